Source: an optimization exercise on an open RTL-to-GDS flow (aim: small area). Production flows keep margins and buffers that such runs may drop.
At most, simulation tests tie the RTL to the original design; equivalence was not proved.
The runs stand in the order in which they began. Some may have run side by side, so a run need not build on the results above it, and the first need not be the original design.
Some runs may be left out. An edit can pass the tests and still lose a function that they never use.
For run 9, only the layout was checked, not whether the RTL still works.

`run.sh`:
```
#!/bin/bash
# synth_recipe.tcl (not shown) runs the flow's synth.tcl, then flattens the netlist and writes it again
# the make line also repeats each setting of config.mk as NAME=value (left out here)
make -C /OpenROAD-flow-scripts/flow DESIGN_CONFIG=/design/flow/config.mk WORK_HOME=/design/flow/orfs CLKGATE_MAP_FILE= SYNTH_SCRIPT=/design/flow/synth_recipe.tcl finish
```
`config.mk`:
```
export PLATFORM = sky130hd
export DESIGN_NAME = cpu16
export DESIGN_NICKNAME = cpu16
export VERILOG_FILES = /design/flow/design.v
export SDC_FILE = /design/flow/constraint.sdc
export NUM_CORES = 4
export LEC_CHECK = 0
export CAP_MARGIN = 20
export CORE_MARGIN = 2
export CORE_UTILIZATION = 40
export PLACE_DENSITY = 0.6
export SLEW_MARGIN = 20
```
`constraint.sdc`:
```
create_clock -name core_clock -period 10.0 [get_ports {clk}]
set_input_delay 2.0000 -clock core_clock [delete_from_list [all_inputs] [get_ports {clk}]]
set_output_delay 2.0000 -clock core_clock [all_outputs]
set_load 0.01 [all_outputs]
```
`design.v`:
```
module cpu16_alu (
    input  wire [2:0]  sel,      
    input  wire [15:0] a,
    input  wire [15:0] b,
    output reg  [15:0] result,
    output wire        n,
    output wire        z,
    output reg         c,
    output reg         v
);
    wire [16:0] sum  = {1'b0, a} + {1'b0, b};
    wire [15:0] diff = a - b;
    wire [3:0]  amt  = b[3:0];
    wire        right = b[15];
    wire [31:0] shl  = {16'b0, a} << amt;    
    wire [31:0] shr  = {a, 16'b0} >> amt;    
    always @(*) begin
        result = 16'h0000;
        c      = 1'b0;
        v      = 1'b0;
        case (sel)
            3'd0: begin
                result = sum[15:0];
                c      = sum[16];
                v      = (a[15] == b[15]) && (sum[15] != a[15]);
            end
            3'd1: begin
                result = diff;
                c      = (a >= b);
                v      = (a[15] != b[15]) && (diff[15] != a[15]);
            end
            3'd2: result = a & b;
            3'd3: result = a | b;
            3'd4: begin
                if (amt == 4'd0) begin
                    result = a;
                    c      = 1'b0;
                end else if (right) begin
                    result = shr[31:16];
                    c      = shr[15];
                end else begin
                    result = shl[15:0];
                    c      = shl[16];
                end
            end
            default: ;
        endcase
    end
    assign n = result[15];
    assign z = (result == 16'h0000);
endmodule
module cpu16 (
    input  wire        clk,
    input  wire        rst,           
    output wire [15:0] imem_addr,
    input  wire [15:0] imem_rdata,
    output reg  [15:0] dmem_addr,
    output reg  [15:0] dmem_wdata,
    output reg         dmem_we,
    input  wire [15:0] dmem_rdata,
    input  wire [3:0]  dbg_sel,       
    output wire [15:0] dbg_rdata,
    output wire [15:0] pc_o,
    output wire [15:0] sp_o,
    output wire [15:0] ir_o,
    output wire [3:0]  flags_o,       
    output wire        halted,
    output wire        faulted
);
    localparam [16:0] IMEM_SIZE = 17'd256;
    localparam [16:0] DMEM_SIZE = 17'd256;
    localparam [15:0] SP_INIT   = 16'd256;
    localparam [3:0] OP_LOADI = 4'h0, OP_LUI  = 4'h1, OP_LOAD = 4'h2, OP_STORE = 4'h3,
                     OP_ADDI  = 4'h4, OP_ADD  = 4'h5, OP_SUB  = 4'h6, OP_AND   = 4'h7,
                     OP_OR    = 4'h8, OP_SHFT = 4'h9, OP_BEQ  = 4'hA, OP_BNE   = 4'hB,
                     OP_B     = 4'hC, OP_CALL = 4'hD, OP_RET  = 4'hE, OP_HALT  = 4'hF;
    localparam PH_FETCH = 1'b0, PH_EXEC = 1'b1;
    reg [15:0] regs [0:15];
    reg [15:0] pc, sp, ir;
    reg        flag_n, flag_z, flag_c, flag_v;
    reg        halted_r, faulted_r;
    reg        phase;
    wire [3:0]  op    = ir[15:12];
    wire [3:0]  rd    = ir[11:8];
    wire [3:0]  ra    = ir[7:4];
    wire [3:0]  rb    = ir[3:0];
    wire [15:0] imm4  = {{12{ir[3]}}, ir[3:0]};
    wire [7:0]  imm8  = ir[7:0];
    wire [15:0] off8  = {{8{ir[7]}}, ir[7:0]};
    wire [15:0] val_rd = regs[rd];
    wire [15:0] val_ra = regs[ra];
    wire [15:0] val_rb = regs[rb];
    reg  [2:0]  alu_sel;
    wire [15:0] alu_b = (op == OP_ADDI) ? imm4 : val_rb;
    wire [15:0] alu_result;
    wire        alu_n, alu_z, alu_c, alu_v;
    always @(*) begin
        case (op)
            OP_SUB:  alu_sel = 3'd1;
            OP_AND:  alu_sel = 3'd2;
            OP_OR:   alu_sel = 3'd3;
            OP_SHFT: alu_sel = 3'd4;
            default: alu_sel = 3'd0;      
        endcase
    end
    cpu16_alu u_alu (
        .sel    (alu_sel),
        .a      (val_ra),
        .b      (alu_b),
        .result (alu_result),
        .n      (alu_n),
        .z      (alu_z),
        .c      (alu_c),
        .v      (alu_v)
    );
    wire [15:0] ea_load  = val_ra + imm4;        
    wire [15:0] ea_store = val_rd + imm4;        
    wire [15:0] sp_dec   = sp - 16'd1;
    wire [15:0] sp_inc   = sp + 16'd1;
    wire [15:0] br_target = pc + off8;           
    wire        is_alu = (op == OP_ADDI) || (op == OP_ADD) || (op == OP_SUB) ||
                         (op == OP_AND)  || (op == OP_OR)  || (op == OP_SHFT);
    always @(*) begin
        dmem_addr  = 16'h0000;
        dmem_wdata = 16'h0000;
        case (op)
            OP_LOAD:  dmem_addr = ea_load;
            OP_STORE: begin dmem_addr = ea_store; dmem_wdata = val_ra; end
            OP_CALL:  begin dmem_addr = sp_dec;   dmem_wdata = pc;     end
            OP_RET:   dmem_addr = sp;
            default:  ;
        endcase
    end
    wire dmem_in_range = ({1'b0, dmem_addr} < DMEM_SIZE);
    wire exec_active   = !rst && !halted_r && !faulted_r && (phase == PH_EXEC);
    always @(*) begin
        dmem_we = exec_active && dmem_in_range && ((op == OP_STORE) || (op == OP_CALL));
    end
    wire fetch_in_range = ({1'b0, pc} < IMEM_SIZE);
    assign imem_addr = pc;
    integer i;
    always @(posedge clk) begin
        if (rst) begin
            for (i = 0; i < 16; i = i + 1)
                regs[i] <= 16'h0000;
            pc        <= 16'h0000;
            sp        <= SP_INIT;
            ir        <= 16'h0000;
            flag_n    <= 1'b0;
            flag_z    <= 1'b0;
            flag_c    <= 1'b0;
            flag_v    <= 1'b0;
            halted_r  <= 1'b0;
            faulted_r <= 1'b0;
            phase     <= PH_FETCH;
        end else if (!halted_r && !faulted_r) begin
            if (phase == PH_FETCH) begin
                if (fetch_in_range) begin
                    ir    <= imem_rdata;
                    pc    <= pc + 16'd1;
                    phase <= PH_EXEC;
                end else begin
                    faulted_r <= 1'b1;
                end
            end else begin
                phase <= PH_FETCH;
                if (is_alu) begin
                    regs[rd] <= alu_result;
                    flag_n   <= alu_n;
                    flag_z   <= alu_z;
                    flag_c   <= alu_c;
                    flag_v   <= alu_v;
                end
                case (op)
                    OP_LOADI: regs[rd] <= {8'h00, imm8};
                    OP_LUI:   regs[rd] <= {imm8, val_rd[7:0]};
                    OP_LOAD:  begin
                        if (dmem_in_range) regs[rd] <= dmem_rdata;
                        else               faulted_r <= 1'b1;
                    end
                    OP_STORE: begin
                        if (!dmem_in_range) faulted_r <= 1'b1;
                    end
                    OP_BEQ:   if (flag_z)  pc <= br_target;
                    OP_BNE:   if (!flag_z) pc <= br_target;
                    OP_B:     pc <= br_target;
                    OP_CALL:  begin
                        sp <= sp_dec;
                        if (dmem_in_range) pc <= br_target;
                        else               faulted_r <= 1'b1;
                    end
                    OP_RET:   begin
                        if (dmem_in_range) begin
                            pc <= dmem_rdata;
                            sp <= sp_inc;
                        end else begin
                            faulted_r <= 1'b1;
                        end
                    end
                    OP_HALT:  halted_r <= 1'b1;
                    default:  ;
                endcase
            end
        end
    end
    assign dbg_rdata = regs[dbg_sel];
    assign pc_o      = pc;
    assign sp_o      = sp;
    assign ir_o      = ir;
    assign flags_o   = {flag_n, flag_z, flag_c, flag_v};
    assign halted    = halted_r;
    assign faulted   = faulted_r;
endmodule
```
==> run notes, run 1 <==
The flow ran to the end and the layout has no timing, DRC or antenna violations. STA classifies the critical path startpoint as a flip-flop. The routed design could run at a clock period as short as around 9.1 ns.

The total congestion overflow came out at 0. The final routed wirelength across all metal layers is between 100,000 and 150,000 um. The final routed DRC violation total came out at 0. The die area is about 0.069 sq mm. The setup TNS is 0 ns. The largest net degree at the start of global routing is 59. The insertion delay of the later-clocked pin in the worst-skew pair came out at around 0.60 ns. The number of buffers on the longest clock path came out at 3. The count of boundary I/O pins is around 160. The post-route clock period utilization came out at 91.2%. The area growth from synthesis to final layout is 13.7%. The root buffer cell is sky130_fd_sc_hd__clkbuf_16.

The floorplan has 94 rows. The number of detailed-route iterations in the first pass came out at 5. The synthesized netlist cell count is around 2,500. The y dimension of the die is ~260 um. The total of endpoints with negative setup slack in the final report came out at 0. After filler insertion, the fill cell instance count of the layout stands at between 6,000 and 7,000. The proportion of netlist area held by the largest area contributor is 28.9%. The post-detailed-route count of antenna-violating nets is 0. The number of global-route vias before repair came out at around 23,000. After synthesis, the cell types taking the most area are sky130_fd_sc_hd__edfxtp_1 29%, sky130_fd_sc_hd__mux4_2 26%, sky130_fd_sc_hd__nor2_1 6.2%, sky130_fd_sc_hd__dfxtp_1 5.0%, sky130_fd_sc_hd__ha_1 3.9%. Counting distinct cell types in the post-synthesis netlist gives 81.

Setup repair after global routing left no endpoint under its margin. The half-perimeter wire length of the detailed placement result came out at 80,300 um. The number of antenna violations at the first check in global routing is 5.

Summing over every cut layer, the via total after detailed routing is ~23,000. During placement, the flow inserted port buffers numbering between 150 and 200. The total count of hold-check failures in the final report came out at 0. The congestion estimate from routability-driven global placement came to between 1 and 1.5. The cell area after technology mapping came out at 0.0266 sq mm. For the worst setup path, the data required time is 8.00 ns. TritonCTS built the clock tree. The worst setup path is captured at a primary output.

The critical setup path kind is reg -> out. After the first detailed-routing iteration, the DRC count stood at roughly 3,000. The deepest level of the CTS H-tree came out at 2. The die is roughly 260 um wide. Derived from the worst setup path, the maximum achievable clock frequency is 110 MHz. Using the TritonRoute via totals, the vias-per-cell ratio works out to 6.79. The share of the yosys chip area belonging to registers is around 34%. The ratio of cells with drive above 1 in the final layout came out at between 10% and 20%. The top fanout value on the critical path came out at 30.

The most area-hungry cell type in the Yosys netlist is sky130_fd_sc_hd__edfxtp_1. Data on the critical path arrives at its endpoint at 7.12 ns. The number of synthesized register bits is 323. The first-pass GRT wire length came out at 160,000 um.

The synthesized area per cell came out at roughly 11 sq um. Among all flip-flop cells after synthesis, the most frequent one is sky130_fd_sc_hd__edfxtp_1. The hold buffer count at cts came out at 0. Measured against its own limit, the worst slew margin works out to 28.6%. Global routing used about 32% of the available tracks across all layers. Counting flops with a built-in enable in the synthesized netlist gives 256. The TritonCTS buffer count came out at 39. The post-CTS resize count came out at 0.

The post-CTS repair timing setup buffer count came out at 0. The actual transition at the worst max-transition pin came out at between 1 and 1.5 ns. After floorplanning, the core was sized to cover roughly 0.066 sq mm. The net count of the finished layout is between 2,000 and 3,000. The async set or reset register ratio after synthesis is 0%. The Yosys warning count came out at 2.

The initial core utilization came out at between 40% and 50%. The path class of the tightest hold or removal check is reg -> reg. The total of max-cap violations came out at 0.

On the final layout, the worst clock skew is between 0.03 and 0.04 ns. The number of sinks on the clock net came out at ~320. Clock-pin slew was measured on the worst setup and hold paths at ~0.060 ns.

The wire length per cell after detailed routing is 32.0 um. The count of pins over their slew limit is 0.
[metal layers]
metal	vias up	GRT usage (%)	part of all wire, %
li1	9742	-	-
met1	11653	39.8	36
met2	1706	53.3	48
met3	319	6.77	10
met4	4	16.3	5.6
met5	-	0	0.028
[state kept, by name, summed over array words and instances, names as in the netlist, named ones only]
name       count
faulted_r      1
flag_c         1
halted_r       1
flag_v         1
pc            16
regs         256
flag_z         1
flag_n         1
phase          1
ir            16
sp            16
[cell usage in the layout, fill, tap and decap left out, types with 10 or more instances in the layout]
cell	n
sky130_fd_sc_hd__nor2_1	438
sky130_fd_sc_hd__mux4_2	302
sky130_fd_sc_hd__edfxtp_1	256
sky130_fd_sc_hd__nand2_1	186
sky130_fd_sc_hd__clkdlybuf4s50_1	153
sky130_fd_sc_hd__o21ai_0	134
sky130_fd_sc_hd__a21oi_1	128
sky130_fd_sc_hd__buf_4	83
sky130_fd_sc_hd__ha_1	82
sky130_fd_sc_hd__nand3_1	73
sky130_fd_sc_hd__inv_1	65
sky130_fd_sc_hd__mux2i_1	61
sky130_fd_sc_hd__dfxtp_1	60
sky130_fd_sc_hd__nor3_1	43
sky130_fd_sc_hd__clkbuf_16	39
sky130_fd_sc_hd__xor2_1	26
sky130_fd_sc_hd__o22ai_1	21
sky130_fd_sc_hd__a211oi_1	21
sky130_fd_sc_hd__a21o_1	20
sky130_fd_sc_hd__xnor2_1	18
sky130_fd_sc_hd__or3_1	16
sky130_fd_sc_hd__o221ai_1	16
sky130_fd_sc_hd__a22o_1	16
sky130_fd_sc_hd__nor2b_1	15
sky130_fd_sc_hd__nand2b_1	13
sky130_fd_sc_hd__mux2_2	13
sky130_fd_sc_hd__a31oi_1	13
sky130_fd_sc_hd__a221oi_1	13
sky130_fd_sc_hd__and2_1	10
sky130_fd_sc_hd__o21a_1	10
sky130_fd_sc_hd__o31ai_1	10
sky130_fd_sc_hd__nand4_1	10
sky130_fd_sc_hd__a22oi_1	10
sky130_fd_sc_hd__nor4_1	10
[cell type report]
class | instances | area [sq um] | share of cell area [%]
repair buffers | 240 | 2200 | 7.27
inverters | 67 | 251 | 0.832
well taps | 864 | 1080 | 3.58
clock buffers | 43 | 1000 | 3.31
multi-input cells | 1882 | 16300 | 54.0
flip-flops and latches | 323 | 9050 | 29.9
diodes | 2 | 5.00 | 0.0166
clock inverters | 29 | 332 | 1.10
[synthesized netlist by cell type (10+ instances only)]
master and instances:
sky130_fd_sc_hd__a22oi_1 10, sky130_fd_sc_hd__and2_1 11, sky130_fd_sc_hd__buf_1 39, sky130_fd_sc_hd__o22ai_1 21, sky130_fd_sc_hd__nand4_1 10, sky130_fd_sc_hd__inv_1 65, sky130_fd_sc_hd__a211oi_1 21, sky130_fd_sc_hd__nor2_1 439
sky130_fd_sc_hd__a31oi_1 13, sky130_fd_sc_hd__o221ai_1 16, sky130_fd_sc_hd__o21ai_0 134, sky130_fd_sc_hd__nand2b_1 13, sky130_fd_sc_hd__buf_4 26, sky130_fd_sc_hd__nor3_1 43, sky130_fd_sc_hd__xnor2_1 18, sky130_fd_sc_hd__nand2_1 191
sky130_fd_sc_hd__mux4_2 302, sky130_fd_sc_hd__a22o_1 16, sky130_fd_sc_hd__xor2_1 26, sky130_fd_sc_hd__o21a_1 10, sky130_fd_sc_hd__buf_2 12, sky130_fd_sc_hd__a21oi_1 129, sky130_fd_sc_hd__nand3_1 73, sky130_fd_sc_hd__ha_1 82
sky130_fd_sc_hd__a221oi_1 13, sky130_fd_sc_hd__o31ai_1 10, sky130_fd_sc_hd__dfxtp_1 67, sky130_fd_sc_hd__mux2_2 13, sky130_fd_sc_hd__or3_1 16, sky130_fd_sc_hd__clkbuf_1 145, sky130_fd_sc_hd__edfxtp_1 256, sky130_fd_sc_hd__a21o_1 20
sky130_fd_sc_hd__nor4_1 10, sky130_fd_sc_hd__mux2i_1 61, sky130_fd_sc_hd__nor2b_1 16
[worst max-delay path: stages, from the launching register on]
cell                              delay [ns]
sky130_fd_sc_hd__dfxtp_4                0.75
sky130_fd_sc_hd__buf_4                  0.47
sky130_fd_sc_hd__mux4_2                 0.56
sky130_fd_sc_hd__mux4_2                 0.60
sky130_fd_sc_hd__inv_1                  0.12
sky130_fd_sc_hd__o21ai_0                0.24
sky130_fd_sc_hd__ha_1                   0.54
sky130_fd_sc_hd__o21ai_0                0.13
sky130_fd_sc_hd__a21oi_1                0.27
sky130_fd_sc_hd__nand3_1                0.14
sky130_fd_sc_hd__or2_2                  0.32
sky130_fd_sc_hd__nor4_1                 0.21
sky130_fd_sc_hd__o21ai_0                0.14
sky130_fd_sc_hd__a31o_2                 0.26
sky130_fd_sc_hd__or4_4                  0.45
sky130_fd_sc_hd__or3_1                  0.50
sky130_fd_sc_hd__nor2_1                 0.23
sky130_fd_sc_hd__clkdlybuf4s50_1        0.57
[per-stage QoR]
stage | worst slack, ns | util, % | area (sq um) | hold slack [ns] | cells
floorplan | 1.78 | - | 26600 | 0.477 | 2502
global placement | 1.58 | 43.9 | 28900 | 0.503 | 3375
detailed placement | 1.53 | 43.9 | 28900 | 0.518 | 3376
CTS | 0.910 | 45.9 | 30200 | 0.526 | 3448
global route | 0.489 | 46.0 | 30200 | 0.547 | 3448
finish | 0.885 | 46.0 | 30200 | 0.529 | 3450
[cell families after synthesis]
| logic type | count (synthesis) | synth area share, % |
|---|---|---|
| compound gates | 494 | 11.9 |
| xor+xnor | 44 | 1.45 |
| flops | 323 | 34.0 |
| buf+inv | 297 | 4.86 |
| mux | 376 | 28.4 |
| fa+ha+maj | 86 | 4.16 |
| simple gates | 882 | 15.2 |
[final timing paths]
check	start	end	slack, ns	cells after the start
setup / recovery	flip-flop	dmem_we	0.88	17
hold / removal	flag_n	flag_n	0.53	2
setup reg to reg	flip-flop	regs[6][14]	1.77	19
hold reg to reg	flag_n	flag_n	0.53	2
Power of run 1 is not shown: the default activity estimate is doubtful for this run.
==> run 2, diff against run 1 <==
==> design.v (replaced) <==
module cpu16_alu (
    input  wire       x,         
    input  wire       y,         
    input  wire       cin,       
    input  wire       is_and,
    input  wire       is_or,
    output wire       r,         
    output wire       cout
);
    wire s = x ^ y ^ cin;
    assign cout = (x & y) | (cin & (x ^ y));
    assign r = is_and ? (x & y) : is_or ? (x | y) : s;
endmodule
module cpu16 (
    input  wire        clk,
    input  wire        rst,           
    output wire [15:0] imem_addr,
    input  wire [15:0] imem_rdata,
    output wire [15:0] dmem_addr,
    output wire [15:0] dmem_wdata,
    output wire        dmem_we,
    input  wire [15:0] dmem_rdata,
    input  wire [3:0]  dbg_sel,
    output wire [15:0] dbg_rdata,
    output wire [15:0] pc_o,
    output wire [15:0] sp_o,
    output wire [15:0] ir_o,
    output wire [3:0]  flags_o,       
    output wire        halted,
    output wire        faulted
);
    localparam [1:0] ST_FE = 2'd0, ST_P1 = 2'd1, ST_P2 = 2'd2, ST_SW = 2'd3;
    reg [255:0] rf;           
    reg [15:0]  pc, ir, T;
    reg [8:0]   sp;           
    reg [3:0]   t;            
    reg [1:0]   st;
    reg         clr;          
    reg         fn, fz, fc, fv;
    reg         halted_r, faulted_r;
    reg         cy;
    reg [3:0]   shn;          
    reg         shr;          
    wire ended = halted_r | faulted_r;
    wire run   = ~ended;
    wire [3:0] op = ir[15:12];
    wire [3:0] rd = ir[11:8];
    wire [3:0] ra = ir[7:4];
    wire [3:0] rb = ir[3:0];
    wire op_loadi = op == 4'h0;
    wire op_lui   = op == 4'h1;
    wire op_load  = op == 4'h2;
    wire op_store = op == 4'h3;
    wire op_addi  = op == 4'h4;
    wire op_sub   = op == 4'h6;
    wire op_and   = op == 4'h7;
    wire op_or    = op == 4'h8;
    wire op_shft  = op == 4'h9;
    wire op_beq   = op == 4'hA;
    wire op_bne   = op == 4'hB;
    wire op_b     = op == 4'hC;
    wire op_call  = op == 4'hD;
    wire op_ret   = op == 4'hE;
    wire op_halt  = op == 4'hF;
    wire op_alu   = (op >= 4'h4) && (op <= 4'h8);    
    wire op_addsub = (op >= 4'h4) && (op <= 4'h6);
    wire s_fe = st == ST_FE;
    wire s_p1 = st == ST_P1;
    wire s_p2 = st == ST_P2;
    wire s_sw = st == ST_SW;
    wire t0   = t == 4'd0;
    wire t15  = t == 4'd15;
    wire [3:0]  wsel = ended ? dbg_sel :
                       s_fe  ? imem_rdata[3:0] :
                       (s_p1 & op_store) ? rd : ra;
    wire [15:0] w    = rf[{wsel, 4'b0} +: 16];
    wire [31:0] w2   = {w, w};
    wire [15:0] word = w2[(5'd16 - {1'b0, t}) +: 16];    
    wire pa = w[0];                        
    wire pb = rf[{rb, 4'b0}];              
    wire       sext4 = op_addi | op_load | op_store;
    wire [2:0] iidx  = (sext4 & (t[3] | t[2])) ? 3'd3 : t[2:0];
    wire       ibit  = ir[iidx];
    wire y   = sext4 ? ibit : (pb ^ op_sub);
    wire cin = t0 ? op_sub : cy;
    wire alu_r, cout;
    cpu16_alu u_alu (
        .x(pa), .y(y), .cin(cin), .is_and(op_and), .is_or(op_or),
        .r(alu_r), .cout(cout)
    );
    wire [3:0] tidx = shr ? ~shn : (shn - 4'd1);
    wire       tap  = T[tidx];
    wire       shnz = shn != 4'd0;
    wire [7:0] ea;
    genvar gi;
    generate for (gi = 0; gi < 8; gi = gi + 1) begin : g_ea
        assign ea[gi] = T[15 - gi];
    end endgenerate
    wire oor = |T[7:0];
    wire wbit = clr ? 1'b0 :
                s_p2 ? (op_shft ? tap : dmem_rdata[t]) :
                op_loadi ? (ibit & ~t[3]) :
                op_lui   ? ibit : alu_r;
    wire wen  = clr | (run & ((s_p1 & (op_loadi | (op_lui & t[3]) | op_alu)) |
                              (s_p2 & (op_shft | (op_load & ~oor)))));
    integer r;
    always @(posedge clk) begin
        for (r = 0; r < 16; r = r + 1)
            rf[16*r +: 16] <= {(wen & (clr | (rd == r))) ? wbit : rf[16*r],
                               rf[16*r+1 +: 15]};
    end
    wire fetch    = run & s_fe & t15;
    wire fetch_ok = fetch & (pc[15:8] == 8'h00);
    wire br_take  = run & s_p1 & t0 & ((op_beq & fz) | (op_bne & ~fz) | op_b);
    wire call_ok  = run & s_p1 & op_call & (t == 4'd1) & ~sp[8];
    wire ret_ok   = run & s_p1 & op_ret & t0 & ~sp[8];
    wire [9:0] pc_add = {1'b0, pc[8:0]} +
                        (s_fe ? 10'd1 : {{2{ir[7]}}, ir[7:0]});
    always @(posedge clk) begin
        t <= rst ? 4'd0 : t + 4'd1;
        cy <= cout;
        if (fetch_ok) begin
            ir  <= imem_rdata;
            shn <= word[3:0];
            shr <= word[15] | (word[3:0] == 4'd0);
        end
        if (rst)
            pc <= 16'h0000;
        else if (fetch_ok | br_take | call_ok)
            pc <= {{6{pc_add[9]}}, pc_add};
        else if (ret_ok)
            pc <= dmem_rdata;
        if (rst)
            sp <= 9'h100;
        else if (run & s_p1 & t0 & op_call)
            sp <= sp - 9'd1;
        else if (ret_ok)
            sp <= sp + 9'd1;
        if (run & s_p1 & (op_load | op_store | op_shft))
            T <= {T[14:0], op_shft ? (pa & shr) : alu_r};
        else if (run & s_p2 & op_shft)
            T <= {T[14:0], pa & ~shr};
        if (rst) begin
            st        <= ST_FE;
            clr       <= 1'b1;
            halted_r  <= 1'b0;
            faulted_r <= 1'b0;
            fn <= 1'b0; fz <= 1'b0; fc <= 1'b0; fv <= 1'b0;
        end else if (run) begin
            case (st)
                ST_FE: if (t15) begin
                    clr <= 1'b0;
                    if (pc[15:8] != 8'h00) faulted_r <= 1'b1;
                    else                   st <= ST_P1;
                end else if (t0 & ~clr & op_shft & ~shr) begin
                    fc <= tap & shnz;             
                end
                ST_P1: begin
                    if (op_alu) begin
                        fn <= alu_r;
                        fz <= ~alu_r & (t0 | fz);
                        fc <= op_addsub & cout;
                        fv <= op_addsub & (cin ^ cout);
                    end
                    if (op_shft & shr & t15)
                        fc <= tap & shnz;         
                    if (t0 & op_halt) halted_r <= 1'b1;
                    if (t0 & op_ret & sp[8]) faulted_r <= 1'b1;
                    if ((t == 4'd1) & op_call & sp[8]) faulted_r <= 1'b1;
                    if (t15)
                        st <= (op_load | op_shft) ? ST_P2 : op_store ? ST_SW : ST_FE;
                end
                ST_P2: begin
                    if (op_shft) begin
                        fn <= wbit;
                        fz <= ~wbit & (t0 | fz);
                        fv <= 1'b0;
                    end
                    if (t0 & op_load & oor) faulted_r <= 1'b1;
                    if (t15) st <= ST_FE;
                end
                ST_SW: begin
                    if (oor) faulted_r <= 1'b1;
                    st <= ST_FE;
                end
            endcase
        end
    end
    assign dmem_we    = run & ((s_sw & ~oor) | call_ok);
    assign dmem_addr  = {8'h00, ir[14] ? sp[7:0] : ea};
    assign dmem_wdata = ir[14] ? pc : word;
    assign imem_addr = pc;
    assign dbg_rdata = word;
    assign pc_o      = pc;
    assign sp_o      = {{7{sp[8] & sp[7]}}, sp};
    assign ir_o      = ir;
    assign flags_o   = {fn, fz, fc, fv};
    assign halted    = halted_r;
    assign faulted   = faulted_r;
endmodule
==> run notes, run 2 <==
For this run, the top clock speed supported by timing is about 110 MHz. For the pin with the worst max-slew slack, the measured transition is 1.00 ns. Once the floorplan was initialized, standard cells occupied between 40% and 50% of the core. The TritonCTS buffer count came out at 37. In this run, post-CTS repair resized a total of 0 instances.

In this run the tool buffered the top-level ports with between 100 and 150 buffer cells. The top fanout value on the critical path came out at 34. The number of buffers on the longest clock path came out at 3.

The ratio of cells with drive above 1 in the final layout is approximately an eighth. The number of detailed-route iterations in the first pass came out at 5. In the synthesized netlist, the cells that appear most often are 295 x sky130_fd_sc_hd__dfxtp_1, 91 x sky130_fd_sc_hd__mux2i_1, 88 x sky130_fd_sc_hd__nor2_1. TritonCTS built the clock tree. The register bank with the most flops is rf.

The overall track demand over capacity in global routing came out at about a quarter. The min-delay analysis places its worst path in the category reg -> reg. The async set or reset register ratio after synthesis came out at 0%. The post-place setup slack came out at about 1.2 ns. A synthesized cell averages around 10 sq um. The worst setup path is launched from a primary input. After floorplanning, the core was divided into 70 placement rows.

The hold buffer count at cts came out at 0. The cell area after technology mapping came out at ~0.015 sq mm. The chip width is ~200 um. The wire length per cell after detailed routing is 23.0 um. After detailed routing, the total wire length is roughly 46,000 um. The proportion of netlist area held by the largest area contributor is about two fifths.

The routability-driven placement congestion ratio is 0.896. The clock slew seen by the registers of the worst setup and hold paths came out at about 0.060 ns. The met2 demand-to-capacity share in global routing came out at 38.0%. The global routing met3 resource utilization is between 5 and 6%. The violation count after the first detailed-routing iteration is around 1,000.

The busiest layer in global routing is met2. For this run, the post-layout net count is 1,574. The library cell with the highest instance count after synthesis is sky130_fd_sc_hd__dfxtp_1. The clock tree skew after final layout came out at around 0.017 ns. Of the available clock period, the critical path in the final layout requires about nine tenths. The via-per-instance ratio is between 5 and 6. The post-CTS repair timing setup buffer count came out at 0. The most used flip-flop cell after synthesis is sky130_fd_sc_hd__dfxtp_1. The total of endpoints with negative setup slack in the final report came out at 0. The half-perimeter wire length of the detailed placement result is 32,900 um. The share of the yosys chip area belonging to registers came out at about 48%. The critical setup path kind is in -> out. The setup TNS is 0 ns. Data arrives at the worst endpoint at 6.85 ns. The area growth from synthesis to final layout is 20.5%. The total of max-cap violations came out at 0.

In this run the remaining antenna-violating nets after routing total 0. The total congestion overflow came out at 0. The count of pins over their slew limit is 0.

The capturing element type of the critical path is a primary output. In the routed design, unresolved DRC markers number 0. The number of synthesized register bits is 332. Entering global routing, the biggest net connects 56 pins. The y dimension of the die is 195 um. The Yosys warning count is 1.

The met1 demand-to-capacity share in global routing came out at about a third. The deepest level of the CTS H-tree is 2. The register with the most flip-flops in the layout has around 260 of them. The number of enable-type register cells in the synthesized netlist came out at 37. Sorting the synthesized cells by area gives the leading types as sky130_fd_sc_hd__dfxtp_1 40%, sky130_fd_sc_hd__edfxtp_1 7.6%, sky130_fd_sc_hd__mux2i_1 6.2%, sky130_fd_sc_hd__a211oi_1 4.2%, sky130_fd_sc_hd__mux4_2 3.4%. The cell sitting at the root of the clock tree is a sky130_fd_sc_hd__clkbuf_16. The instance count after placement with tap cells included is about 1,900. Setup repair after global routing left no endpoint under its margin. In this run, distinct cell masters in the synthesized netlist total 80. Of all cell types, the one taking the most synthesized area is sky130_fd_sc_hd__dfxtp_1. The die covers between 0.03 and 0.04 sq mm. The worst path meets setup with between 1 and 1.5 ns of slack.

The insertion delay of the later-clocked pin in the worst-skew pair is 0.56 ns. The total via count after detailed routing came out at about 12,000. The diode insertion count for antenna repair came out at 0. The first global-routing pass estimated 70,100 um of wire. The number of global-route vias before repair came out at approximately 12,000.

The total count of hold-check failures in the final report is 0. The flow ran to the end and the layout has no timing, DRC or antenna violations. The count of boundary I/O pins is 157.

The number of antenna violations at the first check in global routing is 0. After the flow finishes, the layout carries non-filler instances totaling 2,006. The data required time of the critical path is 8.00 ns. The synthesized netlist cell count is between 1,000 and 1,500.

The library cells used most frequently in the layout, excluding fill and tap cells, are 295 x sky130_fd_sc_hd__dfxtp_1, 148 x sky130_fd_sc_hd__clkdlybuf4s50_1, 91 x sky130_fd_sc_hd__mux2i_1, 87 x sky130_fd_sc_hd__nor2_1, 86 x sky130_fd_sc_hd__nand2_1. The tree built by TritonCTS fans out to between 300 and 400 sinks. Headroom to the max-slew limit came out at about a third. In this run the standard cell core region covers between 0.03 and 0.04 sq mm. The most common library cell in the layout ignoring fill and taps is sky130_fd_sc_hd__dfxtp_1. The minimum period implied by the final worst setup slack is around 8.8 ns.
==> run 2: metal layers <==
layer / vias to the layer above / part of all wire [%]
met4: 0 / 3.6
met5: - / 0
met1: 5634 / 43
li1: 5410 / -
met2: 547 / 45
met3: 110 / 8.1
==> run 2: kinds of logic after synthesis <==
family / synth area share (%)
AO/OA/AOI/OAI: 17.0
XOR/XNOR: 1.43
adder cells (fa/ha/maj): 2.37
buffers and inverters: 5.22
flip-flops: 47.9
multiplexers: 13.1
other: 0.0256
AND/OR/NAND/NOR: 12.9
==> run 2: critical path, stage by stage <==
cell                              delay [ns]
sky130_fd_sc_hd__clkdlybuf4s50_1        0.44
sky130_fd_sc_hd__a22o_1                 0.49
sky130_fd_sc_hd__nor2_4                 0.84
sky130_fd_sc_hd__buf_4                  0.40
sky130_fd_sc_hd__a211oi_1               0.13
sky130_fd_sc_hd__or4_4                  0.58
sky130_fd_sc_hd__mux2_2                 0.28
sky130_fd_sc_hd__mux4_2                 0.50
sky130_fd_sc_hd__a221oi_2               0.26
sky130_fd_sc_hd__o21ai_1                0.14
sky130_fd_sc_hd__mux2_4                 0.27
sky130_fd_sc_hd__clkdlybuf4s50_1        0.48
==> run 2: layout make-up <==
| type | instances | area, sq um |
|---|---|---|
| repair buffers | 178 | 1720 |
| inverters | 22 | 82.6 |
| fillers | 3342 | 18700 |
| clock inverters | 18 | 312 |
| flip-flops and latches | 332 | 7020 |
| well taps | 468 | 586 |
| multi-input cells | 939 | 6930 |
| clock buffers | 49 | 1030 |
==> run 2: final timing paths <==
check,cells past startpoint,from,slack (ns),endpoint
worst min-delay path,0,rf[214],0.34,rf[213]
worst min register to register,0,rf[214],0.34,rf[213]
worst max register to register,13,st[0],3.89,shr
worst max-delay path,12,imem_rdata[0],1.15,dmem_wdata[13]
==> run 2: stage by stage <==
stage          util, %  hold WS (ns)  area (sq um)
3_3_place_gp      44.9         0.327         16300
4_1_cts           48.6         0.339         17700
5_1_grt           48.6         0.352         17700
6_report          48.6         0.340         17700
2_1_floorplan        -         0.323         14700
3_5_place_dp      44.9         0.328         16300
Power of run 2 is not shown: the default activity estimate is doubtful for this run.
==> run 3, diff against run 2 <==
==> flow/run.sh (new file) <==
#!/bin/bash
# Own layout flow: the standard ORFS flow (standard.sh) with three changes:
#  - synthesis maps logic with an area-oriented ABC script (flow/abc_area.script);
#    everything else in synthesis is the standard script, so registers are unchanged;
#  - ports are buffered with the smallest buffer (buf_1);
#  - clock tree synthesis uses small clock buffers and no dummy loads.
set -euo pipefail
W=$PWD
rm -rf "$W/own_scripts"
cp -r "$FLOW_HOME/scripts" "$W/own_scripts"
cp "$W/flow/abc_area.script" "$W/own_scripts/abc_area.script"

export BUFFER_PORTS_ARGS="-buffer_cell sky130_fd_sc_hd__buf_1"
export CTS_ARGS="-sink_clustering_enable -repair_clock_nets -dont_use_dummy_load -buf_list {sky130_fd_sc_hd__clkbuf_2 sky130_fd_sc_hd__clkbuf_4 sky130_fd_sc_hd__clkbuf_8}"

SCRIPTS_DIR="$W/own_scripts" bash standard.sh synth > "$W/synth.log" 2>&1
bash standard.sh > "$W/layout.log" 2>&1
test -f "$W/out/final.def"
==> flow/abc_area.script (new file) <==
strash
dch
amap
topo
==> standard.sh (new file) <==
#!/bin/bash
# synth_recipe.tcl (not shown) runs the flow's synth.tcl, then flattens the netlist and writes it again
# the make line also repeats each setting of config.mk as NAME=value (left out here)
make -C /OpenROAD-flow-scripts/flow DESIGN_CONFIG=/design/flow/config.mk WORK_HOME=/design/flow/orfs CLKGATE_MAP_FILE= SYNTH_SCRIPT=/design/flow/synth_recipe.tcl "${@:-finish}"
--- a/config.mk
+++ b/config.mk
@@ -7,2 +7,3 @@
 export LEC_CHECK = 0
+export ABC_AREA = 1
 export CAP_MARGIN = 20
removed: run.sh
==> run notes, run 3 <==
Setup repair after global routing left no endpoint under its margin. In the routed design, unresolved DRC markers number 0. For this design, the slowest cell found on the critical path is sky130_fd_sc_hd__nor3_1. The final net count is ~1,500. The cell count of the worst reg-to-reg path is 23. Dividing the detail-routed wire length by the instance count gives 20.7 um. For the pin with the worst max-slew slack, the measured transition is between 1 and 1.5 ns. Counting along the longest clock path gives a buffer depth of 3. The number of global-route vias before repair came out at around 10,000. The ratio of cells with drive above 1 in the final layout is about 6.5%.

The chip width came out at 182 um. After detailed routing, the met2 layer carries about 18,000 um of wire. The die area is 0.0330 sq mm.

The path type of the worst min-delay path is reg -> reg. The total count of hold-check failures in the final report is 0. The cell count of the worst hold path came out at 0. The half-perimeter wire length of the detailed placement result came out at 26,200 um. The highest clock rate came out at roughly 120 MHz. The number of enable-type register cells in the synthesized netlist came out at 37. The post-detailed-route count of antenna-violating nets came out at 0. The number of synthesized register bits is between 300 and 400. The worst register-to-register path begins at ir[13]. The netlist uses 41 different library cells. In this run the top signal layer used is met4. The synthesized netlist cell count is ~1,200. For this run, asynchronously set or reset flops after synthesis account for 0%.

The clock slew seen by the registers of the worst setup and hold paths is 0.06 ns. The total via count after detailed routing is ~11,000. The TritonCTS buffer count came out at 55. The via-per-instance ratio is slightly below 6. The family with the most delay on the worst path is compound AO/OA/AOI/OAI gates. The Yosys warning count is 1. The routability-driven placement congestion ratio is 0.924. The first TritonRoute pass finished after 5 iterations. The tightest hold path in the finished design has a slack of roughly 0.25 ns. In the synthesized netlist, the cells that appear most often are 295 x sky130_fd_sc_hd__dfxtp_1, 116 x sky130_fd_sc_hd__o22ai_1, 104 x sky130_fd_sc_hd__nor2_1. By instance count, the leading cell after synthesis is sky130_fd_sc_hd__dfxtp_1. The count of pins over their slew limit is 0. Once the clock tree was built, the resizer swapped 0 gates to a different size. The proportion of netlist area held by the largest area contributor is 46.8%. The total congestion overflow came out at 0. The post-CTS repair timing setup buffer count came out at 0. The synthesized area per cell is ~10 sq um. The hold buffer count at cts is 0. The insertion delay of the later-clocked pin in the worst-skew pair came out at roughly 0.63 ns. The area growth from synthesis to final layout came out at 14.3%. The diode insertion count for antenna repair is 0.

In the layout the commonest cells are 295 x sky130_fd_sc_hd__dfxtp_1, 148 x sky130_fd_sc_hd__buf_1, 112 x sky130_fd_sc_hd__o22ai_1, 104 x sky130_fd_sc_hd__nor2_1, 95 x sky130_fd_sc_hd__clkinv_1. The y dimension of the die came out at between 150 and 200 um. In the global route stage, overall resource usage came out at ~22%. The maximum single-stage delay on the critical path is slightly above 0.8 ns. The run finished with no timing, DRC or antenna violations. Setup violations remaining at the end of the flow were counted as 0.

The clock tree from TritonCTS is done. The root buffer cell chosen for the clock tree is sky130_fd_sc_hd__clkbuf_8. The first global-routing pass estimated 57,600 um of wire. The end point of the worst hold path is rf[46]. Counting I/O delays and the setup requirement, the final critical path takes approximately 8.6 ns.

The endpoint arrival time on the critical path is between 6 and 7 ns. For the worst setup path, the data required time is around 8.0 ns. The number of sinks on the clock net came out at 332. The setup path with the least slack is of type reg -> out.

The critical path contains buffers and inverters numbering 5 combined. The initial core utilization is 40.3%. The reg-to-reg setup timing slack came out at about 3.3 ns. The register bank with the most flops is rf. The biggest area contributor in the post-synthesis netlist is sky130_fd_sc_hd__dfxtp_1. Wires add up to roughly 37,000 um. The clock tree skew after final layout is ~0.099 ns.

The worst register-to-register path ends at fz. Traced cell by cell, the critical path runs through clkinv_1 -> nor2_1 -> clkinv_1 -> nor3_1 -> o22ai_1 -> o22a_1 -> o22ai_4 -> buf_4 -> buf_4 -> o22ai_1 -> o22ai_1 -> o221a_1 -> a31oi_1 -> o22a_1 -> or2_1 -> o21a_1 -> o22a_1 -> o22ai_1 -> o22a_1 -> buf_1. The worst pin sits at a relative slew slack of 26.9%. The share of the yosys chip area belonging to registers came out at between 50% and 60%. The quantity of I/O buffers inserted on ports came out at about 150. The post-route clock period utilization is 85.6%. The layout filler cell count came out at roughly 3,000. The cell area after technology mapping came out at ~0.013 sq mm.

The number of antenna violations at the first check in global routing came out at 0. Detailed routing placed a total of 2060 um of wire on met3. The total of max-cap violations came out at 0.

The worst setup path is captured at a primary output. The wire length on met1 is 16,400 um. The area of the placeable core is about 0.031 sq mm. The flip-flop cell with the highest count after synthesis is sky130_fd_sc_hd__dfxtp_1. After floorplanning, the core was divided into between 60 and 70 placement rows. The largest net degree at the start of global routing is 71. The worst hold path begins at rf[47]. The flip-flop count of the largest register, all copies and words added came out at 256. After synthesis, the cell types taking the most area are sky130_fd_sc_hd__dfxtp_1 47%, sky130_fd_sc_hd__edfxtp_1 8.8%, sky130_fd_sc_hd__o22ai_1 5.8%, sky130_fd_sc_hd__o22a_1 5.5%, sky130_fd_sc_hd__a22oi_1 4.0%.

The violation count after the first detailed-routing iteration came out at 784. Of all nets on the critical path, the largest fanout is 70. During I/O placement, the number of pins put on the boundary was roughly 160.

The deepest level of the CTS H-tree is 2. The startpoint type of the worst setup path is a flip-flop. Leaving out fill and tap cells, the most frequent cell in the layout is sky130_fd_sc_hd__dfxtp_1.
==> run 3: layout make-up <==
| type | instances | area [sq um] | area share, % |
|---|---|---|---|
| sequential | 332 | 7020 | 48.6 |
| multi-input combinational | 759 | 5090 | 35.3 |
| tap | 402 | 503 | 3.49 |
| timing repair buffer | 164 | 688 | 4.77 |
| inverter | 99 | 375 | 2.60 |
| clock buffer | 55 | 757 | 5.25 |
==> run 3: cells by family after synthesis <==
kind of cell	after synthesis	synth area share [%]
AOI/OAI and AO/OA	513	29.3
buffers and inverters	133	4.97
DFF	332	55.6
other	1	0.0297
and+or+nand+nor	212	7.31
adders and majority gates	26	2.76
==> run 3: through the flow <==
stage | worst slack (ns) | util, % | instance area (sq um) | std cells | TNS (ns)
global placement | 1.88 | 43.7 | 13700 | 1756 | 0
global route | 1.04 | 46.1 | 14400 | 1811 | 0
finish | 1.44 | 46.1 | 14400 | 1811 | 0
CTS | 1.40 | 46.1 | 14400 | 1811 | 0
detailed placement | 1.82 | 43.7 | 13700 | 1756 | 0
floorplan | -0.584 | - | 12700 | 1224 | -13.03
==> run 3: routing by layer <==
metal	vias to the layer above	track usage, %
met5	-	0
met4	0	7.74
met3	57	3.63
met2	399	37.8
met1	5042	28.5
li1	5094	-
==> run 3: worst max path at each step <==
stage / startpoint / end / slack [ns] / cells past startpoint
2_1_floorplan: imem_rdata[0] / dmem_wdata[5] / -0.58 / 14
6_report: ir[13] / dmem_wdata[2] / 1.44 / 20
3_3_place_gp: imem_rdata[0] / dmem_wdata[2] / 1.88 / 16
4_1_cts: ir[13] / dmem_wdata[2] / 1.40 / 20
5_1_grt: ir[13] / dmem_wdata[2] / 1.04 / 20
3_5_place_dp: imem_rdata[0] / dmem_wdata[2] / 1.82 / 16
Power of run 3 is not shown: the default activity estimate is doubtful for this run.
==> run 4, diff against run 3 <==
--- a/flow/run.sh
+++ b/flow/run.sh
@@ -13,3 +13,3 @@
 export BUFFER_PORTS_ARGS="-buffer_cell sky130_fd_sc_hd__buf_1"
-export CTS_ARGS="-sink_clustering_enable -repair_clock_nets -dont_use_dummy_load -buf_list {sky130_fd_sc_hd__clkbuf_2 sky130_fd_sc_hd__clkbuf_4 sky130_fd_sc_hd__clkbuf_8}"
+export CTS_ARGS="-sink_clustering_enable -repair_clock_nets -dont_use_dummy_load -sink_clustering_size 8 -sink_clustering_max_diameter 40 -buf_list {sky130_fd_sc_hd__clkbuf_4}"
 
--- a/config.mk
+++ b/config.mk
@@ -10,4 +10,4 @@
 export CORE_MARGIN = 2
-export CORE_UTILIZATION = 40
-export PLACE_DENSITY = 0.6
+export CORE_UTILIZATION = 60
+export PLACE_DENSITY = 0.75
 export SLEW_MARGIN = 20
==> run notes, run 4 <==
The initial core utilization is around three fifths. By area the synthesized netlist is led by sky130_fd_sc_hd__dfxtp_1 47%, sky130_fd_sc_hd__edfxtp_1 8.8%, sky130_fd_sc_hd__o22ai_1 5.8%, sky130_fd_sc_hd__o22a_1 5.5%, sky130_fd_sc_hd__a22oi_1 4.0%. The ratio of cells with drive above 1 in the final layout is 6.33%. The die area is approximately 0.022 sq mm. The cell area after technology mapping came out at 0.0126 sq mm. The top fanout value on the critical path is 33.

The area of the placeable core is between 0.02 and 0.025 sq mm. The minimum period implied by the final worst setup slack came out at 8.53 ns. The flip-flop count of the largest register, all copies and words added is 256. The overall track demand over capacity in global routing is a little under a third. The number of global-route vias before repair is between 9,000 and 10,000. Leaving out fill and tap cells, the most frequent cells in the layout are 294 x sky130_fd_sc_hd__dfxtp_1, 148 x sky130_fd_sc_hd__buf_1, 112 x sky130_fd_sc_hd__o22ai_1, 104 x sky130_fd_sc_hd__nor2_1, 95 x sky130_fd_sc_hd__clkinv_1.

The area growth from synthesis to final layout came out at 10.2%. The first global-routing pass estimated about 54,000 um of wire. The register with the most flip-flops in the final layout is rf. The critical setup path kind is reg -> out.

The post-detailed-route count of antenna-violating nets is 0. The worst setup path is captured at a primary output. The number of antenna violations at the first check in global routing came out at 1. The die is 149 um wide.

Broken down by cell family, the worst path's largest delay share belongs to compound AO/OA/AOI/OAI gates. The async set or reset register ratio after synthesis is 0%. The deepest level of the CTS H-tree is 2. The startpoint type of the worst setup path is a flip-flop. The largest net degree at the start of global routing is between 90 and 100. The worst slew margin relative to its limit came out at 32.6%.

The multi-input combinational cells in the finished layout cover a total of approximately 0.0051 sq mm. For the worst flop-to-flop path, the logic depth is 23. Averaged over all synthesized cells, the footprint is 10.4 sq um. The count of boundary I/O pins is between 150 and 200. For this run, the register share of the synthesized area comes to a little under three fifths.

The synthesized netlist cell count came out at 1,217. After detailed routing, the average wire length per cell comes to around 20 um. The layout filler cell count came out at roughly 1,700.

After clock tree synthesis, the repair step resized 0 gates. The flip-flop and latch area came out at ~0.0070 sq mm. After global routing the overflow that remains totals 0.

The quantity of I/O buffers inserted on ports is ~150. The cell sitting at the root of the clock tree is a sky130_fd_sc_hd__clkbuf_4. Clock-pin slew was measured on the worst setup and hold paths at about 0.09 ns. After routing, the total negative slack on setup checks comes to 0 ns. The number of buffers and inverters on the critical path is 6. The routability-driven placement congestion ratio came out at 0.988. The clock tree skew after final layout is between 0.09 and 0.1 ns. The final net count came out at between 1,000 and 1,500. The number of buffers on the longest clock path came out at 3.

Across the run, the number of max-cap violations was 0. The total stage count of the critical path is 18. In this run, post-CTS hold repair placed 0 buffers. The y dimension of the die came out at 149 um. After synthesis, the most frequently instantiated cells are 295 x sky130_fd_sc_hd__dfxtp_1, 116 x sky130_fd_sc_hd__o22ai_1, 104 x sky130_fd_sc_hd__nor2_1.

The endpoint arrival time on the critical path is 6.53 ns. The Yosys warning count is 1. The number of detailed-route iterations in the first pass came out at 7. The library cell used most frequently in the layout, excluding fill and tap cells, is sky130_fd_sc_hd__dfxtp_1. Clock tree synthesis inserted a total of between 50 and 60 buffers. The number of sinks on the clock net is ~330.

Setup repair after global routing left no endpoint under its margin. The data required time of the critical path is ~8.0 ns. The flip-flop cell with the highest count after synthesis is sky130_fd_sc_hd__dfxtp_1. Setup violations remaining at the end of the flow were counted as 0. Derived from the worst setup path, the maximum achievable clock frequency is ~120 MHz. The maximum single-stage delay on the critical path is around 0.85 ns. The cell with the largest stage delay on the worst path is sky130_fd_sc_hd__clkinv_1.

The most area-hungry cell type in the Yosys netlist is sky130_fd_sc_hd__dfxtp_1. The critical path goes through clkinv_1 -> nor2_1 -> clkinv_1 -> nor3_1 -> clkinv_1 -> a221oi_1 -> nor3_1 -> a21oi_2 -> buf_4 -> clkinv_1 -> o221ai_1 -> a32oi_1 -> o22a_1 -> o22a_1 -> o22a_1 -> o22ai_1 -> o22a_1 -> buf_1. The most common cell in the synthesized netlist is sky130_fd_sc_hd__dfxtp_1. In the routed layout, each cell is associated on average with a via count of ~6.4. The number of synthesized register bits came out at about 330. In the finished design, the share of the clock period the worst path needs comes to 85.3%. The run finished with no timing, DRC or antenna violations. The violation count after the first detailed-routing iteration is roughly 920. The later pin in the worst-skew pair is clocked with a latency of between 0.7 and 0.8 ns.

The proportion of netlist area held by the largest area contributor came out at a little under half. TritonCTS built the clock tree. Counting flops with a built-in enable in the synthesized netlist gives 37. The total count of hold-check failures in the final report is 0. The routed layout has roughly 11,000 vias.

The cell count of the worst hold path is 0. The count of pins over their slew limit is 0. The path type of the worst min-delay path is reg -> reg. Counting distinct cell types in the post-synthesis netlist gives 41. The initialized floorplan defines 53 standard-cell rows. After detailed routing, the number of remaining DRC violations is 0. The final routed wirelength across all metal layers came out at 34,600 um. Detailed placement finished with a half-perimeter wire length of ~24,000 um. Once the clock tree was built, the setup fixing pass inserted 0 buffers. For the pin with the worst max-slew slack, the measured transition is 0.985 ns.
-- run 4: changes by cell type in the layout (fill, tap and decap cells not counted) --
cell                       delta
sky130_fd_sc_hd__o21ai_1      +1
sky130_fd_sc_hd__dfxtp_1      -1
sky130_fd_sc_hd__buf_12       -1
sky130_fd_sc_hd__clkbuf_4    +53
sky130_fd_sc_hd__o21ai_0      -1
sky130_fd_sc_hd__clkbuf_8    -55
sky130_fd_sc_hd__diode_2      +4
sky130_fd_sc_hd__dfxtp_2      +1
-- run 4: cells by family after synthesis --
group | after synthesis | synth area share, %
flops | 332 | 55.6
other cells | 1 | 0.0297
fa+ha+maj | 26 | 2.76
compound gates | 513 | 29.3
simple gates | 212 | 7.31
buf+inv | 133 | 4.97
-- run 4: final cells by class --
class | instances | share of cell area, %
timing repair buffer | 163 | 4.81
clock buffer | 53 | 2.86
tap | 275 | 2.48
inverter | 99 | 2.70
antenna | 4 | 0.0720
sequential | 332 | 50.5
multi-input combinational | 759 | 36.6
-- run 4: worst reg2reg max path: stages, from the launching register on --
cell and delay, ns:
sky130_fd_sc_hd__edfxtp_1 0.41, sky130_fd_sc_hd__clkinv_1 0.17, sky130_fd_sc_hd__nor2_1 0.17, sky130_fd_sc_hd__clkinv_1 0.21
sky130_fd_sc_hd__nor3_1 0.51, sky130_fd_sc_hd__clkinv_1 0.27, sky130_fd_sc_hd__a221oi_1 0.34, sky130_fd_sc_hd__nor3_1 0.09
sky130_fd_sc_hd__a21oi_2 0.19, sky130_fd_sc_hd__buf_4 0.40, sky130_fd_sc_hd__clkinv_1 0.86, sky130_fd_sc_hd__a221o_1 0.55
sky130_fd_sc_hd__nand3_1 0.10, sky130_fd_sc_hd__o21ai_2 0.15, sky130_fd_sc_hd__fa_1 0.56, sky130_fd_sc_hd__nor2_1 0.05
sky130_fd_sc_hd__a21oi_1 0.15, sky130_fd_sc_hd__o32ai_1 0.15, sky130_fd_sc_hd__nor2_1 0.13, sky130_fd_sc_hd__a21oi_1 0.05
sky130_fd_sc_hd__a22oi_1 0.22, sky130_fd_sc_hd__o221ai_1 0.17, sky130_fd_sc_hd__a221oi_1 0.50, sky130_fd_sc_hd__nor3_1 0.10
-- run 4: path summary, 6_finish.rpt --
path              slack, ns            end    start
setup / recovery       1.47  dmem_wdata[0]   ir[13]
hold / removal         0.28        rf[222]  rf[223]
setup reg to reg       3.31             fz   ir[13]
hold reg to reg        0.28        rf[222]  rf[223]
-- run 4: through the flow --
step	worst slack (ns)	util, %	std cells	cell area [sq um]	hold WS [ns]
after floorplan	-0.584	-	1224	12700	0.331
after global placement	2.18	64.8	1628	13500	0.332
after detailed placement	2.12	64.8	1628	13500	0.336
after CTS	1.66	66.7	1681	13900	0.264
after global routing	1.09	66.8	1685	13900	0.283
final	1.47	66.8	1685	13900	0.281
-- run 4: layer usage --
metal | vias up | global-route usage, % | share of wire [%]
met5 | - | 0 | 0
met4 | 0 | 10.7 | 2.8
met3 | 72 | 4.98 | 6.5
met2 | 456 | 50.9 | 48
met1 | 5125 | 41.1 | 43
li1 | 5109 | - | -
Power of run 4 is not shown: the default activity estimate is doubtful for this run.
==> run 5, diff against run 4 <==
--- a/flow/run.sh
+++ b/flow/run.sh
@@ -13,3 +13,3 @@
 export BUFFER_PORTS_ARGS="-buffer_cell sky130_fd_sc_hd__buf_1"
-export CTS_ARGS="-sink_clustering_enable -repair_clock_nets -dont_use_dummy_load -sink_clustering_size 8 -sink_clustering_max_diameter 40 -buf_list {sky130_fd_sc_hd__clkbuf_4}"
+export CTS_ARGS="-sink_clustering_enable -repair_clock_nets -dont_use_dummy_load -sink_clustering_size 16 -sink_clustering_max_diameter 50 -buf_list {sky130_fd_sc_hd__clkbuf_8}"
 
==> run notes, run 5 <==
The commonest cells after synthesis are 295 x sky130_fd_sc_hd__dfxtp_1, 116 x sky130_fd_sc_hd__o22ai_1, 104 x sky130_fd_sc_hd__nor2_1. The ratio of cells with drive above 1 in the final layout came out at ~4.8%. The startpoint identified for the worst register-to-register timing path is ir[13]. The clock tree skew after final layout is between 0.07 and 0.08 ns. The finished layout holds 1,659 standard cells, fillers aside.

The flip-flop count of the largest register, all copies and words added came out at approximately 260. The actual transition at the worst max-transition pin is 1.03 ns. In this run the deepest clock path goes through 3 buffers.

The data required time of the critical path came out at 8.00 ns. The deepest level of the CTS H-tree came out at 1. The total of max-cap violations came out at 0.

Counting cells, the worst reg-to-reg path comes to 23. The post-synthesis compound-gate area fraction is ~29%. The register bank with the most flops is rf. For the worst setup path, the data arrival time is between 6 and 7 ns. TritonCTS built the clock tree. The die is 149 um tall. The cell area after technology mapping came out at about 0.013 sq mm.

The diode insertion count for antenna repair came out at 0. The first-pass GRT wire length is 52,900 um. The via-per-instance ratio came out at between 6 and 7. The most used flip-flop cell after synthesis is sky130_fd_sc_hd__dfxtp_1.

The startpoint type of the worst setup path is a flip-flop. The final routed DRC violation total came out at 0. The worst hold path begins at rf[61]. The most common library cell in the layout ignoring fill and taps is sky130_fd_sc_hd__dfxtp_1.

The quantity of I/O buffers inserted on ports is 148. The xor and xnor area share after synthesis came out at 0%. Of the total synthesized cell area, the portion taken by full adders, half adders and majority gates is between 2 and 3%. The flow ran to the end and the layout has no timing, DRC or antenna violations. The reg-to-reg setup timing slack came out at 3.35 ns. CTS placed an instance of sky130_fd_sc_hd__clkbuf_8 at the clock tree root. The number of global-route vias before repair came out at between 9,000 and 10,000. Walking the worst path, the cells encountered are clkinv_1 -> nor2_1 -> clkinv_1 -> nor3_1 -> clkinv_1 -> a221oi_1 -> nor3_1 -> a21oi_2 -> buf_4 -> clkinv_1 -> o221ai_1 -> a32oi_1 -> o22a_1 -> o22a_1 -> o22a_1 -> o22ai_1 -> o22a_1 -> buf_1. The count of pins over their slew limit was 0. The share of the yosys chip area belonging to registers came out at a little under three fifths. The number of antenna violations at the first check in global routing is 0. The number of enable-type register cells in the synthesized netlist is 37. The flip-flop and latch area came out at 0.00702 sq mm. The overall track demand over capacity in global routing came out at a little under a third.

The insertion delay of the later-clocked pin in the worst-skew pair is around 0.61 ns. The initial core utilization is slightly above 60%. The die area is ~0.022 sq mm. The footprint of the multi-input gates came out at 0.00509 sq mm. Relative to the synthesized area, the layout overhead comes to 10.3%.

The post-route clock period utilization came out at approximately 85%. The final routed wirelength across all metal layers is between 30,000 and 40,000 um. The violation count after the first detailed-routing iteration is roughly 960. The number of detailed-route iterations in the first pass is 6.

The number of synthesized register bits is 332. The critical setup path kind is reg -> out. The synthesized netlist cell count came out at approximately 1,200. After routing, the total negative slack on setup checks comes to 0 ns. The largest net degree at the start of global routing came out at 96. The post-CTS resize count came out at 0.

The top fanout value on the critical path is 33. In this run the remaining antenna-violating nets after routing total 0. The worst hold path passes through 0 cells.

The async set or reset register ratio after synthesis is 0%. The minimum period implied by the final worst setup slack came out at 8.46 ns. The number of cell rows is 53. The routability-driven placement congestion ratio came out at just under 1. The end point of the worst hold path is rf[60]. After synthesis, the cell types taking the most area are sky130_fd_sc_hd__dfxtp_1 47%, sky130_fd_sc_hd__edfxtp_1 8.8%, sky130_fd_sc_hd__o22ai_1 5.8%, sky130_fd_sc_hd__o22a_1 5.5%, sky130_fd_sc_hd__a22oi_1 4.0%. The proportion of synthesized area in mux cells came out at 0%.

The routed layout has ~11,000 vias. Once detailed placement completed, the half-perimeter wirelength came to between 20,000 and 25,000 um. The simple-gate area share of the yosys netlist is under 10%.

The layout filler cell count is about 1,700. For this design, the slowest cell found on the critical path is sky130_fd_sc_hd__clkinv_1. The TritonCTS buffer count is 31.

Setup repair after global routing left no endpoint under its margin. On the worst path, the slowest cell contributes a delay of 0.85 ns. The worst slew margin relative to its limit is a little under a third. The number of distinct standard cells referenced by the synthesized netlist is between 40 and 50.

After detailed routing, the average wire length per cell comes to just over 20 um. Summed over its instances, the top area cell type makes up 46.8% of the synthesized netlist area. The hold buffer count at cts is 0. In the final design database the tool counted around 1,500 nets. Counting tap cells, the placed design contains a total of between 1,500 and 2,000 instances. By area, the combinational part of the netlist is dominated by compound AO/OA/AOI/OAI gates. The synthesized area per cell came out at just over 10 sq um. STA classifies the critical path endpoint as a primary output. The area of the placeable core is ~0.021 sq mm. The total congestion overflow came out at 0. By instance count, the leading cell after synthesis is sky130_fd_sc_hd__dfxtp_1. The highest clock rate came out at 118 MHz. In this run the count of I/O pins placed on the die edge is between 150 and 200. The tightest min-delay check is of the reg -> reg type. The endpoint identified for the worst register-to-register timing path is fz. The chip width came out at 149 um. The top cell types in the final layout, fill and taps aside, are 294 x sky130_fd_sc_hd__dfxtp_1, 148 x sky130_fd_sc_hd__buf_1, 112 x sky130_fd_sc_hd__o22ai_1, 104 x sky130_fd_sc_hd__nor2_1, 95 x sky130_fd_sc_hd__clkinv_1. The total of endpoints with negative setup slack in the final report came out at 0. The number of sinks on the clock net came out at 332. The clock slew seen by the registers of the worst setup and hold paths is 0.09 ns.

The most area-hungry cell type in the Yosys netlist is sky130_fd_sc_hd__dfxtp_1. The post-CTS repair timing setup buffer count came out at 0. The total count of hold-check failures in the final report came out at 0. For this run, the number of Yosys warnings is 1.
[run 5: cell types whose count changed in the layout (fill, tap and decap cells not counted)]
cell,before,now
sky130_fd_sc_hd__clkbuf_4,53,0
sky130_fd_sc_hd__diode_2,4,0
sky130_fd_sc_hd__clkbuf_8,0,31
[run 5: metrics by stage]
| step | setup WS, ns | instance area (sq um) | utilization [%] | hold slack [ns] |
|---|---|---|---|---|
| floorplan | -0.584 | 12700 | - | 0.331 |
| global placement | 2.18 | 13500 | 64.8 | 0.332 |
| detailed placement | 2.12 | 13500 | 64.8 | 0.336 |
| CTS | 1.76 | 13900 | 66.8 | 0.297 |
| global route | 1.19 | 13900 | 66.8 | 0.283 |
| finish | 1.54 | 13900 | 66.8 | 0.303 |
[run 5: final cells by class]
cell class	instances	area share, %
Sequential cell	332	50.4
Multi-Input combinational cell	759	36.5
Timing Repair Buffer	163	4.80
Tap cell	275	2.47
Inverter	99	2.70
Clock buffer	31	3.07
[run 5: cells by family (layout without fill, tap and decap cells)]
family,after synthesis,after routing
buf+inv,133,293
flops,332,332
simple gates,212,212
compound gates,513,513
other cells,1,8
fa+ha+maj,26,26
[run 5: worst max-delay path, delay by kind of cell, from the launching register on]
kind | cells | cell delay [ns]
flops | 1 | 0.40
compound gates | 9 | 2.63
buf+inv | 6 | 2.04
simple gates | 3 | 0.78
[run 5: how the worst max path moves through the flow]
stage | from | to | slack (ns) | depth (start not counted)
after floorplan | imem_rdata[0] | dmem_wdata[5] | -0.58 | 14
final | ir[13] | dmem_wdata[0] | 1.54 | 18
after detailed placement | imem_rdata[0] | dmem_wdata[0] | 2.12 | 15
after CTS | ir[13] | dmem_wdata[0] | 1.76 | 18
after global placement | imem_rdata[0] | dmem_wdata[0] | 2.18 | 15
after global routing | ir[13] | dmem_wdata[2] | 1.19 | 19
[run 5: per-layer routing]
| metal | GRT usage (%) | vias up | part of all wire, % |
|---|---|---|---|
| li1 | - | 5047 | - |
| met1 | 40.8 | 4995 | 43 |
| met2 | 49.2 | 436 | 47 |
| met3 | 4.95 | 91 | 6.8 |
| met4 | 11.0 | 0 | 3.8 |
| met5 | 0 | - | 0 |
Power of run 5 is not shown: the default activity estimate is doubtful for this run.
==> run 6, diff against run 5 <==
--- a/design.v
+++ b/design.v
@@ -40,3 +40,4 @@
     reg         halted_r, faulted_r;
-    reg         cy;
+    reg         cy;           
+    reg         pcy;          
     reg [3:0]   shn;          
@@ -72,2 +73,3 @@
     wire t15  = t == 4'd15;
+    wire tsp  = (t <= 4'd8);               
     wire [3:0]  wsel = ended ? dbg_sel :
@@ -81,9 +83,14 @@
     wire       sext4 = op_addi | op_load | op_store;
-    wire [2:0] iidx  = (sext4 & (t[3] | t[2])) ? 3'd3 : t[2:0];
+    wire       sext8 = op[3] & (op[2] | op[1]);      
+    wire [2:0] iidx  = (sext4 & (t[3] | t[2])) ? 3'd3 :
+                       (sext8 & t[3]) ? 3'd7 : t[2:0];
     wire       ibit  = ir[iidx];
-    wire y   = sext4 ? ibit : (pb ^ op_sub);
-    wire cin = t0 ? op_sub : cy;
+    wire sp_mode = (op_call & s_p1) | (op_ret & (s_p1 | s_p2));
+    wire x   = sp_mode ? sp[0] : pa;
+    wire y   = sp_mode ? (op_call & tsp) :
+               sext4   ? ibit : (pb ^ op_sub);
+    wire cin = t0 ? (op_sub | (op_ret & s_p2)) : cy;
     wire alu_r, cout;
     cpu16_alu u_alu (
-        .x(pa), .y(y), .cin(cin), .is_and(op_and), .is_or(op_or),
+        .x(x), .y(y), .cin(cin), .is_and(op_and), .is_or(op_or),
         .r(alu_r), .cout(cout)
@@ -99,4 +106,5 @@
     wire oor = |T[7:0];
+    wire rdbit = dmem_rdata[t];
     wire wbit = clr ? 1'b0 :
-                s_p2 ? (op_shft ? tap : dmem_rdata[t]) :
+                s_p2 ? (op_shft ? tap : rdbit) :
                 op_loadi ? (ibit & ~t[3]) :
@@ -111,13 +119,20 @@
     end
-    wire fetch    = run & s_fe & t15;
-    wire fetch_ok = fetch & (pc[15:8] == 8'h00);
-    wire br_take  = run & s_p1 & t0 & ((op_beq & fz) | (op_bne & ~fz) | op_b);
-    wire call_ok  = run & s_p1 & op_call & (t == 4'd1) & ~sp[8];
-    wire ret_ok   = run & s_p1 & op_ret & t0 & ~sp[8];
-    wire [9:0] pc_add = {1'b0, pc[8:0]} +
-                        (s_fe ? 10'd1 : {{2{ir[7]}}, ir[7:0]});
+    wire br_take = (op_beq & fz) | (op_bne & ~fz) | op_b;
+    wire pc_p1   = s_p1;
+    wire pc_call = s_p2 & op_call & ~oor;
+    wire pc_ret  = s_p2 & op_ret & ~oor;
+    wire py      = ((pc_p1 & br_take) | pc_call) & ibit;
+    wire pcin    = t0 ? pc_p1 : pcy;
+    wire pc_sum  = pc[0] ^ py ^ pcin;
+    wire pc_cout = (pc[0] & py) | (pcin & (pc[0] ^ py));
+    wire pc_en   = clr | (run & (pc_p1 | pc_call | pc_ret));
+    wire pc_in   = clr ? 1'b0 : pc_ret ? rdbit : pc_sum;
+    wire sp_en   = clr ? tsp : (run & tsp & ((s_p1 & (op_call | op_ret)) | (s_p2 & op_ret & ~oor)));
+    wire sp_in   = clr ? t[3] : alu_r;
+    wire fetch    = run & s_fe & t15 & ~clr & (pc[15:8] == 8'h00);
     always @(posedge clk) begin
-        t <= rst ? 4'd0 : t + 4'd1;
-        cy <= cout;
-        if (fetch_ok) begin
+        t   <= rst ? 4'd0 : t + 4'd1;
+        cy  <= cout;
+        pcy <= pc_cout;
+        if (fetch) begin
             ir  <= imem_rdata;
@@ -126,16 +141,6 @@
         end
-        if (rst)
-            pc <= 16'h0000;
-        else if (fetch_ok | br_take | call_ok)
-            pc <= {{6{pc_add[9]}}, pc_add};
-        else if (ret_ok)
-            pc <= dmem_rdata;
-        if (rst)
-            sp <= 9'h100;
-        else if (run & s_p1 & t0 & op_call)
-            sp <= sp - 9'd1;
-        else if (ret_ok)
-            sp <= sp + 9'd1;
-        if (run & s_p1 & (op_load | op_store | op_shft))
-            T <= {T[14:0], op_shft ? (pa & shr) : alu_r};
+        if (pc_en) pc <= {pc_in, pc[15:1]};
+        if (sp_en) sp <= {sp_in, sp[8:1]};
+        if (run & s_p1 & (op_load | op_store | op_shft | op_call | op_ret))
+            T <= {T[14:0], op_shft ? (pa & shr) : (alu_r & (tsp | ~sp_mode))};
         else if (run & s_p2 & op_shft)
@@ -152,4 +157,6 @@
                     clr <= 1'b0;
-                    if (pc[15:8] != 8'h00) faulted_r <= 1'b1;
-                    else                   st <= ST_P1;
+                    if (~clr) begin
+                        if (pc[15:8] != 8'h00) faulted_r <= 1'b1;
+                        else                   st <= ST_P1;
+                    end
                 end else if (t0 & ~clr & op_shft & ~shr) begin
@@ -166,7 +173,7 @@
                         fc <= tap & shnz;         
-                    if (t0 & op_halt) halted_r <= 1'b1;
-                    if (t0 & op_ret & sp[8]) faulted_r <= 1'b1;
-                    if ((t == 4'd1) & op_call & sp[8]) faulted_r <= 1'b1;
-                    if (t15)
-                        st <= (op_load | op_shft) ? ST_P2 : op_store ? ST_SW : ST_FE;
+                    if (t15) begin
+                        if (op_halt) halted_r <= 1'b1;
+                        st <= (op_load | op_shft | op_call | op_ret) ? ST_P2 :
+                              op_store ? ST_SW : ST_FE;
+                    end
                 end
@@ -178,3 +185,3 @@
                     end
-                    if (t0 & op_load & oor) faulted_r <= 1'b1;
+                    if (t0 & (op_load | op_call | op_ret) & oor) faulted_r <= 1'b1;
                     if (t15) st <= ST_FE;
@@ -188,4 +195,4 @@
     end
-    assign dmem_we    = run & ((s_sw & ~oor) | call_ok);
-    assign dmem_addr  = {8'h00, ir[14] ? sp[7:0] : ea};
+    assign dmem_we    = run & ~oor & (s_sw | (s_p2 & op_call & t0));
+    assign dmem_addr  = {8'h00, ea};
     assign dmem_wdata = ir[14] ? pc : word;
--- a/flow/run.sh
+++ b/flow/run.sh
@@ -13,3 +13,3 @@
 export BUFFER_PORTS_ARGS="-buffer_cell sky130_fd_sc_hd__buf_1"
-export CTS_ARGS="-sink_clustering_enable -repair_clock_nets -dont_use_dummy_load -sink_clustering_size 16 -sink_clustering_max_diameter 50 -buf_list {sky130_fd_sc_hd__clkbuf_8}"
+export CTS_ARGS="-sink_clustering_enable -repair_clock_nets -dont_use_dummy_load -sink_clustering_size 16 -sink_clustering_max_diameter 80 -buf_list {sky130_fd_sc_hd__clkbuf_8}"
 
==> run notes, run 6 <==
The most used flip-flop cell after synthesis is sky130_fd_sc_hd__dfxtp_1. The violation count after the first detailed-routing iteration came out at 820. The number of enable-type register cells in the synthesized netlist is 62. The maximum single-stage delay on the critical path is about 0.94 ns.

The wire length per cell after detailed routing came out at roughly 21 um. Among all cell types in the netlist, the one instantiated most often is sky130_fd_sc_hd__dfxtp_1. The count of boundary I/O pins came out at between 150 and 200. The top cell types in the final layout, fill and taps aside, are 271 x sky130_fd_sc_hd__dfxtp_1, 148 x sky130_fd_sc_hd__buf_1, 130 x sky130_fd_sc_hd__nor2_1, 100 x sky130_fd_sc_hd__o22ai_1, 76 x sky130_fd_sc_hd__o22a_1. The run finished with no timing, DRC or antenna violations. The cell with the largest stage delay on the worst path is sky130_fd_sc_hd__clkinv_1. The total of endpoints with negative setup slack in the final report is 0. The post-CTS resize count came out at 0. The cell area after technology mapping is roughly 0.012 sq mm. The post-detailed-route count of antenna-violating nets is 0.

After synthesis, the most frequently instantiated cells are 271 x sky130_fd_sc_hd__dfxtp_1, 132 x sky130_fd_sc_hd__nor2_1, 103 x sky130_fd_sc_hd__o22ai_1. For the final routed database, the setup TNS stands at 0 ns. The area growth from synthesis to layout is 9.29%. Setup repair after global routing left no endpoint under its margin.

The chip width is 146 um. After synthesis, the mean cell area works out to between 10 and 15 sq um. The most prevalent standard cell on the critical path is sky130_fd_sc_hd__clkinv_1. Global routing used between 20% and 30% of the available tracks.

The hold buffer count at cts came out at 0. The via-per-instance ratio is ~6.3. The post-route clock period utilization is approximately nine tenths.

The y dimension of the die came out at about 150 um. The worst slew margin relative to its limit came out at ~29%. Final hold analysis gives a worst-case slack of roughly 0.32 ns. Sorting the synthesized cells by area gives the leading types as sky130_fd_sc_hd__dfxtp_1 45%, sky130_fd_sc_hd__edfxtp_1 15%, sky130_fd_sc_hd__o22a_1 5.5%, sky130_fd_sc_hd__o22ai_1 5.3%, sky130_fd_sc_hd__a22oi_1 4.6%.

The post-synthesis compound-gate area fraction came out at a little over a quarter. After synthesis, the largest family of logic cells by area is compound AO/OA/AOI/OAI gates. The share of the yosys chip area belonging to registers is roughly three fifths. Excluding fillers, the count of instances in the completed layout stands at about 1,500. For this run, the post-layout net count is between 1,000 and 1,500. The die area is between 0.02 and 0.025 sq mm. Of all nets on the critical path, the largest fanout is 33.

The final routed wirelength across all metal layers came out at ~32,000 um. The final routed DRC violation total came out at 0. The diode insertion count for antenna repair came out at 0.

The initial core utilization is 61.7%. The number of detailed-route iterations in the first pass is 5. The clock tree skew after final layout is around 0.058 ns.

The synthesized netlist cell count came out at between 1,000 and 1,500. Clock latency on the worst-skew pair, taken at its later pin, is roughly 0.57 ns. For this run, the number of Yosys warnings is 1. The tightest min-delay check is of the reg -> reg type. The total count of hold-check failures in the final report came out at 0. The deepest level of the CTS H-tree came out at 1. The instance count after placement with tap cells included is around 1,500. The number of antenna violations at the first check in global routing came to 0. The highest clock rate is around 110 MHz.

Of the total synthesized cell area, the portion taken by full adders, half adders and majority gates is 1.47%. Traced cell by cell, the critical path runs through clkinv_1 -> buf_4 -> nand2_1 -> nor3_1 -> clkinv_1 -> a221oi_1 -> nor3_1 -> a21oi_2 -> buf_4 -> clkinv_1 -> o22a_1 -> o22ai_1 -> clkinv_1 -> o21a_1 -> o21a_1 -> o21a_1 -> o22ai_1 -> o22a_1 -> buf_1. Summing the areas of all xor and xnor instances in the mapped netlist gives 0% of the synthesized area. The number of synthesized register bits came out at around 330. The critical setup path kind is reg -> out. Leaving out fill and tap cells, the most frequent cell in the layout is sky130_fd_sc_hd__dfxtp_1. The number of buffers on the longest clock path came out at 3. The async set or reset register ratio after synthesis came out at 0%. STA classifies the critical path startpoint as a flip-flop. Counting the fill cells in the layout gives approximately 1,600. The proportion of synthesized area in mux cells came out at 0%. The minimum period implied by the final worst setup slack is roughly 9.0 ns. The worst setup path is captured at a primary output. On the critical path the largest part of the delay comes from buffers and inverters. The post-CTS repair timing setup buffer count is 0. The post-route netlist has about 4.3% of its cells at a drive strength greater than 1. The number of distinct standard cells referenced by the synthesized netlist came out at a little over 40. The cell sitting at the root of the clock tree is a sky130_fd_sc_hd__clkbuf_8. The number of buffers and inverters on the critical path came out at 7. For this block, the via count after detailed routing is ~9,500. The routability-driven placement congestion ratio came out at between 0.9 and 1. The flip-flop count of the largest register, all copies and words added is roughly 260.

Summing the areas of all and, or, nand and nor instances in the mapped netlist gives under 10% of the synthesized area. The half-perimeter wire length of the detailed placement result came out at around 22,000 um. The number of global-route vias before repair is ~9,100. The number of cell rows came out at slightly above 50. The total of max-cap violations is 0. Buffers placed on the I/O ports in this run total 148. The total congestion overflow came out at 0. Entering global routing, the biggest net connects 119 pins. Counting flops per register, the top entry is rf. TritonCTS built the clock tree. The TritonCTS buffer count is 25.

The number of sinks on the clock net came out at approximately 330. The data required time of the critical path is about 8 ns. At the pin with the least slew margin, the transition time is approximately 1.1 ns. The proportion of netlist area held by the largest area contributor came out at between 40% and 50%. The endpoint arrival time on the critical path came out at approximately 7 ns. The post-place setup slack is 1.64 ns.

Clock-pin slew was measured on the worst setup and hold paths at about 0.10 ns. The largest total area in the synthesized netlist belongs to sky130_fd_sc_hd__dfxtp_1. The count of pins over their slew limit is 0. The core region is approximately 0.020 sq mm. The post-route worst setup slack is between 0.9 and 1 ns. The first global-routing pass estimated roughly 49,000 um of wire.
==> run 6: cell count changes after synthesis, sizes merged, moves of 13 or more <==
cell | previous run | this run
edfxtp | 37 | 62
clkinv | 99 | 59
nand3 | 16 | 1
nor2 | 104 | 132
dfxtp | 295 | 271
o21ai | 40 | 17
o22ai | 116 | 103
==> run 6: cell type report <==
| class | count | area, sq um | share of cell area, % |
|---|---|---|---|
| Multi-Input combinational cell | 671 | 4390 | 33.2 |
| Tap cell | 265 | 332 | 2.51 |
| Clock buffer | 25 | 344 | 2.60 |
| Inverter | 59 | 223 | 1.69 |
| Sequential cell | 333 | 7290 | 55.1 |
| Timing Repair Buffer | 159 | 642 | 4.86 |
==> run 6: metal layers <==
layer	GRT usage [%]	share of wire, %	wire (um)	vias to the layer above
li1	-	-	-	4537
met1	37.2	41	13000	4508
met2	49.8	49	15600	401
met3	4.29	7.3	2310	70
met4	9.26	2.9	928	0
met5	0	0	0	-
==> run 6: worst register-to-register path: cells and delay by family, from the launching register on <==
family / cells / cell delay (ns)
AO/OA/AOI/OAI: 11 / 2.82
adder cells (fa/ha/maj): 1 / 0.50
AND/OR/NAND/NOR: 5 / 1.24
flip-flops: 1 / 0.67
buffers and inverters: 6 / 2.49
==> run 6: final timing paths <==
kind / start / end / slack, ns / cells after the start
min: rf[190] / rf[189] / 0.32 / 0
max: ir[14] / dmem_wdata[1] / 0.99 / 19
min reg2reg: rf[190] / rf[189] / 0.32 / 0
max reg2reg: ir[14] / rf[15] / 2.18 / 23
==> run 6: cell families after synthesis <==
kind of cell,count (synthesis)
AO/OA/AOI/OAI,450
buffers and inverters,101
flip-flops,333
AND/OR/NAND/NOR,200
adder cells (fa/ha/maj),13
other,1
==> run 6: stage by stage <==
stage	cell area, sq um	utilization (%)
after floorplan	12200	-
after global placement	12900	65.6
after detailed placement	12900	65.6
after CTS	13200	67.4
after global routing	13200	67.5
final	13200	67.5
Power of run 6 is not shown: the default activity estimate is doubtful for this run.
==> run 7, diff against run 6 <==
--- a/design.v
+++ b/design.v
@@ -31,3 +31,3 @@
 );
-    localparam [1:0] ST_FE = 2'd0, ST_P1 = 2'd1, ST_P2 = 2'd2, ST_SW = 2'd3;
+    localparam [1:0] ST_FE = 2'd0, ST_P1 = 2'd1, ST_P2 = 2'd2;
     reg [255:0] rf;           
@@ -67,2 +67,3 @@
     wire op_addsub = (op >= 4'h4) && (op <= 4'h6);
+    wire op_2r    = (op >= 4'h5) && (op <= 4'h8);    
     wire s_fe = st == ST_FE;
@@ -70,3 +71,2 @@
     wire s_p2 = st == ST_P2;
-    wire s_sw = st == ST_SW;
     wire t0   = t == 4'd0;
@@ -76,8 +76,18 @@
                        s_fe  ? imem_rdata[3:0] :
-                       (s_p1 & op_store) ? rd : ra;
-    wire [15:0] w    = rf[{wsel, 4'b0} +: 16];
-    wire [31:0] w2   = {w, w};
-    wire [15:0] word = w2[(5'd16 - {1'b0, t}) +: 16];    
+                       (s_p1 & op_store) ? rd :
+                       (s_p1 & op_2r) ? rb : ra;
+    wire [63:0] wq;
+    genvar gq;
+    generate for (gq = 0; gq < 4; gq = gq + 1) begin : g_wq
+        assign wq[16*gq +: 16] = wsel[1] ? (wsel[0] ? rf[64*gq+48 +: 16] : rf[64*gq+32 +: 16])
+                                         : (wsel[0] ? rf[64*gq+16 +: 16] : rf[64*gq +: 16]);
+    end endgenerate
+    wire [15:0] w    = wsel[3] ? (wsel[2] ? wq[48 +: 16] : wq[32 +: 16])
+                               : (wsel[2] ? wq[16 +: 16] : wq[0 +: 16]);
+    wire [15:0] wr0  = t[0] ? {w[14:0], w[15]} : w;
+    wire [15:0] wr1  = t[1] ? {wr0[13:0], wr0[15:14]} : wr0;
+    wire [15:0] wr2  = t[2] ? {wr1[11:0], wr1[15:12]} : wr1;
+    wire [15:0] word = t[3] ? {wr2[7:0], wr2[15:8]} : wr2;
     wire pa = w[0];                        
-    wire pb = rf[{rb, 4'b0}];              
+    wire pb = T[15];                       
     wire       sext4 = op_addi | op_load | op_store;
@@ -100,2 +110,4 @@
     wire       shnz = shn != 4'd0;
+    wire [3:0] cpos = shr ? (shn - 4'd1) : (4'd0 - shn);    
+    wire       sh_c = (t == cpos) ? (pa & shnz) : (~t0 & fc);
     wire [7:0] ea;
@@ -108,7 +120,7 @@
     wire wbit = clr ? 1'b0 :
-                s_p2 ? (op_shft ? tap : rdbit) :
+                s_p2 ? (op_shft ? tap : op_2r ? alu_r : rdbit) :
                 op_loadi ? (ibit & ~t[3]) :
                 op_lui   ? ibit : alu_r;
-    wire wen  = clr | (run & ((s_p1 & (op_loadi | (op_lui & t[3]) | op_alu)) |
-                              (s_p2 & (op_shft | (op_load & ~oor)))));
+    wire wen  = clr | (run & ((s_p1 & (op_loadi | (op_lui & t[3]) | op_addi)) |
+                              (s_p2 & (op_shft | op_2r | (op_load & ~oor)))));
     integer r;
@@ -143,5 +155,5 @@
         if (sp_en) sp <= {sp_in, sp[8:1]};
-        if (run & s_p1 & (op_load | op_store | op_shft | op_call | op_ret))
-            T <= {T[14:0], op_shft ? (pa & shr) : (alu_r & (tsp | ~sp_mode))};
-        else if (run & s_p2 & op_shft)
+        if (run & s_p1 & (op_load | op_store | op_shft | op_call | op_ret | op_2r))
+            T <= {T[14:0], (op_shft | op_2r) ? (pa & (shr | op_2r)) : (alu_r & (tsp | ~sp_mode))};
+        else if (run & s_p2 & (op_shft | op_2r))
             T <= {T[14:0], pa & ~shr};
@@ -154,2 +166,8 @@
         end else if (run) begin
+            if ((s_p1 & op_addi) | (s_p2 & (op_shft | op_2r))) begin
+                fn <= wbit;
+                fz <= ~wbit & (t0 | fz);
+                fc <= op_shft ? sh_c : (op_addsub & cout);
+                fv <= op_addsub & (cin ^ cout);
+            end
             case (st)
@@ -161,32 +179,10 @@
                     end
-                end else if (t0 & ~clr & op_shft & ~shr) begin
-                    fc <= tap & shnz;             
                 end
-                ST_P1: begin
-                    if (op_alu) begin
-                        fn <= alu_r;
-                        fz <= ~alu_r & (t0 | fz);
-                        fc <= op_addsub & cout;
-                        fv <= op_addsub & (cin ^ cout);
-                    end
-                    if (op_shft & shr & t15)
-                        fc <= tap & shnz;         
-                    if (t15) begin
-                        if (op_halt) halted_r <= 1'b1;
-                        st <= (op_load | op_shft | op_call | op_ret) ? ST_P2 :
-                              op_store ? ST_SW : ST_FE;
-                    end
+                ST_P1: if (t15) begin
+                    if (op_halt) halted_r <= 1'b1;
+                    st <= (op_load | op_store | op_shft | op_call | op_ret | op_2r) ? ST_P2 : ST_FE;
                 end
-                ST_P2: begin
-                    if (op_shft) begin
-                        fn <= wbit;
-                        fz <= ~wbit & (t0 | fz);
-                        fv <= 1'b0;
-                    end
-                    if (t0 & (op_load | op_call | op_ret) & oor) faulted_r <= 1'b1;
+                default: begin
+                    if (t0 & (op_load | op_store | op_call | op_ret) & oor) faulted_r <= 1'b1;
                     if (t15) st <= ST_FE;
-                end
-                ST_SW: begin
-                    if (oor) faulted_r <= 1'b1;
-                    st <= ST_FE;
                 end
@@ -195,3 +191,3 @@
     end
-    assign dmem_we    = run & ~oor & (s_sw | (s_p2 & op_call & t0));
+    assign dmem_we    = run & ~oor & s_p2 & t0 & (op_store | op_call);
     assign dmem_addr  = {8'h00, ea};
--- a/flow/run.sh
+++ b/flow/run.sh
@@ -13,3 +13,3 @@
 export BUFFER_PORTS_ARGS="-buffer_cell sky130_fd_sc_hd__buf_1"
-export CTS_ARGS="-sink_clustering_enable -repair_clock_nets -dont_use_dummy_load -sink_clustering_size 16 -sink_clustering_max_diameter 80 -buf_list {sky130_fd_sc_hd__clkbuf_8}"
+export CTS_ARGS="-sink_clustering_enable -repair_clock_nets -dont_use_dummy_load -sink_clustering_size 18 -sink_clustering_max_diameter 100 -buf_list {sky130_fd_sc_hd__clkbuf_8}"
 
--- a/config.mk
+++ b/config.mk
@@ -8,6 +8,6 @@
 export ABC_AREA = 1
-export CAP_MARGIN = 20
+export CAP_MARGIN = 0
 export CORE_MARGIN = 2
-export CORE_UTILIZATION = 60
-export PLACE_DENSITY = 0.75
-export SLEW_MARGIN = 20
+export CORE_UTILIZATION = 70
+export PLACE_DENSITY = 0.8
+export SLEW_MARGIN = 0
==> run notes, run 7 <==
The run finished with no timing, DRC or antenna violations. The quantity of I/O buffers inserted on ports came out at approximately 150. Synthesis handed over a netlist of between 1,000 and 1,500 instances. The highest clock rate came out at approximately 110 MHz. The clock tree skew after final layout is between 0.03 and 0.04 ns. The violation count after the first detailed-routing iteration came out at 908. The proportion of netlist area held by the largest area contributor came out at between 40 and 50%. The post-layout instance count excluding filler cells is ~1,400.

The insertion delay of the later-clocked pin in the worst-skew pair came out at 0.54 ns. STA puts the critical path data arrival time at about 7.2 ns. The worst slew margin relative to its limit is a little under a third. The number of global-route vias before repair is 8,609. The critical path starts at ir[14]. The library cell with the highest instance count after synthesis is sky130_fd_sc_hd__dfxtp_1.

The first global-routing pass estimated approximately 45,000 um of wire. The number of detailed-route iterations in the first pass is 6. CTS placed an instance of sky130_fd_sc_hd__clkbuf_8 at the clock tree root. Setup violations remaining at the end of the flow were counted as 0.

The total count of hold-check failures in the final report is 0. After synthesis, the most frequently instantiated cells are 271 x sky130_fd_sc_hd__dfxtp_1, 134 x sky130_fd_sc_hd__o22ai_1, 123 x sky130_fd_sc_hd__nor2_1. For this run, the number of Yosys warnings is 1. The count of pins over their slew limit came out at 0.

The minimum period implied by the final worst setup slack came out at 9.22 ns. The initial utilization of the core area, before any placement, comes to 71.5%. The total of max-cap violations is 0.

The floorplan step defined a die boundary enclosing roughly 0.018 sq mm. The worst setup path is of the reg -> out kind. The TritonCTS buffer count came out at 22.

Setup repair after global routing left no endpoint under its margin. For the worst setup path, the data required time is 8.00 ns. Summed over all instances, the cell type with the most area after synthesis is sky130_fd_sc_hd__dfxtp_1. Dividing the final minimum period by the clock period gives about 92%. The final routed DRC violation total came out at 0. Across all register-to-register paths, the minimum setup slack is around 1.8 ns.

The actual transition at the worst max-transition pin is ~1.0 ns. For this block, the via count after detailed routing is between 9,000 and 10,000. Leaving out fill and tap cells, the most frequent cell in the layout is sky130_fd_sc_hd__dfxtp_1. After the last flow step, the layout net total stands at about 1,300.

Of the total synthesized cell area, the portion taken by XOR and XNOR cells is 0%. The total congestion overflow is 0. The diode insertion count for antenna repair is 0. Yosys mapped a number of flops with a built-in enable equal to 62.

Relative to the synthesized area, the layout overhead comes to 8.43%. For this run, the total global-route usage over all layers was measured as 31.9%. Clock tree synthesis found a total of between 300 and 400 sinks. Sequential elements use between 60% and 70% of the synthesized area. In this run, distinct cell masters in the synthesized netlist total 37. The number of cell rows came out at 47. The wire length per cell after detailed routing came out at slightly above 20 um. The top fanout value on the critical path came out at 100.

The final routed wirelength across all metal layers came out at approximately 30,000 um. The via-per-instance ratio is approximately 6.6. Synthesis inferred ~330 register bits.

Routability-driven placement finished with a final weighted congestion of between 0.9 and 1. The worst slack on hold paths came out at between 0.3 and 0.4 ns. Detailed placement ended at an HPWL of ~20,000 um. After clock tree synthesis, the clock-pin slew on the worst setup and hold paths is roughly 0.11 ns.

The post-CTS resize count came out at 0. The number of antenna violations at the first check in global routing was 0. The area share of fa/ha/maj cells after synthesis is ~1.5%.

Sorting the synthesized cells by area gives the leading types as sky130_fd_sc_hd__dfxtp_1 46%, sky130_fd_sc_hd__edfxtp_1 16%, sky130_fd_sc_hd__o22ai_1 7.1%, sky130_fd_sc_hd__o22a_1 5.2%, sky130_fd_sc_hd__a22oi_1 4.8%. The cell count of the worst reg-to-reg path came out at 28. The post-CTS repair timing setup buffer count came out at 0. The simple-gate area share of the yosys netlist came out at approximately 6.2%. The largest net degree at the start of global routing is between 100 and 150. The clock tree from TritonCTS is done. The flip-flop count of the largest register, all copies and words added is about 260. The capturing element type of the critical path is a primary output. The worst setup path is launched from a flip-flop.

The critical register-to-register path startpoint is ir[14]. Summing the areas of all compound-gate instances in the mapped netlist gives 26.6% of the synthesized area. In this run, placement finished with an instance count of 1,405. The top cell types in the final layout, fill and taps aside, are 271 x sky130_fd_sc_hd__dfxtp_1, 148 x sky130_fd_sc_hd__buf_1, 131 x sky130_fd_sc_hd__o22ai_1, 123 x sky130_fd_sc_hd__nor2_1, 76 x sky130_fd_sc_hd__a22oi_1. The path class of the tightest hold or removal check is reg -> reg.

The count of boundary I/O pins is around 160. The y dimension of the die came out at 134 um. The combinational family with the most area after synthesis is compound AO/OA/AOI/OAI gates. The detail route stage leaves a number of antenna-violating nets equal to 0. Following the worst setup path forward leads to its endpoint at dmem_wdata[15].

The ratio of cells with drive above 1 in the final layout came out at between 3 and 4%. In the synthesized netlist the async set-or-reset flop fraction comes to 0%. rf holds more flip-flops than any other register. CTS built an H-tree with a depth of 1. Summing every instance area after synthesis gives 0.0118 sq mm. The chip width came out at 134 um. The worst flop-to-flop path endpoint is fn.

The number of buffers on the longest clock path is 3. The flip-flop cell with the highest count after synthesis is sky130_fd_sc_hd__dfxtp_1. The hold buffer count at cts is 0. In this run the standard cell core region covers about 0.017 sq mm. The portion of synthesized area spent on multiplexers is 0%. Averaged over all synthesized cells, the footprint is between 10 and 15 sq um.
run 7: worst min path at each step:
stage / endpoint / slack, ns / cells after the start / from
detailed placement: rf[200] / 0.34 / 0 / rf[201]
floorplan: rf[0] / 0.33 / 0 / rf[1]
CTS: rf[237] / 0.33 / 0 / rf[238]
global route: rf[92] / 0.33 / 0 / rf[93]
finish: rf[124] / 0.33 / 0 / rf[125]
global placement: rf[12] / 0.33 / 0 / rf[13]
run 7: logic make-up after synthesis:
logic type / Yosys count
compound gates: 439
fa+ha+maj: 13
buf+inv: 90
flops: 333
other cells: 1
simple gates: 182
run 7: layout make-up:
| class | instances | area, sq um |
|---|---|---|
| Timing Repair Buffer | 162 | 661 |
| Fill cell | 1150 | 3740 |
| Multi-Input combinational cell | 642 | 4140 |
| Tap cell | 220 | 275 |
| Clock buffer | 22 | 303 |
| Inverter | 48 | 181 |
| Sequential cell | 333 | 7290 |
run 7: routing by layer:
metal	wire length (um)	track usage [%]	up-vias	share of wire, %
li1	-	-	4395	-
met1	12400	44.4	4429	42
met2	13700	51.1	443	46
met3	2290	4.50	82	7.7
met4	1250	13.0	0	4.2
met5	0	0	-	0
run 7: through the flow:
stage	area (sq um)	utilization [%]	setup TNS, ns	worst slack [ns]
floorplan	11900	-	-2.74	-0.192
global placement	12500	75.6	0	1.65
detailed placement	12500	75.6	0	1.42
CTS	12800	77.5	0	0.840
global route	12800	77.5	0	0.115
finish	12800	77.5	0	0.781
run 7: worst max-delay path: stages (launching register included):
cell                       delay [ns]
sky130_fd_sc_hd__edfxtp_1        0.84
sky130_fd_sc_hd__clkinv_1        0.71
sky130_fd_sc_hd__nand2_1         0.29
sky130_fd_sc_hd__nor2_1          0.09
sky130_fd_sc_hd__a31oi_1         0.30
sky130_fd_sc_hd__nor2_1          0.17
sky130_fd_sc_hd__o22ai_1         0.14
sky130_fd_sc_hd__a22oi_1         0.10
sky130_fd_sc_hd__o22ai_1         0.17
sky130_fd_sc_hd__nand2_1         0.12
sky130_fd_sc_hd__o21ai_4         0.30
sky130_fd_sc_hd__buf_4           0.90
sky130_fd_sc_hd__o22ai_1         0.16
sky130_fd_sc_hd__a221oi_1        0.34
sky130_fd_sc_hd__nor3_1          0.08
sky130_fd_sc_hd__a21oi_1         0.54
sky130_fd_sc_hd__a21oi_1         0.19
sky130_fd_sc_hd__o22a_1          0.25
sky130_fd_sc_hd__o22a_1          0.21
sky130_fd_sc_hd__o22ai_1         0.24
sky130_fd_sc_hd__clkinv_1        0.15
sky130_fd_sc_hd__a21oi_1         0.16
sky130_fd_sc_hd__buf_1           0.18
Power of run 7 is not shown: the default activity estimate is doubtful for this run.
==> run 8, diff against run 7 <==
--- a/design.v
+++ b/design.v
@@ -78,10 +78,4 @@
                        (s_p1 & op_2r) ? rb : ra;
-    wire [63:0] wq;
-    genvar gq;
-    generate for (gq = 0; gq < 4; gq = gq + 1) begin : g_wq
-        assign wq[16*gq +: 16] = wsel[1] ? (wsel[0] ? rf[64*gq+48 +: 16] : rf[64*gq+32 +: 16])
-                                         : (wsel[0] ? rf[64*gq+16 +: 16] : rf[64*gq +: 16]);
-    end endgenerate
-    wire [15:0] w    = wsel[3] ? (wsel[2] ? wq[48 +: 16] : wq[32 +: 16])
-                               : (wsel[2] ? wq[16 +: 16] : wq[0 +: 16]);
+    wire [15:0] w;
+    cpu16_wmux u_wmux (.rf(rf), .sel(wsel), .w(w));
     wire [15:0] wr0  = t[0] ? {w[14:0], w[15]} : w;
@@ -203 +197,23 @@
 endmodule
+module cpu16_wmux (
+    input  wire [255:0] rf,
+    input  wire [3:0]   sel,
+    output wire [15:0]  w
+);
+    wire [15:0] oh = 16'b1 << sel;
+    genvar i, g;
+    generate for (i = 0; i < 16; i = i + 1) begin : g_bit
+        wire [15:0] tm;
+        for (g = 0; g < 16; g = g + 1) begin : g_term
+            assign tm[g] = rf[16*g+i] & oh[g];
+        end
+        wire [5:0] n;
+        assign n[0] = ~(tm[0]  | tm[1]  | tm[2]);
+        assign n[1] = ~(tm[3]  | tm[4]  | tm[5]);
+        assign n[2] = ~(tm[6]  | tm[7]  | tm[8]);
+        assign n[3] = ~(tm[9]  | tm[10] | tm[11]);
+        assign n[4] = ~(tm[12] | tm[13] | tm[14]);
+        assign n[5] = ~tm[15];
+        assign w[i] = ~(&n);
+    end endgenerate
+endmodule
--- a/flow/run.sh
+++ b/flow/run.sh
@@ -2,3 +2,5 @@
 # Own layout flow: the standard ORFS flow (standard.sh) with three changes:
-#  - synthesis maps logic with an area-oriented ABC script (flow/abc_area.script);
+#  - synthesis maps logic with area-oriented ABC scripts: the word mux module
+#    cpu16_wmux (kept as a module until the end of synthesis, then flattened as
+#    usual) with flow/abc_mux.script, the rest with flow/abc_area.script;
 #    everything else in synthesis is the standard script, so registers are unchanged;
@@ -11,2 +13,14 @@
 cp "$W/flow/abc_area.script" "$W/own_scripts/abc_area.script"
+cp "$W/flow/abc_mux.script" "$W/own_scripts/abc_mux.script"
+python3 - "$W/own_scripts/synth.tcl" <<'PY'
+import sys
+p = sys.argv[1]
+s = open(p).read()
+old = "  log_cmd abc {*}$abc_args\n"
+assert s.count(old) == 1
+new = ("  log_cmd abc {*}[lreplace $abc_args 1 1 $::env(SCRIPTS_DIR)/abc_mux.script] cpu16_wmux\n"
+       + old)
+open(p, "w").write(s.replace(old, new))
+PY
+export SYNTH_KEEP_MODULES=cpu16_wmux
 
==> flow/abc_mux.script (new file) <==
strash
&get -n
&dch
&nf -R 1000
&put
topo
==> run notes, run 8 <==
The total placed instance area came out at about 0.012 sq mm. The area of all placed cells without fillers came out at 0.0124 sq mm. In the final design database the tool counted around 1,200 nets. The count of boundary I/O pins is between 150 and 200. Summing the sequential cell areas from Yosys gives between 60 and 70% of the chip area. The first-pass GRT wire length is around 46,000 um. The termination of the worst setup path is dmem_wdata[15]. The area growth from synthesis to layout is 8.98%. The half-perimeter wire length of the detailed placement result came out at around 21,000 um. Once detail routing completed, the nets flagged for antenna violations numbered 0.

The worst slew margin relative to its limit came out at ~14%. Counting distinct cell types in the post-synthesis netlist gives 39. Dividing the detail-routed wire length by the instance count gives between 20 and 25 um. The chip width is approximately 130 um. For this run, the number of Yosys warnings is 1. The number of enable-type register cells in the synthesized netlist came out at 62. The capturing element type of the critical path is a primary output. The proportion of netlist area held by the largest area contributor came out at between 40% and 50%. The data required time of the critical path is approximately 8.0 ns. In the finished design, the share of the clock period the worst path needs comes to 93.6%. For the worst flop-to-flop path, the logic depth is 29. The ratio of cells with drive above 1 in the final layout came out at under 10%.

The finished layout holds about 1,300 standard cells, fillers aside. Summed over all layers, the global routing overflow is 0. Global routing used about a third of the available tracks across all layers. The library cell with the highest instance count after synthesis is sky130_fd_sc_hd__dfxtp_1. After Yosys synthesis, and, or, nand and nor cells account for roughly 10% of the synthesized area. The hold buffer count at cts came out at 0. The synthesized area per cell is roughly 12 sq um. The async set or reset register ratio after synthesis is 0%.

The top fanout value on the critical path came out at 23. By startpoint and endpoint, the worst setup path is classified as reg -> out. The flip-flop cell with the highest count after synthesis is sky130_fd_sc_hd__dfxtp_1. The number of synthesized register bits is 333. Setup slack on the critical path of the routed design comes to between 0.6 and 0.7 ns. After clock tree synthesis, the repair step resized 0 gates. The y dimension of the die came out at around 130 um. After synthesis, the largest family of logic cells by area is compound AO/OA/AOI/OAI gates. The minimum period implied by the final worst setup slack is about 9.4 ns. The area share of fa/ha/maj cells after synthesis came out at under 10%.

The path type of the worst min-delay path is reg -> reg. The number of sinks on the clock net came out at 333. The post-CTS repair timing setup buffer count came out at 0. The synthesized netlist occupies a cell area of between 0.01 and 0.015 sq mm.

The most prevalent standard cell on the critical path is sky130_fd_sc_hd__clkinv_1. The top cell types in the final layout, fill and taps aside, are 271 x sky130_fd_sc_hd__dfxtp_1, 148 x sky130_fd_sc_hd__buf_1, 124 x sky130_fd_sc_hd__nor2_1, 80 x sky130_fd_sc_hd__a222oi_1, 62 x sky130_fd_sc_hd__edfxtp_1. By count the netlist is led by 271 x sky130_fd_sc_hd__dfxtp_1, 124 x sky130_fd_sc_hd__nor2_1, 80 x sky130_fd_sc_hd__a222oi_1. The synthesized netlist cell count is approximately 980. The actual transition at the worst max-transition pin came out at ~1.3 ns. The library cell used most frequently in the layout, excluding fill and tap cells, is sky130_fd_sc_hd__dfxtp_1. The total via count after detailed routing is about 9,000. The flip-flop count of the largest register, all copies and words added is between 200 and 300. Once the floorplan was initialized, standard cells occupied 71.5% of the core. The initialized floorplan defines 46 standard-cell rows. The total of max-cap violations came out at 0. TritonCTS built the clock tree. The endpoint identified for the worst register-to-register timing path is fn. The diode insertion count for antenna repair is 0. The detailed router finished its first iteration with about 1,500 violations.

The via-per-instance ratio came out at about 6.7. The proportion of synthesized area in mux cells is 0%. The run finished with no timing, DRC or antenna violations. The count of pins over their slew limit is 0.

After filler insertion, the fill cell instance count of the layout stands at 1,039. The synthesized netlist devotes 0% of its cell area to XOR and XNOR gates. The post-place setup slack is approximately 1.4 ns. The total count of hold-check failures in the final report is 0. Across the routed clock network, the largest skew measured is approximately 0.044 ns. The endpoint arrival time on the critical path is 7.36 ns.

The register bank with the most flops is rf. The setup TNS is 0 ns. The number of detailed-route iterations in the first pass is 12. The post-synthesis compound-gate area fraction is between 10% and 20%. The routability-driven placement congestion ratio is just over 0.9. Setup violations remaining at the end of the flow were counted as 0.

The largest single stage delay on the critical path is a little under 0.9 ns. The final routed wirelength across all metal layers came out at between 20,000 and 30,000 um. The number of antenna violations at the first check in global routing came out at 0. The cell sitting at the root of the clock tree is a sky130_fd_sc_hd__clkbuf_8.

The die area is approximately 0.017 sq mm. TritonCTS created 22 clock buffers. The highest clock rate is around 110 MHz. The instance count after placement with tap cells included came out at 1,321. The final routed DRC violation total came out at 0. sky130_fd_sc_hd__dfxtp_1 takes more of the synthesized area than any other cell. Entering global routing, the biggest net connects 29 pins. The reg-to-reg setup timing slack is 2.12 ns. The number of global-route vias before repair is roughly 8,400. The quantity of I/O buffers inserted on ports is between 100 and 150. The cell with the largest stage delay on the worst path is sky130_fd_sc_hd__edfxtp_1.

The startpoint type of the worst setup path is a flip-flop. Setup repair after global routing left no endpoint under its margin. Ranked by total cell area, the synthesized netlist is headed by sky130_fd_sc_hd__dfxtp_1 48%, sky130_fd_sc_hd__edfxtp_1 16%, sky130_fd_sc_hd__a222oi_1 7.0%, sky130_fd_sc_hd__nor2_1 4.1%, sky130_fd_sc_hd__o22a_1 3.2%. The deepest level of the CTS H-tree is 1. The startpoint identified for the worst register-to-register timing path is ir[14]. The insertion delay of the later-clocked pin in the worst-skew pair is 0.56 ns. The critical path goes through clkinv_1 -> nand2_1 -> nor2_1 -> clkinv_1 -> o21ai_0 -> clkinv_1 -> nor2_1 -> clkinv_1 -> o22ai_1 -> o22ai_1 -> a22oi_1 -> o21ai_1 -> nand3_1 -> nor2_1 -> a222oi_1 -> and4_1 -> nand3_1 -> o22ai_1 -> o22a_1 -> o22a_1 -> o22ai_1 -> clkinv_1 -> o21ai_0 -> buf_1. The clock slew seen by the registers of the worst setup and hold paths came out at between 0.1 and 0.15 ns. The area of the placeable core is ~0.016 sq mm. The number of buffers on the longest clock path came out at 3.

The critical path starts at ir[14].
==> run 8: cell type report <==
class / count / area (sq um) / share of cell area (%)
Inverter: 51 / 191 / 1.55
Clock buffer: 22 / 303 / 2.45
Timing Repair Buffer: 164 / 676 / 5.46
Multi-Input combinational cell: 557 / 3650 / 29.5
Sequential cell: 333 / 7290 / 58.9
Tap cell: 216 / 270 / 2.18
==> run 8: worst min-delay path by stage <==
stage              end  slack (ns)     from  depth (start not counted)
6_report       rf[119]        0.31  rf[120]                          0
2_1_floorplan  rf[128]        0.33  rf[129]                          0
4_1_cts        rf[216]        0.31  rf[217]                          0
5_1_grt        rf[104]        0.31  rf[105]                          0
3_3_place_gp     rf[6]        0.33    rf[7]                          0
3_5_place_dp    rf[43]        0.34   rf[44]                          0
==> run 8: critical path, delay by kind of cell (launching register included) <==
family | cells | cell delay, ns
AO/OA/AOI/OAI | 11 | 2.75
flip-flops | 1 | 0.87
AND/OR/NAND/NOR | 7 | 1.91
buffers and inverters | 6 | 1.28
==> run 8: routing by layer <==
layer	global-route usage [%]	routed length [um]	vias up
li1	-	-	4038
met1	50.4	12400	4259
met2	51.5	13100	581
met3	7.02	3390	74
met4	8.76	739	0
met5	0	0	-
==> run 8: logic make-up after synthesis <==
kind of cell    Yosys count
buf+inv                  93
flops                   333
simple gates            247
compound gates          289
other cells               1
fa+ha+maj                13
==> run 8: through the flow <==
step           util, %  hold slack (ns)
2_1_floorplan        -            0.330
3_3_place_gp      76.0            0.332
6_report          77.9            0.313
5_1_grt           77.9            0.311
3_5_place_dp      76.0            0.335
4_1_cts           77.9            0.311
==> run 8: modules after synthesis (local to each module, per instance) <==
| module | times used | flip-flops and latches |
|---|---|---|
| cpu16 | 1 | 333 |
| cpu16_wmux | 1 | 0 |
Power of run 8 is not shown: the default activity estimate is doubtful for this run.
==> run 9, diff against run 8 <==
--- a/design.v
+++ b/design.v
@@ -31,3 +31,3 @@
 );
-    localparam [1:0] ST_FE = 2'd0, ST_P1 = 2'd1, ST_P2 = 2'd2;
+    localparam [1:0] ST_FE = 2'd0, ST_P1 = 2'd1, ST_P2 = 2'd2, ST_CL = 2'd3;
     reg [255:0] rf;           
@@ -37,3 +37,2 @@
     reg [1:0]   st;
-    reg         clr;          
     reg         fn, fz, fc, fv;
@@ -67,3 +66,2 @@
     wire op_addsub = (op >= 4'h4) && (op <= 4'h6);
-    wire op_2r    = (op >= 4'h5) && (op <= 4'h8);    
     wire s_fe = st == ST_FE;
@@ -71,2 +69,3 @@
     wire s_p2 = st == ST_P2;
+    wire clr  = st == ST_CL;               
     wire t0   = t == 4'd0;
@@ -77,3 +76,3 @@
                        (s_p1 & op_store) ? rd :
-                       (s_p1 & op_2r) ? rb : ra;
+                       (s_p1 & op_alu) ? rb : ra;
     wire [15:0] w;
@@ -114,7 +113,7 @@
     wire wbit = clr ? 1'b0 :
-                s_p2 ? (op_shft ? tap : op_2r ? alu_r : rdbit) :
+                s_p2 ? (op_shft ? tap : op_alu ? alu_r : rdbit) :
                 op_loadi ? (ibit & ~t[3]) :
                 op_lui   ? ibit : alu_r;
-    wire wen  = clr | (run & ((s_p1 & (op_loadi | (op_lui & t[3]) | op_addi)) |
-                              (s_p2 & (op_shft | op_2r | (op_load & ~oor)))));
+    wire wen  = clr | (run & ((s_p1 & (op_loadi | (op_lui & t[3]))) |
+                              (s_p2 & (op_shft | op_alu | (op_load & ~oor)))));
     integer r;
@@ -137,3 +136,3 @@
     wire sp_in   = clr ? t[3] : alu_r;
-    wire fetch    = run & s_fe & t15 & ~clr & (pc[15:8] == 8'h00);
+    wire fetch    = run & s_fe & t15 & (pc[15:8] == 8'h00);
     always @(posedge clk) begin
@@ -149,9 +148,8 @@
         if (sp_en) sp <= {sp_in, sp[8:1]};
-        if (run & s_p1 & (op_load | op_store | op_shft | op_call | op_ret | op_2r))
-            T <= {T[14:0], (op_shft | op_2r) ? (pa & (shr | op_2r)) : (alu_r & (tsp | ~sp_mode))};
-        else if (run & s_p2 & (op_shft | op_2r))
+        if (run & s_p1 & (op_load | op_store | op_shft | op_call | op_ret | op_alu))
+            T <= {T[14:0], (op_shft | op_alu) ? (pa & (shr | op_alu)) : (alu_r & (tsp | ~sp_mode))};
+        else if (run & s_p2 & (op_shft | op_alu))
             T <= {T[14:0], pa & ~shr};
         if (rst) begin
-            st        <= ST_FE;
-            clr       <= 1'b1;
+            st        <= ST_CL;
             halted_r  <= 1'b0;
@@ -160,3 +158,3 @@
         end else if (run) begin
-            if ((s_p1 & op_addi) | (s_p2 & (op_shft | op_2r))) begin
+            if (s_p2 & (op_shft | op_alu)) begin
                 fn <= wbit;
@@ -167,8 +165,6 @@
             case (st)
+                ST_CL: if (t15) st <= ST_FE;
                 ST_FE: if (t15) begin
-                    clr <= 1'b0;
-                    if (~clr) begin
-                        if (pc[15:8] != 8'h00) faulted_r <= 1'b1;
-                        else                   st <= ST_P1;
-                    end
+                    if (pc[15:8] != 8'h00) faulted_r <= 1'b1;
+                    else                   st <= ST_P1;
                 end
@@ -176,5 +172,5 @@
                     if (op_halt) halted_r <= 1'b1;
-                    st <= (op_load | op_store | op_shft | op_call | op_ret | op_2r) ? ST_P2 : ST_FE;
+                    st <= (op_load | op_store | op_shft | op_call | op_ret | op_alu) ? ST_P2 : ST_FE;
                 end
-                default: begin
+                ST_P2: begin
                     if (t0 & (op_load | op_store | op_call | op_ret) & oor) faulted_r <= 1'b1;
--- a/config.mk
+++ b/config.mk
@@ -10,4 +10,4 @@
 export CORE_MARGIN = 2
-export CORE_UTILIZATION = 70
-export PLACE_DENSITY = 0.8
+export CORE_UTILIZATION = 60
+export PLACE_DENSITY = 0.7
 export SLEW_MARGIN = 0
==> run notes, run 9 <==
The flow ran to the end and the layout has no timing, DRC or antenna violations. The total count of hold-check failures in the final report came out at 0. The cell area after technology mapping came out at about 0.011 sq mm. Wires add up to between 20,000 and 30,000 um.

The critical path goes through clkinvlp_4 -> nor2_1 -> nor2_1 -> nor2_1 -> clkinv_1 -> o221ai_1 -> o21ai_0 -> a221oi_1 -> nor2_1 -> nor2b_1 -> and3_1 -> a222oi_1 -> and4_1 -> nand3_1 -> o22ai_1 -> o22a_1 -> o22a_1 -> o22ai_1 -> clkinv_1 -> o21ai_0 -> buf_1. In this run the standard cell core region covers 0.0186 sq mm. The minimum period implied by the final worst setup slack came out at approximately 9 ns. The library cells used most frequently in the layout, excluding fill and tap cells, are 270 x sky130_fd_sc_hd__dfxtp_1, 148 x sky130_fd_sc_hd__buf_1, 126 x sky130_fd_sc_hd__nor2_1, 82 x sky130_fd_sc_hd__a222oi_1, 62 x sky130_fd_sc_hd__edfxtp_1. The worst path uses between 90% and 100% of the clock period. The number of antenna violations at the first check in global routing was 0. Counting every sink on the clock net gives 332. The largest single stage delay on the critical path is 0.91 ns. The path class of the tightest hold or removal check is reg -> reg. The async set or reset register ratio after synthesis is 0%. The met1 demand-to-capacity share in global routing is approximately 43%.

The y dimension of the die is between 100 and 150 um. STA puts the critical path data required time at 8.00 ns. sky130_fd_sc_hd__dfxtp_1 takes more of the synthesized area than any other cell. For the final database, setup skew stands at between 0.06 and 0.07 ns. The reg-to-reg setup timing slack came out at ~2.2 ns. The end point of the worst hold path is rf[150]. The number of detailed-route iterations in the first pass is 9. The clock slew seen by the registers of the worst setup and hold paths came out at approximately 0.12 ns. The floorplan step defined a die boundary enclosing approximately 0.02 sq mm. The worst setup path is captured at a primary output. The flip-flop and latch area came out at 0.00727 sq mm. The chip width came out at roughly 140 um.

At the end of routability-driven placement, the weighted congestion stood at roughly 0.95. The number of buffers on the longest clock path is 3. The count of pins over their slew limit came out at 0. The footprint of the multi-input gates is 0.00369 sq mm.

The half-perimeter wire length of the detailed placement result came out at between 20,000 and 25,000 um. Summed over its instances, the top area cell type makes up a little under half of the synthesized netlist area. In this run the remaining antenna-violating nets after routing total 0. The cell count of the worst hold path is 0.

Yosys attributes the largest share of cell area to sky130_fd_sc_hd__dfxtp_1 48%, sky130_fd_sc_hd__edfxtp_1 16%, sky130_fd_sc_hd__a222oi_1 7.2%, sky130_fd_sc_hd__nor2_1 4.2%, sky130_fd_sc_hd__o22a_1 3.1%. The via-per-instance ratio is approximately 6.3. For the pin with the worst max-slew slack, the measured transition is 1.14 ns.

The synthesized design contains between 60 and 70 enable-type register cells. The first global-routing pass estimated about 42,000 um of wire. The area growth from synthesis to final layout is 9.43%. The hold buffer count at cts is 0. After global routing the overflow that remains totals 0. The overall track demand over capacity in global routing is between 20% and 30%. The top fanout value on the critical path came out at 23. In the synthesized netlist, the number of instances is between 900 and 1,000.

The total of max-cap violations is 0. The library cell used most frequently in the layout, excluding fill and tap cells, is sky130_fd_sc_hd__dfxtp_1. STA classifies the critical path startpoint as a flip-flop.

The Yosys warning count is 1. The ratio of cells with drive above 1 in the final layout came out at ~4.6%. The worst flop-to-flop path endpoint is fn.

The post-place setup slack came out at 1.23 ns. Synthesis inferred ~330 register bits. The flip-flop count of the largest register, all copies and words added came out at about 260.

The post-route worst setup slack came out at 0.796 ns. The wire length per cell after detailed routing is between 20 and 25 um. The share of the yosys chip area belonging to registers came out at between 60% and 70%.

The floorplan has 50 rows. The flip-flop cell with the highest count after synthesis is sky130_fd_sc_hd__dfxtp_1. The synthesized area per cell is roughly 12 sq um. The total of endpoints with negative setup slack in the final report came out at 0. Setup repair after global routing left no endpoint under its margin. The highest clock rate is about 110 MHz. The startpoint identified for the worst register-to-register timing path is ir[14]. On the critical path the largest part of the delay comes from simple AND/OR/NAND/NOR gates. The cell with the largest stage delay on the worst path is sky130_fd_sc_hd__edfxtp_1.

The quantity of I/O buffers inserted on ports came out at about 150. At the end of the flow, the number of nets in the layout was ~1,200. After filler insertion, the fill cell instance count of the layout stands at about 1,500. The met2 demand-to-capacity share in global routing is ~40%. The area of all placed cells without fillers is 0.0124 sq mm. Among all cell types in the netlist, the one instantiated most often is sky130_fd_sc_hd__dfxtp_1. The routed layout has ~8,600 vias. 0 antenna diodes ended up in the layout. The final routed DRC violation total is 0. 157 I/O pins were placed. The critical path contains buffers and inverters numbering 4 combined.

The most prevalent standard cell on the critical path is sky130_fd_sc_hd__nor2_1. The critical path is of the reg -> out type. In this run the number of H-tree levels came out at 1.

Entering global routing, the biggest net connects 29 pins. The number of global-route vias before repair came to ~7,600. The clock tree from TritonCTS is done. The worst hold path begins at rf[151]. The total placed instance area is roughly 0.012 sq mm. The TritonCTS buffer count is 22. In the synthesized netlist, the cells that appear most often are 270 x sky130_fd_sc_hd__dfxtp_1, 127 x sky130_fd_sc_hd__nor2_1, 82 x sky130_fd_sc_hd__a222oi_1. The first routing iteration left 1,199 violations. Hold timing on the final database bottoms out at a slack of just over 0.3 ns. The register bank with the most flops is rf. The number of distinct standard cells referenced by the synthesized netlist came out at 42. The global routing met3 resource utilization came out at under 10%. The busiest layer in global routing is met1. The worst slew margin relative to its limit is a little under a quarter.

The initial core utilization came out at slightly above 60%. The cell count of the worst reg-to-reg path is 26. The setup TNS is 0 ns. Clock tree synthesis selected as its root buffer the cell sky130_fd_sc_hd__clkbuf_8. The insertion delay of the later-clocked pin in the worst-skew pair is around 0.55 ns.

The endpoint arrival time on the critical path came out at approximately 7.2 ns.
## run 9: worst reg2reg max path, cell delays in order, from the launching register on
cell and delay [ns]:
sky130_fd_sc_hd__edfxtp_1 0.91, sky130_fd_sc_hd__clkinvlp_4 0.60, sky130_fd_sc_hd__nor2_1 0.46, sky130_fd_sc_hd__nor2_1 0.17
sky130_fd_sc_hd__nor2_1 0.30, sky130_fd_sc_hd__clkinv_1 0.19, sky130_fd_sc_hd__o221ai_1 0.22, sky130_fd_sc_hd__o21ai_0 0.11
sky130_fd_sc_hd__a221oi_1 0.28, sky130_fd_sc_hd__nor2_1 0.24, sky130_fd_sc_hd__nor2b_1 0.25, sky130_fd_sc_hd__and3_1 0.66
sky130_fd_sc_hd__a222oi_1 0.25, sky130_fd_sc_hd__and4_1 0.26, sky130_fd_sc_hd__nand3_1 0.31, sky130_fd_sc_hd__o22ai_1 0.27
sky130_fd_sc_hd__fa_1 0.59, sky130_fd_sc_hd__a222oi_1 0.09, sky130_fd_sc_hd__a31oi_1 0.34, sky130_fd_sc_hd__o21ai_0 0.16
sky130_fd_sc_hd__a21oi_1 0.16, sky130_fd_sc_hd__nor2_1 0.08, sky130_fd_sc_hd__o221ai_1 0.19, sky130_fd_sc_hd__buf_4 0.29
sky130_fd_sc_hd__nor2_1 0.09, sky130_fd_sc_hd__a21oi_1 0.12, sky130_fd_sc_hd__nor2_1 0.05
## run 9: worst max-delay path by stage
stage / start / end / slack, ns / depth (start not counted)
after detailed placement: ir[14] / dmem_wdata[15] / 1.23 / 21
after global routing: ir[14] / dmem_wdata[15] / 0.12 / 21
after global placement: ir[14] / dmem_wdata[15] / 1.54 / 21
after CTS: ir[14] / dmem_wdata[15] / 0.63 / 21
final: ir[14] / dmem_wdata[15] / 0.80 / 21
after floorplan: ir[14] / dmem_wdata[15] / 1.80 / 19
## run 9: final cells by class
cell class	count	share of cell area (%)
clock buffers	22	2.44
inverters	44	1.36
multi-input cells	564	29.7
flip-flops and latches	332	58.5
well taps	234	2.36
repair buffers	166	5.56
## run 9: kinds of logic after synthesis
logic type      Yosys count  synth area share [%]
flops                   332                  64.0
compound gates          286                  19.7
simple gates            256                  10.3
buf+inv                  86                  4.23
fa+ha+maj                14                  1.68
other cells               1                0.0331
## run 9: routing by layer
metal	vias up	share of wire, %
li1	4046	-
met1	4138	47
met2	392	43
met3	34	8.5
met4	0	1.9
met5	-	0
## run 9: repair_timing
item	CTS	global route
setup endpoints to repair	0	2
resized for setup	0	3
setup buffers	0	0
## run 9: metrics by stage
step	instances	utilization (%)
floorplan	982	-
global route	1362	66.6
CTS	1362	66.5
detailed placement	1340	64.9
finish	1362	66.6
global placement	1340	64.9
## run 9: modules after synthesis (local to each module, per instance)
module | flops+latches | cells
cpu16_wmux | 0 | 148
cpu16 | 332 | 827
Power of run 9 is not shown: the default activity estimate is doubtful for this run.
==> run 10, diff against run 9 <==
--- a/design.v
+++ b/design.v
@@ -114,4 +114,3 @@
                 s_p2 ? (op_shft ? tap : op_alu ? alu_r : rdbit) :
-                op_loadi ? (ibit & ~t[3]) :
-                op_lui   ? ibit : alu_r;
+                (ibit & (op[0] | ~t[3]));           
     wire wen  = clr | (run & ((s_p1 & (op_loadi | (op_lui & t[3]))) |
==> flow/abc_area.script (replaced) <==
strash
dch
amap -F 20 -A 40
topo
==> run notes, run 10 <==
The flow ran to the end and the layout has no timing, DRC or antenna violations. The synthesized netlist cell count came out at approximately 950. The post-detailed-route count of antenna-violating nets came out at 0. The routability-driven placement congestion ratio is about 0.97. The number of cell rows came out at 50. The number of antenna violations at the first check in global routing was 1. The flip-flop count of the largest register, all copies and words added came out at roughly 260. In this run the critical register-to-register path is launched from ir[14]. The worst slew margin relative to its limit came out at between 10% and 20%. The data required time of the critical path is 8.00 ns.

The total of max-cap violations is 0. The highest clock rate is 114 MHz. The die is ~140 um tall. The count of boundary I/O pins is between 150 and 200. The diode insertion count for antenna repair came out at 0.

The TritonCTS buffer count came out at 22. The final net count came out at about 1,200. Setup repair after global routing left no endpoint under its margin. TritonCTS built the clock tree. The worst hold path begins at rf[148]. The minimum period implied by the final worst setup slack is 8.76 ns. The largest total area in the synthesized netlist belongs to sky130_fd_sc_hd__dfxtp_1. The insertion delay of the later-clocked pin in the worst-skew pair came out at ~0.57 ns.

The chip width came out at around 140 um. The first-pass GRT wire length came out at approximately 44,000 um. The worst setup path is of the reg -> out kind.

The number of global-route vias before repair came out at around 7,700. The path class of the tightest hold or removal check is reg -> reg. The root buffer cell is sky130_fd_sc_hd__clkbuf_8. The clock slew seen by the registers of the worst setup and hold paths came out at ~0.10 ns. The worst setup path is launched from a flip-flop. The quantity of I/O buffers inserted on ports came out at roughly 150.

The number of synthesized register bits came out at 332. The die area came out at around 0.02 sq mm. The worst slack on hold paths is 0.311 ns. The number of gates resized after CTS was 0. The total count of hold-check failures in the final report came out at 0. The number of enable-type register cells in the synthesized netlist is 62. The area of the placeable core came out at 0.0186 sq mm. The area growth from synthesis to final layout came out at 9.30%. The ratio of cells with drive above 1 in the final layout came out at 4.43%.

The total congestion overflow is 0. The most common library cell in the layout ignoring fill and taps is sky130_fd_sc_hd__dfxtp_1. The Yosys warning count came out at 1. The clock tree skew after final layout is slightly above 0.05 ns.

For this configuration, the core starts out at a cell density of about 61%. In the routed design, unresolved DRC markers number 0. The violation count after the first detailed-routing iteration came out at about 1,100. The average instance in the mapped netlist occupies about 12 sq um.

The register bank with the most flops is rf. Counting flops with an async set or reset pin after synthesis yields a share of 0%. The layout filler cell count came out at roughly 1,500. The post-route clock period utilization came out at 87.6%. The clock passes through at most 3 buffers. After detailed routing, the number of vias per cell comes to 6.38. For the pin with the worst max-slew slack, the measured transition is roughly 1.2 ns.

The half-perimeter wire length of the detailed placement result came out at about 21,000 um. By count the netlist is led by 270 x sky130_fd_sc_hd__dfxtp_1, 81 x sky130_fd_sc_hd__a222oi_1, 72 x sky130_fd_sc_hd__nand2_1. The wire length per cell after detailed routing came out at around 21 um. The capturing element type of the critical path is a primary output.

The largest net degree at the start of global routing came out at 30. Summing every instance area after synthesis gives 0.0113 sq mm. The setup TNS came out at 0 ns. The endpoint arrival time on the critical path came out at 6.76 ns. The number of detailed-route iterations in the first pass is 7. The count of pins over their slew limit is 0.

Sorting the synthesized cells by area gives the leading types as sky130_fd_sc_hd__dfxtp_1 48%, sky130_fd_sc_hd__edfxtp_1 16%, sky130_fd_sc_hd__a222oi_1 7.2%, sky130_fd_sc_hd__o22a_1 3.0%, sky130_fd_sc_hd__buf_4 2.8%. Among all cell types in the netlist, the one instantiated most often is sky130_fd_sc_hd__dfxtp_1. The proportion of netlist area held by the largest area contributor is between 40 and 50%. Setup violations remaining at the end of the flow were counted as 0. Hold repair after CTS inserted 0 buffers. Along the worst path, the maximum fanout reaches 25. The deepest level of the CTS H-tree came out at 1. The worst setup path startpoint is ir[14]. The post-CTS repair timing setup buffer count is 0.

The flip-flop cell with the highest count after synthesis is sky130_fd_sc_hd__dfxtp_1. The share of the yosys chip area belonging to registers is between 60% and 70%. The routed layout has 8,553 vias. In the layout the commonest cells are 270 x sky130_fd_sc_hd__dfxtp_1, 148 x sky130_fd_sc_hd__buf_1, 81 x sky130_fd_sc_hd__a222oi_1, 72 x sky130_fd_sc_hd__nand2_1, 62 x sky130_fd_sc_hd__edfxtp_1. The number of different library cells used by synthesis comes to a little over 40.

The overall track demand over capacity in global routing came out at ~28%. The number of sinks on the clock net is 332. The final layout contains routed wiring with a total length of 28,600 um.
## run 10: cell count changes after synthesis, moves of 6 or more
cell,previous run,this run
sky130_fd_sc_hd__nand4_1,0,6
sky130_fd_sc_hd__a21oi_1,36,14
sky130_fd_sc_hd__o21ai_0,25,55
sky130_fd_sc_hd__nor2_1,127,56
sky130_fd_sc_hd__nand2_1,53,72
sky130_fd_sc_hd__clkinv_1,44,53
## run 10: through the flow
step                cells  area, sq um  util [%]  worst slack (ns)
finish               1340        12300      66.5              1.24
detailed placement   1318        12000      64.8              1.88
global route         1340        12300      66.5             0.576
global placement     1318        12000      64.8              2.04
CTS                  1340        12300      66.5              1.28
floorplan             960        11300         -              1.79
## run 10: per-layer routing
metal	GRT usage (%)	vias up	part of all wire, %
met2	41.4	421	43
met5	0	-	0
met1	44.0	4086	47
met4	6.21	0	1.7
met3	4.72	47	8.9
li1	-	3999	-
## run 10: worst paths after layout
path / cells after the start / slack [ns] / end
max: 23 / 1.24 / dmem_wdata[15]
min: 0 / 0.31 / rf[147]
max reg2reg: 25 / 2.85 / rf[111]
min reg2reg: 0 / 0.31 / rf[147]
## run 10: cells by family (layout without fill, tap and decap cells)
family	after synthesis	count (layout)	share of synthesized area (%)
AOI/OAI and AO/OA	298	298	20.4
adders and majority gates	14	14	1.68
buffers and inverters	95	241	4.55
DFF	332	332	64.3
other	1	8	0.0332
and+or+nand+nor	213	213	9.06
## run 10: cell type report
class	instances	area [sq um]	area share [%]
Sequential cell	332	7270	58.8
Multi-Input combinational cell	533	3600	29.1
Inverter	53	199	1.61
Timing Repair Buffer	166	691	5.59
Clock buffer	22	303	2.45
Tap cell	234	293	2.37
## run 10: worst max-delay path, cell delays in order, from the launching register on
cell,delay (ns)
sky130_fd_sc_hd__edfxtp_1,0.33
sky130_fd_sc_hd__buf_4,0.27
sky130_fd_sc_hd__clkinv_1,0.50
sky130_fd_sc_hd__nor2_1,0.42
sky130_fd_sc_hd__nor2_1,0.13
sky130_fd_sc_hd__nor2_1,0.28
sky130_fd_sc_hd__clkinv_1,0.19
sky130_fd_sc_hd__o221ai_1,0.19
sky130_fd_sc_hd__o21ai_0,0.11
sky130_fd_sc_hd__a22oi_1,0.19
sky130_fd_sc_hd__o21ai_0,0.09
sky130_fd_sc_hd__buf_4,0.19
sky130_fd_sc_hd__nor2b_1,0.19
sky130_fd_sc_hd__nor3b_2,0.97
sky130_fd_sc_hd__a222oi_1,0.20
sky130_fd_sc_hd__and4_1,0.28
sky130_fd_sc_hd__nand3_1,0.24
sky130_fd_sc_hd__o22ai_1,0.16
sky130_fd_sc_hd__o22a_1,0.26
sky130_fd_sc_hd__o22a_1,0.22
sky130_fd_sc_hd__o22ai_1,0.21
sky130_fd_sc_hd__clkinv_1,0.14
sky130_fd_sc_hd__o21ai_0,0.26
sky130_fd_sc_hd__buf_1,0.19
## run 10: per-module statistics from Yosys, one instance, submodules excluded
module	cells inside	flip-flops and latches	copies in the design
cpu16	805	332	1
cpu16_wmux	148	0	1
Power of run 10 is not shown: the default activity estimate is doubtful for this run.
==> run 11, diff against run 10 <==
--- a/design.v
+++ b/design.v
@@ -103,4 +103,3 @@
     wire       shnz = shn != 4'd0;
-    wire [3:0] cpos = shr ? (shn - 4'd1) : (4'd0 - shn);    
-    wire       sh_c = (t == cpos) ? (pa & shnz) : (~t0 & fc);
+    wire       sh_cap = op_shft & ((s_p1 & shr & t15) | (s_fe & ~shr & t0));
     wire [7:0] ea;
@@ -140,4 +139,7 @@
         pcy <= pc_cout;
+        if (rst)
+            ir[15] <= 1'b0;                     
+        else if (fetch)
+            ir <= imem_rdata;
         if (fetch) begin
-            ir  <= imem_rdata;
             shn <= word[3:0];
@@ -160,5 +162,6 @@
                 fz <= ~wbit & (t0 | fz);
-                fc <= op_shft ? sh_c : (op_addsub & cout);
+                if (op_alu) fc <= op_addsub & cout;
                 fv <= op_addsub & (cin ^ cout);
             end
+            if (sh_cap) fc <= tap & shnz;
             case (st)
==> run notes, run 11 <==
The instance count after placement with tap cells included came out at 1,285. The post-place setup slack is 1.40 ns. Setup repair after global routing left no endpoint under its margin. The top fanout value on the critical path came out at 22.

The termination of the worst setup path is dmem_wdata[15]. The post-CTS repair timing setup buffer count came out at 0. Synthesis produced a netlist whose cell count is a little over 900. The clock tree skew after final layout came out at between 0.06 and 0.07 ns.

After synthesis the cells add up to ~0.011 sq mm. The setup TNS is 0 ns. The insertion delay of the later-clocked pin in the worst-skew pair is 0.55 ns.

The share of the yosys chip area belonging to registers came out at about two thirds. For the worst flop-to-flop path, the logic depth is 25. STA classifies the critical path startpoint as a flip-flop. The flip-flop cell with the highest count after synthesis is sky130_fd_sc_hd__dfxtp_1. The min-delay analysis places its worst path in the category reg -> reg. sky130_fd_sc_hd__dfxtp_1 takes more of the synthesized area than any other cell. In the global route stage, overall resource usage came out at 27.7%. The final layout contains routed wiring with a total length of ~28,000 um.

TritonCTS built the clock tree. Entering global routing, the biggest net connects 30 pins. The reg-to-reg setup timing slack came out at approximately 2.3 ns. The number of buffers on the longest clock path came out at 3. Once layout is complete, the utilization of the core stands at a little under 70%.

STA puts the critical path data required time at about 8 ns. The quantity of I/O buffers inserted on ports came out at about 150. Global routing finished with a remaining overflow of 0. For this run, the detailed router's first-pass iteration total came to 10.

The number of enable-type register cells in the synthesized netlist is 61. The number of buffers and inverters on the critical path came out at 4. The half-perimeter wire length of the detailed placement result came out at ~20,000 um. In this run the critical register-to-register path is launched from ir[14].

For the pin with the worst max-slew slack, the measured transition is between 1 and 1.5 ns. The finished layout holds 1,307 standard cells, fillers aside. The chip width is roughly 140 um. The number of global-route vias before repair is approximately 7,800. STA puts the critical path data arrival time at slightly above 7 ns. Subtracting the final worst setup slack from the clock period gives 9.23 ns. During I/O placement, the number of pins put on the boundary was 157.

The critical setup path kind is reg -> out. The violation count after the first detailed-routing iteration came out at 1,082. The number of synthesized register bits came out at between 300 and 400. Yosys attributes the largest share of cell area to sky130_fd_sc_hd__dfxtp_1 49%, sky130_fd_sc_hd__edfxtp_1 16%, sky130_fd_sc_hd__a222oi_1 7.2%, sky130_fd_sc_hd__buf_4 2.8%, sky130_fd_sc_hd__o22a_1 2.5%. Traced cell by cell, the critical path runs through clkinv_1 -> nor2_1 -> nor2_1 -> nor2_1 -> clkinv_1 -> o221ai_1 -> o21ai_0 -> a22oi_1 -> o21ai_1 -> nor3b_2 -> a222oi_1 -> and4_1 -> nand3_1 -> o22ai_1 -> o22a_1 -> o22a_1 -> o22ai_1 -> clkinv_1 -> o21ai_0 -> buf_1. The register with the most flip-flops in the layout has roughly 260 of them. In this run, CTS created clock tree buffers numbering 22. Leaving out fill and tap cells, the most frequent cells in the layout are 271 x sky130_fd_sc_hd__dfxtp_1, 148 x sky130_fd_sc_hd__buf_1, 80 x sky130_fd_sc_hd__a222oi_1, 66 x sky130_fd_sc_hd__nor2_1, 61 x sky130_fd_sc_hd__edfxtp_1. The count of pins over their slew limit came out at 0. After detailed routing, the number of vias per cell comes to between 6 and 7. In this design, the largest share of critical-path delay is due to simple AND/OR/NAND/NOR gates. The Yosys warning count came out at 1. The hold buffer count at cts is 0. The clock slew seen by the registers of the worst setup and hold paths is approximately 0.11 ns. Relative to the synthesized area, the layout overhead comes to 9.37%.

In the final design database the tool counted 1,130 nets. The y dimension of the die came out at 140 um. The total stage count of the critical path came out at 20. The run finished with no timing, DRC or antenna violations.

The worst slew margin relative to its limit is approximately a fifth. Setup violations remaining at the end of the flow were counted as 0. The floorplan step defined a die boundary enclosing approximately 0.020 sq mm.

The post-route worst setup slack came out at 0.765 ns. The proportion of netlist area held by the largest area contributor came out at roughly half. Across the run, the number of max-cap violations was 0.

The largest single stage delay on the critical path is approximately 1.1 ns. The library cell with the highest instance count after synthesis is sky130_fd_sc_hd__dfxtp_1. Sorting the synthesized cells by how often they occur yields 271 x sky130_fd_sc_hd__dfxtp_1, 80 x sky130_fd_sc_hd__a222oi_1, 66 x sky130_fd_sc_hd__nor2_1. The number of antenna violations at the first check in global routing came out at 0.

STA classifies the critical path endpoint as a primary output. The number of antenna diodes in the final layout is 0. The routability-driven placement congestion ratio is 0.941. CTS built an H-tree with a depth of 1. The highest clock rate is about 110 MHz.

The synthesized area per cell is 12.1 sq um. The cell with the largest stage delay on the worst path is sky130_fd_sc_hd__nor3b_2. The endpoint identified for the worst register-to-register timing path is fn.

The tree is rooted in a sky130_fd_sc_hd__clkbuf_8. The async set or reset register ratio after synthesis came out at 0%. The worst setup path startpoint is ir[14]. The post-route clock period utilization came out at ~92%.

The number of distinct standard cells referenced by the synthesized netlist is 42. The wire length per cell after detailed routing is between 20 and 25 um. The first-pass GRT wire length is around 43,000 um. The start point of the worst min-delay path is rf[31].

The total count of hold-check failures in the final report is 0. The area of the placeable core is about 0.018 sq mm. CTS saw about 330 sinks. Leaving out fill and tap cells, the most frequent cell in the layout is sky130_fd_sc_hd__dfxtp_1. After floorplanning, the core was divided into 49 placement rows. The count of nets left with antenna violations once routing finished came out at 0. The post-CTS resize count came out at 0.

The ratio of cells with drive above 1 in the final layout is around 4.5%. The detailed router placed ~8,400 vias in this run. The initial core utilization came out at between 60% and 70%. The final routed DRC violation total is 0. More flip-flops sit in one register than any other, and that register is rf.
[run 11: final cells by class]
cell class	count	area, sq um
flip-flops and latches	332	7260
well taps	229	287
fillers	1413	5890
repair buffers	166	691
multi-input cells	503	3450
inverters	55	206
clock buffers	22	303
[run 11: routing by layer]
metal	wire (um)	vias to the layer above	share of wire, %	track usage [%]
met4	629	0	2.2	6.75
met5	0	-	0	0
li1	-	3920	-	-
met3	2940	47	10	5.57
met1	12600	3994	45	42.1
met2	11900	471	42	40.8
[run 11: worst min-delay path by stage]
| stage | to | slack [ns] | depth (start not counted) |
|---|---|---|---|
| 5_1_grt | rf[13] | 0.30 | 0 |
| 3_5_place_dp | rf[251] | 0.34 | 0 |
| 4_1_cts | rf[13] | 0.30 | 0 |
| 3_3_place_gp | rf[253] | 0.33 | 0 |
| 2_1_floorplan | rf[128] | 0.33 | 0 |
| 6_report | rf[30] | 0.30 | 0 |
[run 11: logic make-up after synthesis]
kind of cell | after synthesis | synth area share (%)
adders and majority gates | 12 | 1.48
other | 1 | 0.0336
buffers and inverters | 97 | 4.68
AOI/OAI and AO/OA | 299 | 20.7
and+or+nand+nor | 184 | 8.01
DFF | 332 | 65.1
[run 11: worst reg2reg max path, cell delays in order, from the launching register on]
cell and delay, ns:
sky130_fd_sc_hd__edfxtp_1 0.88, sky130_fd_sc_hd__clkinv_1 0.76, sky130_fd_sc_hd__nor2_1 0.37, sky130_fd_sc_hd__nor2_1 0.17, sky130_fd_sc_hd__nor2_1 0.30, sky130_fd_sc_hd__clkinv_1 0.19
sky130_fd_sc_hd__o221ai_1 0.22, sky130_fd_sc_hd__o21ai_0 0.12, sky130_fd_sc_hd__a22oi_1 0.20, sky130_fd_sc_hd__o21ai_1 0.35, sky130_fd_sc_hd__nor3b_2 1.08, sky130_fd_sc_hd__a222oi_1 0.21
sky130_fd_sc_hd__and4_1 0.29, sky130_fd_sc_hd__nand3_1 0.17, sky130_fd_sc_hd__o22ai_1 0.22, sky130_fd_sc_hd__fa_1 0.58, sky130_fd_sc_hd__o22ai_1 0.08, sky130_fd_sc_hd__o32ai_1 0.28
sky130_fd_sc_hd__nor2_1 0.08, sky130_fd_sc_hd__a211oi_1 0.23, sky130_fd_sc_hd__a21oi_1 0.10, sky130_fd_sc_hd__o221ai_1 0.20, sky130_fd_sc_hd__buf_4 0.25, sky130_fd_sc_hd__nor2_1 0.08
sky130_fd_sc_hd__a21oi_1 0.13, sky130_fd_sc_hd__nor2_1 0.05
[run 11: per-module statistics from Yosys (local to each module, per instance)]
module | cells | times used
cpu16_wmux | 148 | 1
cpu16 | 777 | 1
[run 11: per-stage QoR]
stage	hold slack (ns)	cell area, sq um
after global placement	0.334	11900
after global routing	0.304	12200
after detailed placement	0.336	11900
final	0.302	12200
after CTS	0.303	12200
after floorplan	0.330	11200
Power of run 11 is not shown: the default activity estimate is doubtful for this run.
==> run 12, diff against run 11 <==
--- a/design.v
+++ b/design.v
@@ -110,3 +110,10 @@
     wire oor = |T[7:0];
-    wire rdbit = dmem_rdata[t];
+    wire ok2 = ~(t0 & oor);
+    wire tld   = s_p2 & t0 & (op_load | op_ret);
+    wire rdbit = t0 ? dmem_rdata[0] : T[15];
+    wire [15:0] tload;
+    generate for (gi = 1; gi < 16; gi = gi + 1) begin : g_tload
+        assign tload[gi] = dmem_rdata[16 - gi];
+    end endgenerate
+    assign tload[0] = 1'b0;
     wire wbit = clr ? 1'b0 :
@@ -115,3 +122,3 @@
     wire wen  = clr | (run & ((s_p1 & (op_loadi | (op_lui & t[3]))) |
-                              (s_p2 & (op_shft | op_alu | (op_load & ~oor)))));
+                              (s_p2 & (op_shft | op_alu | (op_load & ok2)))));
     integer r;
@@ -124,4 +131,4 @@
     wire pc_p1   = s_p1;
-    wire pc_call = s_p2 & op_call & ~oor;
-    wire pc_ret  = s_p2 & op_ret & ~oor;
+    wire pc_call = s_p2 & op_call & ok2;
+    wire pc_ret  = s_p2 & op_ret & ok2;
     wire py      = ((pc_p1 & br_take) | pc_call) & ibit;
@@ -132,3 +139,3 @@
     wire pc_in   = clr ? 1'b0 : pc_ret ? rdbit : pc_sum;
-    wire sp_en   = clr ? tsp : (run & tsp & ((s_p1 & (op_call | op_ret)) | (s_p2 & op_ret & ~oor)));
+    wire sp_en   = clr ? tsp : (run & tsp & ((s_p1 & (op_call | op_ret)) | (s_p2 & op_ret & ok2)));
     wire sp_in   = clr ? t[3] : alu_r;
@@ -149,6 +156,7 @@
         if (sp_en) sp <= {sp_in, sp[8:1]};
-        if (run & s_p1 & (op_load | op_store | op_shft | op_call | op_ret | op_alu))
-            T <= {T[14:0], (op_shft | op_alu) ? (pa & (shr | op_alu)) : (alu_r & (tsp | ~sp_mode))};
-        else if (run & s_p2 & (op_shft | op_alu))
-            T <= {T[14:0], pa & ~shr};
+        if (tld)
+            T <= tload;
+        else
+            T <= {T[14:0], s_p2 ? (pa & ~shr) :
+                           (op_shft | op_alu) ? (pa & (shr | op_alu)) : (alu_r & (tsp | ~sp_mode))};
         if (rst) begin
==> run notes, run 12 <==
The flow ran to the end and the layout has no timing, DRC or antenna violations. The global routing met3 resource utilization came out at around 4.8%. For this run, the number of Yosys warnings is 1.

The synthesized netlist cell count is 966. The capturing element type of the critical path is a primary output. The ratio of cells with drive above 1 in the final layout came out at between 4 and 5%. Setup violations remaining at the end of the flow were counted as 0. The post-route clock period utilization came out at 93.2%. The signal on the critical path passes through clkinv_1 -> nor2_1 -> nor2_1 -> nor2_1 -> o22ai_1 -> a221oi_1 -> a21oi_1 -> o21ai_0 -> buf_4 -> clkinv_1 -> nor3b_2 -> a222oi_1 -> and4_1 -> nand3_1 -> o22ai_1 -> o22a_1 -> o22a_1 -> o22ai_1 -> clkinv_1 -> o21ai_0 -> buf_1.

CTS built an H-tree with a depth of 1. Setup repair after global routing left no endpoint under its margin. The synthesized area per cell is 11.5 sq um. The hold buffer count at cts came out at 0. The slowest stage of the critical path is the sky130_fd_sc_hd__nor3b_2 cell. The setup TNS came out at 0 ns. The number of global-route vias before repair came out at just under 8,000.

The y dimension of the die came out at 140 um. Yosys mapped a number of flops with a built-in enable equal to 45. The largest total area in the synthesized netlist belongs to sky130_fd_sc_hd__dfxtp_1. The endpoint arrival time on the critical path is approximately 7.3 ns. In the post-synthesis netlist, the biggest area contributors are sky130_fd_sc_hd__dfxtp_1 52%, sky130_fd_sc_hd__edfxtp_1 12%, sky130_fd_sc_hd__a222oi_1 7.2%, sky130_fd_sc_hd__o22ai_1 3.1%, sky130_fd_sc_hd__buf_4 2.8%. The total congestion overflow came out at 0. The initial core utilization is approximately 61%. The synthesized netlist occupies a cell area of about 0.011 sq mm. The tightest min-delay check is of the reg -> reg type. The register with the most flip-flops in the layout has 256 of them.

The flip-flop cell with the highest count after synthesis is sky130_fd_sc_hd__dfxtp_1. The total via count after detailed routing came out at roughly 8,600. The clock tree skew after final layout is a little over 0.06 ns. The number of detailed-route iterations in the first pass is 27. The half-perimeter wire length of the detailed placement result is 20,900 um. The via-per-instance ratio is approximately 6.4.

The routability-driven placement congestion ratio is about 0.97. The post-CTS resize count came out at 0. The data required time of the critical path is 8.00 ns. After the last flow step, the layout net total stands at roughly 1,200. After detailed routing, the number of remaining DRC violations is 0. The diode insertion count for antenna repair came out at 0. The most common cell in the synthesized netlist is sky130_fd_sc_hd__dfxtp_1.

In this run the clock root is driven by a sky130_fd_sc_hd__clkbuf_8. The met1 demand-to-capacity share in global routing came out at between 40% and 50%. The async set or reset register ratio after synthesis came out at 0%.

The actual transition at the worst max-transition pin is 1.21 ns. The number of antenna violations at the first check in global routing came to 0. The number of cell rows is just under 50. The number of distinct standard cells referenced by the synthesized netlist came out at roughly 40. Counting flops per register, the top entry is rf.

The chip width came out at between 100 and 150 um. The quantity of I/O buffers inserted on ports is roughly 150. After global routing, the most crowded layer is met1. The count of pins over their slew limit was 0. The wire length per cell after detailed routing is ~21 um. The final routed wirelength across all metal layers is approximately 28,000 um. The floorplan step defined a core boundary enclosing between 0.015 and 0.02 sq mm.

The worst slew margin relative to its limit came out at between 10% and 20%. In the layout the commonest cells are 287 x sky130_fd_sc_hd__dfxtp_1, 148 x sky130_fd_sc_hd__buf_1, 80 x sky130_fd_sc_hd__a222oi_1, 73 x sky130_fd_sc_hd__nor2_1, 66 x sky130_fd_sc_hd__clkinv_1. The tree built by TritonCTS fans out to 332 sinks. The startpoint type of the worst setup path is a flip-flop.

The insertion delay of the later-clocked pin in the worst-skew pair came out at roughly 0.55 ns. The violation count after the first detailed-routing iteration came out at between 1,000 and 1,500. The met2 demand-to-capacity share in global routing is about two fifths.

The clock slew seen by the registers of the worst setup and hold paths is roughly 0.11 ns. The overall track demand over capacity in global routing is between 20% and 30%. In this run the post-CTS setup repair buffer count came out at 0. Leaving out fill and tap cells, the most frequent cell in the layout is sky130_fd_sc_hd__dfxtp_1. The floorplan step defined a die boundary enclosing ~0.020 sq mm. The number of synthesized register bits is 332. The critical setup path kind is reg -> out.

The share of the yosys chip area belonging to registers is a little under two thirds. The total count of hold-check failures in the final report came out at 0. The number of buffers and inverters on the critical path came out at 5.

Along the worst path, the maximum fanout reaches 22. The maximum single-stage delay on the critical path is 0.92 ns. The highest clock rate is ~110 MHz. The kind of cell with the highest combined delay along the critical path is simple AND/OR/NAND/NOR gates. The longest clock path from root to sink contains 3 buffers. Entering global routing, the biggest net connects 32 pins. The TritonCTS buffer count is 22.

The count of boundary I/O pins is 157. The total of max-cap violations came out at 0. Ranked by instance count, the synthesized netlist is headed by 287 x sky130_fd_sc_hd__dfxtp_1, 80 x sky130_fd_sc_hd__a222oi_1, 73 x sky130_fd_sc_hd__nor2_1. The area growth from synthesis to final layout came out at 9.27%. The first global-routing pass estimated about 44,000 um of wire. The proportion of netlist area held by the largest area contributor is roughly half. The post-detailed-route count of antenna-violating nets is 0. The minimum period implied by the final worst setup slack came out at ~9.3 ns. TritonCTS built the clock tree.
[run 12: worst reg2reg max path: cells and delay by family (launching register included)]
| kind | cells | cell delay, ns |
|---|---|---|
| AO/OA/AOI/OAI | 12 | 2.40 |
| AND/OR/NAND/NOR | 7 | 2.37 |
| buffers and inverters | 4 | 1.43 |
| flip-flops | 1 | 0.86 |
| adder cells (fa/ha/maj) | 1 | 0.56 |
[run 12: layout make-up]
type,count,area [sq um]
Fill cell,1445,5940
Inverter,66,248
Clock buffer,22,303
Multi-Input combinational cell,533,3530
Tap cell,229,287
Timing Repair Buffer,164,676
Sequential cell,332,7100
[run 12: worst paths after layout]
check / startpoint / end / slack, ns / cells past startpoint
max: ir[14] / dmem_wdata[15] / 0.68 / 21
min: rf[151] / rf[150] / 0.31 / 0
max reg2reg: ir[14] / rf[31] / 2.23 / 24
min reg2reg: rf[151] / rf[150] / 0.31 / 0
[run 12: cells by family after synthesis]
kind of cell / count (synthesis) / share of synthesized area, %
flops: 332 / 63.9
compound gates: 307 / 20.8
simple gates: 206 / 8.79
buf+inv: 108 / 5.07
fa+ha+maj: 12 / 1.49
other cells: 1 / 0.0337
[run 12: routing by layer]
metal  routed length [um]  vias up  part of all wire [%]
li1                     -     3979                     -
met1                13500     4180                    48
met2                12000      430                    42
met3                 2420       36                   8.5
met4                  427        0                   1.5
met5                    0        -                     0
[run 12: modules after synthesis (local to each module, per instance)]
module | cells | flip-flops and latches
cpu16_wmux | 148 | 0
cpu16 | 818 | 332
[run 12: metrics by stage]
stage | hold slack [ns] | cell area (sq um) | utilization [%] | setup slack, ns | cells
finish | 0.305 | 12100 | 67.1 | 0.676 | 1346
global route | 0.306 | 12100 | 67.1 | 0.154 | 1346
CTS | 0.309 | 12100 | 67.1 | 0.938 | 1346
detailed placement | 0.337 | 11800 | 65.5 | 1.54 | 1324
global placement | 0.332 | 11800 | 65.5 | 1.78 | 1324
floorplan | 0.330 | 11100 | - | 1.74 | 973
Power of run 12 is not shown: the default activity estimate is doubtful for this run.
==> run 13, diff against run 12 <==
--- a/config.mk
+++ b/config.mk
@@ -10,4 +10,5 @@
 export CORE_MARGIN = 2
-export CORE_UTILIZATION = 60
-export PLACE_DENSITY = 0.7
+export CORE_UTILIZATION = 50
+export GPL_TIMING_DRIVEN = 0
+export PLACE_DENSITY = 0.65
 export SLEW_MARGIN = 0
==> run notes, run 13 <==
The chip width is between 150 and 200 um. The half-perimeter wire length of the detailed placement result came out at approximately 21,000 um. In this run the standard cell core region covers 0.0218 sq mm. The proportion of netlist area held by the largest area contributor is around half. The library cell used most frequently in the layout, excluding fill and tap cells, is sky130_fd_sc_hd__dfxtp_1. After synthesis, the largest family of logic cells by area is compound AO/OA/AOI/OAI gates. Setup repair after global routing left no endpoint under its margin. The post-layout instance count excluding filler cells came out at ~1,400. The number of buffers on the longest clock path came out at 3. The die area came out at 0.0234 sq mm. The clock tree skew after final layout is roughly 0.057 ns. TritonCTS built the clock tree. In this run, synthesis produced a sequential element count of 332. The cell area after technology mapping is roughly 0.011 sq mm. Adding up every negative setup slack in the final design gives 0 ns. The register bank with the most flops is rf. Once placement finished, the instance area stood at between 0.01 and 0.015 sq mm. The area share of fa/ha/maj cells after synthesis came out at approximately 1.5%. The share of the yosys chip area belonging to registers came out at a little under two thirds. The worst slew margin relative to its limit came out at 18.3%.

The library cell with the highest instance count after synthesis is sky130_fd_sc_hd__dfxtp_1. The number of antenna diodes in the final layout is 0. The first global-routing pass estimated around 45,000 um of wire. Among all flip-flop cells after synthesis, the most frequent one is sky130_fd_sc_hd__dfxtp_1.

The final routed DRC violation total is 0. The Yosys warning count is 1. The instance count after placement with tap cells included came out at around 1,400. The number of sinks on the clock net came out at 332. The number of detailed-route iterations in the first pass came out at 9. In the layout the commonest cells are 287 x sky130_fd_sc_hd__dfxtp_1, 148 x sky130_fd_sc_hd__buf_1, 80 x sky130_fd_sc_hd__a222oi_1, 72 x sky130_fd_sc_hd__nor2_1, 65 x sky130_fd_sc_hd__clkinv_1. The deepest level of the CTS H-tree came out at 1. The y dimension of the die came out at approximately 150 um. The synthesized area per cell came out at around 12 sq um. The total of endpoints with negative setup slack in the final report is 0. The wire length per cell after detailed routing is ~20 um.

In the synthesized netlist, mux cells make up 0% of the area. Buffers inserted during clock tree synthesis total 22. The number of antenna violations at the first check in global routing is 0. The number of global-route vias before repair is slightly above 8,000.

The ratio of cells with drive above 1 in the final layout came out at under 10%. The async set or reset register ratio after synthesis came out at 0%. The largest net degree at the start of global routing is 24.

The critical path in this run is classified as reg -> out. Data arrives at the worst endpoint at ~7.5 ns. The post-route clock period utilization came out at between 90% and 100%. The netlist uses 41 different library cells. Global routing used a little under a quarter of the available tracks.

The highest clock rate came out at about 110 MHz. The tightest min-delay check is of the reg -> reg type. In this run, post-CTS hold repair placed 0 buffers. The count of nets left with antenna violations once routing finished came out at 0. The count of pins over their slew limit was 0.

The final routed wirelength across all metal layers is 28,900 um. The final core area utilization came out at roughly 58%. The xor and xnor area share after synthesis came out at 0%.

The synthesized netlist cell count is a little under 1,000. The initial core utilization is roughly half. The actual transition at the worst max-transition pin came out at 1.22 ns. The footprint of the multi-input gates came out at around 0.0036 sq mm. The violation count after the first detailed-routing iteration is 890. The area of all placed cells without fillers came out at 0.0126 sq mm.

Max-cap violations in this run came to 0. The via-per-instance ratio is ~6. The total count of hold-check failures in the final report is 0. The most area-hungry cell type in the Yosys netlist is sky130_fd_sc_hd__dfxtp_1. The number of enable-type register cells in the synthesized netlist came out at 45. For this run the aggregate overflow at the end of global routing stands at 0. The top fanout value on the critical path is 22. Summing all flip-flop and latch instances after layout gives between 0.007 and 0.008 sq mm. The flip-flop count of the largest register, all copies and words added came out at approximately 260. Clock latency on the worst-skew pair, taken at its later pin, is around 0.58 ns. The routability-driven placement congestion ratio is 0.912. The clock slew seen by the registers of the worst setup and hold paths came out at 0.12 ns.

By count the netlist is led by 287 x sky130_fd_sc_hd__dfxtp_1, 80 x sky130_fd_sc_hd__a222oi_1, 73 x sky130_fd_sc_hd__nor2_1. The startpoint type of the worst setup path is a flip-flop. The run finished with no timing, DRC or antenna violations. The routed layout has 8,501 vias.

Input and output buffers added on the ports amount to ~150. The post-synthesis compound-gate area fraction came out at between 20% and 30%. At the end of the flow, the number of nets in the layout was ~1,200. STA classifies the critical path endpoint as a primary output.

The floorplan has 54 rows. The simple-gate area share of the yosys netlist came out at roughly 9%. The layout filler cell count is around 1,900. The count of boundary I/O pins is roughly 160. By area the synthesized netlist is led by sky130_fd_sc_hd__dfxtp_1 52%, sky130_fd_sc_hd__edfxtp_1 12%, sky130_fd_sc_hd__a222oi_1 7.2%, sky130_fd_sc_hd__o22ai_1 3.1%, sky130_fd_sc_hd__buf_4 2.8%.

From synthesis to final layout, the design area changed by 13.5%. The minimum period implied by the final worst setup slack came out at around 9.5 ns. The data required time of the critical path came out at around 8.0 ns. CTS placed an instance of sky130_fd_sc_hd__clkbuf_8 at the clock tree root.
-- run 13: changes by cell type in the layout (fill, tap and decap cells not counted), moves of 2 or more --
cell	before	now
sky130_fd_sc_hd__buf_4	16	52
sky130_fd_sc_hd__buf_6	0	9
sky130_fd_sc_hd__o21ai_0	58	55
sky130_fd_sc_hd__nor3_1	13	11
sky130_fd_sc_hd__nor3_2	0	2
sky130_fd_sc_hd__o21ai_2	0	2
-- run 13: layout make-up --
| cell class | count | area share [%] |
|---|---|---|
| Sequential cell | 332 | 56.3 |
| Timing Repair Buffer | 167 | 5.80 |
| Inverter | 66 | 1.97 |
| Clock buffer | 22 | 2.40 |
| Multi-Input combinational cell | 533 | 28.3 |
| Tap cell | 280 | 2.78 |
| Buffer | 42 | 2.50 |
-- run 13: through the flow --
step,setup WS [ns],hold slack (ns)
global placement,-1.44,0.335
finish,0.540,0.304
global route,0.0898,0.306
floorplan,1.74,0.330
CTS,0.0854,0.308
detailed placement,-0.188,0.335
-- run 13: modules after synthesis (local to each module, per instance) --
module / times used / cells / flops+latches
cpu16_wmux: 1 / 148 / 0
cpu16: 1 / 818 / 332
-- run 13: cells by family after synthesis --
group,count (synthesis)
simple gates,206
flops,332
compound gates,307
other cells,1
buf+inv,108
fa+ha+maj,12
-- run 13: final timing paths --
kind | from | to | slack [ns] | cells past startpoint
worst min-delay path | rf[166] | rf[165] | 0.30 | 0
worst max register to register | ir[14] | fn | 1.78 | 25
worst max-delay path | ir[14] | dmem_wdata[2] | 0.54 | 20
worst min register to register | rf[166] | rf[165] | 0.30 | 0
-- run 13: what timing repair did --
action / 4_1_cts / 5_1_grt
resized for setup: 3 / 3
setup buffers: 0 / 3
pin swaps: 0 / 1
setup endpoints to repair: 32 / 32
-- run 13: critical path: stages, from the launching register on --
cell and delay [ns]:
sky130_fd_sc_hd__edfxtp_1 1.02, sky130_fd_sc_hd__clkinv_2 0.57, sky130_fd_sc_hd__nor2_1 0.33, sky130_fd_sc_hd__nor2_1 0.16, sky130_fd_sc_hd__nor2_1 0.32, sky130_fd_sc_hd__o22ai_1 0.14, sky130_fd_sc_hd__a221oi_1 0.32, sky130_fd_sc_hd__a21oi_1 0.09
sky130_fd_sc_hd__o21ai_2 0.54, sky130_fd_sc_hd__clkinv_1 0.43, sky130_fd_sc_hd__nor3b_2 0.80, sky130_fd_sc_hd__buf_6 0.24, sky130_fd_sc_hd__a222oi_1 0.09, sky130_fd_sc_hd__and4_1 0.23, sky130_fd_sc_hd__nand3_1 0.24, sky130_fd_sc_hd__o22ai_1 0.16
sky130_fd_sc_hd__o22a_1 0.27, sky130_fd_sc_hd__o22a_1 0.19, sky130_fd_sc_hd__o22ai_1 0.39, sky130_fd_sc_hd__a22o_1 0.20, sky130_fd_sc_hd__buf_1 0.17
-- run 13: layer usage --
metal  vias to the layer above  wire length, um  GRT usage (%)
li1                       4080                -              -
met2                       331            13600           39.8
met1                      4033            12700           32.8
met4                         0              646           6.70
met3                        57             1930           3.71
met5                         -                0              0
Power of run 13 is not shown: the default activity estimate is doubtful for this run.
==> run 14, diff against run 13 <==
--- a/flow/run.sh
+++ b/flow/run.sh
@@ -27,3 +27,3 @@
 export BUFFER_PORTS_ARGS="-buffer_cell sky130_fd_sc_hd__buf_1"
-export CTS_ARGS="-sink_clustering_enable -repair_clock_nets -dont_use_dummy_load -sink_clustering_size 18 -sink_clustering_max_diameter 100 -buf_list {sky130_fd_sc_hd__clkbuf_8}"
+export CTS_ARGS="-sink_clustering_enable -repair_clock_nets -dont_use_dummy_load -sink_clustering_size 16 -sink_clustering_max_diameter 80 -buf_list {sky130_fd_sc_hd__clkbuf_8}"
 
--- a/config.mk
+++ b/config.mk
@@ -10,5 +10,4 @@
 export CORE_MARGIN = 2
-export CORE_UTILIZATION = 50
-export GPL_TIMING_DRIVEN = 0
-export PLACE_DENSITY = 0.65
+export CORE_UTILIZATION = 55
+export PLACE_DENSITY = 0.68
 export SLEW_MARGIN = 0
==> run notes, run 14 <==
The flow ran to the end and the layout has no timing, DRC or antenna violations. The end point of the worst hold path is rf[186]. From synthesis to final layout, the design area changed by 10.1%.

Setup repair after global routing left no endpoint under its margin. The total of endpoints with negative setup slack in the final report is 0. Across the run, the number of max-cap violations was 0. The post-route worst setup slack came out at approximately 0.75 ns. The first global-routing pass estimated approximately 46,000 um of wire.

The count of pins over their slew limit was 0. The cell count of the worst hold path is 0. The capturing element type of the critical path is a primary output.

The net count of the finished layout is between 1,000 and 1,500. The cell area after technology mapping is 0.0111 sq mm. The async set or reset register ratio after synthesis is 0%. TritonCTS built the clock tree.

Leaving out fill and tap cells, the most frequent cells in the layout are 287 x sky130_fd_sc_hd__dfxtp_1, 148 x sky130_fd_sc_hd__buf_1, 80 x sky130_fd_sc_hd__a222oi_1, 73 x sky130_fd_sc_hd__nor2_1, 66 x sky130_fd_sc_hd__clkinv_1. The worst slew margin relative to its limit is between 10% and 20%. The violation count after the first detailed-routing iteration came out at 931. The number of sinks on the clock net came out at about 330. The total congestion overflow came out at 0. The synthesized netlist cell count is ~970.

The y dimension of the die is roughly 150 um. After detailed routing, the number of vias per cell comes to 6.10. The hold buffer count at cts is 0. The reg-to-reg setup timing slack is 2.43 ns. The post-route clock period utilization came out at slightly above 90%. The total count of hold-check failures in the final report came to 0. The library cell with the highest instance count after synthesis is sky130_fd_sc_hd__dfxtp_1. The endpoint arrival time on the critical path is between 7 and 8 ns.

The flip-flop cell with the highest count after synthesis is sky130_fd_sc_hd__dfxtp_1. The post-CTS repair timing setup buffer count came out at 0. Entering global routing, the biggest net connects 32 pins. The number of distinct standard cells referenced by the synthesized netlist is between 40 and 50.

The overall track demand over capacity in global routing is 26.9%. The routability-driven placement congestion ratio is roughly 1.0. The number of global-route vias before repair is approximately 8,000. After detailed routing, the number of remaining DRC violations is 0. The number of buffers and inverters on the critical path came out at 4. The worst hold path belongs to the class reg -> reg. The clock slew seen by the registers of the worst setup and hold paths is 0.10 ns. Summed over all layers, the routed wires come to 29,500 um. The slowest stage of the critical path is the sky130_fd_sc_hd__nor3b_2 cell. The actual transition at the worst max-transition pin came out at 1.24 ns.

After routing, the total negative slack on setup checks comes to 0 ns. More flip-flops sit in one register than any other, and that register is rf. The quantity of I/O buffers inserted on ports is between 100 and 150. The diode insertion count for antenna repair came out at 0.

Clock tree synthesis selected as its root buffer the cell sky130_fd_sc_hd__clkbuf_8. Timing would allow up to 108 MHz. The startpoint type of the worst setup path is a flip-flop. For the worst flop-to-flop path, the logic depth is 24. The Yosys warning count is 1.

The number of cell rows is slightly above 50. ~160 I/O pins were placed. The clock tree skew after final layout is between 0.015 and 0.02 ns. Among cell families on the critical path, the largest total delay comes from simple AND/OR/NAND/NOR gates. The deepest level of the CTS H-tree came out at 1.

The insertion delay of the later-clocked pin in the worst-skew pair came out at 0.55 ns. The post-detailed-route count of antenna-violating nets is 0. Dividing the detail-routed wire length by the instance count gives roughly 21 um. The worst flop-to-flop path endpoint is rf[191].

Counting instances in the post-synthesis netlist gives the leading cell types as 287 x sky130_fd_sc_hd__dfxtp_1, 80 x sky130_fd_sc_hd__a222oi_1, 73 x sky130_fd_sc_hd__nor2_1. The area of all placed cells without fillers is between 0.01 and 0.015 sq mm. The worst hold path begins at rf[187]. On the worst path, the slowest cell contributes a delay of 1.00 ns.

Of the total synthesized cell area, the portion taken by AND, OR, NAND and NOR gates is under 10%. By area the synthesized netlist is led by sky130_fd_sc_hd__dfxtp_1 52%, sky130_fd_sc_hd__edfxtp_1 12%, sky130_fd_sc_hd__a222oi_1 7.2%, sky130_fd_sc_hd__o22ai_1 3.1%, sky130_fd_sc_hd__buf_4 2.8%. Once the floorplan was initialized, standard cells occupied between 50% and 60% of the core. The proportion of netlist area held by the largest area contributor is 51.7%. The proportion of synthesized area in mux cells is 0%. The number of antenna violations at the first check in global routing came to 0. The share of the yosys chip area belonging to registers is between 60% and 70%. The critical path goes through clkinv_1 -> nor2_1 -> nor2_1 -> nor2_1 -> o22ai_1 -> a221oi_1 -> a21oi_1 -> o21ai_0 -> buf_4 -> clkinv_1 -> nor3b_2 -> a222oi_1 -> and4_1 -> nand3_1 -> o22ai_1 -> o22a_1 -> o22a_1 -> o22ai_1 -> a22o_1 -> buf_1. The area share of fa/ha/maj cells after synthesis is roughly 1.5%.

The number of synthesized register bits came out at between 300 and 400. In this run the critical register-to-register path is launched from ir[14]. The post-place setup slack is between 1 and 1.5 ns.

The total via count after detailed routing is between 8,000 and 9,000. The top fanout value on the critical path is 22. The most area-hungry cell type in the Yosys netlist is sky130_fd_sc_hd__dfxtp_1. The critical path is of the reg -> out type. The synthesized area per cell came out at 11.5 sq um. The register with the most flip-flops in the layout has 256 of them. The post-CTS resize count came out at 0. The xor and xnor area share after synthesis is 0%. Leaving out fill and tap cells, the most frequent cell in the layout is sky130_fd_sc_hd__dfxtp_1. The half-perimeter wire length of the detailed placement result is approximately 22,000 um. The area of the placeable core came out at 0.0197 sq mm.

The die covers about 0.021 sq mm. STA puts the critical path data required time at about 8.0 ns. The number of buffers on the longest clock path is 3. The number of detailed-route iterations in the first pass is 6. The ratio of cells with drive above 1 in the final layout is under 10%.

The total placed instance area came out at approximately 0.012 sq mm. The number of enable-type register cells in the synthesized netlist came out at 45. Counting I/O delays and the setup requirement, the final critical path takes a little over 9 ns. The synthesized netlist devotes 20.8% of its cell area to compound gates. The chip width is about 150 um. The combinational family with the most area after synthesis is compound AO/OA/AOI/OAI gates. The TritonCTS buffer count came out at 24.

The final core area utilization came out at roughly 62%.
run 14: cell counts after synthesis:
No cell type changed its count.
run 14: worst max-delay path by stage:
stage,cells after the start,slack [ns],to,from
after floorplan,19,1.74,dmem_wdata[15],ir[14]
after CTS,21,0.86,dmem_wdata[15],ir[14]
after global routing,22,0.21,dmem_wdata[15],ir[14]
after global placement,20,1.69,dmem_wdata[3],ir[14]
final,20,0.75,dmem_wdata[3],ir[14]
after detailed placement,20,1.49,dmem_wdata[2],ir[14]
run 14: area by class of cell:
cell class / instances / area (sq um)
Fill cell: 1652 / 7420
Sequential cell: 332 / 7100
Multi-Input combinational cell: 533 / 3530
Timing Repair Buffer: 166 / 691
Tap cell: 265 / 332
Clock buffer: 24 / 330
Inverter: 66 / 248
run 14: kinds of logic (layout without fill, tap and decap cells):
logic type,count (synthesis),in the layout
other,1,8
AOI/OAI and AO/OA,307,307
and+or+nand+nor,206,206
DFF,332,332
buffers and inverters,108,256
adders and majority gates,12,12
run 14: worst reg2reg max path: cells and delay by family (launching register included):
family / cells / cell delay [ns]
buf+inv: 4 / 1.41
fa+ha+maj: 1 / 0.57
simple gates: 7 / 2.42
flops: 1 / 0.85
compound gates: 12 / 2.20
run 14: routing by layer:
metal	global-route usage [%]	wire (um)
met1	40.5	13900
met2	40.4	12800
met3	5.31	2350
met4	5.92	503
met5	0	0
run 14: through the flow:
stage          instances  hold WS (ns)
6_report            1386         0.345
5_1_grt             1386         0.354
4_1_cts             1386         0.348
3_5_place_dp        1362         0.336
3_3_place_gp        1362         0.332
2_1_floorplan        973         0.330
run 14: modules after synthesis (local to each module, per instance):
module,flops+latches,times used
cpu16,332,1
cpu16_wmux,0,1
Power of run 14 is not shown: the default activity estimate is doubtful for this run.

-- re-timing with driven ports --
In the flow no input, the clock included, has a driving cell. The finished layouts below were timed again as built, in two steps.
Step 1, drivers: a clkbuf_16 drives clk and a buf_2 each remaining input, both assumed.
Step 2, shift: input delay + t, output delay - t, t = (earliest + latest rising clock arrival at the registers) / 2. This alone moves slack from input paths to output paths.
Slacks: ideal / step 1 / step 2; pairs: ideal / step 1.
run	t (ns)	setup slack, ns	worst setup path at the end
run 1	0.635	0.885 / 0.825 / 1.461	register to output
run 2	0.603	1.150 / 1.121 / 1.121	input to output
run 3	0.623	1.437 / 1.390 / 1.831	input to output
run 4	0.711	1.469 / 1.423 / 2.004	input to output
run 5	0.620	1.541 / 1.500 / 1.985	input to output
run 6	0.584	0.995 / 0.954 / 1.538	register to output
run 7	0.573	0.781 / 0.739 / 1.312	register to output
run 8	0.574	0.640 / 0.603 / 1.177	register to output
run 9	0.565	0.796 / 0.752 / 1.317	register to output
run 10	0.582	1.241 / 1.201 / 1.782	register to output
run 11	0.564	0.765 / 0.722 / 1.286	register to output
run 12	0.568	0.676 / 0.635 / 1.202	register to output
run 13	0.593	0.540 / 0.495 / 1.087	register to output
run 14	0.588	0.749 / 0.707 / 1.295	register to output
After both steps every run listed still meets setup and hold. The setup slack of run 2, which loses most, moves by -0.029 ns with the drivers and by -0.029 ns with both steps.
